This is an optimization exercise on Yosys and OpenROAD, whose aim is small area, a short achievable clock period and few clock cycles per item, not a production implementation.
At most, simulation tests tie the RTL to the original design; equivalence was not proved.
The runs stand in the order in which they began. Some may have run side by side, so a run need not build on the results above it, and the first need not be the original design.
Some runs may be left out. An edit can pass the tests and still lose a function that they never use.
The RTL of runs 5, 6 and 8 was laid out without a check of its function.
Power figures rest on the tool's default switching activity, not on a simulated workload.

`design/flow/design.v`:
```
module sio_core (
    input  wire        clk,
    input  wire        rst,
    input  wire        req_valid,
    output wire        req_ready,
    input  wire        req_evt,
    input  wire [63:0] req_data,
    input  wire        din_valid,
    output wire        din_ready,
    input  wire [7:0]  din,
    output reg         dout_valid,
    output reg  [7:0]  dout,
    output reg         rsp_valid,
    output reg  [31:0] rsp,
    output reg         adp_valid,
    output reg  [15:0] adp,
    output wire        mat_req,
    output wire [7:0]  mat_len,
    input  wire [7:0]  mat_addr,
    output wire [7:0]  mat_data,
    input  wire        mat_ack,
    input  wire [31:0] mat_res
);
    localparam K    = 5;
    localparam CAP  = 1 << K;
    localparam [K-1:0] USABLE = CAP - 1;
    localparam [7:0] OP_OCCUPIED = 8'h01, OP_CAPUSE  = 8'h02, OP_ISFULL = 8'h03,
                     OP_PUSH     = 8'h04, OP_PEEK    = 8'h05, OP_POP    = 8'h06,
                     OP_WRITE    = 8'h10, OP_READ    = 8'h11,
                     OP_ENTX     = 8'h12, OP_DISTX   = 8'h13,
                     OP_ENRX     = 8'h14, OP_DISRX   = 8'h15,
                     OP_STATUS   = 8'h16, OP_FIND    = 8'h20;
    localparam [1:0] ST_IDLE = 2'd0, ST_TX = 2'd1, ST_RX = 2'd2, ST_ERR = 2'd3;
    localparam [7:0] CV_OVERFLOW = 8'd3, CV_UNDERFLOW = 8'd4, CV_STATE = 8'd5,
                     CV_MATCHER  = 8'd6, CV_ILLEGAL   = 8'd7;
    localparam [15:0] ADP_TX_ABORT = 16'h0002, ADP_RX_ONE = 16'h0003,
                      ADP_RX_ABORT = 16'h0004;
    localparam [3:0] S_IDLE  = 4'd0,
                     S_DEC   = 4'd1,
                     S_DIN   = 4'd2,
                     S_DOUT  = 4'd3,
                     S_MAT   = 4'd4,
                     S_KICK1 = 4'd5,
                     S_KICK2 = 4'd6,
                     S_ENRX2 = 4'd7,
                     S_POST  = 4'd8;
    reg [7:0]   rxq_mem [0:CAP-1];
    reg [7:0]   txq_mem [0:CAP-1];
    reg [K-1:0] rx_start, rx_end, tx_start, tx_end;
    reg [1:0]   status;
    reg         rx_enabled, tx_enabled;
    reg         fault;
    reg [7:0]   fault_cause;
    reg [3:0]   state;
    reg         t_evt;
    reg [63:0]  t_word;
    reg [23:0]  cnt;         
    reg [23:0]  len;         
    reg [23:0]  keep;        
    reg [K-1:0] rd_ptr;      
    reg         do_pop;      
    reg [30:0]  rsp_value;   
    wire [7:0]  opc   = t_word[7:0];
    wire        qsel  = t_word[8];
    wire [6:0]  resv  = t_word[15:9];
    wire [23:0] n_fld = t_word[39:16];
    wire [23:0] o_fld = t_word[63:40];
    wire [7:0]  ev_code = t_word[7:0];
    wire [7:0]  ev_byte = t_word[15:8];
    wire [K-1:0] rx_occ = rx_end - rx_start;
    wire [K-1:0] tx_occ = tx_end - tx_start;
    wire         rx_full = (rx_occ == USABLE);
    wire [K-1:0] q_start = qsel ? tx_start : rx_start;
    wire [K-1:0] q_end   = qsel ? tx_end   : rx_end;
    wire [K-1:0] q_occ   = q_end - q_start;
    wire fmt_q   = (resv == 7'd0) && (n_fld == 24'd0) && (o_fld == 24'd0);
    wire fmt_qn  = (resv == 7'd0) && (o_fld == 24'd0);
    wire fmt_qon = (resv == 7'd0);
    wire fmt_z   = !qsel && fmt_q;
    wire fmt_n   = !qsel && fmt_qn;
    reg cmd_legal;
    always @(*) begin
        case (opc)
            OP_OCCUPIED, OP_CAPUSE, OP_ISFULL:  cmd_legal = fmt_q;
            OP_PUSH, OP_POP, OP_FIND:           cmd_legal = fmt_qn;
            OP_PEEK:                            cmd_legal = fmt_qon;
            OP_WRITE, OP_READ:                  cmd_legal = fmt_n;
            OP_ENTX, OP_DISTX, OP_ENRX, OP_DISRX, OP_STATUS:
                                                cmd_legal = fmt_z;
            default:                            cmd_legal = 1'b0;
        endcase
    end
    wire evt_legal = (ev_code == 8'h01) || (ev_code == 8'h02 && ev_byte == 8'h00);
    wire [24:0] push_need  = {20'd0, q_occ} + {1'b0, n_fld};
    wire        push_bad   = push_need > {20'd0, USABLE};
    wire [24:0] peek_need  = {1'b0, o_fld} + {1'b0, n_fld};
    wire        peek_bad   = {20'd0, q_occ} < peek_need;
    wire        pop_bad    = {19'd0, q_occ} < n_fld;
    wire [K-1:0] tx_free   = USABLE - tx_occ;
    wire [23:0] write_m    = (n_fld < {19'd0, tx_free}) ? n_fld : {19'd0, tx_free};
    wire [23:0] read_m     = (n_fld < {19'd0, rx_occ})  ? n_fld : {19'd0, rx_occ};
    wire        r_neg   = mat_res[31];
    wire        r_zero  = (mat_res == 32'd0);
    wire [32:0] r_drop  = r_zero ? 33'd1 : (33'd0 - {mat_res[31], mat_res});
    wire [K-1:0] ff_d   = (r_drop < {28'd0, q_occ}) ? r_drop[K-1:0] : q_occ;
    wire        dc_small = {8'd0, n_fld} < mat_res;        
    wire        r_big    = mat_res > {27'd0, q_occ};
    assign req_ready = (state == S_IDLE);
    assign din_ready = (state == S_DIN);
    wire   req_fire  = req_valid && req_ready;
    wire   din_fire  = din_valid && din_ready;
    assign mat_req  = (state == S_MAT);
    assign mat_len  = {3'd0, q_occ};
    wire [K-1:0] view_slot = q_start + mat_addr[K-1:0];
    assign mat_data = qsel ? txq_mem[view_slot] : rxq_mem[view_slot];
    wire [7:0] rd_byte = qsel ? txq_mem[rd_ptr] : rxq_mem[rd_ptr];
    wire [7:0] tx_head = txq_mem[tx_start];
    always @(posedge clk) begin
        if (rst) begin
            state       <= S_IDLE;
            rx_start    <= {K{1'b0}};
            rx_end      <= {K{1'b0}};
            tx_start    <= {K{1'b0}};
            tx_end      <= {K{1'b0}};
            status      <= ST_IDLE;
            rx_enabled  <= 1'b0;
            tx_enabled  <= 1'b0;
            fault       <= 1'b0;
            fault_cause <= 8'd0;
            dout_valid  <= 1'b0;
            rsp_valid   <= 1'b0;
            adp_valid   <= 1'b0;
        end else begin
            dout_valid <= 1'b0;
            rsp_valid  <= 1'b0;
            adp_valid  <= 1'b0;
            case (state)
            S_IDLE: begin
                if (req_fire) begin
                    t_evt  <= req_evt;
                    t_word <= req_data;
                    state  <= S_DEC;
                end
            end
            S_DEC: begin
                state <= S_IDLE;
                if (fault) begin
                    rsp_valid <= 1'b1;
                    rsp       <= t_evt ? 32'd0 : {1'b1, 23'd0, fault_cause};
                end else if (t_evt) begin
                    rsp_valid <= 1'b1;
                    rsp       <= 32'd0;
                    if (!evt_legal) begin
                        fault       <= 1'b1;
                        fault_cause <= CV_ILLEGAL;
                        status      <= ST_ERR;
                    end else if (ev_code == 8'h01) begin
                        if (status != ST_RX) begin
                            fault       <= 1'b1;
                            fault_cause <= CV_STATE;
                            status      <= ST_ERR;
                        end else if (!rx_full) begin
                            rxq_mem[rx_end] <= ev_byte;
                            rx_end    <= rx_end + 1'b1;
                            adp_valid <= 1'b1;
                            adp       <= ADP_RX_ONE;
                        end else begin
                            rx_enabled <= 1'b0;
                            adp_valid  <= 1'b1;
                            adp        <= ADP_RX_ABORT;
                            status     <= ST_IDLE;
                        end
                    end else begin
                        if (status != ST_TX) begin
                            fault       <= 1'b1;
                            fault_cause <= CV_STATE;
                            status      <= ST_ERR;
                        end else if (tx_occ == {K{1'b0}}) begin
                            if (rx_enabled && !rx_full) begin
                                adp_valid <= 1'b1;
                                adp       <= ADP_RX_ONE;
                                status    <= ST_RX;
                            end else begin
                                status    <= ST_IDLE;
                            end
                        end else begin
                            tx_start  <= tx_start + 1'b1;
                            adp_valid <= 1'b1;
                            adp       <= {tx_head, 8'h01};
                        end
                    end
                end else if (!cmd_legal) begin
                    fault       <= 1'b1;
                    fault_cause <= CV_ILLEGAL;
                    rsp_valid   <= 1'b1;
                    rsp         <= {1'b1, 23'd0, CV_ILLEGAL};
                end else begin
                    rsp_value <= 31'd0;
                    cnt       <= 24'd0;
                    case (opc)
                    OP_OCCUPIED: begin
                        rsp_valid <= 1'b1;
                        rsp       <= {27'd0, q_occ};
                    end
                    OP_CAPUSE: begin
                        rsp_valid <= 1'b1;
                        rsp       <= {27'd0, USABLE};
                    end
                    OP_ISFULL: begin
                        rsp_valid <= 1'b1;
                        rsp       <= {31'd0, q_occ == USABLE};
                    end
                    OP_PUSH: begin
                        if (push_bad) begin
                            fault       <= 1'b1;
                            fault_cause <= CV_OVERFLOW;
                            rsp_valid   <= 1'b1;
                            rsp         <= {1'b1, 23'd0, CV_OVERFLOW};
                        end else begin
                            len   <= n_fld;
                            keep  <= n_fld;
                            state <= (n_fld == 24'd0) ? S_POST : S_DIN;
                        end
                    end
                    OP_PEEK, OP_POP: begin
                        if (opc == OP_PEEK ? peek_bad : pop_bad) begin
                            fault       <= 1'b1;
                            fault_cause <= CV_UNDERFLOW;
                            rsp_valid   <= 1'b1;
                            rsp         <= {1'b1, 23'd0, CV_UNDERFLOW};
                        end else begin
                            len    <= n_fld;
                            rd_ptr <= q_start + ((opc == OP_PEEK) ? o_fld[K-1:0] : {K{1'b0}});
                            do_pop <= (opc == OP_POP);
                            state  <= (n_fld == 24'd0) ? S_POST : S_DOUT;
                        end
                    end
                    OP_WRITE: begin
                        len       <= n_fld;
                        keep      <= write_m;
                        rsp_value <= {7'd0, write_m};
                        state     <= (n_fld == 24'd0) ? S_POST : S_DIN;
                    end
                    OP_READ: begin
                        len       <= read_m;
                        rsp_value <= {7'd0, read_m};
                        rd_ptr    <= rx_start;
                        do_pop    <= 1'b1;
                        state     <= (read_m == 24'd0) ? S_POST : S_DOUT;
                    end
                    OP_ENTX: begin
                        tx_enabled <= 1'b1;
                        state      <= S_KICK1;
                    end
                    OP_DISTX: begin
                        tx_enabled <= 1'b0;
                        rsp_valid  <= 1'b1;
                        rsp        <= 32'd0;
                        if (status == ST_TX) begin
                            adp_valid <= 1'b1;
                            adp       <= ADP_TX_ABORT;
                            status    <= ST_IDLE;
                        end
                    end
                    OP_ENRX: begin
                        rx_enabled <= 1'b1;
                        if (status == ST_TX) begin
                            adp_valid <= 1'b1;
                            adp       <= ADP_TX_ABORT;
                            status    <= ST_IDLE;
                            state     <= S_ENRX2;
                        end else begin
                            rsp_valid <= 1'b1;
                            rsp       <= 32'd0;
                            if (status == ST_IDLE) begin
                                adp_valid <= 1'b1;
                                adp       <= ADP_RX_ONE;
                                status    <= ST_RX;
                            end
                        end
                    end
                    OP_DISRX: begin
                        rx_enabled <= 1'b0;
                        rsp_valid  <= 1'b1;
                        rsp        <= 32'd0;
                        if (status == ST_RX) begin
                            adp_valid <= 1'b1;
                            adp       <= ADP_RX_ABORT;
                            status    <= ST_IDLE;
                        end
                    end
                    OP_STATUS: begin
                        rsp_valid <= 1'b1;
                        rsp       <= {30'd0, status};
                    end
                    OP_FIND: begin
                        state <= S_MAT;
                    end
                    default: begin
                        rsp_valid <= 1'b1;
                        rsp       <= 32'd0;
                    end
                    endcase
                end
            end
            S_DIN: begin
                if (din_fire) begin
                    if (cnt < keep) begin
                        if (qsel || opc == OP_WRITE) begin
                            txq_mem[tx_end] <= din;
                            tx_end <= tx_end + 1'b1;
                        end else begin
                            rxq_mem[rx_end] <= din;
                            rx_end <= rx_end + 1'b1;
                        end
                    end
                    cnt <= cnt + 1'b1;
                    if (cnt + 1'b1 == len)
                        state <= S_POST;
                end
            end
            S_DOUT: begin
                dout_valid <= 1'b1;
                dout       <= rd_byte;
                rd_ptr     <= rd_ptr + 1'b1;
                if (do_pop) begin
                    if (qsel)
                        tx_start <= tx_start + 1'b1;
                    else
                        rx_start <= rx_start + 1'b1;
                end
                cnt <= cnt + 1'b1;
                if (cnt + 1'b1 == len)
                    state <= S_POST;
            end
            S_MAT: begin
                if (mat_ack) begin
                    if (r_neg || r_zero) begin
                        if (qsel)
                            tx_start <= tx_start + ff_d;
                        else
                            rx_start <= rx_start + ff_d;
                        rsp_valid <= 1'b1;
                        rsp       <= 32'd0;
                        state     <= S_IDLE;
                    end else if (dc_small) begin
                        rsp_valid <= 1'b1;
                        rsp       <= 32'd0;
                        state     <= S_IDLE;
                    end else if (r_big) begin
                        fault       <= 1'b1;
                        fault_cause <= CV_MATCHER;
                        rsp_valid   <= 1'b1;
                        rsp         <= {1'b1, 23'd0, CV_MATCHER};
                        state       <= S_IDLE;
                    end else begin
                        len       <= mat_res[23:0];
                        rsp_value <= mat_res[30:0];
                        rd_ptr    <= q_start;
                        do_pop    <= 1'b1;
                        state     <= S_DOUT;
                    end
                end
            end
            S_POST: begin
                if (!t_evt && opc == OP_WRITE && tx_enabled) begin
                    state <= S_KICK1;
                end else begin
                    rsp_valid <= 1'b1;
                    rsp       <= {1'b0, rsp_value};
                    state     <= S_IDLE;
                end
            end
            S_KICK1: begin
                if (status == ST_RX) begin
                    adp_valid <= 1'b1;
                    adp       <= ADP_RX_ABORT;
                    status    <= ST_IDLE;
                end
                state <= S_KICK2;
            end
            S_KICK2: begin
                if (status == ST_IDLE && tx_occ != {K{1'b0}}) begin
                    tx_start  <= tx_start + 1'b1;
                    adp_valid <= 1'b1;
                    adp       <= {tx_head, 8'h01};
                    status    <= ST_TX;
                end
                rsp_valid <= 1'b1;
                rsp       <= {1'b0, rsp_value};
                state     <= S_IDLE;
            end
            S_ENRX2: begin
                adp_valid <= 1'b1;
                adp       <= ADP_RX_ONE;
                status    <= ST_RX;
                rsp_valid <= 1'b1;
                rsp       <= 32'd0;
                state     <= S_IDLE;
            end
            default: state <= S_IDLE;
            endcase
        end
    end
endmodule
```
`design/flow/run.sh`:
```
#!/bin/bash
# synth_recipe.tcl (not shown) runs the flow's synth.tcl, then flattens the netlist and writes it again
# the make line also repeats each setting of config.mk as NAME=value (left out here)
make -C /OpenROAD-flow-scripts/flow DESIGN_CONFIG=/design/flow/config.mk WORK_HOME=/design/flow/orfs CLKGATE_MAP_FILE= SYNTH_SCRIPT=/design/flow/synth_recipe.tcl finish
```
`design/flow/constraint.sdc`:
```
create_clock -name core_clock -period 10.0 [get_ports {clk}]
set_input_delay 2.0000 -clock core_clock [delete_from_list [all_inputs] [get_ports {clk}]]
set_output_delay 2.0000 -clock core_clock [all_outputs]
set_load 0.01 [all_outputs]
```
`design/flow/config.mk`:
```
export PLATFORM = sky130hd
export DESIGN_NAME = sio_core
export DESIGN_NICKNAME = sio_core
export VERILOG_FILES = /design/flow/design.v
export SDC_FILE = /design/flow/constraint.sdc
export NUM_CORES = 4
export LEC_CHECK = 0
export CAP_MARGIN = 20
export CORE_MARGIN = 2
export CORE_UTILIZATION = 40
export SLEW_MARGIN = 20
```
==> flow_metrics.py, run 1 <==
metrics = {
    "global_routing": {
        "grt_pass1_wl_um": 197000,
        "grt_use_total_pct": 23.9,
        "busiest_layer": "met2",
        "met2_usage_pct": 39.4,
        "grt_max_degree": 70,
        "use_met3_pct": 4.80,
        "grtUsageMet1_pct": 31.3,
        "grt_overflow": 0,
        "antenna_found_initial": 7,
        "grt_pass1_vias": 29500,
    },
    "cts": {
        "cts_buffers": 89,
        "cts_setup_buffers": 0,
        "cts_tree": "done",
        "cts.root.buffer_cell": "clkbuf_16",
        "cts_resized": 0,
        "clock_sinks": 787,
        "clk_pin_slew_worst_paths_ps": 60,
        "htreeDepth": 3,
        "clk_latency_ps": 700,
        "ctsHoldBuffers": 0,
        "cts.path.max_buffers": 3,
    },
    "routing": {
        "ant_nets": 0,
        "wl_per_cell_um": 27.9,
        "dr.first_iter.drc_count": 3052,
        "num_vias": 29600,
        "drc_errors": 0,
        "drt-pass1-iter-count": 6,
        "wl_um": 135000,
        "via_per_inst": 6.11,
    },
    "sta": {
        "period_needed_ps": 8550,
        "min_period_over_period_pct": 85.5,
        "relSlewSlack_pct": 22.1,
        "hold_viol_final": 0,
        "maxSlewViolCount": 0,
        "max_freq_mhz": 117,
        "final.setup.tns_ps": 0,
        "rsz0062_at_grt": "no",
        "worst_pin_slew_ps": 1170,
        "skew_ps": 47.1,
        "finalSetupViolCount": 0,
    },
    "floorplanning": {
        "die_h_um": 337,
        "num_rows": 122,
        "dieArea_mm2": 0.113,
        "ios": 196,
        "core_region_area_mm2": 0.110,
        "die_w_um": 337,
        "start_util_pct": 40.2,
    },
    "placed_design": {
        "dp_hpwl_um": 92900,
        "gp_congestion": 0.932,
        "portBuffers": 189,
    },
    "logic_synthesis": {
        "ys_warn_count": 1,
        "avgSynthCellArea_um2": 14.3,
        "postSynthCellCount": 3098,
        "synth_edf_count": 742,
        "synth_flop_cell": "edfxtp_1",
        "ys_seq_elements": 787,
        "async_flop_share_pct": 0,
        "syn_area_mm2": 0.0443,
        "ys_types": 87,
        "ys_seq_area_share_pct": 52.3,
    },
    "setup_path": {
        "slowest_delay_ps": 1200,
        "endpoint_kind": "output port",
        "cp_slowest_cell": "fa_4",
        "path_cells": "clkdlybuf4s50_1, ha_4, fa_4, buf_4, mux4_2, mux4_2, mux4_2, clkdlybuf4s50_1",
        "path_common_cell": "mux4_2",
        "critPathMaxFanout": 34,
        "crit_required_ps": 8000,
        "cp_data_arrival_time_ps": 6550,
        "critPathKind": "primary input to output port",
        "cp-start-kind": "primary input",
    },
    "finish": {
        "drive_above_1_share_pct": 21.6,
        "final_nets": 3551,
        "syn2layout_area_growth_pct": 15.7,
    },
    "run_status": {
        "status": "timing/DRC/antenna clean",
    },
    "pwr": {
        "powerDensity_mw_per_mm2": 158,
        "peakVddDrop_mv": 0.156,
        "finalPower_mw": 8.11,
        "power_leakage_nw": 16.8,
    },
    "min_path": {
        "min_path_type": "flop to flop",
    },
    "job": {
        "drv_cap": 0,
    },
}
==> cells in the final DEF (no fill, tap or decap), types with 13 or more instances in the layout <==
cell / n
o21ai_0: 105
clkdlybuf4s50_1: 188
a22oi_1: 16
clkbuf_1: 15
and2_1: 63
nor4_1: 34
edfxtp_1: 742
buf_4: 73
or3_1: 18
inv_1: 115
nor2_2: 30
or4_1: 13
ha_1: 139
clkbuf_16: 89
mux2i_1: 29
xor2_1: 30
dfxtp_1: 39
nor3_1: 49
a21o_1: 65
xnor2_1: 53
nor2_1: 227
mux4_2: 416
o211ai_1: 14
mux2_2: 15
o21a_1: 14
clkinv_2: 15
a211oi_1: 21
nand2b_1: 27
nor2b_1: 20
nand4_1: 41
nand2_1: 135
and3_1: 23
nand3_1: 67
a21oi_1: 137
==> kinds of logic (layout without fill, tap and decap cells) <==
group / after synthesis / after routing / share of synthesized area, %
compound gates: 506 / 506 / 7.54
other cells: 1 / 4 / 0.00847
flops: 787 / 787 / 52.3
simple gates: 812 / 812 / 9.22
fa+ha+maj: 149 / 149 / 4.36
mux: 465 / 465 / 22.3
xor+xnor: 87 / 87 / 1.72
buf+inv: 291 / 548 / 2.51
==> critical path: cells and delay by family <==
family | cells | cell delay [ps]
buf+inv | 3 | 1530
fa+ha+maj | 2 | 1450
mux | 3 | 1500
==> routing by layer <==
| metal | wire, µm | vias up |
|---|---|---|
| met1 | 53400 | 15200 |
| met4 | 4730 | 6 |
| met3 | 11400 | 241 |
| met5 | 41 | - |
| met2 | 65600 | 1311 |
| li1 | - | 12900 |
==> stage by stage <==
stage | cell area (µm²) | hold slack [ps] | std cells | utilization, % | setup slack (ps)
final | 51300 | 485 | 4846 | 46.5 | 1450
after global routing | 51300 | 515 | 4845 | 46.5 | 1390
after CTS | 51200 | 480 | 4843 | 46.5 | 1500
after detailed placement | 48200 | 470 | 4679 | 43.7 | 1510
after global placement | 48100 | 474 | 4672 | 43.6 | 1490
after floorplan | 44300 | 428 | 3100 | - | 1100
==> cell usage after synthesis, types with 56 or more instances <==
library cell | number | area share [%]
a21o_1 | 65 | 1.1
a21oi_1 | 140 | 1.6
and2_1 | 63 | 0.89
clkbuf_1 | 128 | 1.1
edfxtp_1 | 742 | 50
ha_1 | 140 | 4.0
inv_1 | 115 | 0.97
mux4_2 | 416 | 21
nand2_1 | 135 | 1.1
nand3_1 | 67 | 0.76
nor2_1 | 257 | 2.2
o21ai_0 | 105 | 1.2
xnor2_1 | 56 | 1.1
==> registers in the layout, indices dropped and copies added (netlist names), 24 cells and up, named ones only <==
name	flops
len	24
rsp	32
rxq_mem	256
rsp_value	31
txq_mem	256
cnt	24
keep	24
t_word	64
==> report_power, final <==
group	leakage (nW)	internal [mW]	total, mW	switching, mW
clock network	1.47	1.98	3.41	1.43
logic	8.29	0.460	0.985	0.525
registers	7.09	3.64	3.71	0.0688
total	16.8	6.08	8.11	2.03
==> worst paths after layout <==
check                              startpoint  slack (ps)  depth (start not counted)                           to
setup reg to reg          t_word[8]$_DFFE_PP_        2730                         19            len[22]$_DFFE_PP_
setup / recovery                  mat_addr[0]        1450                          8                  mat_data[6]
hold / removal    fault_cause[2]$_SDFFE_PP0P_         490                          2  fault_cause[2]$_SDFFE_PP0P_
hold reg to reg   fault_cause[2]$_SDFFE_PP0P_         490                          2  fault_cause[2]$_SDFFE_PP0P_
==> cell type report <==
| cell class | count | area, µm² |
|---|---|---|
| fillers | 9705 | 58900 |
| flip-flops and latches | 787 | 23200 |
| multi-input cells | 2022 | 20200 |
| repair buffers | 269 | 2540 |
| clock buffers | 105 | 2300 |
| well taps | 1488 | 1860 |
| clock inverters | 59 | 734 |
| inverters | 115 | 432 |
| diodes | 1 | 2.50 |
Testbench counts, summed over its fixed seeds: cycles 13,431, txns 3,200.
==> run 2: changes to the inputs <==
==> design/flow/design.v (replaced) <==
module sio_core (
    input  wire        clk,
    input  wire        rst,
    input  wire        req_valid,
    output wire        req_ready,
    input  wire        req_evt,
    input  wire [63:0] req_data,
    input  wire        din_valid,
    output wire        din_ready,
    input  wire [7:0]  din,
    output reg         dout_valid,
    output reg  [7:0]  dout,
    output wire        rsp_valid,
    output wire [31:0] rsp,
    output reg         adp_valid,
    output reg  [15:0] adp,
    output wire        mat_req,
    output wire [7:0]  mat_len,
    input  wire [7:0]  mat_addr,
    output wire [7:0]  mat_data,
    input  wire        mat_ack,
    input  wire [31:0] mat_res
);
    localparam K    = 5;
    localparam CAP  = 1 << K;
    localparam [K-1:0] USABLE = CAP - 1;
    localparam [7:0] OP_OCCUPIED = 8'h01, OP_CAPUSE  = 8'h02, OP_ISFULL = 8'h03,
                     OP_PUSH     = 8'h04, OP_PEEK    = 8'h05, OP_POP    = 8'h06,
                     OP_WRITE    = 8'h10, OP_READ    = 8'h11,
                     OP_ENTX     = 8'h12, OP_DISTX   = 8'h13,
                     OP_ENRX     = 8'h14, OP_DISRX   = 8'h15,
                     OP_STATUS   = 8'h16, OP_FIND    = 8'h20;
    localparam [1:0] ST_IDLE = 2'd0, ST_TX = 2'd1, ST_RX = 2'd2, ST_ERR = 2'd3;
    localparam [4:0] CV_OVERFLOW = 5'd3, CV_UNDERFLOW = 5'd4, CV_STATE = 5'd5,
                     CV_MATCHER  = 5'd6, CV_ILLEGAL   = 5'd7;
    localparam [15:0] ADP_TX_ABORT = 16'h0002, ADP_RX_ONE = 16'h0003,
                      ADP_RX_ABORT = 16'h0004;
    localparam [1:0] P_ISSUE = 2'd0,    
                     P_DOUT  = 2'd1,    
                     P_KICK  = 2'd2,    
                     P_ADP2  = 2'd3;    
    localparam FD = 8;
    localparam FW = 3;
    reg [7:0]   rxq_mem [0:CAP-1];
    reg [7:0]   txq_mem [0:CAP-1];
    reg [K-1:0] rx_start, rx_end, tx_start, tx_end;
    reg [K-1:0] rx_wp, tx_wp;       
    reg [1:0]   status;
    reg         rx_enabled, tx_enabled;
    reg         fault;
    reg [4:0]   fault_cause;
    reg         d_valid;
    reg [1:0]   d_ph;
    reg         d_evt;
    reg         d_occ, d_cap, d_isfull, d_push, d_peek, d_pop, d_write, d_read;
    reg         d_entx, d_distx, d_enrx, d_disrx, d_status, d_find, d_ill;
    reg         d_evrx, d_evtx, d_evill;
    reg         d_q;
    reg [23:0]  d_n;
    reg         d_nbig;        
    reg         d_nzero;       
    reg [4:0]   d_off;
    reg         d_obig;        
    reg [7:0]   d_byte;        
    reg [4:0]   d_cnt;         
    reg [4:0]   d_roff;        
    reg         d_dpop;        
    reg [4:0]   d_rv;          
    reg         mat_cool;      
    reg         ds_active;
    reg         ds_q;
    reg [23:0]  ds_rem;        
    reg [4:0]   ds_store;      
    reg [FW-1:0] ds_slot;      
    reg [5:0]   f_mem [0:FD-1];
    reg [FW-1:0] f_head, f_tail;
    reg [FW:0]  f_cnt;
    wire [7:0]  i_opc  = req_data[7:0];
    wire        i_q    = req_data[8];
    wire        i_r0   = (req_data[15:9] == 7'd0);
    wire        i_n0   = (req_data[39:16] == 24'd0);
    wire        i_o0   = (req_data[63:40] == 24'd0);
    wire        i_fq   = i_r0 && i_n0 && i_o0;
    wire        i_fqn  = i_r0 && i_o0;
    wire        i_fz   = !i_q && i_fq;
    wire        i_fn   = !i_q && i_fqn;
    wire [7:0]  i_code = req_data[7:0];
    wire [7:0]  i_byte = req_data[15:8];
    wire c_occ    = (i_opc == OP_OCCUPIED) && i_fq;
    wire c_cap    = (i_opc == OP_CAPUSE)   && i_fq;
    wire c_isfull = (i_opc == OP_ISFULL)   && i_fq;
    wire c_push   = (i_opc == OP_PUSH)     && i_fqn;
    wire c_peek   = (i_opc == OP_PEEK)     && i_r0;
    wire c_pop    = (i_opc == OP_POP)      && i_fqn;
    wire c_write  = (i_opc == OP_WRITE)    && i_fn;
    wire c_read   = (i_opc == OP_READ)     && i_fn;
    wire c_entx   = (i_opc == OP_ENTX)     && i_fz;
    wire c_distx  = (i_opc == OP_DISTX)    && i_fz;
    wire c_enrx   = (i_opc == OP_ENRX)     && i_fz;
    wire c_disrx  = (i_opc == OP_DISRX)    && i_fz;
    wire c_status = (i_opc == OP_STATUS)   && i_fz;
    wire c_find   = (i_opc == OP_FIND)     && i_fqn;
    wire c_legal  = c_occ | c_cap | c_isfull | c_push | c_peek | c_pop | c_write |
                    c_read | c_entx | c_distx | c_enrx | c_disrx | c_status | c_find;
    wire e_rx     = (i_code == 8'h01);
    wire e_tx     = (i_code == 8'h02) && (i_byte == 8'h00);
    wire [K-1:0] rx_occ  = rx_end - rx_start;
    wire [K-1:0] tx_occ  = tx_end - tx_start;
    wire         rx_full = (rx_occ == USABLE);
    wire [K-1:0] tx_free = ~tx_occ;                  
    wire         tx_head_ok = (tx_wp != tx_start);   
    wire         rx_pend = (rx_wp != rx_end);        
    wire         qs      = d_write | d_entx | d_evtx | ((d_q & ~d_read) & ~d_evrx);
    wire [K-1:0] q_start = qs ? tx_start : rx_start;
    wire [K-1:0] q_end   = qs ? tx_end   : rx_end;
    wire [K-1:0] q_wp    = qs ? tx_wp    : rx_wp;
    wire [K-1:0] q_occ   = q_end - q_start;
    wire         q_pend  = (q_wp != q_end);
    wire [K:0]   push_sum = {1'b0, q_occ} + {1'b0, d_n[4:0]};
    wire         push_bad = d_nbig || push_sum[K];
    wire [K:0]   peek_sum = {1'b0, d_off} + {1'b0, d_n[4:0]};
    wire         peek_bad = d_nbig || d_obig || ({1'b0, q_occ} < peek_sum);
    wire         pop_bad  = d_nbig || (q_occ < d_n[4:0]);
    wire [K-1:0] write_m  = (d_nbig || d_n[4:0] > tx_free) ? tx_free : d_n[4:0];
    wire [K-1:0] read_m   = (d_nbig || d_n[4:0] > rx_occ)  ? rx_occ  : d_n[4:0];
    wire        r_neg    = mat_res[31];
    wire        r_zero   = (mat_res == 32'd0);
    wire [31:0] r_negv   = 32'd0 - mat_res;
    wire        r_dsmall = (r_negv[31:K] == 0) && (r_negv[K-1:0] < q_occ);
    wire [K-1:0] ff_d    = r_zero ? {4'd0, q_occ != 0} : (r_dsmall ? r_negv[K-1:0] : q_occ);
    wire        dc_small = (mat_res[30:24] != 7'd0) || (d_n < mat_res[23:0]);
    wire        r_big    = (mat_res[30:K] != 0) || (mat_res[K-1:0] > q_occ);
    reg  [K-1:0] rd_off;
    always @(*) begin
        if (d_ph == P_DOUT)      rd_off = d_roff;
        else if (d_find)         rd_off = mat_addr[K-1:0];
        else if (d_peek)         rd_off = d_off;
        else                     rd_off = {K{1'b0}};
    end
    wire [K-1:0] rd_slot = q_start + rd_off;
    wire [7:0]   rd_byte = qs ? txq_mem[rd_slot] : rxq_mem[rd_slot];
    wire fifo_full = (f_cnt == FD);
    reg         fin;             
    reg         enq;             
    reg [5:0]   enq_v;
    reg         mreq;
    reg         o_adp;   reg [15:0] o_adp_w;
    reg         o_dout;
    reg         ds_load; reg [K-1:0] ds_ld_store;
    reg         ev_we;
    reg [K-1:0] n_rx_start, n_rx_end, n_tx_start, n_tx_end;
    reg [1:0]   n_status;
    reg         n_rx_en, n_tx_en, n_fault;
    reg [4:0]   n_cause;
    reg [1:0]   n_ph;
    reg [4:0]   n_cnt, n_roff, n_rv;
    reg         n_dpop;
    reg [K-1:0] k_occ;           
    task raise(input [4:0] cause, input chan);
        begin
            n_fault = 1'b1;
            n_cause = cause;
            if (chan) n_status = ST_ERR;
        end
    endtask
    task adv_start(input [K-1:0] by);
        begin
            if (qs) n_tx_start = tx_start + by;
            else    n_rx_start = rx_start + by;
        end
    endtask
    always @(*) begin
        fin = 1'b0; enq = 1'b0; enq_v = 6'd0; mreq = 1'b0;
        o_adp = 1'b0; o_adp_w = 16'd0; o_dout = 1'b0;
        ds_load = 1'b0; ds_ld_store = {K{1'b0}}; ev_we = 1'b0;
        n_rx_start = rx_start; n_rx_end = rx_end;
        n_tx_start = tx_start; n_tx_end = tx_end;
        n_status = status; n_rx_en = rx_enabled; n_tx_en = tx_enabled;
        n_fault = fault; n_cause = fault_cause;
        n_ph = d_ph; n_cnt = d_cnt; n_roff = d_roff; n_rv = d_rv; n_dpop = d_dpop;
        k_occ = tx_occ;
        if (d_valid) begin
            case (d_ph)
            P_ISSUE: if (!fifo_full) begin
                if (fault) begin
                    fin = 1'b1; enq = 1'b1;
                    enq_v = d_evt ? 6'd0 : {1'b1, fault_cause};
                end else if (d_evill) begin
                    fin = 1'b1; enq = 1'b1;
                    raise(CV_ILLEGAL, 1'b1);
                end else if (d_evrx) begin
                    if (status != ST_RX) begin
                        fin = 1'b1; enq = 1'b1;
                        raise(CV_STATE, 1'b1);
                    end else if (rx_full) begin
                        fin = 1'b1; enq = 1'b1;
                        n_rx_en = 1'b0;
                        o_adp = 1'b1; o_adp_w = ADP_RX_ABORT;
                        n_status = ST_IDLE;
                    end else if (!rx_pend) begin
                        fin = 1'b1; enq = 1'b1;
                        ev_we = 1'b1;
                        n_rx_end = rx_end + 1'b1;
                        o_adp = 1'b1; o_adp_w = ADP_RX_ONE;
                    end
                end else if (d_evtx) begin
                    if (status != ST_TX) begin
                        fin = 1'b1; enq = 1'b1;
                        raise(CV_STATE, 1'b1);
                    end else if (tx_occ == {K{1'b0}}) begin
                        fin = 1'b1; enq = 1'b1;
                        if (rx_enabled && !rx_full) begin
                            o_adp = 1'b1; o_adp_w = ADP_RX_ONE;
                            n_status = ST_RX;
                        end else begin
                            n_status = ST_IDLE;
                        end
                    end else if (tx_head_ok) begin
                        fin = 1'b1; enq = 1'b1;
                        n_tx_start = tx_start + 1'b1;
                        o_adp = 1'b1; o_adp_w = {rd_byte, 8'h01};
                    end
                end else if (d_ill) begin
                    fin = 1'b1; enq = 1'b1; enq_v = {1'b1, CV_ILLEGAL};
                    raise(CV_ILLEGAL, 1'b0);
                end else if (d_occ) begin
                    fin = 1'b1; enq = 1'b1; enq_v = {1'b0, q_occ};
                end else if (d_cap) begin
                    fin = 1'b1; enq = 1'b1; enq_v = {1'b0, USABLE};
                end else if (d_isfull) begin
                    fin = 1'b1; enq = 1'b1; enq_v = {5'd0, q_occ == USABLE};
                end else if (d_push) begin
                    if (push_bad) begin
                        fin = 1'b1; enq = 1'b1; enq_v = {1'b1, CV_OVERFLOW};
                        raise(CV_OVERFLOW, 1'b0);
                    end else if (d_nzero) begin
                        fin = 1'b1; enq = 1'b1;
                    end else if (!ds_active) begin
                        fin = 1'b1; enq = 1'b1;
                        ds_load = 1'b1; ds_ld_store = d_n[4:0];
                        if (qs) n_tx_end = tx_end + d_n[4:0];
                        else    n_rx_end = rx_end + d_n[4:0];
                    end
                end else if (d_peek || d_pop) begin
                    if (d_peek ? peek_bad : pop_bad) begin
                        fin = 1'b1; enq = 1'b1; enq_v = {1'b1, CV_UNDERFLOW};
                        raise(CV_UNDERFLOW, 1'b0);
                    end else if (d_nzero) begin
                        fin = 1'b1; enq = 1'b1;
                    end else if (!q_pend) begin
                        o_dout = 1'b1;
                        if (d_pop) adv_start(1);
                        if (d_n[4:0] == 5'd1) begin
                            fin = 1'b1; enq = 1'b1;
                        end else begin
                            n_ph = P_DOUT; n_cnt = d_n[4:0] - 1'b1;
                            n_roff = d_pop ? 5'd0 : d_off + 1'b1;
                            n_dpop = d_pop; n_rv = 5'd0;
                        end
                    end
                end else if (d_read) begin
                    if (read_m == {K{1'b0}}) begin
                        fin = 1'b1; enq = 1'b1;
                    end else if (!q_pend) begin
                        o_dout = 1'b1;
                        adv_start(1);
                        if (read_m == 5'd1) begin
                            fin = 1'b1; enq = 1'b1; enq_v = 6'd1;
                        end else begin
                            n_ph = P_DOUT; n_cnt = read_m - 1'b1;
                            n_roff = 5'd0; n_dpop = 1'b1; n_rv = read_m;
                        end
                    end
                end else if (d_write || d_entx) begin
                    if (!(d_write && !d_nzero && ds_active)) begin
                        if (d_write) begin
                            n_tx_end = tx_end + write_m;
                            k_occ    = tx_occ + write_m;
                            if (!d_nzero) begin
                                ds_load = 1'b1; ds_ld_store = write_m;
                            end
                        end else begin
                            n_tx_en = 1'b1;
                        end
                        n_rv = d_write ? write_m : 5'd0;
                        if (d_entx || tx_enabled) begin
                            if (status == ST_RX) begin
                                o_adp = 1'b1; o_adp_w = ADP_RX_ABORT;
                                n_status = ST_IDLE;
                                if (k_occ != {K{1'b0}}) n_ph = P_KICK;
                                else begin fin = 1'b1; enq = 1'b1; enq_v = {1'b0, n_rv}; end
                            end else if (status == ST_IDLE && k_occ != {K{1'b0}}) begin
                                if (tx_head_ok) begin
                                    fin = 1'b1; enq = 1'b1; enq_v = {1'b0, n_rv};
                                    n_tx_start = tx_start + 1'b1;
                                    o_adp = 1'b1; o_adp_w = {rd_byte, 8'h01};
                                    n_status = ST_TX;
                                end else begin
                                    n_ph = P_KICK;
                                end
                            end else begin
                                fin = 1'b1; enq = 1'b1; enq_v = {1'b0, n_rv};
                            end
                        end else begin
                            fin = 1'b1; enq = 1'b1; enq_v = {1'b0, n_rv};
                        end
                    end
                end else if (d_distx) begin
                    fin = 1'b1; enq = 1'b1;
                    n_tx_en = 1'b0;
                    if (status == ST_TX) begin
                        o_adp = 1'b1; o_adp_w = ADP_TX_ABORT;
                        n_status = ST_IDLE;
                    end
                end else if (d_enrx) begin
                    n_rx_en = 1'b1;
                    if (status == ST_TX) begin
                        o_adp = 1'b1; o_adp_w = ADP_TX_ABORT;
                        n_status = ST_RX;
                        n_ph = P_ADP2;
                    end else begin
                        fin = 1'b1; enq = 1'b1;
                        if (status == ST_IDLE) begin
                            o_adp = 1'b1; o_adp_w = ADP_RX_ONE;
                            n_status = ST_RX;
                        end
                    end
                end else if (d_disrx) begin
                    fin = 1'b1; enq = 1'b1;
                    n_rx_en = 1'b0;
                    if (status == ST_RX) begin
                        o_adp = 1'b1; o_adp_w = ADP_RX_ABORT;
                        n_status = ST_IDLE;
                    end
                end else if (d_status) begin
                    fin = 1'b1; enq = 1'b1; enq_v = {4'd0, status};
                end else if (d_find) begin
                    if (!q_pend && !mat_cool) begin
                        mreq = 1'b1;
                        if (mat_ack) begin
                            if (r_neg || r_zero) begin
                                fin = 1'b1; enq = 1'b1;
                                adv_start(ff_d);
                            end else if (dc_small) begin
                                fin = 1'b1; enq = 1'b1;
                            end else if (r_big) begin
                                fin = 1'b1; enq = 1'b1; enq_v = {1'b1, CV_MATCHER};
                                raise(CV_MATCHER, 1'b0);
                            end else begin
                                n_ph = P_DOUT; n_cnt = mat_res[4:0];
                                n_roff = 5'd0; n_dpop = 1'b1; n_rv = mat_res[4:0];
                            end
                        end
                    end
                end else begin
                    fin = 1'b1; enq = 1'b1;
                end
            end
            P_DOUT: begin
                o_dout = 1'b1;
                if (d_dpop) adv_start(1);
                else        n_roff = d_roff + 1'b1;
                n_cnt = d_cnt - 1'b1;
                if (d_cnt == 5'd1) begin
                    fin = 1'b1; enq = 1'b1; enq_v = {1'b0, d_rv};
                end
            end
            P_KICK: begin
                if (tx_head_ok) begin
                    fin = 1'b1; enq = 1'b1; enq_v = {1'b0, d_rv};
                    n_tx_start = tx_start + 1'b1;
                    o_adp = 1'b1; o_adp_w = {rd_byte, 8'h01};
                    n_status = ST_TX;
                end
            end
            default: begin  
                fin = 1'b1; enq = 1'b1;
                o_adp = 1'b1; o_adp_w = ADP_RX_ONE;
            end
            endcase
        end
    end
    wire req_fire = req_valid && req_ready;
    wire din_fire = din_valid && ds_active;
    wire deq      = rsp_valid;
    assign req_ready = !d_valid || fin;
    assign din_ready = ds_active;
    assign mat_req   = mreq;
    assign mat_len   = {3'd0, q_occ};
    assign mat_data  = rd_byte;
    assign rsp_valid = (f_cnt != 0) && !(ds_active && ds_slot == f_head);
    assign rsp       = {f_mem[f_head][5], 26'd0, f_mem[f_head][4:0]};
    wire       ds_wr  = din_fire && (ds_store != {K{1'b0}});
    wire       rx_we  = ev_we || (ds_wr && !ds_q);
    wire [K-1:0] rx_wa = ev_we ? rx_end : rx_wp;
    wire [7:0] rx_wd  = ev_we ? d_byte : din;
    wire       tx_we  = ds_wr && ds_q;
    always @(posedge clk) begin
        if (rx_we) rxq_mem[rx_wa] <= rx_wd;
        if (tx_we) txq_mem[tx_wp] <= din;
        if (enq)   f_mem[f_tail] <= enq_v;
    end
    always @(posedge clk) begin
        dout <= rd_byte;
        if (o_adp) adp <= o_adp_w;
        if (req_fire) begin
            d_evt    <= req_evt;
            d_occ    <= !req_evt && c_occ;
            d_cap    <= !req_evt && c_cap;
            d_isfull <= !req_evt && c_isfull;
            d_push   <= !req_evt && c_push;
            d_peek   <= !req_evt && c_peek;
            d_pop    <= !req_evt && c_pop;
            d_write  <= !req_evt && c_write;
            d_read   <= !req_evt && c_read;
            d_entx   <= !req_evt && c_entx;
            d_distx  <= !req_evt && c_distx;
            d_enrx   <= !req_evt && c_enrx;
            d_disrx  <= !req_evt && c_disrx;
            d_status <= !req_evt && c_status;
            d_find   <= !req_evt && c_find;
            d_ill    <= !req_evt && !c_legal;
            d_evrx   <= req_evt && e_rx;
            d_evtx   <= req_evt && e_tx;
            d_evill  <= req_evt && !e_rx && !e_tx;
            d_q      <= i_q;
            d_n      <= req_data[39:16];
            d_nbig   <= (req_data[39:21] != 19'd0);
            d_nzero  <= i_n0;
            d_off    <= req_data[44:40];
            d_obig   <= (req_data[63:45] != 19'd0);
            d_byte   <= i_byte;
        end
        d_cnt  <= n_cnt;
        d_roff <= n_roff;
        d_rv   <= n_rv;
        d_dpop <= n_dpop;
        if (ds_load) begin
            ds_q     <= qs;
            ds_rem   <= d_n;
            ds_store <= ds_ld_store;
            ds_slot  <= f_tail;
        end else if (din_fire) begin
            ds_rem <= ds_rem - 1'b1;
            if (ds_wr) ds_store <= ds_store - 1'b1;
        end
        if (rst) begin
            d_valid     <= 1'b0;
            d_ph        <= P_ISSUE;
            mat_cool    <= 1'b0;
            ds_active   <= 1'b0;
            rx_start    <= {K{1'b0}};
            rx_end      <= {K{1'b0}};
            rx_wp       <= {K{1'b0}};
            tx_start    <= {K{1'b0}};
            tx_end      <= {K{1'b0}};
            tx_wp       <= {K{1'b0}};
            status      <= ST_IDLE;
            rx_enabled  <= 1'b0;
            tx_enabled  <= 1'b0;
            fault       <= 1'b0;
            fault_cause <= 5'd0;
            dout_valid  <= 1'b0;
            adp_valid   <= 1'b0;
            f_head      <= {FW{1'b0}};
            f_tail      <= {FW{1'b0}};
            f_cnt       <= {(FW+1){1'b0}};
        end else begin
            dout_valid <= o_dout;
            adp_valid  <= o_adp;
            mat_cool   <= mreq && mat_ack;
            if (req_fire)      begin d_valid <= 1'b1; d_ph <= P_ISSUE; end
            else if (fin)      begin d_valid <= 1'b0; d_ph <= P_ISSUE; end
            else               d_ph <= n_ph;
            rx_start    <= n_rx_start;
            rx_end      <= n_rx_end;
            tx_start    <= n_tx_start;
            tx_end      <= n_tx_end;
            status      <= n_status;
            rx_enabled  <= n_rx_en;
            tx_enabled  <= n_tx_en;
            fault       <= n_fault;
            fault_cause <= n_cause;
            if (ev_we) rx_wp <= rx_wp + 1'b1;
            if (ds_wr) begin
                if (ds_q) tx_wp <= tx_wp + 1'b1;
                else      rx_wp <= rx_wp + 1'b1;
            end
            if (ds_load)
                ds_active <= 1'b1;
            else if (din_fire && ds_rem == 24'd1)
                ds_active <= 1'b0;
            if (enq) f_tail <= f_tail + 1'b1;
            if (deq) f_head <= f_head + 1'b1;
            f_cnt <= f_cnt + enq - deq;
        end
    end
endmodule
==> run 2 against run 1 <==
  * Highest routed layer is now met4
  * Clock skew is 3.5 ps lower
  * Die area fell by 17%
  * Combinational power decreased by 6.6%
  * Synthesized area is 17% lower
  * Still clean on timing, DRC and antenna
==> flow_metrics.py, run 2 <==
metrics = {
    "logic_synthesis": {
        "synth_common_cells": "edfxtp_1 (679), nor2_1 (227), mux4_2 (172)",
        "async_flop_share_pct": 0,
        "synth_comb_area_leader": "multiplexers",
        "synth_compound_area_share_pct": 8.02,
        "synthMuxAreaShare_pct": 12.2,
        "synthAdderAreaFrac_pct": 4.94,
        "ys_types": 85,
        "postSynthCellCount": 2689,
        "synth_xor_area_share_pct": 2.52,
        "yosys.area.top_type_share_pct": 55.3,
        "ys_seq_area_share_pct": 58.9,
        "synth_area_leader_cell": "edfxtp_1",
        "synth_most_common_cell": "edfxtp_1",
        "synth_edf_count": 679,
        "ys_warn_count": 1,
        "synthTopCellsByArea": "edfxtp_1 (55%), mux4_2 (11%), ha_1 (4.3%)",
        "avgSynthCellArea_um2": 13.7,
        "ys_seq_elements": 745,
        "yosys.area_share.simple_pct": 10.3,
        "synth_flop_cell": "edfxtp_1",
        "syn_area_mm2": 0.0369,
    },
    "floorplanning": {
        "ios": 196,
        "die_h_um": 308,
        "core_region_area_mm2": 0.0915,
        "die_w_um": 308,
        "num_rows": 111,
        "start_util_pct": 40.3,
        "dieArea_mm2": 0.0946,
    },
    "routing": {
        "ant_nets": 0,
        "drc_errors": 0,
        "wl_per_cell_um": 24.8,
        "drt-pass1-iter-count": 6,
        "wl_um": 102000,
        "via_per_inst": 5.86,
        "num_vias": 24100,
        "dr.first_iter.drc_count": 2452,
    },
    "finish": {
        "syn2layout_area_growth_pct": 15.1,
        "final_cell_area_mm2": 0.0424,
        "multi_input_area_mm2": 0.0142,
        "fillers": 7995,
        "n_antenna_cell": 0,
        "final_util_pct": 46.4,
        "seq_area_mm2": 0.0217,
        "final_cell_mix": "edfxtp_1 (679), nor2_1 (226), mux4_2 (172)",
        "drive_above_1_share_pct": 13.7,
        "mostFrequentLayoutCell": "edfxtp_1",
        "final_nets": 3112,
    },
    "global_routing": {
        "grt_pass1_vias": 24400,
        "grt_pass1_wl_um": 153000,
        "grt_max_degree": 60,
        "antenna_found_initial": 0,
        "grt_use_total_pct": 21.6,
        "grt_overflow": 0,
    },
    "setup_path": {
        "critPathMaxFanout": 12,
        "ff2ff_path_depth": 30,
        "cp-start-kind": "flop",
        "cp_data_arrival_time_ps": 7360,
        "crit_start": "tx_start[1]$_SDFFE_PP0P_",
        "critPathKind": "flop to output port",
        "endpoint_kind": "output port",
        "crit_required_ps": 8000,
        "rrSetupSlack_ps": 2150,
        "r2r_start": "d_read$_DFFE_PP_",
    },
    "sta": {
        "maxSlewViolCount": 0,
        "relSlewSlack_pct": 32.4,
        "worst_pin_slew_ps": 1010,
        "max_freq_mhz": 107,
        "min_period_over_period_pct": 93.6,
        "final.setup.tns_ps": 0,
        "rsz0062_at_grt": "no",
        "finalSetupViolCount": 0,
        "skew_ps": 43.6,
        "period_needed_ps": 9360,
        "hold_viol_final": 0,
    },
    "cts": {
        "clk_latency_ps": 670,
        "cts.path.max_buffers": 3,
        "cts_buffers": 80,
        "clk_pin_slew_worst_paths_ps": 60,
        "cts_setup_buffers": 0,
        "cts_tree": "done",
        "cts.root.buffer_cell": "clkbuf_16",
        "clock_sinks": 745,
        "htreeDepth": 3,
    },
    "pwr": {
        "powerDensity_mw_per_mm2": 173,
        "power_leakage_nw": 14.2,
        "peakVddDrop_mv": 0.148,
        "finalPower_mw": 7.35,
    },
    "run_status": {
        "status": "timing/DRC/antenna clean",
    },
    "min_path": {
        "min_path_type": "flop to flop",
        "min_from": "fault_cause[0]$_SDFFE_PP0P_",
        "worstHoldPathCells": 2,
    },
    "placed_design": {
        "portBuffers": 158,
        "postPlaceCellArea_mm2": 0.0398,
        "dp_hpwl_um": 71600,
        "gp_congestion": 0.942,
    },
    "job": {
        "drv_cap": 0,
    },
}
[run 2: cell types whose count changed after synthesis, sizes merged, moves of 15 or more]
cell	delta
a21o	-37
nor2	-30
a21oi	-27
mux4	-244
and2	-43
nor3	+23
nand4	-15
edfxtp	-63
xor2	+20
clkbuf	-26
dfxtp	+21
[run 2: through the flow]
| stage | hold WS [ps] | std cells | setup slack [ps] |
|---|---|---|---|
| global route | 565 | 4106 | 273 |
| CTS | 530 | 4105 | 391 |
| global placement | 514 | 3957 | 1120 |
| finish | 530 | 4106 | 638 |
| detailed placement | 516 | 3958 | 1120 |
| floorplan | 476 | 2722 | 2600 |
[run 2: area by class of cell]
cell class	instances	share of cell area (%)
clock buffers	100	4.99
clock inverters	47	1.10
inverters	112	0.991
multi-input cells	1705	33.5
flip-flops and latches	745	51.2
well taps	1186	3.50
repair buffers	211	4.75
[run 2: repair_timing]
action / 4_1_cts / 5_1_grt
endpoints found under the setup margin: 0 / 1
resized for setup: 0 / 1
hold buffers: 0 / 0
hold endpoints to repair: 0 / 0
[run 2: cell families after synthesis]
| group | after synthesis |
|---|---|
| fa+ha+maj | 139 |
| buf+inv | 272 |
| xor+xnor | 106 |
| other cells | 1 |
| compound gates | 447 |
| simple gates | 749 |
| mux | 230 |
| flops | 745 |
[run 2: power breakdown]
part	internal (mW)	switching (mW)	total, mW
Clock	1.63	1.27	2.90
Combinational	0.421	0.499	0.920
Sequential	3.45	0.0831	3.54
Total	5.50	1.85	7.35
[run 2: worst paths after layout]
kind,end
max,req_ready
min,fault_cause[0]$_SDFFE_PP0P_
max reg2reg,tx_start[4]$_SDFFE_PP0P_
min reg2reg,fault_cause[0]$_SDFFE_PP0P_
[run 2: metal layers]
layer	global-route usage, %	share of wire, %	wire, µm	up-vias
li1	-	-	-	10800
met1	28.9	42	43000	12200
met2	35.5	48	48800	923
met3	3.54	6.4	6520	197
met4	7.91	3.6	3640	0
met5	0	0	0	-
[run 2: worst max-delay path, cell delays in order, from the launching register on]
cell	delay, ps
dfxtp_1	620
inv_1	250
fa_1	500
nand3_1	100
and3_1	220
or2_0	310
inv_1	80
ha_1	320
nand4_1	150
o221ai_1	250
o21ai_2	200
nand2_1	110
o21ai_1	220
ha_1	300
fa_1	400
a21o_1	200
a21o_1	220
nand3_1	90
o21ai_0	130
o41a_1	540
o31a_1	340
o31ai_1	370
a31oi_1	200
clkdlybuf4s50_1	570
Testbench counts for the RTL of run 2, summed over its fixed seeds: cycles 7,410, txns 3,200.
==> run 3: changes to the inputs <==
==> design/flow/design.v (replaced) <==
module sio_core (
    input  wire        clk,
    input  wire        rst,
    input  wire        req_valid,
    output wire        req_ready,
    input  wire        req_evt,
    input  wire [63:0] req_data,
    input  wire        din_valid,
    output wire        din_ready,
    input  wire [7:0]  din,
    output reg         dout_valid,
    output reg  [7:0]  dout,
    output wire        rsp_valid,
    output wire [31:0] rsp,
    output reg         adp_valid,
    output reg  [15:0] adp,
    output wire        mat_req,
    output wire [7:0]  mat_len,
    input  wire [7:0]  mat_addr,
    output wire [7:0]  mat_data,
    input  wire        mat_ack,
    input  wire [31:0] mat_res
);
    localparam K    = 5;
    localparam CAP  = 1 << K;
    localparam [K-1:0] USABLE = CAP - 1;
    localparam [7:0] OP_OCCUPIED = 8'h01, OP_CAPUSE  = 8'h02, OP_ISFULL = 8'h03,
                     OP_PUSH     = 8'h04, OP_PEEK    = 8'h05, OP_POP    = 8'h06,
                     OP_WRITE    = 8'h10, OP_READ    = 8'h11,
                     OP_ENTX     = 8'h12, OP_DISTX   = 8'h13,
                     OP_ENRX     = 8'h14, OP_DISRX   = 8'h15,
                     OP_STATUS   = 8'h16, OP_FIND    = 8'h20;
    localparam [1:0] ST_IDLE = 2'd0, ST_TX = 2'd1, ST_RX = 2'd2, ST_ERR = 2'd3;
    localparam [4:0] CV_OVERFLOW = 5'd3, CV_UNDERFLOW = 5'd4, CV_STATE = 5'd5,
                     CV_MATCHER  = 5'd6, CV_ILLEGAL   = 5'd7;
    localparam [15:0] ADP_TX_ABORT = 16'h0002, ADP_RX_ONE = 16'h0003,
                      ADP_RX_ABORT = 16'h0004;
    localparam [1:0] P_ISSUE = 2'd0,    
                     P_KICK  = 2'd2,    
                     P_ADP2  = 2'd3;    
    localparam FD = 16;
    localparam FW = 4;
    localparam P = K + 1;               
    reg [7:0]   rxq_mem [0:CAP-1];
    reg [7:0]   txq_mem [0:CAP-1];
    reg [P-1:0] rx_start, rx_end, tx_start, tx_end;
    reg [P-1:0] rx_wp, tx_wp;       
    reg [1:0]   status;
    reg         rx_enabled, tx_enabled;
    reg         fault;
    reg [4:0]   fault_cause;
    reg         d_valid;
    reg [1:0]   d_ph;
    reg         d_evt;
    reg         d_occ, d_cap, d_isfull, d_push, d_peek, d_pop, d_write, d_read;
    reg         d_entx, d_distx, d_enrx, d_disrx, d_status, d_find, d_ill;
    reg         d_evrx, d_evtx, d_evill;
    reg         d_q;
    reg [23:0]  d_n;
    reg         d_nbig;        
    reg         d_nzero;       
    reg [4:0]   d_off;
    reg         d_obig;        
    reg [7:0]   d_byte;        
    reg [4:0]   d_rv;          
    reg         mat_cool;      
    reg          ia_v, ib_v;
    reg          ia_q, ib_q;
    reg [23:0]   ia_rem, ib_rem;       
    reg [4:0]    ia_st, ib_st;         
    reg [FW-1:0] ia_slot, ib_slot;     
    reg          oa_v, ob_v;
    reg          oa_q, ob_q;
    reg [P-1:0]  oa_ptr, ob_ptr;       
    reg [4:0]    oa_cnt, ob_cnt;       
    reg          oa_pop, ob_pop;
    reg [P-1:0]  oa_rp, ob_rp;         
    reg [FW-1:0] oa_slot, ob_slot;
    reg [5:0]    f_mem [0:FD-1];
    reg [FD-1:0] f_held;
    reg [FW-1:0] f_head, f_tail;
    reg [FW:0]   f_cnt;
    wire [7:0]  i_opc  = req_data[7:0];
    wire        i_q    = req_data[8];
    wire        i_r0   = (req_data[15:9] == 7'd0);
    wire        i_n0   = (req_data[39:16] == 24'd0);
    wire        i_o0   = (req_data[63:40] == 24'd0);
    wire        i_fq   = i_r0 && i_n0 && i_o0;
    wire        i_fqn  = i_r0 && i_o0;
    wire        i_fz   = !i_q && i_fq;
    wire        i_fn   = !i_q && i_fqn;
    wire [7:0]  i_code = req_data[7:0];
    wire [7:0]  i_byte = req_data[15:8];
    wire c_occ    = (i_opc == OP_OCCUPIED) && i_fq;
    wire c_cap    = (i_opc == OP_CAPUSE)   && i_fq;
    wire c_isfull = (i_opc == OP_ISFULL)   && i_fq;
    wire c_push   = (i_opc == OP_PUSH)     && i_fqn;
    wire c_peek   = (i_opc == OP_PEEK)     && i_r0;
    wire c_pop    = (i_opc == OP_POP)      && i_fqn;
    wire c_write  = (i_opc == OP_WRITE)    && i_fn;
    wire c_read   = (i_opc == OP_READ)     && i_fn;
    wire c_entx   = (i_opc == OP_ENTX)     && i_fz;
    wire c_distx  = (i_opc == OP_DISTX)    && i_fz;
    wire c_enrx   = (i_opc == OP_ENRX)     && i_fz;
    wire c_disrx  = (i_opc == OP_DISRX)    && i_fz;
    wire c_status = (i_opc == OP_STATUS)   && i_fz;
    wire c_find   = (i_opc == OP_FIND)     && i_fqn;
    wire c_legal  = c_occ | c_cap | c_isfull | c_push | c_peek | c_pop | c_write |
                    c_read | c_entx | c_distx | c_enrx | c_disrx | c_status | c_find;
    wire e_rx     = (i_code == 8'h01);
    wire e_tx     = (i_code == 8'h02) && (i_byte == 8'h00);
    wire [K-1:0] rx_occ  = rx_end[K-1:0] - rx_start[K-1:0];
    wire [K-1:0] tx_occ  = tx_end[K-1:0] - tx_start[K-1:0];
    wire         rx_full = (rx_occ == USABLE);
    wire [K-1:0] tx_free = ~tx_occ;                  
    wire         tx_some = (tx_end != tx_start);     
    wire [P-1:0] tx_hd   = tx_wp - tx_start;
    wire         tx_head_ok = (tx_hd != {P{1'b0}}) && (!tx_hd[K] || tx_hd[K-1:0] == {K{1'b0}});
    wire         rx_pend = (rx_wp != rx_end);        
    wire [P-1:0] rx_rp = (oa_v && !oa_q) ? oa_rp : (ob_v && !ob_q) ? ob_rp : rx_start;
    wire [P-1:0] tx_rp = (oa_v &&  oa_q) ? oa_rp : (ob_v &&  ob_q) ? ob_rp : tx_start;
    wire [P-1:0] rx_use = rx_wp - rx_rp;
    wire [P-1:0] tx_use = tx_wp - tx_rp;
    wire         rx_room = (rx_use != CAP);          
    wire         tx_room = (tx_use != CAP);
    wire         qs      = d_write | d_entx | d_evtx | ((d_q & ~d_read) & ~d_evrx);
    wire [P-1:0] q_start = qs ? tx_start : rx_start;
    wire [P-1:0] q_end   = qs ? tx_end   : rx_end;
    wire [P-1:0] q_wp    = qs ? tx_wp    : rx_wp;
    wire [K-1:0] q_occ   = q_end[K-1:0] - q_start[K-1:0];
    wire         q_pend  = (q_wp != q_end);
    wire [K:0]   push_sum = {1'b0, q_occ} + {1'b0, d_n[4:0]};
    wire         push_bad = d_nbig || push_sum[K];
    wire [K:0]   peek_sum = {1'b0, d_off} + {1'b0, d_n[4:0]};
    wire         peek_bad = d_nbig || d_obig || ({1'b0, q_occ} < peek_sum);
    wire         pop_bad  = d_nbig || (q_occ < d_n[4:0]);
    wire [K-1:0] write_m  = (d_nbig || d_n[4:0] > tx_free) ? tx_free : d_n[4:0];
    wire [K-1:0] read_m   = (d_nbig || d_n[4:0] > rx_occ)  ? rx_occ  : d_n[4:0];
    wire        r_neg    = mat_res[31];
    wire        r_zero   = (mat_res == 32'd0);
    wire [31:0] r_negv   = 32'd0 - mat_res;
    wire        r_dsmall = (r_negv[31:K] == 0) && (r_negv[K-1:0] < q_occ);
    wire [K-1:0] ff_d    = r_zero ? {4'd0, q_occ != 0} : (r_dsmall ? r_negv[K-1:0] : q_occ);
    wire        dc_small = (mat_res[30:24] != 7'd0) || (d_n < mat_res[23:0]);
    wire        r_big    = (mat_res[30:K] != 0) || (mat_res[K-1:0] > q_occ);
    wire [P-1:0] oa_wp   = oa_q ? tx_wp : rx_wp;
    wire [P-1:0] oa_dist = oa_wp - oa_ptr;
    wire         oa_avail = (oa_dist != {P{1'b0}}) && (!oa_dist[K] || oa_dist[K-1:0] == {K{1'b0}});
    wire [7:0]   pa_byte = oa_q ? txq_mem[oa_ptr[K-1:0]] : rxq_mem[oa_ptr[K-1:0]];
    wire         pc_q    = d_find ? qs : 1'b1;
    wire [K-1:0] pc_slot = d_find ? (q_start[K-1:0] + mat_addr[K-1:0]) : tx_start[K-1:0];
    wire [7:0]   pc_byte = pc_q ? txq_mem[pc_slot] : rxq_mem[pc_slot];
    wire fifo_full = (f_cnt == FD);
    wire kick_en = d_entx || (d_write && tx_enabled);
    wire k_some  = tx_some || (d_write && !d_nzero);    
    wire k_wait  = kick_en && k_some && ((status == ST_RX) || (status == ST_IDLE && !tx_head_ok));
    assign mat_req = d_valid && d_ph == P_ISSUE && d_find && !fault && !fifo_full &&
                     !q_pend && !mat_cool && !ob_v;
    reg go;                      
    reg fin;                     
    always @(*) begin
        go = 1'b0; fin = 1'b0;
        if (d_valid) begin
            case (d_ph)
            P_ISSUE: begin
                if (fifo_full)                   go = 1'b0;
                else if (fault)                  go = 1'b1;
                else if (d_evrx)                 go = (status != ST_RX) || (!rx_pend && rx_room);
                else if (d_evtx)                 go = (status != ST_TX) || !tx_some || tx_head_ok;
                else if (d_push || d_write)      go = d_nzero || !ib_v;
                else if (d_peek || d_pop || d_read) go = d_nzero || !ob_v;
                else if (d_find)                 go = mat_req && mat_ack;
                else                             go = 1'b1;
                fin = go && (fault || !(k_wait || (d_enrx && status == ST_TX)));
            end
            P_KICK:  begin go = tx_head_ok; fin = go; end
            default: begin go = 1'b1;       fin = 1'b1; end
            endcase
        end
    end
    reg         enq;             
    reg [4:0]   enq_v;
    reg         enq_f;
    reg         o_adp;   reg [15:0] o_adp_w;
    reg         il;              
    reg [K-1:0] il_st;
    reg         ol;              
    reg [P-1:0] ol_ptr;
    reg [K-1:0] ol_cnt;
    reg         ol_pop;
    reg         ev_we;
    reg [P-1:0] n_rx_end, n_tx_end;
    reg [1:0]   n_status;
    reg         n_rx_en, n_tx_en, n_fault;
    reg [4:0]   n_cause;
    reg [1:0]   n_ph;
    reg [4:0]   n_rv;
    reg [K-1:0] adv;             
    always @(*) begin
        enq = fin; enq_v = 5'd0; enq_f = 1'b0;
        o_adp = 1'b0; o_adp_w = 16'd0;
        il = 1'b0; il_st = {K{1'b0}};
        ol = 1'b0; ol_ptr = q_start; ol_cnt = {K{1'b0}}; ol_pop = 1'b1;
        ev_we = 1'b0; adv = {K{1'b0}};
        n_rx_end = rx_end; n_tx_end = tx_end;
        n_status = status; n_rx_en = rx_enabled; n_tx_en = tx_enabled;
        n_fault = fault; n_cause = fault_cause;
        n_ph = P_ISSUE; n_rv = d_rv;
        case (d_ph)
        P_ISSUE: begin
            if (fault) begin
                enq_f = !d_evt; enq_v = d_evt ? 5'd0 : fault_cause;
            end else if (d_evill) begin
                n_fault = 1'b1; n_cause = CV_ILLEGAL; n_status = ST_ERR;
            end else if (d_evrx) begin
                if (status != ST_RX) begin
                    n_fault = 1'b1; n_cause = CV_STATE; n_status = ST_ERR;
                end else if (rx_full) begin
                    n_rx_en = 1'b0;
                    o_adp = 1'b1; o_adp_w = ADP_RX_ABORT;
                    n_status = ST_IDLE;
                end else begin
                    ev_we = 1'b1;
                    n_rx_end = rx_end + 1'b1;
                    o_adp = 1'b1; o_adp_w = ADP_RX_ONE;
                end
            end else if (d_evtx) begin
                if (status != ST_TX) begin
                    n_fault = 1'b1; n_cause = CV_STATE; n_status = ST_ERR;
                end else if (!tx_some) begin
                    if (rx_enabled && !rx_full) begin
                        o_adp = 1'b1; o_adp_w = ADP_RX_ONE;
                        n_status = ST_RX;
                    end else begin
                        n_status = ST_IDLE;
                    end
                end else begin
                    adv = 5'd1;
                    o_adp = 1'b1; o_adp_w = {pc_byte, 8'h01};
                end
            end else if (d_ill) begin
                enq_f = 1'b1; enq_v = CV_ILLEGAL;
                n_fault = 1'b1; n_cause = CV_ILLEGAL;
            end else if (d_occ) begin
                enq_v = q_occ;
            end else if (d_cap) begin
                enq_v = USABLE;
            end else if (d_isfull) begin
                enq_v = {4'd0, q_occ == USABLE};
            end else if (d_push) begin
                if (push_bad) begin
                    enq_f = 1'b1; enq_v = CV_OVERFLOW;
                    n_fault = 1'b1; n_cause = CV_OVERFLOW;
                end else if (!d_nzero) begin
                    il = 1'b1; il_st = d_n[4:0];
                    if (qs) n_tx_end = tx_end + d_n[4:0];
                    else    n_rx_end = rx_end + d_n[4:0];
                end
            end else if (d_peek || d_pop) begin
                if (d_peek ? peek_bad : pop_bad) begin
                    enq_f = 1'b1; enq_v = CV_UNDERFLOW;
                    n_fault = 1'b1; n_cause = CV_UNDERFLOW;
                end else if (!d_nzero) begin
                    ol = 1'b1; ol_cnt = d_n[4:0]; ol_pop = d_pop;
                    ol_ptr = q_start + (d_pop ? 6'd0 : {1'b0, d_off});
                    if (d_pop) adv = d_n[4:0];
                end
            end else if (d_read) begin
                enq_v = read_m;
                if (read_m != {K{1'b0}}) begin
                    ol = 1'b1; ol_cnt = read_m;
                    adv = read_m;
                end
            end else if (d_write || d_entx) begin
                if (d_write) begin
                    n_tx_end = tx_end + write_m;
                    if (!d_nzero) begin
                        il = 1'b1; il_st = write_m;
                    end
                end else begin
                    n_tx_en = 1'b1;
                end
                n_rv = d_write ? write_m : 5'd0;
                enq_v = n_rv;
                if (kick_en) begin
                    if (status == ST_RX) begin
                        o_adp = 1'b1; o_adp_w = ADP_RX_ABORT;
                        n_status = ST_IDLE;
                        if (k_some) n_ph = P_KICK;
                    end else if (status == ST_IDLE && k_some) begin
                        if (tx_head_ok) begin
                            adv = 5'd1;
                            o_adp = 1'b1; o_adp_w = {pc_byte, 8'h01};
                            n_status = ST_TX;
                        end else begin
                            n_ph = P_KICK;
                        end
                    end
                end
            end else if (d_distx) begin
                n_tx_en = 1'b0;
                if (status == ST_TX) begin
                    o_adp = 1'b1; o_adp_w = ADP_TX_ABORT;
                    n_status = ST_IDLE;
                end
            end else if (d_enrx) begin
                n_rx_en = 1'b1;
                if (status == ST_TX) begin
                    o_adp = 1'b1; o_adp_w = ADP_TX_ABORT;
                    n_status = ST_RX;
                    n_ph = P_ADP2;
                end else if (status == ST_IDLE) begin
                    o_adp = 1'b1; o_adp_w = ADP_RX_ONE;
                    n_status = ST_RX;
                end
            end else if (d_disrx) begin
                n_rx_en = 1'b0;
                if (status == ST_RX) begin
                    o_adp = 1'b1; o_adp_w = ADP_RX_ABORT;
                    n_status = ST_IDLE;
                end
            end else if (d_status) begin
                enq_v = {3'd0, status};
            end else if (d_find) begin
                if (r_neg || r_zero) begin
                    adv = ff_d;
                end else if (dc_small) begin
                end else if (r_big) begin
                    enq_f = 1'b1; enq_v = CV_MATCHER;
                    n_fault = 1'b1; n_cause = CV_MATCHER;
                end else begin
                    enq_v = mat_res[4:0];
                    ol = 1'b1; ol_cnt = mat_res[4:0];
                    adv = mat_res[4:0];
                end
            end
        end
        P_KICK: begin
            enq_v = d_rv;
            adv = 5'd1;
            o_adp = 1'b1; o_adp_w = {pc_byte, 8'h01};
            n_status = ST_TX;
        end
        default: begin  
            o_adp = 1'b1; o_adp_w = ADP_RX_ONE;
        end
        endcase
    end
    reg [P-1:0] n_rx_start, n_tx_start;
    always @(*) begin
        n_rx_start = rx_start;
        n_tx_start = tx_start;
        if (qs) n_tx_start = tx_start + adv;
        else    n_rx_start = rx_start + adv;
    end
    wire ia_wq    = ia_q ? tx_room : rx_room;
    assign din_ready = ia_v && (ia_st == {K{1'b0}} || ia_wq);
    wire din_fire = din_valid && din_ready;
    wire ds_wr    = din_fire && (ia_st != {K{1'b0}});
    wire ia_done  = din_fire && (ia_rem == 24'd1);
    wire ia_busy  = ia_v && !ia_done;
    wire il_go    = go && il;
    wire il_held  = (ia_v && ia_slot == f_tail && !ia_done) || (ib_v && ib_slot == f_tail);
    wire oa_step  = oa_v && oa_avail;
    wire oa_done  = oa_step && (oa_cnt == 5'd1);
    wire oa_busy  = oa_v && !oa_done;
    wire ol_go    = go && ol;
    wire req_fire = req_valid && req_ready;
    wire deq      = rsp_valid;
    assign req_ready = !d_valid || fin;
    assign mat_len   = {3'd0, q_occ};
    assign mat_data  = pc_byte;
    assign rsp_valid = (f_cnt != 0) && !f_held[f_head];
    assign rsp       = {f_mem[f_head][5], 26'd0, f_mem[f_head][4:0]};
    wire         ev_wr = go && ev_we;
    wire         rx_we = ev_wr || (ds_wr && !ia_q);
    wire [K-1:0] rx_wa = ev_wr ? rx_end[K-1:0] : rx_wp[K-1:0];
    wire [7:0]   rx_wd = ev_wr ? d_byte : din;
    wire         tx_we = ds_wr && ia_q;
    always @(posedge clk) begin
        if (rx_we) rxq_mem[rx_wa] <= rx_wd;
        if (tx_we) txq_mem[tx_wp[K-1:0]] <= din;
        if (enq)   f_mem[f_tail] <= {enq_f, enq_v};
    end
    always @(posedge clk) begin
        dout <= pa_byte;
        if (go && o_adp) adp <= o_adp_w;
        if (req_fire) begin
            d_evt    <= req_evt;
            d_occ    <= !req_evt && c_occ;
            d_cap    <= !req_evt && c_cap;
            d_isfull <= !req_evt && c_isfull;
            d_push   <= !req_evt && c_push;
            d_peek   <= !req_evt && c_peek;
            d_pop    <= !req_evt && c_pop;
            d_write  <= !req_evt && c_write;
            d_read   <= !req_evt && c_read;
            d_entx   <= !req_evt && c_entx;
            d_distx  <= !req_evt && c_distx;
            d_enrx   <= !req_evt && c_enrx;
            d_disrx  <= !req_evt && c_disrx;
            d_status <= !req_evt && c_status;
            d_find   <= !req_evt && c_find;
            d_ill    <= !req_evt && !c_legal;
            d_evrx   <= req_evt && e_rx;
            d_evtx   <= req_evt && e_tx;
            d_evill  <= req_evt && !e_rx && !e_tx;
            d_q      <= i_q;
            d_n      <= req_data[39:16];
            d_nbig   <= (req_data[39:21] != 19'd0);
            d_nzero  <= i_n0;
            d_off    <= req_data[44:40];
            d_obig   <= (req_data[63:45] != 19'd0);
            d_byte   <= i_byte;
        end
        if (go) d_rv <= n_rv;
        if (ia_busy) begin
            if (din_fire) begin
                ia_rem <= ia_rem - 1'b1;
                if (ds_wr) ia_st <= ia_st - 1'b1;
            end
        end else if (ib_v) begin
            ia_q <= ib_q; ia_rem <= ib_rem; ia_st <= ib_st; ia_slot <= ib_slot;
        end else begin
            ia_q <= qs; ia_rem <= d_n; ia_st <= il_st; ia_slot <= f_tail;
        end
        if (il_go) begin
            ib_q <= qs; ib_rem <= d_n; ib_st <= il_st; ib_slot <= f_tail;
        end
        if (oa_busy) begin
            if (oa_avail) begin
                oa_ptr <= oa_ptr + 1'b1;
                oa_cnt <= oa_cnt - 1'b1;
                if (oa_pop) oa_rp <= oa_rp + 1'b1;
            end
        end else if (ob_v) begin
            oa_q <= ob_q; oa_ptr <= ob_ptr; oa_cnt <= ob_cnt; oa_pop <= ob_pop;
            oa_rp <= ob_rp; oa_slot <= ob_slot;
        end else begin
            oa_q <= qs; oa_ptr <= ol_ptr; oa_cnt <= ol_cnt; oa_pop <= ol_pop;
            oa_rp <= q_start; oa_slot <= f_tail;
        end
        if (ol_go) begin
            ob_q <= qs; ob_ptr <= ol_ptr; ob_cnt <= ol_cnt; ob_pop <= ol_pop;
            ob_rp <= q_start; ob_slot <= f_tail;
        end
        if (rst) begin
            d_valid     <= 1'b0;
            d_ph        <= P_ISSUE;
            mat_cool    <= 1'b0;
            ia_v        <= 1'b0;
            ib_v        <= 1'b0;
            oa_v        <= 1'b0;
            ob_v        <= 1'b0;
            rx_start    <= {P{1'b0}};
            rx_end      <= {P{1'b0}};
            rx_wp       <= {P{1'b0}};
            tx_start    <= {P{1'b0}};
            tx_end      <= {P{1'b0}};
            tx_wp       <= {P{1'b0}};
            status      <= ST_IDLE;
            rx_enabled  <= 1'b0;
            tx_enabled  <= 1'b0;
            fault       <= 1'b0;
            fault_cause <= 5'd0;
            dout_valid  <= 1'b0;
            adp_valid   <= 1'b0;
            f_head      <= {FW{1'b0}};
            f_tail      <= {FW{1'b0}};
            f_cnt       <= {(FW+1){1'b0}};
        end else begin
            dout_valid <= oa_step;
            adp_valid  <= go && o_adp;
            mat_cool   <= mat_req && mat_ack;
            if (req_fire)      begin d_valid <= 1'b1; d_ph <= P_ISSUE; end
            else if (fin)      begin d_valid <= 1'b0; d_ph <= P_ISSUE; end
            else if (go)       d_ph <= n_ph;
            if (go) begin
                rx_start    <= n_rx_start;
                rx_end      <= n_rx_end;
                tx_start    <= n_tx_start;
                tx_end      <= n_tx_end;
                status      <= n_status;
                rx_enabled  <= n_rx_en;
                tx_enabled  <= n_tx_en;
                fault       <= n_fault;
                fault_cause <= n_cause;
            end
            if (ev_wr) rx_wp <= rx_wp + 1'b1;
            if (ds_wr) begin
                if (ia_q) tx_wp <= tx_wp + 1'b1;
                else      rx_wp <= rx_wp + 1'b1;
            end
            ia_v <= ia_busy || ib_v || il_go;
            ib_v <= il_go ? (ia_busy || ib_v) : (ia_busy && ib_v);
            oa_v <= oa_busy || ob_v || ol_go;
            ob_v <= ol_go ? (oa_busy || ob_v) : (oa_busy && ob_v);
            if (enq) f_tail <= f_tail + 1'b1;
            if (deq) f_head <= f_head + 1'b1;
            f_cnt <= f_cnt + enq - deq;
            if (ia_done) f_held[ia_slot] <= 1'b0;
            if (oa_done) f_held[oa_slot] <= 1'b0;
            if (enq)     f_held[f_tail]  <= ol_go || il_go || il_held;
        end
    end
endmodule
==> run 3 against run 2 <==
  * Via count increased by 32%
  * Die area increased by 30%
  * Synthesized cell count increased by 30%
  * Sequential share of layout area decreased by 3.4 points
  * Worst hold slack got worse by 71 ps
  * Non-clock buffer count increased by 7
  * Setup slack improved by 500 ps
  * Register-to-register slack got worse by 780 ps
==> flow_metrics.py, run 3 <==
metrics = {
    "run_status": {
        "status": "timing/DRC/antenna clean",
    },
    "sta": {
        "relSlewSlack_pct": 28.4,
        "skew_ps": 41.2,
        "hold-worst-slack_ps": 459,
        "rsz0062_at_grt": "no",
        "worst_pin_slew_ps": 1070,
        "hold_viol_final": 0,
        "finalSetupViolCount": 0,
        "final.setup.tns_ps": 0,
        "maxSlewViolCount": 0,
        "period_needed_ps": 8860,
        "max_freq_mhz": 113,
        "min_period_over_period_pct": 88.6,
    },
    "logic_synthesis": {
        "synth_area_leader_cell": "edfxtp_1",
        "async_flop_share_pct": 0,
        "syn_area_mm2": 0.0480,
        "synth_flop_cell": "edfxtp_1",
        "ys_seq_elements": 897,
        "ys_warn_count": 1,
        "synth_common_cells": "edfxtp_1 (813), mux4_2 (331), nor2_1 (293)",
        "synth_edf_count": 813,
        "postSynthCellCount": 3491,
        "avgSynthCellArea_um2": 13.8,
        "ys_types": 101,
        "ys_seq_area_share_pct": 54.3,
        "yosys.area.top_type_share_pct": 50.8,
        "synth_most_common_cell": "edfxtp_1",
        "synthTopCellsByArea": "edfxtp_1 (51%), mux4_2 (16%), ha_1 (3.8%)",
    },
    "finish": {
        "multi_input_area_mm2": 0.0207,
        "syn2layout_area_growth_pct": 13.8,
        "final_cell_mix": "edfxtp_1 (813), mux4_2 (331), nor2_1 (292)",
        "drive_above_1_share_pct": 17.8,
        "fin_cells": 5330,
        "final_cell_area_mm2": 0.0546,
        "mostFrequentLayoutCell": "edfxtp_1",
        "fillers": 10600,
        "final_nets": 3909,
        "n_antenna_cell": 0,
        "seq_area_mm2": 0.0261,
    },
    "routing": {
        "dr.first_iter.drc_count": 3451,
        "drt-pass1-iter-count": 6,
        "drc_errors": 0,
        "wl_um": 138000,
        "wl_per_cell_um": 26.0,
        "via_per_inst": 5.95,
        "num_vias": 31700,
        "ant_nets": 0,
    },
    "setup_path": {
        "cp-start-kind": "flop",
        "rrSetupSlack_ps": 1370,
        "r2r_start": "d_write$_DFFE_PP_",
        "critPathMaxFanout": 64,
        "crit_start": "d_read$_DFFE_PP_",
        "cp_data_arrival_time_ps": 6860,
        "critPathCapture": "mat_data[2]",
        "ff2ff_path_depth": 26,
        "slowest_delay_ps": 720,
        "critPathKind": "flop to output port",
        "crit_required_ps": 8000,
        "rr_endpoint": "rx_start[5]$_SDFFE_PP0P_",
        "cp_slowest_cell": "edfxtp_1",
        "path_cells": "nor3b_2, nor2_1, inv_1, nor2_1, a21oi_1, inv_1, ha_1, a31o_2, or3_1, a31oi_4, buf_12, mux2i_1, o22ai_1, a221oi_1, nand2_1, clkdlybuf4s50_1",
        "endpoint_kind": "output port",
    },
    "cts": {
        "cts.path.max_buffers": 3,
        "clock_sinks": 897,
        "htreeDepth": 3,
        "cts_buffers": 97,
        "ctsHoldBuffers": 0,
        "cts_setup_buffers": 0,
        "clk_latency_ps": 700,
        "cts_resized": 0,
        "cts_tree": "done",
        "cts.root.buffer_cell": "clkbuf_16",
        "clk_pin_slew_worst_paths_ps": 60,
    },
    "job": {
        "drv_cap": 0,
    },
    "floorplanning": {
        "dieArea_mm2": 0.123,
        "ios": 196,
        "die_h_um": 351,
        "start_util_pct": 40.2,
        "die_w_um": 351,
        "num_rows": 127,
        "core_region_area_mm2": 0.119,
    },
    "pwr": {
        "combPwrFrac_pct": 13.3,
        "p_seq_share_pct": 47.0,
        "power_leakage_nw": 18.3,
        "peakVddDrop_mv": 0.134,
        "switching_share_pct": 25.5,
        "powerDensity_mw_per_mm2": 166,
        "p_sw_mw": 2.31,
        "clkPwrFrac_pct": 39.7,
        "intPower_mw": 6.74,
    },
    "global_routing": {
        "grt_overflow": 0,
        "antenna_found_initial": 10,
        "grt_max_degree": 65,
        "grt_use_total_pct": 22.4,
        "grt_pass1_vias": 30600,
        "grt_pass1_wl_um": 203000,
    },
    "placed_design": {
        "place_inst": 5148,
        "portBuffers": 158,
        "dp_hpwl_um": 97700,
        "gp_congestion": 0.936,
        "postPlaceCellArea_mm2": 0.0514,
    },
    "min_path": {
        "min_path_type": "flop to flop",
    },
}
[run 3: power by group through the flow]
stage / combinational (mW) / clock, mW / sequential [mW]
floorplan: 0.780 / 0 / 4.29
global placement: 1.19 / 0 / 4.34
detailed placement: 1.20 / 0 / 4.34
CTS: 1.20 / 3.66 / 4.26
global route: 1.31 / 3.81 / 4.27
finish: 1.20 / 3.59 / 4.26
[run 3: through the flow]
| step | util [%] | worst slack [ps] | total power, mW |
|---|---|---|---|
| 2_1_floorplan | - | 3090 | 5.07 |
| 3_3_place_gp | 43.0 | 1720 | 5.53 |
| 3_5_place_dp | 43.0 | 1600 | 5.54 |
| 4_1_cts | 45.7 | 1210 | 9.12 |
| 5_1_grt | 45.7 | 855 | 9.39 |
| 6_report | 45.7 | 1140 | 9.06 |
[run 3: cell type report]
class	instances	share of cell area (%)
sequential	897	47.8
clock inverter	54	1.00
multi-input combinational	2284	37.9
tap	1612	3.69
inverter	137	0.941
timing repair buffer	218	3.82
clock buffer	128	4.84
[run 3: layer usage]
metal / part of all wire [%] / routed length, µm / track usage, % / vias up
met2: 46 / 63300 / 34.7 / 1488
met5: 0.049 / 68 / 0 / -
met4: 2.7 / 3790 / 6.41 / 8
met1: 43 / 59100 / 32.2 / 16000
met3: 8.7 / 12100 / 4.05 / 225
li1: - / - / - / 14000
[run 3: worst max-delay path, delay by kind of cell, from the launching register on]
family | cells | cell delay, ps
AND/OR/NAND/NOR | 5 | 1350
flip-flops | 1 | 720
adder cells (fa/ha/maj) | 1 | 380
AO/OA/AOI/OAI | 5 | 1590
buffers and inverters | 4 | 1660
multiplexers | 1 | 340
[run 3: worst min path at each step]
stage | to | from | cells after the start | slack, ps
after floorplan | fault_cause[1]$_SDFFE_PP0P_ | fault_cause[1]$_SDFFE_PP0P_ | 2 | 430
final | fault_cause[1]$_SDFFE_PP0P_ | fault_cause[1]$_SDFFE_PP0P_ | 2 | 460
after detailed placement | fault_cause[1]$_SDFFE_PP0P_ | fault_cause[1]$_SDFFE_PP0P_ | 2 | 450
after global placement | fault_cause[1]$_SDFFE_PP0P_ | fault_cause[1]$_SDFFE_PP0P_ | 2 | 440
after global routing | fault_cause[0]$_SDFFE_PP0P_ | fault_cause[0]$_SDFFE_PP0P_ | 2 | 500
after CTS | fault_cause[1]$_SDFFE_PP0P_ | fault_cause[1]$_SDFFE_PP0P_ | 2 | 460
[run 3: logic make-up after synthesis]
kind of cell,count (synthesis),share of synthesized area [%]
XOR/XNOR,131,2.39
AND/OR/NAND/NOR,903,9.26
buffers and inverters,343,3.00
AO/OA/AOI/OAI,569,7.79
other,1,0.00781
multiplexers,490,19.0
adder cells (fa/ha/maj),157,4.23
flip-flops,897,54.3
Testbench counts for the RTL of run 3, summed over its fixed seeds: cycles 5,908, txns 3,200.
==> run 4: changes to the inputs <==
--- a/design/flow/config.mk
+++ b/design/flow/config.mk
@@ -5,7 +5,9 @@
 export SDC_FILE = /design/flow/constraint.sdc
 export NUM_CORES = 4
 export LEC_CHECK = 0
+export ABC_CLOCK_PERIOD_IN_PS = 6000
 export CAP_MARGIN = 20
 export CORE_MARGIN = 2
 export CORE_UTILIZATION = 40
+export SETUP_SLACK_MARGIN = 3
 export SLEW_MARGIN = 20
==> run 4 against run 3 <==
  * Largest cell class unchanged
  * Via count up 1.8%
  * Sequential power about the same
  * Critical endpoint is now mat_data[1]
  * Fmax up 27%
  * First-iteration DRC count up 6.3%
  * Final area up 3.0%
==> flow_metrics.py, run 4 <==
metrics = {
    "floorplanning": {
        "die_h_um": 351,
        "die_w_um": 351,
        "dieArea_mm2": 0.123,
        "num_rows": 127,
        "ios": 196,
        "start_util_pct": 40.2,
        "core_region_area_mm2": 0.119,
    },
    "logic_synthesis": {
        "synth_xor_area_share_pct": 2.39,
        "syn_area_mm2": 0.0480,
        "yosys.area_share.simple_pct": 9.26,
        "synth_compound_area_share_pct": 7.79,
        "async_flop_share_pct": 0,
        "avgSynthCellArea_um2": 13.8,
        "synth_common_cells": "edfxtp_1 (813), mux4_2 (331), nor2_1 (293)",
        "synth_most_common_cell": "edfxtp_1",
        "synth_edf_count": 813,
        "synthMuxAreaShare_pct": 19.0,
        "postSynthCellCount": 3491,
        "synth_comb_area_leader": "multiplexers",
        "ys_warn_count": 1,
        "ys_seq_area_share_pct": 54.3,
        "yosys.area.top_type_share_pct": 50.8,
        "synthAdderAreaFrac_pct": 4.23,
        "synth_area_leader_cell": "edfxtp_1",
        "ys_types": 101,
        "synth_flop_cell": "edfxtp_1",
        "ys_seq_elements": 897,
        "synthTopCellsByArea": "edfxtp_1 (51%), mux4_2 (16%), ha_1 (3.8%)",
    },
    "sta": {
        "skew_ps": 39.6,
        "maxSlewViolCount": 0,
        "min_period_over_period_pct": 69.5,
        "worst_pin_slew_ps": 1080,
        "max_freq_mhz": 144,
        "finalSetupViolCount": 0,
        "period_needed_ps": 6950,
        "rsz0062_at_grt": "no",
        "final.setup.tns_ps": 0,
        "relSlewSlack_pct": 27.9,
        "hold_viol_final": 0,
    },
    "cts": {
        "cts_tree": "done",
        "clk_pin_slew_worst_paths_ps": 60,
        "cts.root.buffer_cell": "clkbuf_16",
        "cts.path.max_buffers": 3,
        "ctsHoldBuffers": 0,
        "clock_sinks": 897,
        "htreeDepth": 3,
        "clk_latency_ps": 690,
        "cts_buffers": 97,
    },
    "finish": {
        "drive_above_1_share_pct": 21.9,
        "final_cell_mix": "edfxtp_1 (813), mux4_2 (331), nor2_1 (285)",
        "final_util_pct": 47.1,
        "fin_cells": 5396,
        "n_antenna_cell": 0,
        "syn2layout_area_growth_pct": 17.1,
        "seq_area_mm2": 0.0261,
        "multi_input_area_mm2": 0.0216,
        "mostFrequentLayoutCell": "edfxtp_1",
        "final_nets": 3975,
        "fillers": 10500,
    },
    "global_routing": {
        "grt_max_degree": 57,
        "grt_use_total_pct": 22.8,
        "grt_overflow": 0,
        "antenna_found_initial": 8,
        "grt_pass1_vias": 31000,
        "grt_pass1_wl_um": 207000,
    },
    "min_path": {
        "min_path_type": "flop to flop",
        "min_from": "fault_cause[1]$_SDFFE_PP0P_",
    },
    "setup_path": {
        "endpoint_kind": "output port",
        "cp_data_arrival_time_ps": 4950,
        "crit_required_ps": 8000,
        "critPathKind": "primary input to output port",
        "crit_start": "mat_addr[3]",
        "critPathMaxFanout": 8,
        "cp-start-kind": "primary input",
        "r2r_start": "d_evrx$_DFFE_PP_",
    },
    "routing": {
        "num_vias": 32300,
        "drt-pass1-iter-count": 6,
        "drc_errors": 0,
        "ant_nets": 0,
        "via_per_inst": 5.98,
        "dr.first_iter.drc_count": 3669,
        "wl_per_cell_um": 26.2,
        "wl_um": 141000,
    },
    "pwr": {
        "finalPower_mw": 9.18,
        "power_leakage_nw": 18.9,
        "powerDensity_mw_per_mm2": 163,
        "peakVddDrop_mv": 0.135,
    },
    "job": {
        "drv_cap": 0,
    },
    "run_status": {
        "status": "timing/DRC/antenna clean",
    },
    "placed_design": {
        "dp_hpwl_um": 97700,
        "portBuffers": 158,
        "gp_congestion": 0.936,
        "place_inst": 5148,
    },
}
[run 4: cell types whose count changed in the layout (fill, tap and decap cells not counted), moves of 9 or more]
cell,previous run,this run
buf_4,55,99
mux2i_1,101,82
a221oi_1,20,4
mux2_2,53,39
mux2_4,2,16
mux2i_4,2,15
o22ai_1,28,15
clkdlybuf4s50_1,157,145
a221oi_2,0,9
buf_16,0,9
[run 4: routing by layer]
layer	GRT usage [%]	wire length, µm	vias up
li1	-	-	14200
met1	32.9	59500	16200
met2	35.3	64400	1649
met3	4.36	13400	234
met4	6.50	3750	4
met5	0	40	-
[run 4: kinds of logic (layout without fill, tap and decap cells)]
family / after synthesis / count (layout)
xor gates and xnor gates: 131 / 131
other: 1 / 34
adders and majority gates: 157 / 157
DFF: 897 / 897
muxes: 490 / 490
buffers and inverters: 343 / 603
AOI/OAI and AO/OA: 569 / 569
and+or+nand+nor: 903 / 903
[run 4: layout make-up]
cell class | count | area share [%]
clock inverter | 54 | 0.974
sequential | 897 | 46.4
multi-input combinational | 2284 | 38.3
clock buffer | 128 | 4.70
tap | 1612 | 3.59
inverter | 137 | 0.925
timing repair buffer | 284 | 5.09
[run 4: path summary, 6_finish.rpt]
check / end / slack [ps] / cells after the start
hold / removal: fault_cause[1]$_SDFFE_PP0P_ / 460 / 2
hold reg to reg: fault_cause[1]$_SDFFE_PP0P_ / 460 / 2
setup / recovery: mat_data[1] / 3050 / 13
setup reg to reg: rx_start[4]$_SDFFE_PP0P_ / 3430 / 29
[run 4: power by group]
group          internal, mW  total, mW  switching, mW  leakage, nW
Sequential             4.17       4.26         0.0874         8.20
Clock                  2.06       3.60           1.54         1.56
Combinational         0.577       1.32          0.742         9.13
Total                  6.81       9.18           2.37         18.9
[run 4: metrics by stage]
stage | area, µm² | setup slack, ps | hold slack, ps
3_5_place_dp | 51400 | 1600 | 453
3_3_place_gp | 51400 | 1720 | 442
5_1_grt | 56300 | 2960 | 500
4_1_cts | 55700 | 2930 | 461
6_report | 56300 | 3050 | 464
2_1_floorplan | 48200 | 3090 | 427
[run 4: repair_timing]
item	in CTS	in global routing
gates cloned	7	0
pin swaps	20	24
setup buffers	29	30
resized for setup	141	72
setup endpoints to repair	67	21
[run 4: worst max-delay path, stage by stage]
cell and delay [ps]:
clkdlybuf4s15_1 300, ha_4 290, a31o_2 240, or3_4 370, a31oi_4 210, buf_12 140
buf_12 130, buf_16 180, buf_6 120, mux2_4 350, a221oi_4 350, nand2_1 90
buf_2 150
==> run 5: changes to the inputs <==
--- a/design/flow/design.v
+++ b/design/flow/design.v
@@ -66,7 +66,8 @@
     reg         mat_cool;      
     reg          ia_v, ib_v;
     reg          ia_q, ib_q;
-    reg [23:0]   ia_rem, ib_rem;       
+    reg [23:0]   ia_rem;               
+    reg [K-1:0]  ib_rem;               
     reg [4:0]    ia_st, ib_st;         
     reg [FW-1:0] ia_slot, ib_slot;     
     reg          oa_v, ob_v;
@@ -77,7 +78,6 @@
     reg [P-1:0]  oa_rp, ob_rp;         
     reg [FW-1:0] oa_slot, ob_slot;
     reg [5:0]    f_mem [0:FD-1];
-    reg [FD-1:0] f_held;
     reg [FW-1:0] f_head, f_tail;
     reg [FW:0]   f_cnt;
     wire [7:0]  i_opc  = req_data[7:0];
@@ -138,9 +138,9 @@
     wire [K-1:0] read_m   = (d_nbig || d_n[4:0] > rx_occ)  ? rx_occ  : d_n[4:0];
     wire        r_neg    = mat_res[31];
     wire        r_zero   = (mat_res == 32'd0);
-    wire [31:0] r_negv   = 32'd0 - mat_res;
-    wire        r_dsmall = (r_negv[31:K] == 0) && (r_negv[K-1:0] < q_occ);
-    wire [K-1:0] ff_d    = r_zero ? {4'd0, q_occ != 0} : (r_dsmall ? r_negv[K-1:0] : q_occ);
+    wire [K-1:0] r_negl  = {K{1'b0}} - mat_res[K-1:0];
+    wire        r_dsmall = (&mat_res[31:K]) && (mat_res[K-1:0] != {K{1'b0}}) && (r_negl < q_occ);
+    wire [K-1:0] ff_d    = r_zero ? {4'd0, q_occ != 0} : (r_dsmall ? r_negl : q_occ);
     wire        dc_small = (mat_res[30:24] != 7'd0) || (d_n < mat_res[23:0]);
     wire        r_big    = (mat_res[30:K] != 0) || (mat_res[K-1:0] > q_occ);
     wire [P-1:0] oa_wp   = oa_q ? tx_wp : rx_wp;
@@ -167,7 +167,7 @@
                 else if (fault)                  go = 1'b1;
                 else if (d_evrx)                 go = (status != ST_RX) || (!rx_pend && rx_room);
                 else if (d_evtx)                 go = (status != ST_TX) || !tx_some || tx_head_ok;
-                else if (d_push || d_write)      go = d_nzero || !ib_v;
+                else if (d_push || d_write)      go = d_nzero || (d_nbig ? !ia_v : !ib_v);
                 else if (d_peek || d_pop || d_read) go = d_nzero || !ob_v;
                 else if (d_find)                 go = mat_req && mat_ack;
                 else                             go = 1'b1;
@@ -360,7 +360,6 @@
     wire ia_done  = din_fire && (ia_rem == 24'd1);
     wire ia_busy  = ia_v && !ia_done;
     wire il_go    = go && il;
-    wire il_held  = (ia_v && ia_slot == f_tail && !ia_done) || (ib_v && ib_slot == f_tail);
     wire oa_step  = oa_v && oa_avail;
     wire oa_done  = oa_step && (oa_cnt == 5'd1);
     wire oa_busy  = oa_v && !oa_done;
@@ -370,7 +369,8 @@
     assign req_ready = !d_valid || fin;
     assign mat_len   = {3'd0, q_occ};
     assign mat_data  = pc_byte;
-    assign rsp_valid = (f_cnt != 0) && !f_held[f_head];
+    assign rsp_valid = (f_cnt != 0) && !(ia_v && ia_slot == f_head) && !(ib_v && ib_slot == f_head) &&
+                       !(oa_v && oa_slot == f_head) && !(ob_v && ob_slot == f_head);
     assign rsp       = {f_mem[f_head][5], 26'd0, f_mem[f_head][4:0]};
     wire         ev_wr = go && ev_we;
     wire         rx_we = ev_wr || (ds_wr && !ia_q);
@@ -420,12 +420,12 @@
                 if (ds_wr) ia_st <= ia_st - 1'b1;
             end
         end else if (ib_v) begin
-            ia_q <= ib_q; ia_rem <= ib_rem; ia_st <= ib_st; ia_slot <= ib_slot;
+            ia_q <= ib_q; ia_rem <= {19'd0, ib_rem}; ia_st <= ib_st; ia_slot <= ib_slot;
         end else begin
             ia_q <= qs; ia_rem <= d_n; ia_st <= il_st; ia_slot <= f_tail;
         end
         if (il_go) begin
-            ib_q <= qs; ib_rem <= d_n; ib_st <= il_st; ib_slot <= f_tail;
+            ib_q <= qs; ib_rem <= d_n[K-1:0]; ib_st <= il_st; ib_slot <= f_tail;
         end
         if (oa_busy) begin
             if (oa_avail) begin
@@ -498,9 +498,6 @@
             if (enq) f_tail <= f_tail + 1'b1;
             if (deq) f_head <= f_head + 1'b1;
             f_cnt <= f_cnt + enq - deq;
-            if (ia_done) f_held[ia_slot] <= 1'b0;
-            if (oa_done) f_held[oa_slot] <= 1'b0;
-            if (enq)     f_held[f_tail]  <= ol_go || il_go || il_held;
         end
     end
 endmodule
==> design/flow/config.mk (replaced) <==
export PLATFORM = sky130hd
export DESIGN_NAME = sio_core
export DESIGN_NICKNAME = sio_core
export VERILOG_FILES = /design/flow/design.v
export SDC_FILE = /design/flow/constraint.sdc
export NUM_CORES = 4
export LEC_CHECK = 0
export ABC_CLOCK_PERIOD_IN_PS = 4000
export CAP_MARGIN = 20
export CORE_MARGIN = 2
export CORE_UTILIZATION = 40
export SETUP_SLACK_MARGIN = 5
export SLEW_MARGIN = 20
==> run 5 against run 4 <==
  * Clock skew up 27 ps
  * Flip-flop and latch count down 35
  * Routed wire length about the same
  * Setup slack better by 290 ps
  * Final area down 0.90%
  * Synthesized cell count down 6.1%
  * Critical endpoint is now mat_data[2]
  * Clock power down 5%
  * Register-to-register slack better by 530 ps
  * Worst hold slack better by 18 ps
  * Critical path depth unchanged
  * Via count down 2.7%
==> flow_metrics.py, run 5 <==
metrics = {
    "run_status": {
        "status": "timing/DRC/antenna clean",
    },
    "setup_path": {
        "path_common_cell": "ha_4",
        "critical-path-top-delay-family": "compound AO/OA/AOI/OAI gates",
        "critPathBufInv": 4,
        "critPathKind": "primary input to output port",
        "cp_slowest_cell": "mux2i_1",
        "endpoint_kind": "output port",
        "path_cells": "buf_8, ha_4, ha_4, a311o_1, a211oi_2, xnor2_2, mux2i_4, buf_12, buf_16, mux2i_1, o22a_1, nand4_1, buf_2",
        "slowest_delay_ps": 370,
        "crit_required_ps": 8000,
        "cp-start-kind": "primary input",
        "cp_data_arrival_time_ps": 4660,
        "critPathMaxFanout": 16,
    },
    "finish": {
        "syn2layout_area_growth_pct": 21.2,
        "multi_input_area_mm2": 0.0212,
        "final_cell_mix": "edfxtp_1 (778), mux4_2 (326), nor2_1 (223)",
        "mostFrequentLayoutCell": "edfxtp_1",
        "final_cell_area_mm2": 0.0557,
        "seq_area_mm2": 0.0251,
        "final_nets": 3860,
        "fillers": 9832,
        "final_util_pct": 48.8,
        "drive_above_1_share_pct": 28.3,
    },
    "sta": {
        "rsz0062_at_grt": "yes",
        "max_freq_mhz": 150,
        "period_needed_ps": 6660,
        "hold_viol_final": 0,
        "final.setup.tns_ps": 0,
        "finalSetupViolCount": 0,
        "hold-worst-slack_ps": 482,
        "skew_ps": 66.2,
        "min_period_over_period_pct": 66.6,
        "worst_pin_slew_ps": 1120,
        "maxSlewViolCount": 0,
        "relSlewSlack_pct": 24.7,
    },
    "cts": {
        "ctsHoldBuffers": 0,
        "cts_buffers": 94,
        "clk_pin_slew_worst_paths_ps": 60,
        "cts_tree": "done",
        "cts.path.max_buffers": 3,
        "clk_latency_ps": 710,
        "htreeDepth": 3,
        "cts.root.buffer_cell": "clkbuf_16",
        "clock_sinks": 862,
    },
    "global_routing": {
        "grt_pass1_wl_um": 205000,
        "antenna_found_initial": 4,
        "grt_use_total_pct": 23.6,
        "grt_overflow": 0,
        "grt_max_degree": 66,
        "grt_pass1_vias": 30300,
    },
    "placed_design": {
        "gp_congestion": 0.933,
        "portBuffers": 158,
        "postPlaceCellArea_mm2": 0.0493,
        "dp_hpwl_um": 93900,
    },
    "floorplanning": {
        "start_util_pct": 40.3,
        "ios": 196,
        "num_rows": 124,
        "die_h_um": 343,
        "die_w_um": 343,
        "dieArea_mm2": 0.118,
        "core_region_area_mm2": 0.114,
    },
    "logic_synthesis": {
        "synth_compound_area_share_pct": 8.04,
        "ys_seq_area_share_pct": 54.5,
        "synth_area_leader_cell": "edfxtp_1",
        "syn_area_mm2": 0.0460,
        "synth_common_cells": "edfxtp_1 (778), mux4_2 (326), nor2_1 (250)",
        "synth_edf_count": 778,
        "ys_warn_count": 1,
        "synthMuxAreaShare_pct": 18.8,
        "synth_flop_cell": "edfxtp_1",
        "synthAdderAreaFrac_pct": 4.24,
        "synth_comb_area_leader": "multiplexers",
        "synth_xor_area_share_pct": 2.53,
        "ys_seq_elements": 862,
        "ys_types": 105,
        "yosys.area.top_type_share_pct": 50.8,
        "synthTopCellsByArea": "edfxtp_1 (51%), mux4_2 (16%), ha_1 (3.8%)",
        "synth_most_common_cell": "edfxtp_1",
        "postSynthCellCount": 3277,
        "avgSynthCellArea_um2": 14.0,
        "yosys.area_share.simple_pct": 8.72,
        "async_flop_share_pct": 0,
    },
    "pwr": {
        "power_leakage_nw": 18.8,
        "powerDensity_mw_per_mm2": 165,
        "peakVddDrop_mv": 0.145,
        "finalPower_mw": 9.19,
    },
    "min_path": {
        "min_path_type": "flop to flop",
    },
    "routing": {
        "dr.first_iter.drc_count": 3812,
        "drc_errors": 0,
        "via_per_inst": 6.05,
        "drt-pass1-iter-count": 5,
        "num_vias": 31400,
        "wl_per_cell_um": 27.2,
        "ant_nets": 0,
        "wl_um": 141000,
    },
    "job": {
        "drv_cap": 0,
    },
}
run 5: cell count changes after synthesis, sizes merged, moves of 13 or more:
| cell | delta |
|---|---|
| nor2 | -42 |
| edfxtp | -35 |
| mux2 | -29 |
| nand2 | -29 |
| o22a | +28 |
| o21ai | -23 |
| o22ai | -23 |
| xnor2 | -23 |
| xor2 | +22 |
| a31o | +16 |
| a221oi | -13 |
| a31oi | -13 |
run 5: logic make-up (layout without fill, tap and decap cells):
kind of cell	count (synthesis)	count (layout)
adder cells (fa/ha/maj)	151	151
AO/OA/AOI/OAI	538	538
flip-flops	862	862
buffers and inverters	339	699
AND/OR/NAND/NOR	804	807
multiplexers	452	452
XOR/XNOR	130	130
other	1	36
run 5: path summary, 6_finish.rpt:
kind / startpoint / to / slack [ps] / cells after the start
setup / recovery: mat_addr[0] / mat_data[2] / 3340 / 13
hold / removal: fault_cause[1]$_SDFFE_PP0P_ / fault_cause[1]$_SDFFE_PP0P_ / 480 / 2
setup reg to reg: d_evtx$_DFFE_PP_ / tx_start[4]$_SDFFE_PP0P_ / 3960 / 33
hold reg to reg: fault_cause[1]$_SDFFE_PP0P_ / fault_cause[1]$_SDFFE_PP0P_ / 480 / 2
run 5: power by group:
group / internal [mW] / switching [mW] / total [mW]
sequential: 4.00 / 0.0948 / 4.10
clock: 1.94 / 1.49 / 3.43
combinational: 0.788 / 0.877 / 1.66
run 5: layer usage:
layer  share of wire (%)  vias up  global-route usage [%]
met2                  45     1635                    35.9
met5                   0        -                       0
met4                 3.3        0                    8.20
met3                 9.3      262                    4.54
li1                    -    13600                       -
met1                  42    15900                    33.9
run 5: repair_timing:
| item | CTS | global route |
|---|---|---|
| setup buffers | 119 | 43 |
| gates resized for setup | 385 | 90 |
| gates cloned | 11 | 3 |
| endpoints found under the setup margin | 643 | 413 |
| pin swaps | 81 | 39 |
run 5: tightest hold or removal path: stages (launching register included):
cell and delay (ps):
dfxtp_1 310, inv_1 70, a221oi_2 60
run 5: stage by stage:
step                      std cells  setup WS, ps
after floorplan                3310          4020
final                          5187          3340
after CTS                      5138          3290
after global placement         4832          2110
after global routing           5186          3250
after detailed placement       4833          2110
run 5: final cells by class:
class / count / area share [%]
antenna: 2 / 0.00898
sequential: 862 / 45.0
clock inverter: 44 / 0.790
tap: 1512 / 3.39
inverter: 132 / 0.956
multi-input combinational: 2112 / 38.1
clock buffer: 131 / 4.67
timing repair buffer: 392 / 7.16
==> run 6: changes to the inputs <==
==> design/flow/config.mk (replaced) <==
export PLATFORM = sky130hd
export DESIGN_NAME = sio_core
export DESIGN_NICKNAME = sio_core
export VERILOG_FILES = /design/flow/design.v
export SDC_FILE = /design/flow/constraint.sdc
export NUM_CORES = 4
export LEC_CHECK = 0
export ABC_CLOCK_PERIOD_IN_PS = 6000
export CAP_MARGIN = 20
export CORE_MARGIN = 2
export CORE_UTILIZATION = 40
export SETUP_SLACK_MARGIN = 4
export SLEW_MARGIN = 20
==> run 6 against run 5 <==
  * Sequential power about the same
  * Synthesized area unchanged
  * Fmax down 1.6%
  * Flip-flop and latch count unchanged
  * Via count down 1.4%
  * Routed wire length down 1.4%
  * Combinational power down 6%
  * Non-clock buffer count down 65
  * Cell count down 1.4%
  * First-iteration DRC count down 9.2%
  * Critical path type unchanged
  * Largest cell class unchanged
  * Largest power group unchanged
==> flow_metrics.py, run 6 <==
metrics = {
    "run_status": {
        "status": "timing/DRC/antenna clean",
    },
    "sta": {
        "rsz0062_at_grt": "yes",
        "skew_ps": 40.4,
        "hold_viol_final": 0,
        "period_needed_ps": 6770,
        "final.setup.tns_ps": 0,
        "finalSetupViolCount": 0,
        "relSlewSlack_pct": 26.5,
        "maxSlewViolCount": 0,
        "hold-worst-slack_ps": 477,
        "worst_pin_slew_ps": 1100,
        "min_period_over_period_pct": 67.7,
        "max_freq_mhz": 148,
    },
    "routing": {
        "wl_um": 139000,
        "dr.first_iter.drc_count": 3462,
        "drc_errors": 0,
        "drt-pass1-iter-count": 5,
        "num_vias": 31000,
        "ant_nets": 0,
        "via_per_inst": 6.06,
        "wl_per_cell_um": 27.2,
    },
    "logic_synthesis": {
        "syn_area_mm2": 0.0460,
        "synth_most_common_cell": "edfxtp_1",
        "avgSynthCellArea_um2": 14.0,
        "ys_warn_count": 1,
        "ys_seq_area_share_pct": 54.5,
        "ys_types": 105,
        "postSynthCellCount": 3277,
        "synth_edf_count": 778,
        "async_flop_share_pct": 0,
        "synth_common_cells": "edfxtp_1 (778), mux4_2 (326), nor2_1 (250)",
        "ys_seq_elements": 862,
        "synthTopCellsByArea": "edfxtp_1 (51%), mux4_2 (16%), ha_1 (3.8%)",
        "yosys.area.top_type_share_pct": 50.8,
        "synth_flop_cell": "edfxtp_1",
        "synth_area_leader_cell": "edfxtp_1",
    },
    "finish": {
        "n_antenna_cell": 0,
        "final_util_pct": 47.6,
        "fin_cells": 5114,
        "final_cell_mix": "edfxtp_1 (778), mux4_2 (326), nor2_1 (246)",
        "drive_above_1_share_pct": 24.3,
        "final_nets": 3791,
        "mostFrequentLayoutCell": "edfxtp_1",
        "syn2layout_area_growth_pct": 18.3,
    },
    "pwr": {
        "intPower_mw": 6.65,
        "peakVddDrop_mv": 0.133,
        "p_sw_mw": 2.40,
        "finalPower_mw": 9.05,
        "switching_share_pct": 26.6,
        "p_seq_share_pct": 45.2,
        "powerDensity_mw_per_mm2": 166,
        "clkPwrFrac_pct": 37.6,
        "power_leakage_nw": 18.4,
        "combPwrFrac_pct": 17.2,
    },
    "cts": {
        "cts_tree": "done",
        "cts_buffers": 91,
        "ctsHoldBuffers": 0,
        "cts.path.max_buffers": 3,
        "clock_sinks": 862,
        "clk_latency_ps": 700,
        "clk_pin_slew_worst_paths_ps": 60,
        "cts.root.buffer_cell": "clkbuf_16",
        "htreeDepth": 3,
    },
    "floorplanning": {
        "ios": 196,
        "core_region_area_mm2": 0.114,
        "die_w_um": 343,
        "dieArea_mm2": 0.118,
        "num_rows": 124,
        "start_util_pct": 40.3,
        "die_h_um": 343,
    },
    "global_routing": {
        "grt_pass1_vias": 29800,
        "grt_max_degree": 61,
        "grt_use_total_pct": 23.3,
        "antenna_found_initial": 8,
        "grt_pass1_wl_um": 202000,
        "grt_overflow": 0,
    },
    "placed_design": {
        "dp_hpwl_um": 92900,
        "place_inst": 4836,
        "portBuffers": 158,
        "gp_congestion": 0.913,
    },
    "setup_path": {
        "cp_data_arrival_time_ps": 4770,
        "ff2ff_path_depth": 31,
        "endpoint_kind": "output port",
        "crit_required_ps": 8000,
        "cp-start-kind": "primary input",
        "critPathKind": "primary input to output port",
        "critPathMaxFanout": 8,
    },
    "min_path": {
        "worstHoldPathCells": 2,
        "min_path_type": "flop to flop",
    },
    "job": {
        "drv_cap": 0,
    },
}
## run 6: stage by stage
| stage | setup WS [ps] | area [µm²] |
|---|---|---|
| 2_1_floorplan | 4000 | 46200 |
| 3_3_place_gp | 2110 | 49200 |
| 3_5_place_dp | 2030 | 49200 |
| 4_1_cts | 3260 | 53600 |
| 5_1_grt | 3140 | 54400 |
| 6_report | 3230 | 54400 |
## run 6: what timing repair did
action | CTS | global route
setup buffers | 50 | 44
pin swaps | 23 | 34
setup endpoints to repair | 111 | 41
cloned | 12 | 1
resized for setup | 194 | 106
## run 6: final cells by class
class | instances | area [µm²]
clock buffers | 120 | 2540
flip-flops and latches | 862 | 25100
inverters | 132 | 520
repair inverters | 1 | 3.75
clock inverters | 50 | 479
fillers | 9920 | 59800
well taps | 1512 | 1890
multi-input cells | 2110 | 20600
repair buffers | 327 | 3340
## run 6: power by group through the flow
stage	sequential [mW]	clock, mW	combinational [mW]
CTS	4.09	3.45	1.50
floorplan	4.12	0	0.943
global placement	4.17	0	1.37
detailed placement	4.17	0	1.39
finish	4.09	3.40	1.56
global route	4.10	3.59	1.66
## run 6: critical path, cell delays in order
cell             delay (ps)
clkdlybuf4s50_1         500
inv_1                   100
xnor2_1                 280
xor2_1                  390
nor2_1                  160
a31oi_2                 590
o22a_1                  320
nand4_1                 210
buf_2                   210
## run 6: metal layers
layer / share of wire, % / wire length (µm) / global-route usage, %
met5: 0.019 / 27 / 0
met4: 3.4 / 4790 / 7.92
met3: 9.5 / 13300 / 4.56
met2: 45 / 62700 / 35.6
met1: 42 / 58300 / 33.4
## run 6: cells by family (layout without fill, tap and decap cells)
group | count (synthesis) | in the layout | share of synthesized area (%)
simple gates | 804 | 805 | 8.72
xor+xnor | 130 | 130 | 2.53
flops | 862 | 862 | 54.5
mux | 452 | 452 | 18.8
fa+ha+maj | 151 | 151 | 4.24
other cells | 1 | 34 | 0.00816
compound gates | 538 | 538 | 8.04
buf+inv | 339 | 630 | 3.20
## run 6: path summary, 6_finish.rpt
check / slack, ps / from / to
worst max-delay path: 3230 / mat_addr[2] / mat_data[0]
worst min-delay path: 480 / fault_cause[0]$_SDFFE_PP0P_ / fault_cause[0]$_SDFFE_PP0P_
worst max register to register: 3850 / d_write$_DFFE_PP_ / tx_start[5]$_SDFFE_PP0P_
worst min register to register: 480 / fault_cause[0]$_SDFFE_PP0P_ / fault_cause[0]$_SDFFE_PP0P_
==> run 7: changes to the inputs <==
--- a/design/flow/design.v
+++ b/design/flow/design.v
@@ -59,6 +59,7 @@
     reg [23:0]  d_n;
     reg         d_nbig;        
     reg         d_nzero;       
+    reg         d_none;        
     reg [4:0]   d_off;
     reg         d_obig;        
     reg [7:0]   d_byte;        
@@ -146,11 +147,15 @@
     wire [P-1:0] oa_wp   = oa_q ? tx_wp : rx_wp;
     wire [P-1:0] oa_dist = oa_wp - oa_ptr;
     wire         oa_avail = (oa_dist != {P{1'b0}}) && (!oa_dist[K] || oa_dist[K-1:0] == {K{1'b0}});
-    wire [7:0]   pa_byte = oa_q ? txq_mem[oa_ptr[K-1:0]] : rxq_mem[oa_ptr[K-1:0]];
-    wire         pc_q    = d_find ? qs : 1'b1;
-    wire [K-1:0] pc_slot = d_find ? (q_start[K-1:0] + mat_addr[K-1:0]) : tx_start[K-1:0];
-    wire [7:0]   pc_byte = pc_q ? txq_mem[pc_slot] : rxq_mem[pc_slot];
+    wire         pa_q    = mat_req ? qs : oa_q;
+    wire [K-1:0] pa_slot = mat_req ? (q_start[K-1:0] + mat_addr[K-1:0]) : oa_ptr[K-1:0];
+    wire [7:0]   pa_byte = pa_q ? txq_mem[pa_slot] : rxq_mem[pa_slot];
+    wire [7:0]   pc_byte = txq_mem[tx_start[K-1:0]];
     wire fifo_full = (f_cnt == FD);
+    wire d_isdin = d_valid && d_ph == P_ISSUE && d_write && !d_nzero && !fault &&
+                   !fifo_full && tx_room;
+    wire i_fire  = din_valid && !ia_v && d_isdin;
+    wire i_wr    = i_fire && (write_m != {K{1'b0}});
     wire kick_en = d_entx || (d_write && tx_enabled);
     wire k_some  = tx_some || (d_write && !d_nzero);    
     wire k_wait  = kick_en && k_some && ((status == ST_RX) || (status == ST_IDLE && !tx_head_ok));
@@ -274,8 +279,8 @@
             end else if (d_write || d_entx) begin
                 if (d_write) begin
                     n_tx_end = tx_end + write_m;
-                    if (!d_nzero) begin
-                        il = 1'b1; il_st = write_m;
+                    if (!d_nzero && !(i_fire && d_none)) begin
+                        il = 1'b1; il_st = write_m - i_wr;
                     end
                 end else begin
                     n_tx_en = 1'b1;
@@ -354,13 +359,13 @@
         else    n_rx_start = rx_start + adv;
     end
     wire ia_wq    = ia_q ? tx_room : rx_room;
-    assign din_ready = ia_v && (ia_st == {K{1'b0}} || ia_wq);
+    assign din_ready = ia_v ? (ia_st == {K{1'b0}} || ia_wq) : d_isdin;
     wire din_fire = din_valid && din_ready;
     wire ds_wr    = din_fire && (ia_st != {K{1'b0}});
     wire ia_done  = din_fire && (ia_rem == 24'd1);
     wire ia_busy  = ia_v && !ia_done;
     wire il_go    = go && il;
-    wire oa_step  = oa_v && oa_avail;
+    wire oa_step  = oa_v && oa_avail && !mat_req;
     wire oa_done  = oa_step && (oa_cnt == 5'd1);
     wire oa_busy  = oa_v && !oa_done;
     wire ol_go    = go && ol;
@@ -368,15 +373,14 @@
     wire deq      = rsp_valid;
     assign req_ready = !d_valid || fin;
     assign mat_len   = {3'd0, q_occ};
-    assign mat_data  = pc_byte;
-    assign rsp_valid = (f_cnt != 0) && !(ia_v && ia_slot == f_head) && !(ib_v && ib_slot == f_head) &&
-                       !(oa_v && oa_slot == f_head) && !(ob_v && ob_slot == f_head);
+    assign mat_data  = pa_byte;
+    assign rsp_valid = (f_cnt != 0) && !(ia_v && ia_slot == f_head) && !(oa_v && oa_slot == f_head);
     assign rsp       = {f_mem[f_head][5], 26'd0, f_mem[f_head][4:0]};
     wire         ev_wr = go && ev_we;
     wire         rx_we = ev_wr || (ds_wr && !ia_q);
     wire [K-1:0] rx_wa = ev_wr ? rx_end[K-1:0] : rx_wp[K-1:0];
     wire [7:0]   rx_wd = ev_wr ? d_byte : din;
-    wire         tx_we = ds_wr && ia_q;
+    wire         tx_we = (ds_wr && ia_q) || i_wr;
     always @(posedge clk) begin
         if (rx_we) rxq_mem[rx_wa] <= rx_wd;
         if (tx_we) txq_mem[tx_wp[K-1:0]] <= din;
@@ -409,6 +413,7 @@
             d_n      <= req_data[39:16];
             d_nbig   <= (req_data[39:21] != 19'd0);
             d_nzero  <= i_n0;
+            d_none   <= (req_data[39:16] == 24'd1);
             d_off    <= req_data[44:40];
             d_obig   <= (req_data[63:45] != 19'd0);
             d_byte   <= i_byte;
@@ -422,13 +427,13 @@
         end else if (ib_v) begin
             ia_q <= ib_q; ia_rem <= {19'd0, ib_rem}; ia_st <= ib_st; ia_slot <= ib_slot;
         end else begin
-            ia_q <= qs; ia_rem <= d_n; ia_st <= il_st; ia_slot <= f_tail;
+            ia_q <= qs; ia_rem <= d_n - i_fire; ia_st <= il_st; ia_slot <= f_tail;
         end
         if (il_go) begin
             ib_q <= qs; ib_rem <= d_n[K-1:0]; ib_st <= il_st; ib_slot <= f_tail;
         end
         if (oa_busy) begin
-            if (oa_avail) begin
+            if (oa_step) begin
                 oa_ptr <= oa_ptr + 1'b1;
                 oa_cnt <= oa_cnt - 1'b1;
                 if (oa_pop) oa_rp <= oa_rp + 1'b1;
@@ -487,8 +492,8 @@
                 fault_cause <= n_cause;
             end
             if (ev_wr) rx_wp <= rx_wp + 1'b1;
-            if (ds_wr) begin
-                if (ia_q) tx_wp <= tx_wp + 1'b1;
+            if (ds_wr || i_wr) begin
+                if (ia_q || i_wr) tx_wp <= tx_wp + 1'b1;
                 else      rx_wp <= rx_wp + 1'b1;
             end
             ia_v <= ia_busy || ib_v || il_go;
==> run 7 against run 6 <==
  * Cell count up 7.9%
  * Core utilization up 1.1 points
  * Highest routed layer unchanged
  * Final area is 0.60% higher
  * First-iteration DRC count down 6.9%
  * Via count up 2.3%
  * Non-clock buffer count rose by 55
  * Largest cell class unchanged
  * Fmax increased by 1.8%
  * Clock-buffer cell count increased by 8
  * Worst hold slack improved by 6.3 ps
  * Still clean on timing, DRC and antenna
  * Setup slack better by 120 ps
  * Critical path depth up 7
  * Combinational power decreased by 27%
==> flow_metrics.py, run 7 <==
metrics = {
    "setup_path": {
        "cp-start-kind": "flop",
        "rrSetupSlack_ps": 4120,
        "cp_data_arrival_time_ps": 4660,
        "endpoint_kind": "output port",
        "ff2ff_path_depth": 27,
        "cp_slowest_cell": "or3_4",
        "r2r_start": "d_evrx$_DFFE_PP_",
        "critPathMaxFanout": 8,
        "critPathKind": "flop to output port",
        "crit_required_ps": 8000,
        "rr_endpoint": "tx_start[5]$_SDFFE_PP0P_",
        "path_cells": "or3_4, nor2_4, inv_8, or3_4, a21bo_4, buf_12, mux2_8, buf_12, buf_4, mux2i_1, mux2i_2, mux2i_1, mux2i_4, o221ai_4, mux2i_4, buf_2",
        "slowest_delay_ps": 440,
    },
    "sta": {
        "maxSlewViolCount": 0,
        "min_period_over_period_pct": 66.6,
        "hold_viol_final": 0,
        "final.setup.tns_ps": 0,
        "max_freq_mhz": 150,
        "finalSetupViolCount": 0,
        "relSlewSlack_pct": 25.3,
        "skew_ps": 78.2,
        "setup_slack_ps": 3340,
        "worst_pin_slew_ps": 1120,
        "period_needed_ps": 6660,
        "hold-worst-slack_ps": 483,
        "rsz0062_at_grt": "yes",
    },
    "floorplanning": {
        "dieArea_mm2": 0.116,
        "die_h_um": 340,
        "ios": 196,
        "core_region_area_mm2": 0.112,
        "num_rows": 123,
        "start_util_pct": 40.3,
        "die_w_um": 340,
    },
    "finish": {
        "syn2layout_area_growth_pct": 21.2,
        "drive_above_1_share_pct": 18.6,
        "mostFrequentLayoutCell": "edfxtp_1",
        "final_cell_mix": "edfxtp_1 (779), nand2_1 (327), mux2i_1 (295)",
        "fin_cells": 5517,
        "final_cell_area_mm2": 0.0547,
        "final_nets": 4204,
    },
    "min_path": {
        "min_from": "rx_enabled$_SDFFE_PP0P_",
        "worstHoldPathCells": 2,
        "whs_endpoint": "rx_enabled$_SDFFE_PP0P_",
        "min_path_type": "flop to flop",
    },
    "cts": {
        "clk_pin_slew_worst_paths_ps": 60,
        "htreeDepth": 3,
        "clock_sinks": 863,
        "cts_buffers": 95,
        "cts_tree": "done",
        "ctsHoldBuffers": 0,
        "cts.path.max_buffers": 3,
        "clk_latency_ps": 700,
        "cts.root.buffer_cell": "clkbuf_16",
    },
    "global_routing": {
        "grt_pass1_wl_um": 197000,
        "grt_max_degree": 65,
        "antenna_found_initial": 3,
        "grt_overflow": 0,
        "grt_use_total_pct": 22.5,
        "grt_pass1_vias": 31000,
    },
    "routing": {
        "wl_um": 133000,
        "num_vias": 31700,
        "ant_nets": 0,
        "wl_per_cell_um": 24.1,
        "via_per_inst": 5.74,
        "dr.first_iter.drc_count": 3224,
        "drc_errors": 0,
        "drt-pass1-iter-count": 5,
    },
    "pwr": {
        "peakVddDrop_mv": 0.132,
        "power_leakage_nw": 20.1,
        "powerDensity_mw_per_mm2": 159,
    },
    "placed_design": {
        "dp_hpwl_um": 87700,
        "place_inst": 5183,
        "postPlaceCellArea_mm2": 0.0484,
        "portBuffers": 158,
        "gp_congestion": 0.943,
        "pre_cts_ws_ps": 1370,
    },
    "logic_synthesis": {
        "synthMuxAreaShare_pct": 14.2,
        "ys_warn_count": 1,
        "synth_most_common_cell": "edfxtp_1",
        "ys_seq_area_share_pct": 55.5,
        "synth_flop_cell": "edfxtp_1",
        "postSynthCellCount": 3627,
        "synthAdderAreaFrac_pct": 4.29,
        "synth_comb_area_leader": "multiplexers",
        "synthTopCellsByArea": "edfxtp_1 (52%), mux2i_1 (7.9%), mux4_2 (5.5%)",
        "ys_seq_elements": 863,
        "syn_area_mm2": 0.0452,
        "synth_area_leader_cell": "edfxtp_1",
        "ys_types": 108,
        "synth_common_cells": "edfxtp_1 (779), mux2i_1 (357), nand2_1 (334)",
        "yosys.area.top_type_share_pct": 51.8,
        "async_flop_share_pct": 0,
        "synth_compound_area_share_pct": 8.51,
        "yosys.area_share.simple_pct": 11.5,
        "synth_xor_area_share_pct": 2.54,
        "avgSynthCellArea_um2": 12.5,
        "synth_edf_count": 779,
    },
    "run_status": {
        "status": "timing/DRC/antenna clean",
    },
    "job": {
        "drv_cap": 0,
    },
}
[run 7: through the flow]
stage                     power, mW  utilization [%]
after floorplan                4.76                -
after global placement         5.14             43.1
after detailed placement       5.15             43.1
after CTS                      8.75             48.1
after global routing           9.01             48.8
final                          8.72             48.8
[run 7: worst max-delay path, delay by kind of cell, from the launching register on]
family | cells | cell delay [ps]
compound gates | 2 | 450
mux | 6 | 1340
buf+inv | 5 | 690
simple gates | 3 | 1030
flops | 1 | 430
[run 7: final cells by class]
| type | instances | area [µm²] |
|---|---|---|
| repair buffers | 382 | 4030 |
| diodes | 1 | 2.50 |
| flip-flops and latches | 863 | 25100 |
| multi-input cells | 2459 | 20100 |
| well taps | 1500 | 1880 |
| inverters | 134 | 514 |
| clock inverters | 49 | 538 |
| fillers | 9714 | 57500 |
| repair inverters | 1 | 6.26 |
| clock buffers | 128 | 2550 |
[run 7: per-layer routing]
layer  vias to the layer above  global-route usage (%)  share of wire, %  wire, µm
li1                      14400                       -                 -         -
met1                     15700                    31.4                43     57300
met2                      1322                    36.1                46     61700
met3                       244                    3.41               7.4      9920
met4                         4                    7.45               3.1      4130
met5                         -                       0             0.020        26
[run 7: logic make-up (layout without fill, tap and decap cells)]
kind of cell             count (synthesis)  after routing
multiplexers                           498            502
flip-flops                             863            863
buffers and inverters                  343            694
AO/OA/AOI/OAI                          570            571
adder cells (fa/ha/maj)                151            151
XOR/XNOR                               131            131
other                                    1             35
AND/OR/NAND/NOR                       1070           1070
[run 7: worst max-delay path by stage]
| stage | depth (start not counted) | slack [ps] | to | from |
|---|---|---|---|---|
| floorplan | 11 | 3970 | mat_data[6] | mat_addr[0] |
| global placement | 11 | 1390 | mat_data[1] | mat_addr[0] |
| detailed placement | 11 | 1370 | mat_data[1] | mat_addr[0] |
| CTS | 16 | 3300 | mat_data[7] | d_entx$_DFFE_PP_ |
| global route | 18 | 3230 | mat_data[3] | d_entx$_DFFE_PP_ |
| finish | 16 | 3340 | mat_data[4] | d_write$_DFFE_PP_ |
[run 7: power by group]
group | switching (mW) | total, mW | internal [mW]
Combinational | 0.626 | 1.14 | 0.515
Sequential | 0.0778 | 4.08 | 4.00
Clock | 1.48 | 3.49 | 2.01
[run 7: timing repair]
action                                 CTS  global route
endpoints found under the hold margin    0             0
setup endpoints to repair              580            54
gates cloned                            15             1
pin swaps                               51            38
setup buffers                          101            39
resized for setup                      308            88
Testbench counts for the RTL of run 7, summed over its fixed seeds: cycles 5,870, txns 3,200.
==> run 8: changes to the inputs <==
--- a/design/flow/design.v
+++ b/design/flow/design.v
@@ -8,12 +8,12 @@
     input  wire        din_valid,
     output wire        din_ready,
     input  wire [7:0]  din,
-    output reg         dout_valid,
-    output reg  [7:0]  dout,
+    output wire        dout_valid,
+    output wire [7:0]  dout,
     output wire        rsp_valid,
     output wire [31:0] rsp,
-    output reg         adp_valid,
-    output reg  [15:0] adp,
+    output wire        adp_valid,
+    output wire [15:0] adp,
     output wire        mat_req,
     output wire [7:0]  mat_len,
     input  wire [7:0]  mat_addr,
@@ -364,6 +364,8 @@
     wire ds_wr    = din_fire && (ia_st != {K{1'b0}});
     wire ia_done  = din_fire && (ia_rem == 24'd1);
     wire ia_busy  = ia_v && !ia_done;
+    wire [23:0] ia_src = ia_busy ? ia_rem : (ib_v ? {19'd0, ib_rem} : d_n);
+    wire        ia_dec = din_fire && (ia_busy || !ia_v);
     wire il_go    = go && il;
     wire oa_step  = oa_v && oa_avail && !mat_req;
     wire oa_done  = oa_step && (oa_cnt == 5'd1);
@@ -374,6 +376,10 @@
     assign req_ready = !d_valid || fin;
     assign mat_len   = {3'd0, q_occ};
     assign mat_data  = pa_byte;
+    assign dout      = pa_byte;
+    assign dout_valid = oa_step;
+    assign adp       = o_adp_w;
+    assign adp_valid = go && o_adp;
     assign rsp_valid = (f_cnt != 0) && !(ia_v && ia_slot == f_head) && !(oa_v && oa_slot == f_head);
     assign rsp       = {f_mem[f_head][5], 26'd0, f_mem[f_head][4:0]};
     wire         ev_wr = go && ev_we;
@@ -387,8 +393,6 @@
         if (enq)   f_mem[f_tail] <= {enq_f, enq_v};
     end
     always @(posedge clk) begin
-        dout <= pa_byte;
-        if (go && o_adp) adp <= o_adp_w;
         if (req_fire) begin
             d_evt    <= req_evt;
             d_occ    <= !req_evt && c_occ;
@@ -419,15 +423,13 @@
             d_byte   <= i_byte;
         end
         if (go) d_rv <= n_rv;
+        ia_rem <= ia_src - ia_dec;
         if (ia_busy) begin
-            if (din_fire) begin
-                ia_rem <= ia_rem - 1'b1;
-                if (ds_wr) ia_st <= ia_st - 1'b1;
-            end
+            if (ds_wr) ia_st <= ia_st - 1'b1;
         end else if (ib_v) begin
-            ia_q <= ib_q; ia_rem <= {19'd0, ib_rem}; ia_st <= ib_st; ia_slot <= ib_slot;
+            ia_q <= ib_q; ia_st <= ib_st; ia_slot <= ib_slot;
         end else begin
-            ia_q <= qs; ia_rem <= d_n - i_fire; ia_st <= il_st; ia_slot <= f_tail;
+            ia_q <= qs; ia_st <= il_st; ia_slot <= f_tail;
         end
         if (il_go) begin
             ib_q <= qs; ib_rem <= d_n[K-1:0]; ib_st <= il_st; ib_slot <= f_tail;
@@ -468,14 +470,10 @@
             tx_enabled  <= 1'b0;
             fault       <= 1'b0;
             fault_cause <= 5'd0;
-            dout_valid  <= 1'b0;
-            adp_valid   <= 1'b0;
             f_head      <= {FW{1'b0}};
             f_tail      <= {FW{1'b0}};
             f_cnt       <= {(FW+1){1'b0}};
         end else begin
-            dout_valid <= oa_step;
-            adp_valid  <= go && o_adp;
             mat_cool   <= mat_req && mat_ack;
             if (req_fire)      begin d_valid <= 1'b1; d_ph <= P_ISSUE; end
             else if (fin)      begin d_valid <= 1'b0; d_ph <= P_ISSUE; end
--- a/design/flow/config.mk
+++ b/design/flow/config.mk
@@ -8,6 +8,6 @@
 export ABC_CLOCK_PERIOD_IN_PS = 6000
 export CAP_MARGIN = 20
 export CORE_MARGIN = 2
-export CORE_UTILIZATION = 40
+export CORE_UTILIZATION = 60
 export SETUP_SLACK_MARGIN = 4
 export SLEW_MARGIN = 20
==> run 8 against run 7 <==
  * Still clean
  * Sequential power down 2%
  * Fmax is 1.7% lower
  * Die area fell by 35%
  * Setup slack lost 120 ps
  * Clock skew down 47 ps
  * Clock power is 5% lower
  * Global-route usage is 13 points higher
  * Core utilization grew 23 points
  * Synthesized cell count rose by 1.2%
  * Synthesized area decreased by 3.4%
  * Flip-flop and latch count is 21 lower
  * Largest cell class unchanged
  * Highest routed layer unchanged
==> flow_metrics.py, run 8 <==
metrics = {
    "routing": {
        "num_vias": 32600,
        "wl_met3_um": 11600,
        "drt-pass1-iter-count": 6,
        "via_per_inst": 6.62,
        "dr_wl_met2_um": 65300,
        "dr.first_iter.drc_count": 3894,
        "ant_nets": 0,
        "routed.top_layer": "met5",
        "drc_errors": 0,
        "wl_um": 135000,
        "wl_per_cell_um": 27.4,
        "wl_met1_um": 50100,
    },
    "sta": {
        "worst_pin_slew_ps": 1130,
        "relSlewSlack_pct": 24.3,
        "min_period_over_period_pct": 67.7,
        "hold-worst-slack_ps": 454,
        "final.setup.tns_ps": 0,
        "finalSetupViolCount": 0,
        "skew_ps": 31.4,
        "max_freq_mhz": 148,
        "hold_viol_final": 0,
        "period_needed_ps": 6770,
        "rsz0062_at_grt": "yes",
        "maxSlewViolCount": 0,
    },
    "logic_synthesis": {
        "postSynthCellCount": 3672,
        "synthAdderAreaFrac_pct": 4.58,
        "synth_xor_area_share_pct": 2.43,
        "ys_seq_elements": 842,
        "yosys.area.top_type_share_pct": 51.2,
        "synth_comb_area_leader": "simple AND/OR/NAND/NOR gates",
        "synth_compound_area_share_pct": 8.38,
        "synth_common_cells": "edfxtp_1 (744), nand2_1 (498), nor2_1 (252)",
        "synth_edf_count": 744,
        "async_flop_share_pct": 0,
        "avgSynthCellArea_um2": 11.9,
        "ys_warn_count": 1,
        "synth_most_common_cell": "edfxtp_1",
        "synth_area_leader_cell": "edfxtp_1",
        "synthTopCellsByArea": "edfxtp_1 (51%), mux4_2 (7.3%), dfxtp_1 (4.5%)",
        "synthMuxAreaShare_pct": 10.3,
        "ys_types": 102,
        "yosys.area_share.simple_pct": 14.9,
        "ys_seq_area_share_pct": 55.7,
        "syn_area_mm2": 0.0436,
        "synth_flop_cell": "edfxtp_1",
    },
    "setup_path": {
        "critPathKind": "primary input to output port",
        "r2r_start": "d_write$_DFFE_PP_",
        "critPathMaxFanout": 16,
        "crit_start": "mat_addr[0]",
        "cp_data_arrival_time_ps": 4770,
        "endpoint_kind": "output port",
        "crit_required_ps": 8000,
        "cp-start-kind": "primary input",
    },
    "placed_design": {
        "portBuffers": 158,
        "dp_hpwl_um": 89300,
        "gp_congestion": 0.974,
        "postPlaceCellArea_mm2": 0.0462,
    },
    "pwr": {
        "peakVddDrop_mv": 0.141,
        "p_sw_mw": 2.46,
        "clkPwrFrac_pct": 36.9,
        "powerDensity_mw_per_mm2": 174,
        "finalPower_mw": 9.01,
        "intPower_mw": 6.54,
        "power_leakage_nw": 18.2,
        "combPwrFrac_pct": 18.7,
        "switching_share_pct": 27.4,
        "p_seq_share_pct": 44.5,
    },
    "cts": {
        "clk_pin_slew_worst_paths_ps": 60,
        "clock_sinks": 842,
        "cts_buffers": 86,
        "cts.root.buffer_cell": "clkbuf_16",
        "htreeDepth": 3,
        "cts_tree": "done",
        "clk_latency_ps": 660,
        "cts.path.max_buffers": 3,
    },
    "finish": {
        "final_cell_area_mm2": 0.0517,
        "mostFrequentLayoutCell": "edfxtp_1",
        "final_nets": 4183,
        "syn2layout_area_growth_pct": 18.6,
        "seq_area_mm2": 0.0243,
        "final_cell_mix": "edfxtp_1 (744), nand2_1 (491), nor2_1 (237)",
        "multi_input_area_mm2": 0.0194,
        "drive_above_1_share_pct": 19.4,
        "n_antenna_cell": 0,
        "fillers": 4774,
    },
    "floorplanning": {
        "die_h_um": 274,
        "start_util_pct": 60.8,
        "die_w_um": 274,
        "dieArea_mm2": 0.0749,
        "num_rows": 98,
        "core_region_area_mm2": 0.0717,
        "ios": 196,
    },
    "global_routing": {
        "antenna_found_initial": 1,
        "grt_overflow": 0,
        "grt_use_total_pct": 35.5,
        "grt_max_degree": 84,
        "grt_pass1_vias": 31400,
        "grt_pass1_wl_um": 197000,
    },
    "job": {
        "drv_cap": 0,
    },
    "run_status": {
        "status": "timing/DRC/antenna clean",
    },
    "min_path": {
        "min_from": "ia_rem[6]$_DFF_P_",
        "min_path_type": "flop to flop",
    },
}
==> run 8: cell count changes in the layout (fill, tap and decap cells not counted), sizes merged, moves of 18 or more <==
cell,before,now
mux2i,359,103
nand2,335,500
nand3,117,226
edfxtp,779,744
mux4,110,142
clkdlybuf4s50,140,113
nand4,36,58
o211ai,12,32
o21ai,126,108
==> run 8: repair_timing <==
action | 4_1_cts | 5_1_grt
setup buffers | 79 | 47
gates cloned | 8 | 1
hold buffers | 0 | 0
endpoints found under the setup margin | 864 | 300
pin swaps | 81 | 79
gates resized for setup | 318 | 134
==> run 8: per-layer routing <==
layer,vias to the layer above,track usage [%]
met5,-,0
met2,1823,58.9
li1,14200,-
met1,16200,45.4
met4,2,18.1
met3,351,5.58
==> run 8: path summary, 6_finish.rpt <==
path,end,slack [ps],depth (start not counted)
max,dout[4],3230,13
min,ia_rem[6]$_DFF_P_,450,2
max reg2reg,tx_start[4]$_SDFFE_PP0P_,4010,33
min reg2reg,ia_rem[6]$_DFF_P_,450,2
==> run 8: area by class of cell <==
type,count,area share [%]
multi-input cells,2499,37.5
repair buffers,349,6.49
inverters,137,1.04
flip-flops and latches,842,47.1
clock buffers,121,4.72
well taps,950,2.30
clock inverters,33,0.922
==> run 8: critical path: stages <==
cell     delay (ps)
buf_6           110
ha_4            150
ha_2            160
a311o_2         410
buf_6           160
xor2_4          250
a21oi_2         120
nor2b_1         140
buf_4           250
a32oi_2         350
nand3_1         230
and4_1          260
buf_2           140
==> run 8: kinds of logic (layout without fill, tap and decap cells) <==
kind of cell               count (synthesis)  after routing
and+or+nand+nor                         1370           1371
DFF                                      842            842
AOI/OAI and AO/OA                        546            546
buffers and inverters                    368            640
muxes                                    270            273
adders and majority gates                155            155
xor gates and xnor gates                 120            120
other                                      1             34
==> run 8: per-stage QoR <==
step | utilization (%) | setup slack [ps] | std cells
after floorplan | - | 3830 | 3705
after global placement | 64.3 | 1760 | 4641
after detailed placement | 64.4 | 1730 | 4642
after CTS | 70.8 | 3310 | 4883
after global routing | 72.1 | 3180 | 4931
final | 72.1 | 3230 | 4931
==> run 8: power groups by stage <==
stage               registers [mW]  clock network (mW)  logic [mW]
floorplan                     4.02                   0       0.926
global placement              4.08                   0        1.40
detailed placement            4.08                   0        1.44
CTS                           4.01                3.34        1.60
global route                  4.01                3.49        1.78
finish                        4.01                3.32        1.68
==> run 9: changes to the inputs <==
--- a/design/flow/design.v
+++ b/design/flow/design.v
@@ -36,10 +36,11 @@
     localparam [15:0] ADP_TX_ABORT = 16'h0002, ADP_RX_ONE = 16'h0003,
                       ADP_RX_ABORT = 16'h0004;
     localparam [1:0] P_ISSUE = 2'd0,    
+                     P_FJOB  = 2'd1,    
                      P_KICK  = 2'd2,    
                      P_ADP2  = 2'd3;    
-    localparam FD = 16;
-    localparam FW = 4;
+    localparam FD = 8;
+    localparam FW = 3;
     localparam P = K + 1;               
     reg [7:0]   rxq_mem [0:CAP-1];
     reg [7:0]   txq_mem [0:CAP-1];
@@ -55,7 +56,7 @@
     reg         d_occ, d_cap, d_isfull, d_push, d_peek, d_pop, d_write, d_read;
     reg         d_entx, d_distx, d_enrx, d_disrx, d_status, d_find, d_ill;
     reg         d_evrx, d_evtx, d_evill;
-    reg         d_q;
+    reg         d_qs;          
     reg [23:0]  d_n;
     reg         d_nbig;        
     reg         d_nzero;       
@@ -65,12 +66,22 @@
     reg [7:0]   d_byte;        
     reg [4:0]   d_rv;          
     reg         mat_cool;      
-    reg          ia_v, ib_v;
-    reg          ia_q, ib_q;
+    reg         d_fpop;        
+    reg          ia_v;
+    reg          ia_q;
     reg [23:0]   ia_rem;               
-    reg [K-1:0]  ib_rem;               
-    reg [4:0]    ia_st, ib_st;         
-    reg [FW-1:0] ia_slot, ib_slot;     
+    reg [4:0]    ia_st;                
+    reg [FW-1:0] ia_slot;              
+    localparam IQ = 2;
+    localparam IQW = 1;
+    localparam JW = 1 + K + K + FW;
+    reg [JW-1:0]  iq_mem [0:IQ-1];
+    reg [IQW-1:0] iq_head, iq_tail;
+    reg [IQW:0]   iq_cnt;
+    wire          iq_some = (iq_cnt != 0);
+    wire          iq_full = (iq_cnt == IQ);
+    wire [JW-1:0] iq_top  = iq_mem[iq_head];
+    wire [FW-1:0] iq_lslot = iq_mem[iq_tail - 1'b1][FW-1:0];
     reg          oa_v, ob_v;
     reg          oa_q, ob_q;
     reg [P-1:0]  oa_ptr, ob_ptr;       
@@ -78,9 +89,12 @@
     reg          oa_pop, ob_pop;
     reg [P-1:0]  oa_rp, ob_rp;         
     reg [FW-1:0] oa_slot, ob_slot;
+    localparam ZW = 3;
     reg [5:0]    f_mem [0:FD-1];
+    reg [ZW-1:0] f_z   [0:FD-1];       
     reg [FW-1:0] f_head, f_tail;
     reg [FW:0]   f_cnt;
+    reg          f_hz;                 
     wire [7:0]  i_opc  = req_data[7:0];
     wire        i_q    = req_data[8];
     wire        i_r0   = (req_data[15:9] == 7'd0);
@@ -124,7 +138,7 @@
     wire [P-1:0] tx_use = tx_wp - tx_rp;
     wire         rx_room = (rx_use != CAP);          
     wire         tx_room = (tx_use != CAP);
-    wire         qs      = d_write | d_entx | d_evtx | ((d_q & ~d_read) & ~d_evrx);
+    wire         qs      = d_qs;
     wire [P-1:0] q_start = qs ? tx_start : rx_start;
     wire [P-1:0] q_end   = qs ? tx_end   : rx_end;
     wire [P-1:0] q_wp    = qs ? tx_wp    : rx_wp;
@@ -147,8 +161,9 @@
     wire [P-1:0] oa_wp   = oa_q ? tx_wp : rx_wp;
     wire [P-1:0] oa_dist = oa_wp - oa_ptr;
     wire         oa_avail = (oa_dist != {P{1'b0}}) && (!oa_dist[K] || oa_dist[K-1:0] == {K{1'b0}});
-    wire         pa_q    = mat_req ? qs : oa_q;
-    wire [K-1:0] pa_slot = mat_req ? (q_start[K-1:0] + mat_addr[K-1:0]) : oa_ptr[K-1:0];
+    wire         pa_mat  = mat_req;
+    wire         pa_q    = pa_mat ? qs : oa_q;
+    wire [K-1:0] pa_slot = pa_mat ? (q_start[K-1:0] + mat_addr[K-1:0]) : oa_ptr[K-1:0];
     wire [7:0]   pa_byte = pa_q ? txq_mem[pa_slot] : rxq_mem[pa_slot];
     wire [7:0]   pc_byte = txq_mem[tx_start[K-1:0]];
     wire fifo_full = (f_cnt == FD);
@@ -160,7 +175,7 @@
     wire k_some  = tx_some || (d_write && !d_nzero);    
     wire k_wait  = kick_en && k_some && ((status == ST_RX) || (status == ST_IDLE && !tx_head_ok));
     assign mat_req = d_valid && d_ph == P_ISSUE && d_find && !fault && !fifo_full &&
-                     !q_pend && !mat_cool && !ob_v;
+                     !q_pend && !mat_cool;
     reg go;                      
     reg fin;                     
     always @(*) begin
@@ -172,13 +187,14 @@
                 else if (fault)                  go = 1'b1;
                 else if (d_evrx)                 go = (status != ST_RX) || (!rx_pend && rx_room);
                 else if (d_evtx)                 go = (status != ST_TX) || !tx_some || tx_head_ok;
-                else if (d_push || d_write)      go = d_nzero || (d_nbig ? !ia_v : !ib_v);
+                else if (d_push || d_write)      go = d_nzero || (d_nbig ? !ia_v : !iq_full);
                 else if (d_peek || d_pop || d_read) go = d_nzero || !ob_v;
                 else if (d_find)                 go = mat_req && mat_ack;
                 else                             go = 1'b1;
-                fin = go && (fault || !(k_wait || (d_enrx && status == ST_TX)));
+                fin = go && (fault || !(k_wait || (d_enrx && status == ST_TX) || (d_find && ob_v)));
             end
             P_KICK:  begin go = tx_head_ok; fin = go; end
+            P_FJOB:  begin go = !d_fpop || !ob_v; fin = go; end
             default: begin go = 1'b1;       fin = 1'b1; end
             endcase
         end
@@ -201,6 +217,7 @@
     reg [1:0]   n_ph;
     reg [4:0]   n_rv;
     reg [K-1:0] adv;             
+    reg         n_fpop;
     always @(*) begin
         enq = fin; enq_v = 5'd0; enq_f = 1'b0;
         o_adp = 1'b0; o_adp_w = 16'd0;
@@ -210,7 +227,7 @@
         n_rx_end = rx_end; n_tx_end = tx_end;
         n_status = status; n_rx_en = rx_enabled; n_tx_en = tx_enabled;
         n_fault = fault; n_cause = fault_cause;
-        n_ph = P_ISSUE; n_rv = d_rv;
+        n_ph = P_ISSUE; n_rv = d_rv; n_fpop = 1'b0;
         case (d_ph)
         P_ISSUE: begin
             if (fault) begin
@@ -333,13 +350,26 @@
                 end else if (r_big) begin
                     enq_f = 1'b1; enq_v = CV_MATCHER;
                     n_fault = 1'b1; n_cause = CV_MATCHER;
-                end else begin
+                end else if (!ob_v) begin
                     enq_v = mat_res[4:0];
                     ol = 1'b1; ol_cnt = mat_res[4:0];
                     adv = mat_res[4:0];
+                end else begin
+                    n_fpop = 1'b1; n_rv = mat_res[4:0];
+                end
+                if (ob_v) begin
+                    n_ph = P_FJOB;
+                    if (!n_fpop) n_rv = 5'd0;
                 end
             end
         end
+        P_FJOB: begin
+            enq_f = fault; enq_v = fault ? CV_MATCHER : d_rv;
+            if (d_fpop) begin
+                ol = 1'b1; ol_cnt = d_rv;
+                adv = d_rv;
+            end
+        end
         P_KICK: begin
             enq_v = d_rv;
             adv = 5'd1;
@@ -364,15 +394,26 @@
     wire ds_wr    = din_fire && (ia_st != {K{1'b0}});
     wire ia_done  = din_fire && (ia_rem == 24'd1);
     wire ia_busy  = ia_v && !ia_done;
-    wire [23:0] ia_src = ia_busy ? ia_rem : (ib_v ? {19'd0, ib_rem} : d_n);
+    wire [23:0] ia_src = ia_busy ? ia_rem : (iq_some ? {19'd0, iq_top[JW-2:JW-1-K]} : d_n);
     wire        ia_dec = din_fire && (ia_busy || !ia_v);
     wire il_go    = go && il;
-    wire oa_step  = oa_v && oa_avail && !mat_req;
+    wire iq_pop   = !ia_busy && iq_some;
+    wire iq_push  = il_go && (ia_busy || iq_some);
+    wire oa_step  = oa_v && oa_avail && !pa_mat;
     wire oa_done  = oa_step && (oa_cnt == 5'd1);
     wire oa_busy  = oa_v && !oa_done;
     wire ol_go    = go && ol;
     wire req_fire = req_valid && req_ready;
     wire deq      = rsp_valid;
+    wire [FW-1:0] f_last = f_tail - 1'b1;
+    wire [ZW-1:0] z_head = f_z[f_head];
+    wire [ZW-1:0] z_last = f_z[f_last];
+    wire z_end    = f_hz ? (z_head == 1) : (z_head == 0);   
+    wire enq_zero = !enq_f && enq_v == 5'd0 && !ol_go && !il_go &&
+                    !(ia_v && ia_slot == f_tail) && !(iq_some && iq_lslot == f_tail);
+    wire merge    = enq && enq_zero && f_cnt != 0 && z_last != {ZW{1'b1}};
+    wire enq_new  = enq && !merge;
+    wire pop      = deq && z_end && !(merge && f_last == f_head);
     assign req_ready = !d_valid || fin;
     assign mat_len   = {3'd0, q_occ};
     assign mat_data  = pa_byte;
@@ -380,8 +421,8 @@
     assign dout_valid = oa_step;
     assign adp       = o_adp_w;
     assign adp_valid = go && o_adp;
-    assign rsp_valid = (f_cnt != 0) && !(ia_v && ia_slot == f_head) && !(oa_v && oa_slot == f_head);
-    assign rsp       = {f_mem[f_head][5], 26'd0, f_mem[f_head][4:0]};
+    assign rsp_valid = (f_cnt != 0) && (f_hz || !((ia_v && ia_slot == f_head) || (oa_v && oa_slot == f_head)));
+    assign rsp       = f_hz ? 32'd0 : {f_mem[f_head][5], 26'd0, f_mem[f_head][4:0]};
     wire         ev_wr = go && ev_we;
     wire         rx_we = ev_wr || (ds_wr && !ia_q);
     wire [K-1:0] rx_wa = ev_wr ? rx_end[K-1:0] : rx_wp[K-1:0];
@@ -390,7 +431,13 @@
     always @(posedge clk) begin
         if (rx_we) rxq_mem[rx_wa] <= rx_wd;
         if (tx_we) txq_mem[tx_wp[K-1:0]] <= din;
-        if (enq)   f_mem[f_tail] <= {enq_f, enq_v};
+        if (enq_new) f_mem[f_tail] <= {enq_f, enq_v};
+        if (enq_new) f_z[f_tail] <= {ZW{1'b0}};
+        if (merge && deq && f_hz && f_last == f_head) begin
+        end else begin
+            if (merge)              f_z[f_last] <= z_last + 1'b1;
+            if (deq && f_hz && !pop) f_z[f_head] <= z_head - 1'b1;
+        end
     end
     always @(posedge clk) begin
         if (req_fire) begin
@@ -413,7 +460,7 @@
             d_evrx   <= req_evt && e_rx;
             d_evtx   <= req_evt && e_tx;
             d_evill  <= req_evt && !e_rx && !e_tx;
-            d_q      <= i_q;
+            d_qs     <= req_evt ? (e_tx || (i_q && !e_rx)) : (c_write || c_entx || (i_q && !c_read));
             d_n      <= req_data[39:16];
             d_nbig   <= (req_data[39:21] != 19'd0);
             d_nzero  <= i_n0;
@@ -423,16 +470,17 @@
             d_byte   <= i_byte;
         end
         if (go) d_rv <= n_rv;
+        if (go) d_fpop <= n_fpop;
         ia_rem <= ia_src - ia_dec;
         if (ia_busy) begin
             if (ds_wr) ia_st <= ia_st - 1'b1;
-        end else if (ib_v) begin
-            ia_q <= ib_q; ia_st <= ib_st; ia_slot <= ib_slot;
+        end else if (iq_some) begin
+            ia_q <= iq_top[JW-1]; ia_st <= iq_top[K+FW-1:FW]; ia_slot <= iq_top[FW-1:0];
         end else begin
             ia_q <= qs; ia_st <= il_st; ia_slot <= f_tail;
         end
-        if (il_go) begin
-            ib_q <= qs; ib_rem <= d_n[K-1:0]; ib_st <= il_st; ib_slot <= f_tail;
+        if (iq_push) begin
+            iq_mem[iq_tail] <= {qs, d_n[K-1:0], il_st, f_tail};
         end
         if (oa_busy) begin
             if (oa_step) begin
@@ -456,7 +504,9 @@
             d_ph        <= P_ISSUE;
             mat_cool    <= 1'b0;
             ia_v        <= 1'b0;
-            ib_v        <= 1'b0;
+            iq_head     <= {IQW{1'b0}};
+            iq_tail     <= {IQW{1'b0}};
+            iq_cnt      <= {(IQW+1){1'b0}};
             oa_v        <= 1'b0;
             ob_v        <= 1'b0;
             rx_start    <= {P{1'b0}};
@@ -473,6 +523,7 @@
             f_head      <= {FW{1'b0}};
             f_tail      <= {FW{1'b0}};
             f_cnt       <= {(FW+1){1'b0}};
+            f_hz        <= 1'b0;
         end else begin
             mat_cool   <= mat_req && mat_ack;
             if (req_fire)      begin d_valid <= 1'b1; d_ph <= P_ISSUE; end
@@ -494,13 +545,16 @@
                 if (ia_q || i_wr) tx_wp <= tx_wp + 1'b1;
                 else      rx_wp <= rx_wp + 1'b1;
             end
-            ia_v <= ia_busy || ib_v || il_go;
-            ib_v <= il_go ? (ia_busy || ib_v) : (ia_busy && ib_v);
+            ia_v <= ia_busy || iq_some || il_go;
+            if (iq_push) iq_tail <= iq_tail + 1'b1;
+            if (iq_pop)  iq_head <= iq_head + 1'b1;
+            iq_cnt <= iq_cnt + iq_push - iq_pop;
             oa_v <= oa_busy || ob_v || ol_go;
             ob_v <= ol_go ? (oa_busy || ob_v) : (oa_busy && ob_v);
-            if (enq) f_tail <= f_tail + 1'b1;
-            if (deq) f_head <= f_head + 1'b1;
-            f_cnt <= f_cnt + enq - deq;
+            if (enq_new) f_tail <= f_tail + 1'b1;
+            if (pop)     f_head <= f_head + 1'b1;
+            if (deq)     f_hz   <= !pop;
+            f_cnt <= f_cnt + enq_new - pop;
         end
     end
 endmodule
==> run 9 against run 8 <==
  * Largest cell class unchanged
  * Worst hold slack improved by 57 ps
  * Via count fell by 2.5%
  * Still clean on timing, DRC and antenna
  * Core utilization rose by 1.4 points
  * Critical path depth rose by 1
  * Highest routed layer is now met4
  * Clock skew rose by 6.0 ps
==> flow_metrics.py, run 9 <==
metrics = {
    "routing": {
        "via_per_inst": 6.71,
        "num_vias": 31800,
        "dr.first_iter.drc_count": 3570,
        "drt-pass1-iter-count": 8,
        "drc_errors": 0,
        "wl_met3_um": 10900,
        "wl_per_cell_um": 28.3,
        "wl_met1_um": 49600,
        "wl_um": 134000,
        "dr_wl_met2_um": 66400,
        "routed.top_layer": "met4",
        "ant_nets": 0,
    },
    "setup_path": {
        "cp_data_arrival_time_ps": 4950,
        "crit_required_ps": 8000,
        "cp-start-kind": "primary input",
        "critical-path-top-delay-family": "multiplexers",
        "critPathKind": "primary input to output port",
        "critPathMaxFanout": 5,
        "rrSetupSlack_ps": 3660,
        "path_depth": 14,
        "crit_start": "mat_addr[0]",
        "critPathCapture": "mat_data[5]",
        "cp_slowest_cell": "fa_1",
        "endpoint_kind": "output port",
        "path_common_cell": "buf_6",
        "rr_endpoint": "f_cnt[2]$_SDFF_PP0_",
        "r2r_start": "d_qs$_DFFE_PP_",
        "ff2ff_path_depth": 32,
        "path_cells": "buf_6, ha_4, fa_1, mux2i_4, buf_4, buf_6, buf_16, buf_6, mux4_2, mux2i_4, mux2i_2, a22oi_2, o221ai_2, buf_2",
        "critPathBufInv": 6,
        "slowest_delay_ps": 480,
    },
    "global_routing": {
        "grt_pass1_vias": 32000,
        "grt_overflow": 0,
        "grt_pass1_wl_um": 198000,
        "grt_use_total_pct": 34.4,
        "grt_max_degree": 68,
        "antenna_found_initial": 2,
    },
    "floorplanning": {
        "dieArea_mm2": 0.0764,
        "num_rows": 99,
        "core_region_area_mm2": 0.0732,
        "die_w_um": 276,
        "ios": 196,
        "start_util_pct": 60.8,
        "die_h_um": 276,
    },
    "finish": {
        "syn2layout_area_growth_pct": 20.8,
        "drive_above_1_share_pct": 27.5,
        "final_nets": 3985,
        "final_util_pct": 73.5,
        "mostFrequentLayoutCell": "edfxtp_1",
        "final_cell_mix": "edfxtp_1 (732), nor2_1 (292), mux4_2 (232)",
        "fin_cells": 4738,
        "n_antenna_cell": 0,
    },
    "sta": {
        "rsz0062_at_grt": "yes",
        "period_needed_ps": 6950,
        "setup_slack_ps": 3050,
        "relSlewSlack_pct": 19.4,
        "finalSetupViolCount": 0,
        "worst_pin_slew_ps": 1200,
        "min_period_over_period_pct": 69.5,
        "skew_ps": 37.4,
        "maxSlewViolCount": 0,
        "final.setup.tns_ps": 0,
        "hold_viol_final": 0,
        "max_freq_mhz": 144,
    },
    "cts": {
        "cts_buffers": 87,
        "clock_sinks": 831,
        "clk_pin_slew_worst_paths_ps": 50,
        "cts_tree": "done",
        "cts.root.buffer_cell": "clkbuf_16",
        "cts.path.max_buffers": 3,
        "ctsHoldBuffers": 0,
        "clk_latency_ps": 660,
        "htreeDepth": 3,
    },
    "pwr": {
        "finalPower_mw": 9.67,
        "powerDensity_mw_per_mm2": 180,
        "peakVddDrop_mv": 0.222,
        "power_leakage_nw": 19.1,
    },
    "logic_synthesis": {
        "ys_seq_area_share_pct": 53.8,
        "ys_types": 103,
        "yosys.area.top_type_share_pct": 49.4,
        "avgSynthCellArea_um2": 13.1,
        "syn_area_mm2": 0.0445,
        "ys_warn_count": 1,
        "synth_flop_cell": "edfxtp_1",
        "synth_area_leader_cell": "edfxtp_1",
        "postSynthCellCount": 3397,
        "synth_common_cells": "edfxtp_1 (732), nor2_1 (312), mux4_2 (232)",
        "synth_most_common_cell": "edfxtp_1",
        "ys_seq_elements": 831,
        "synthTopCellsByArea": "edfxtp_1 (49%), mux4_2 (12%), dfxtp_1 (4.5%)",
        "synth_edf_count": 732,
        "async_flop_share_pct": 0,
    },
    "placed_design": {
        "dp_hpwl_um": 87500,
        "place_inst": 4396,
        "gp_congestion": 0.990,
        "pre_cts_ws_ps": 1430,
        "portBuffers": 158,
    },
    "job": {
        "drv_cap": 0,
    },
    "min_path": {
        "min_path_type": "flop to flop",
    },
    "run_status": {
        "status": "timing/DRC/antenna clean",
    },
}
## run 9: changes by cell type after synthesis, moves of 18 or more
cell,delta
mux4_2,+90
a32oi_1,-41
clkbuf_1,-25
nand4_1,-18
nand3_1,-176
nor2_1,+60
mux2i_1,+72
nand2_1,-316
nor3_1,-18
## run 9: how the worst min path moves through the flow
stage	startpoint	to	slack (ps)	depth (start not counted)
final	iq_head$_SDFFE_PP0P_	iq_head$_SDFFE_PP0P_	510	2
after global routing	fault_cause[2]$_SDFFE_PP0P_	fault_cause[2]$_SDFFE_PP0P_	540	2
after CTS	fault_cause[0]$_SDFFE_PP0P_	fault_cause[0]$_SDFFE_PP0P_	510	2
after detailed placement	fault_cause[0]$_SDFFE_PP0P_	fault_cause[0]$_SDFFE_PP0P_	500	2
after global placement	rx_enabled$_SDFFE_PP0P_	rx_enabled$_SDFFE_PP0P_	470	2
after floorplan	f_tail[2]$_SDFFE_PP0P_	iq_mem[0][2]$_DFFE_PP_	440	0
## run 9: area by class of cell
class | count | area, µm²
Clock inverter | 47 | 542
Tap cell | 959 | 1200
Fill cell | 4667 | 19400
Multi-Input combinational cell | 2238 | 21000
Sequential cell | 831 | 24000
Clock buffer | 116 | 2470
Inverter | 149 | 576
Timing Repair Buffer | 398 | 4040
## run 9: power breakdown
part	internal (mW)	switching, mW
logic	0.933	1.23
registers	3.96	0.165
clock network	2.00	1.38
total	6.89	2.77
## run 9: worst min-delay path: stages, from the launching register on
cell	delay, ps
dfxtp_1	320
xnor2_1	80
nor2_1	80
## run 9: routing by layer
metal / global-route usage [%] / vias up
met5: 0 / -
met4: 17.3 / 0
met3: 4.84 / 395
met2: 58.1 / 1765
met1: 43.9 / 15900
li1: - / 13700
## run 9: repair_timing
item,in CTS,in global routing
hold endpoints to repair,0,0
setup endpoints to repair,191,201
gates cloned,12,2
setup buffers,108,57
gates resized for setup,396,188
pin swaps,71,91
## run 9: kinds of logic (layout without fill, tap and decap cells)
logic type | Yosys count | in the layout | share of synthesized area (%)
DFF | 831 | 831 | 53.8
other | 1 | 34 | 0.00842
buffers and inverters | 361 | 710 | 3.51
xor gates and xnor gates | 135 | 135 | 2.65
muxes | 449 | 449 | 16.7
and+or+nand+nor | 903 | 903 | 10.0
adders and majority gates | 164 | 164 | 4.78
AOI/OAI and AO/OA | 553 | 553 | 8.49
## run 9: stage by stage
step           hold slack [ps]  instance area, µm²
5_1_grt                    539               53800
4_1_cts                    509               52600
2_1_floorplan              441               45000
3_5_place_dp               500               47200
6_report                   511               53800
3_3_place_gp               471               47200
Testbench counts for the RTL of run 9, summed over its fixed seeds: cycles 5,525, txns 3,200.
==> run 10: changes to the inputs <==
==> design/flow/flow/run.sh (new file) <==
#!/bin/bash
# Own layout flow: the standard layout (standard.sh, unchanged synthesis,
# floorplan, power grid, placement, CTS and routing), except that the port
# buffers that global placement inserts on every input and output are
# sky130_fd_sc_hd__buf_2 cells instead of the buffer OpenROAD picks by itself
# (a slow clkdlybuf4s50 delay cell). Every port still gets its buffer.
set -euo pipefail
export BUFFER_PORTS_ARGS="-buffer_cell sky130_fd_sc_hd__buf_2"
bash standard.sh > standard_flow.log 2>&1
==> design/flow/standard.sh (new file) <==
#!/bin/bash
# synth_recipe.tcl (not shown) runs the flow's synth.tcl, then flattens the netlist and writes it again
# the make line also repeats each setting of config.mk as NAME=value (left out here)
make -C /OpenROAD-flow-scripts/flow DESIGN_CONFIG=/design/flow/config.mk WORK_HOME=/design/flow/orfs CLKGATE_MAP_FILE= SYNTH_SCRIPT=/design/flow/synth_recipe.tcl "${@:-finish}"
--- a/design/flow/config.mk
+++ b/design/flow/config.mk
@@ -9,5 +9,7 @@
 export CAP_MARGIN = 20
 export CORE_MARGIN = 2
 export CORE_UTILIZATION = 60
+export CTS_CLUSTER_DIAMETER = 100
+export CTS_CLUSTER_SIZE = 24
 export SETUP_SLACK_MARGIN = 4
 export SLEW_MARGIN = 20
removed: design/flow/run.sh
==> run 10 against run 9 <==
  * Still clean
  * Power decreased by 16%
  * Worst hold slack about the same
  * Sequential power about the same
  * Fmax increased by 2.2%
  * Flip-flop and latch count unchanged
  * Clock power decreased by 41%
  * Setup slack improved by 150 ps
  * First-iteration DRC count decreased by 5.4%
  * Final area decreased by 6.9%
  * Routed wire length decreased by 2.8%
  * Critical endpoint is now dout[6]
  * Largest cell class unchanged
==> flow_metrics.py, run 10 <==
metrics = {
    "logic_synthesis": {
        "async_flop_share_pct": 0,
        "ys_types": 103,
        "yosys.area.top_type_share_pct": 49.4,
        "synth_area_leader_cell": "edfxtp_1",
        "ys_seq_elements": 831,
        "avgSynthCellArea_um2": 13.1,
        "ys_seq_area_share_pct": 53.8,
        "synth_common_cells": "edfxtp_1 (732), nor2_1 (312), mux4_2 (232)",
        "ys_warn_count": 1,
        "synth_edf_count": 732,
        "synthTopCellsByArea": "edfxtp_1 (49%), mux4_2 (12%), dfxtp_1 (4.5%)",
        "postSynthCellCount": 3397,
        "syn_area_mm2": 0.0445,
        "synth_flop_cell": "edfxtp_1",
        "synth_most_common_cell": "edfxtp_1",
    },
    "floorplanning": {
        "die_w_um": 276,
        "dieArea_mm2": 0.0764,
        "start_util_pct": 60.8,
        "ios": 196,
        "core_region_area_mm2": 0.0732,
        "die_h_um": 276,
        "num_rows": 99,
    },
    "finish": {
        "fin_cells": 4566,
        "mostFrequentLayoutCell": "edfxtp_1",
        "multi_input_area_mm2": 0.0204,
        "final_cell_mix": "edfxtp_1 (732), nor2_1 (286), mux4_2 (232)",
        "drive_above_1_share_pct": 25.2,
        "final_util_pct": 68.4,
        "seq_area_mm2": 0.0240,
        "fillers": 5099,
        "syn2layout_area_growth_pct": 12.4,
        "final_nets": 3852,
        "final_cell_area_mm2": 0.0501,
    },
    "setup_path": {
        "critPathKind": "primary input to output port",
        "ff2ff_path_depth": 30,
        "endpoint_kind": "output port",
        "cp-start-kind": "primary input",
        "cp_data_arrival_time_ps": 4800,
        "critPathMaxFanout": 9,
        "crit_required_ps": 8000,
    },
    "routing": {
        "wl_per_cell_um": 28.5,
        "ant_nets": 0,
        "wl_um": 130000,
        "drt-pass1-iter-count": 6,
        "via_per_inst": 6.74,
        "drc_errors": 0,
        "wl_met1_um": 50300,
        "routed.top_layer": "met4",
        "wl_met3_um": 10100,
        "dr.first_iter.drc_count": 3378,
        "dr_wl_met2_um": 63600,
        "num_vias": 30800,
    },
    "sta": {
        "hold_viol_final": 0,
        "hold-worst-slack_ps": 511,
        "min_period_over_period_pct": 68.0,
        "worst_pin_slew_ps": 1130,
        "max_freq_mhz": 147,
        "final.setup.tns_ps": 0,
        "relSlewSlack_pct": 24.6,
        "period_needed_ps": 6800,
        "skew_ps": 49.3,
        "rsz0062_at_grt": "yes",
        "setup_slack_ps": 3200,
        "finalSetupViolCount": 0,
        "maxSlewViolCount": 0,
    },
    "global_routing": {
        "grt_pass1_wl_um": 193000,
        "grt_overflow": 0,
        "grt_use_total_pct": 33.5,
        "grt_pass1_vias": 30700,
        "grt_max_degree": 68,
        "antenna_found_initial": 2,
    },
    "placed_design": {
        "dp_hpwl_um": 87700,
        "pre_cts_ws_ps": 2160,
        "gp_congestion": 0.977,
        "place_inst": 4382,
        "postPlaceCellArea_mm2": 0.0462,
        "portBuffers": 158,
    },
    "pwr": {
        "power_leakage_nw": 17.7,
        "peakVddDrop_mv": 0.203,
        "finalPower_mw": 8.13,
        "powerDensity_mw_per_mm2": 162,
    },
    "cts": {
        "clock_sinks": 831,
        "cts.path.max_buffers": 3,
        "htreeDepth": 2,
        "clk_latency_ps": 640,
        "cts_tree": "done",
        "cts.root.buffer_cell": "clkbuf_16",
        "clk_pin_slew_worst_paths_ps": 90,
        "ctsHoldBuffers": 0,
        "cts_buffers": 43,
    },
    "min_path": {
        "worstHoldPathCells": 2,
        "min_path_type": "flop to flop",
    },
    "job": {
        "drv_cap": 0,
    },
    "run_status": {
        "status": "timing/DRC/antenna clean",
    },
}
run 10: cell count changes in the layout (fill, tap and decap cells not counted), moves of 11 or more:
cell	before	now
a21oi_2	36	25
buf_2	22	153
buf_4	160	111
buf_6	40	12
clkbuf_1	14	28
clkbuf_16	92	46
clkbuf_8	12	0
clkdlybuf4s50_1	116	0
clkinv_1	14	3
clkinv_2	14	0
mux2i_1	134	145
mux2i_4	20	8
run 10: worst max-delay path: stages:
cell	delay (ps)
buf_6	100
ha_4	150
fa_1	480
mux2i_4	180
buf_12	230
buf_16	190
mux4_2	320
mux2i_2	230
mux2i_1	170
a22oi_2	360
o221ai_2	200
buf_2	180
run 10: timing repair:
action | in CTS | in global routing
resized for setup | 172 | 131
setup endpoints to repair | 160 | 236
pin swaps | 25 | 53
gates cloned | 13 | 3
setup buffers | 43 | 45
endpoints found under the hold margin | 0 | 0
run 10: cell type report:
type	count	area share, %
repair buffers	309	5.05
clock buffers	71	2.36
flip-flops and latches	831	47.9
well taps	959	2.40
multi-input cells	2238	40.8
inverters	149	1.15
diodes	1	0.00500
clock inverters	8	0.315
run 10: path summary, 6_finish.rpt:
path | end | slack, ps | start
max | dout[6] | 3200 | mat_addr[0]
min | fault_cause[2]$_SDFFE_PP0P_ | 510 | fault_cause[2]$_SDFFE_PP0P_
max reg2reg | f_cnt[2]$_SDFF_PP0_ | 3870 | d_qs$_DFFE_PP_
min reg2reg | fault_cause[2]$_SDFFE_PP0P_ | 510 | fault_cause[2]$_SDFFE_PP0P_
run 10: cell families (layout without fill, tap and decap cells):
logic type / after synthesis / after routing / synth area share (%)
AOI/OAI and AO/OA: 553 / 553 / 8.49
and+or+nand+nor: 903 / 903 / 10.0
DFF: 831 / 831 / 53.8
other: 1 / 35 / 0.00842
buffers and inverters: 361 / 537 / 3.51
adders and majority gates: 164 / 164 / 4.78
xor gates and xnor gates: 135 / 135 / 2.65
muxes: 449 / 449 / 16.7
run 10: layer usage:
metal,global-route usage [%],vias up
met5,0,-
met3,4.66,287
met1,44.6,15600
met2,55.8,1506
li1,-,13400
met4,14.4,0
run 10: power breakdown:
| group | internal (mW) | leakage, nW | total, mW | switching [mW] |
|---|---|---|---|---|
| logic | 0.823 | 9.52 | 1.99 | 1.16 |
| registers | 3.95 | 7.57 | 4.13 | 0.179 |
| clock network | 0.868 | 0.633 | 2.01 | 1.14 |
| total | 5.64 | 17.7 | 8.13 | 2.48 |
==> run 11: changes to the inputs <==
==> design/flow/run.sh (new file) <==
#!/bin/bash
# synth_recipe.tcl (not shown) runs the flow's synth.tcl, then flattens the netlist and writes it again
# the make line also repeats each setting of config.mk as NAME=value (left out here)
make -C /OpenROAD-flow-scripts/flow DESIGN_CONFIG=/design/flow/config.mk WORK_HOME=/design/flow/orfs CLKGATE_MAP_FILE= SYNTH_SCRIPT=/design/flow/synth_recipe.tcl finish
==> design/flow/config.mk (replaced) <==
export PLATFORM = sky130hd
export DESIGN_NAME = sio_core
export DESIGN_NICKNAME = sio_core
export VERILOG_FILES = /design/flow/design.v
export SDC_FILE = /design/flow/constraint.sdc
export NUM_CORES = 4
export LEC_CHECK = 0
export ABC_AREA = 1
export CAP_MARGIN = 20
export CORE_MARGIN = 2
export CORE_UTILIZATION = 60
export SETUP_SLACK_MARGIN = 4
export SLEW_MARGIN = 20
removed: design/flow/flow/run.sh
removed: design/flow/standard.sh
==> run 11 against run 10 <==
  * Still clean
  * Core utilization increased by 2.2 points
  * Clock power increased by 64%
  * Final area increased by 5.1%
  * Register-to-register slack improved by 420 ps
  * Largest power group is now combinational cells
==> flow_metrics.py, run 11 <==
metrics = {
    "routing": {
        "dr.first_iter.drc_count": 5106,
        "wl_um": 146000,
        "wl_per_cell_um": 23.5,
        "drt-pass1-iter-count": 9,
        "via_per_inst": 6.28,
        "drc_errors": 0,
        "ant_nets": 0,
        "num_vias": 39100,
    },
    "logic_synthesis": {
        "synth_edf_count": 732,
        "async_flop_share_pct": 0,
        "ys_seq_area_share_pct": 53.0,
        "postSynthCellCount": 5006,
        "synthTopCellsByArea": "edfxtp_1 (49%), o21ai_0 (6.7%), nand2_1 (6.3%)",
        "synth_most_common_cell": "nand2_1",
        "ys_seq_elements": 831,
        "ys_warn_count": 1,
        "yosys.area.top_type_share_pct": 48.6,
        "avgSynthCellArea_um2": 9.03,
        "synth_flop_cell": "edfxtp_1",
        "synth_area_leader_cell": "edfxtp_1",
        "synth_common_cells": "nand2_1 (757), nor2_1 (746), edfxtp_1 (732)",
        "syn_area_mm2": 0.0452,
        "ys_types": 71,
    },
    "sta": {
        "max_freq_mhz": 150,
        "maxSlewViolCount": 0,
        "final.setup.tns_ps": 0,
        "rsz0062_at_grt": "yes",
        "worst_pin_slew_ps": 1290,
        "skew_ps": 48.6,
        "relSlewSlack_pct": 14.2,
        "hold_viol_final": 0,
        "finalSetupViolCount": 0,
        "min_period_over_period_pct": 66.6,
        "period_needed_ps": 6660,
        "setup_slack_ps": 3340,
        "hold-worst-slack_ps": 451,
    },
    "global_routing": {
        "antenna_found_initial": 7,
        "grt_overflow": 0,
        "grt_max_degree": 87,
        "grt_use_total_pct": 36.4,
        "grt_pass1_wl_um": 215000,
        "grt_pass1_vias": 36500,
    },
    "finish": {
        "fillers": 5730,
        "n_antenna_cell": 0,
        "mostFrequentLayoutCell": "nor2_1",
        "final_nets": 5460,
        "syn2layout_area_growth_pct": 16.3,
        "final_cell_mix": "nor2_1 (734), edfxtp_1 (732), nand2_1 (725)",
        "drive_above_1_share_pct": 9.98,
    },
    "setup_path": {
        "cp-start-kind": "primary input",
        "cp_data_arrival_time_ps": 4660,
        "critPathMaxFanout": 9,
        "crit_required_ps": 8000,
        "critPathKind": "primary input to output port",
        "endpoint_kind": "output port",
    },
    "floorplanning": {
        "die_w_um": 279,
        "core_region_area_mm2": 0.0746,
        "start_util_pct": 60.7,
        "die_h_um": 279,
        "dieArea_mm2": 0.0776,
        "ios": 196,
        "num_rows": 100,
    },
    "pwr": {
        "finalPower_mw": 12.1,
        "peakVddDrop_mv": 0.188,
        "power_leakage_nw": 20.2,
        "powerDensity_mw_per_mm2": 229,
    },
    "run_status": {
        "status": "timing/DRC/antenna clean",
    },
    "placed_design": {
        "pre_cts_ws_ps": 1740,
        "dp_hpwl_um": 92200,
        "portBuffers": 158,
        "gp_congestion": 1.02,
    },
    "cts": {
        "clk_latency_ps": 660,
        "ctsHoldBuffers": 0,
        "clk_pin_slew_worst_paths_ps": 60,
        "cts.root.buffer_cell": "clkbuf_16",
        "cts_tree": "done",
        "htreeDepth": 3,
        "cts.path.max_buffers": 3,
        "clock_sinks": 831,
        "cts_buffers": 87,
    },
    "job": {
        "drv_cap": 0,
    },
    "min_path": {
        "min_path_type": "flop to flop",
    },
}
-- run 11: changes by cell type after synthesis, moves of 173 or more --
cell,before,now
nand2_1,182,757
o21ai_0,95,601
nor2_1,312,746
inv_1,144,416
mux4_2,232,0
nand3_1,50,253
mux2i_1,175,2
-- run 11: worst paths after layout --
check,startpoint,endpoint,slack (ps),cells past startpoint
setup / recovery,mat_addr[0],mat_data[0],3340,15
hold reg to reg,tx_enabled$_SDFFE_PP0P_,tx_enabled$_SDFFE_PP0P_,450,2
hold / removal,tx_enabled$_SDFFE_PP0P_,tx_enabled$_SDFFE_PP0P_,450,2
setup reg to reg,d_qs$_DFFE_PP_,f_cnt[2]$_SDFF_PP0_,4290,35
-- run 11: layout make-up --
| cell class | instances | area [µm²] | area share [%] |
|---|---|---|---|
| clock inverter | 57 | 601 | 1.14 |
| timing repair buffer | 310 | 3470 | 6.60 |
| inverter | 442 | 1740 | 3.30 |
| multi-input combinational | 3499 | 19200 | 36.5 |
| sequential | 831 | 24000 | 45.6 |
| clock buffer | 104 | 2300 | 4.38 |
| tap | 969 | 1210 | 2.30 |
| timing repair inverter | 9 | 116 | 0.221 |
-- run 11: timing repair --
| action | 4_1_cts | 5_1_grt |
|---|---|---|
| gates cloned | 20 | 6 |
| setup buffers | 26 | 53 |
| pin swaps | 72 | 64 |
| gates resized for setup | 231 | 157 |
| endpoints found under the setup margin | 228 | 210 |
-- run 11: power breakdown --
| part | leakage [nW] | internal, mW | total (mW) | switching [mW] |
|---|---|---|---|---|
| registers | 7.55 | 4.03 | 4.24 | 0.213 |
| clock network | 1.40 | 1.89 | 3.30 | 1.41 |
| logic | 11.2 | 1.56 | 4.52 | 2.96 |
| total | 20.2 | 7.48 | 12.1 | 4.58 |
-- run 11: cells by family after synthesis --
group | share of synthesized area [%]
simple gates | 18.0
compound gates | 16.2
flops | 53.0
buf+inv | 6.46
fa+ha+maj | 4.69
xor+xnor | 1.53
mux | 0.0692
other cells | 0.00829
-- run 11: per-layer routing --
layer / share of wire, % / track usage (%) / vias to the layer above / wire (µm)
met5: 0.0069 / 0 / - / 10
met4: 5.7 / 17.2 / 2 / 8300
met3: 10 / 5.73 / 473 / 14500
met2: 46 / 59.1 / 2291 / 67300
met1: 38 / 48.0 / 18300 / 55800
li1: - / - / 17900 / -
-- run 11: critical path, stage by stage --
cell and delay, ps:
buf_6 100, ha_4 150, fa_1 530, nor2_2 60
nor2_4 200, buf_12 210, inv_16 80, buf_16 160
o21ai_0 70, o22ai_1 100, o211ai_1 350, nand3_1 250
nand3_1 150, nand2_2 90, buf_6 130
-- run 11: metrics by stage --
step | utilization [%] | std cells | instance area, µm²
after global routing | 70.6 | 6221 | 52600
after CTS | 69.1 | 6160 | 51600
final | 70.6 | 6221 | 52600
after global placement | 63.6 | 5953 | 47400
after floorplan | - | 5039 | 45600
after detailed placement | 63.6 | 5953 | 47400
==> run 12: changes to the inputs <==
==> design/flow/flow/run.sh (new file) <==
#!/bin/bash
# Own layout flow: the standard layout (standard.sh, unchanged synthesis,
# floorplan, power grid, placement, CTS and routing), except that the port
# buffers that global placement inserts on every input and output are
# sky130_fd_sc_hd__buf_2 cells instead of the buffer OpenROAD picks by itself
# (a slow clkdlybuf4s50 delay cell). Every port still gets its buffer.
set -euo pipefail
export BUFFER_PORTS_ARGS="-buffer_cell sky130_fd_sc_hd__buf_2"
bash standard.sh > standard_flow.log 2>&1
==> design/flow/standard.sh (new file) <==
#!/bin/bash
# synth_recipe.tcl (not shown) runs the flow's synth.tcl, then flattens the netlist and writes it again
# the make line also repeats each setting of config.mk as NAME=value (left out here)
make -C /OpenROAD-flow-scripts/flow DESIGN_CONFIG=/design/flow/config.mk WORK_HOME=/design/flow/orfs CLKGATE_MAP_FILE= SYNTH_SCRIPT=/design/flow/synth_recipe.tcl "${@:-finish}"
--- a/design/flow/config.mk
+++ b/design/flow/config.mk
@@ -5,9 +5,13 @@
 export SDC_FILE = /design/flow/constraint.sdc
 export NUM_CORES = 4
 export LEC_CHECK = 0
-export ABC_AREA = 1
+export ABC_CLOCK_PERIOD_IN_PS = 6000
 export CAP_MARGIN = 20
 export CORE_MARGIN = 2
 export CORE_UTILIZATION = 60
+export CTS_CLUSTER_DIAMETER = 100
+export CTS_CLUSTER_SIZE = 24
+export PLACE_DENSITY = 0.7
 export SETUP_SLACK_MARGIN = 4
 export SLEW_MARGIN = 20
+export TNS_END_PERCENT = 20
removed: design/flow/run.sh
==> run 12 against run 11 <==
  * Worst hold slack improved by 60 ps
  * Clock skew shrank 7.2 ps
  * Sequential power is 3% lower
  * Non-clock buffer count grew 21
  * Register-to-register slack got worse by 280 ps
  * Clock-buffer cell count down 35
  * Final area fell by 4.7%
  * Fmax down 4.8%
  * Largest cell class unchanged
  * Flip-flop and latch count unchanged
  * Synthesized area decreased by 1.5%
  * Core utilization shrank 2.1 points
  * Combinational power down 56%
==> flow_metrics.py, run 12 <==
metrics = {
    "cts": {
        "clk_latency_ps": 640,
        "cts.path.max_buffers": 3,
        "cts_tree": "done",
        "ctsHoldBuffers": 0,
        "cts.root.buffer_cell": "clkbuf_16",
        "htreeDepth": 2,
        "clock_sinks": 831,
        "clk_pin_slew_worst_paths_ps": 80,
        "cts_buffers": 42,
    },
    "min_path": {
        "min_path_type": "flop to flop",
        "min_from": "fault_cause[1]$_SDFFE_PP0P_",
        "whs_endpoint": "fault_cause[1]$_SDFFE_PP0P_",
        "worstHoldPathCells": 2,
    },
    "logic_synthesis": {
        "ys_seq_area_share_pct": 53.8,
        "ys_warn_count": 1,
        "avgSynthCellArea_um2": 13.1,
        "async_flop_share_pct": 0,
        "yosys.area.top_type_share_pct": 49.4,
        "ys_types": 103,
        "syn_area_mm2": 0.0445,
        "synth_area_leader_cell": "edfxtp_1",
        "ys_seq_elements": 831,
        "synth_edf_count": 732,
        "synth_common_cells": "edfxtp_1 (732), nor2_1 (312), mux4_2 (232)",
        "synth_most_common_cell": "edfxtp_1",
        "synthTopCellsByArea": "edfxtp_1 (49%), mux4_2 (12%), dfxtp_1 (4.5%)",
        "synth_flop_cell": "edfxtp_1",
        "postSynthCellCount": 3397,
    },
    "pwr": {
        "powerDensity_mw_per_mm2": 161,
        "power_leakage_nw": 17.9,
        "finalPower_mw": 8.06,
        "peakVddDrop_mv": 0.150,
    },
    "setup_path": {
        "cp-start-kind": "primary input",
        "cp_data_arrival_time_ps": 5000,
        "critPathMaxFanout": 8,
        "rr_endpoint": "tx_start[4]$_SDFFE_PP0P_",
        "rrSetupSlack_ps": 4010,
        "r2r_start": "d_qs$_DFFE_PP_",
        "endpoint_kind": "output port",
        "crit_required_ps": 8000,
        "critPathKind": "primary input to output port",
        "ff2ff_path_depth": 32,
    },
    "finish": {
        "mostFrequentLayoutCell": "edfxtp_1",
        "final_nets": 3873,
        "fin_cells": 4589,
        "syn2layout_area_growth_pct": 12.5,
        "final_cell_mix": "edfxtp_1 (732), nor2_1 (295), mux4_2 (232)",
        "drive_above_1_share_pct": 25.1,
    },
    "routing": {
        "drt-pass1-iter-count": 9,
        "ant_nets": 0,
        "wl_um": 129000,
        "dr.first_iter.drc_count": 3260,
        "wl_per_cell_um": 28.0,
        "drc_errors": 0,
        "num_vias": 30700,
        "via_per_inst": 6.68,
    },
    "global_routing": {
        "grt_pass1_vias": 30700,
        "grt_max_degree": 68,
        "antenna_found_initial": 3,
        "grt_use_total_pct": 33.0,
        "grt_overflow": 0,
        "grt_pass1_wl_um": 191000,
    },
    "job": {
        "drv_cap": 0,
    },
    "sta": {
        "relSlewSlack_pct": 19.1,
        "rsz0062_at_grt": "yes",
        "max_freq_mhz": 143,
        "worst_pin_slew_ps": 1200,
        "final.setup.tns_ps": 0,
        "skew_ps": 41.4,
        "setup_slack_ps": 3000,
        "period_needed_ps": 7000,
        "hold_viol_final": 0,
        "maxSlewViolCount": 0,
        "min_period_over_period_pct": 70.0,
        "finalSetupViolCount": 0,
    },
    "floorplanning": {
        "core_region_area_mm2": 0.0732,
        "ios": 196,
        "die_h_um": 276,
        "die_w_um": 276,
        "num_rows": 99,
        "start_util_pct": 60.8,
        "dieArea_mm2": 0.0764,
    },
    "placed_design": {
        "pre_cts_ws_ps": 2220,
        "gp_congestion": 0.973,
        "place_inst": 4384,
        "dp_hpwl_um": 87200,
        "portBuffers": 158,
    },
    "run_status": {
        "status": "timing/DRC/antenna clean",
    },
}
run 12: worst max path at each step:
stage | startpoint | to | slack (ps) | cells after the start
after detailed placement | mat_addr[0] | dout[4] | 2220 | 12
after floorplan | mat_addr[0] | mat_data[0] | 3890 | 11
final | mat_addr[0] | dout[3] | 3000 | 14
after global routing | mat_addr[0] | dout[3] | 2980 | 14
after CTS | mat_addr[0] | dout[0] | 3120 | 14
after global placement | mat_addr[0] | dout[4] | 2030 | 11
run 12: power breakdown:
part / total, mW / leakage (nW) / internal, mW / switching (mW)
Sequential: 4.12 / 7.57 / 3.95 / 0.166
Combinational: 1.97 / 9.68 / 0.819 / 1.15
Clock: 1.97 / 0.608 / 0.822 / 1.15
run 12: what timing repair did:
| item | in CTS | in global routing |
|---|---|---|
| pin swaps | 30 | 72 |
| gates resized for setup | 143 | 142 |
| setup buffers | 44 | 65 |
| endpoints found under the setup margin | 188 | 189 |
| gates cloned | 13 | 1 |
run 12: layout make-up:
| type | count | area [µm²] |
|---|---|---|
| antenna | 3 | 7.51 |
| clock buffer | 69 | 1150 |
| clock inverter | 9 | 133 |
| fill | 5159 | 23100 |
| inverter | 149 | 578 |
| multi-input combinational | 2238 | 20300 |
| sequential | 831 | 24000 |
| tap | 959 | 1200 |
| timing repair buffer | 331 | 2750 |
run 12: logic make-up (layout without fill, tap and decap cells):
logic type | count (synthesis) | after routing | share of synthesized area (%)
multiplexers | 449 | 449 | 16.7
flip-flops | 831 | 831 | 53.8
AND/OR/NAND/NOR | 903 | 903 | 10.0
adder cells (fa/ha/maj) | 164 | 164 | 4.78
buffers and inverters | 361 | 558 | 3.51
XOR/XNOR | 135 | 135 | 2.65
other | 1 | 37 | 0.00842
AO/OA/AOI/OAI | 553 | 553 | 8.49
run 12: layer usage:
| layer | up-vias | global-route usage, % | share of wire (%) |
|---|---|---|---|
| met5 | - | 0 | 0.010 |
| met4 | 2 | 15.4 | 5.1 |
| met3 | 292 | 4.43 | 7.1 |
| met2 | 1465 | 55.5 | 49 |
| met1 | 15500 | 43.0 | 38 |
| li1 | 13400 | - | - |
run 12: critical path: stages:
cell	delay (ps)
buf_6	100
ha_4	150
fa_2	560
mux2i_4	80
buf_12	150
buf_16	150
buf_12	130
buf_16	130
mux4_2	310
mux2i_4	200
mux2i_2	120
a22oi_2	480
o221ai_2	220
buf_2	190
run 12: per-stage QoR:
step / cell area (µm²) / util (%) / hold WS, ps
2_1_floorplan: 45000 / - / 441
3_3_place_gp: 46200 / 63.2 / 478
3_5_place_dp: 46300 / 63.2 / 494
4_1_cts: 48900 / 66.8 / 509
5_1_grt: 50100 / 68.5 / 533
6_report: 50100 / 68.5 / 511
==> run 13: changes to the inputs <==
==> design/flow/config.mk (replaced) <==
export PLATFORM = sky130hd
export DESIGN_NAME = sio_core
export DESIGN_NICKNAME = sio_core
export VERILOG_FILES = /design/flow/design.v
export SDC_FILE = /design/flow/constraint.sdc
export NUM_CORES = 4
export LEC_CHECK = 0
export ABC_AREA = 1
export CAP_MARGIN = 20
export CORE_MARGIN = 2
export CORE_UTILIZATION = 60
export CTS_CLUSTER_DIAMETER = 100
export CTS_CLUSTER_SIZE = 24
export SETUP_SLACK_MARGIN = 4
export SLEW_MARGIN = 20
==> run 13 against run 12 <==
  * Global-route usage is 2.5 points higher
  * Synthesized cell count is 47% higher
  * Final area is 0.89% lower
  * Core utilization is 1.9 points lower
  * Routed wire length is 10% higher
  * Via count is 24% higher
  * Sequential share of layout area is 0.38 points higher
==> flow_metrics.py, run 13 <==
metrics = {
    "sta": {
        "worst_pin_slew_ps": 1110,
        "hold_viol_final": 0,
        "rsz0062_at_grt": "yes",
        "finalSetupViolCount": 0,
        "maxSlewViolCount": 0,
        "max_freq_mhz": 148,
        "relSlewSlack_pct": 25.5,
        "min_period_over_period_pct": 67.3,
        "skew_ps": 52.1,
        "final.setup.tns_ps": 0,
        "period_needed_ps": 6730,
    },
    "logic_synthesis": {
        "async_flop_share_pct": 0,
        "avgSynthCellArea_um2": 9.03,
        "ys_warn_count": 1,
        "ys_seq_elements": 831,
        "postSynthCellCount": 5006,
        "synth_flop_cell": "edfxtp_1",
        "synth_common_cells": "nand2_1 (757), nor2_1 (746), edfxtp_1 (732)",
        "synth_most_common_cell": "nand2_1",
        "syn_area_mm2": 0.0452,
        "yosys.area.top_type_share_pct": 48.6,
        "synth_edf_count": 732,
        "ys_types": 71,
        "ys_seq_area_share_pct": 53.0,
        "synthTopCellsByArea": "edfxtp_1 (49%), o21ai_0 (6.7%), nand2_1 (6.3%)",
        "synth_area_leader_cell": "edfxtp_1",
    },
    "floorplanning": {
        "dieArea_mm2": 0.0776,
        "core_region_area_mm2": 0.0746,
        "ios": 196,
        "die_w_um": 279,
        "num_rows": 100,
        "start_util_pct": 60.7,
        "die_h_um": 279,
    },
    "pwr": {
        "switching_share_pct": 40.2,
        "power_leakage_nw": 18.9,
        "intPower_mw": 6.27,
        "powerDensity_mw_per_mm2": 211,
        "clkPwrFrac_pct": 19.0,
        "p_sw_mw": 4.22,
        "p_seq_share_pct": 40.2,
        "peakVddDrop_mv": 0.155,
        "combPwrFrac_pct": 40.8,
    },
    "placed_design": {
        "gp_congestion": 1.01,
        "dp_hpwl_um": 92000,
        "portBuffers": 158,
        "postPlaceCellArea_mm2": 0.0466,
    },
    "routing": {
        "via_per_inst": 6.23,
        "dr.first_iter.drc_count": 4992,
        "num_vias": 38000,
        "drt-pass1-iter-count": 8,
        "wl_per_cell_um": 23.3,
        "wl_um": 142000,
        "drc_errors": 0,
        "ant_nets": 0,
    },
    "global_routing": {
        "grt_pass1_wl_um": 210000,
        "grt_max_degree": 100,
        "grt_use_total_pct": 35.6,
        "grt_overflow": 0,
        "grt_pass1_vias": 35100,
        "antenna_found_initial": 1,
        "use_met3_pct": 4.68,
        "busiest_layer": "met2",
        "grtUsageMet1_pct": 47.7,
        "met2_usage_pct": 58.1,
    },
    "finish": {
        "drive_above_1_share_pct": 10.1,
        "syn2layout_area_growth_pct": 9.83,
        "fillers": 6109,
        "final_cell_mix": "nor2_1 (733), edfxtp_1 (732), nand2_1 (727)",
        "final_nets": 5372,
        "final_cell_area_mm2": 0.0497,
        "multi_input_area_mm2": 0.0190,
        "seq_area_mm2": 0.0240,
        "mostFrequentLayoutCell": "nor2_1",
    },
    "cts": {
        "ctsHoldBuffers": 0,
        "cts_buffers": 42,
        "htreeDepth": 2,
        "cts.root.buffer_cell": "clkbuf_16",
        "cts_tree": "done",
        "clk_pin_slew_worst_paths_ps": 100,
        "clock_sinks": 831,
        "clk_latency_ps": 650,
        "cts.path.max_buffers": 3,
    },
    "setup_path": {
        "cp-start-kind": "primary input",
        "crit_start": "mat_addr[0]",
        "endpoint_kind": "output port",
        "crit_required_ps": 8000,
        "critPathKind": "primary input to output port",
        "critPathMaxFanout": 44,
        "r2r_start": "d_qs$_DFFE_PP_",
        "cp_data_arrival_time_ps": 4730,
    },
    "min_path": {
        "min_path_type": "flop to flop",
        "min_from": "iq_head$_SDFFE_PP0P_",
    },
    "job": {
        "drv_cap": 0,
    },
    "run_status": {
        "status": "timing/DRC/antenna clean",
    },
}
[run 13: worst max-delay path: stages]
cell	delay [ps]
buf_6	100
ha_4	150
fa_1	550
nor2_2	70
nor2_4	140
buf_12	230
inv_8	160
o21ai_0	110
o21ai_0	90
o211ai_1	520
nand3_2	200
nand3_2	150
nand2_2	80
buf_2	140
[run 13: per-stage QoR]
stage / instances / setup WS [ps] / hold WS, ps / util [%] / power [mW]
global placement: 5946 / 2220 / 434 / 62.5 / 7.94
finish: 6096 / 3270 / 458 / 66.6 / 10.5
floorplan: 5039 / 3970 / 424 / - / 6.89
detailed placement: 5946 / 2200 / 446 / 62.5 / 8.00
CTS: 6067 / 3370 / 459 / 65.7 / 10.3
global route: 6095 / 3190 / 484 / 66.6 / 11.0
[run 13: kinds of logic (layout without fill, tap and decap cells)]
family                   count (synthesis)  after routing  share of synthesized area, %
multiplexers                             3              3                        0.0692
XOR/XNOR                                79             79                          1.53
AND/OR/NAND/NOR                       1948           1948                          18.0
flip-flops                             831            831                          53.0
buffers and inverters                  709            796                          6.46
AO/OA/AOI/OAI                         1272           1272                          16.2
other                                    1             35                       0.00829
adder cells (fa/ha/maj)                163            163                          4.69
[run 13: worst paths after layout]
path	to	slack (ps)	cells past startpoint
setup reg to reg	tx_start[4]$_SDFFE_PP0P_	4150	31
hold reg to reg	flop	460	1
setup / recovery	dout[0]	3270	14
hold / removal	flop	460	1
[run 13: final cells by class]
type,instances,area share (%)
flip-flops and latches,831,48.3
clock inverters,9,0.295
inverters,442,3.49
well taps,969,2.44
repair inverters,6,0.126
repair buffers,270,4.74
clock buffers,69,2.32
diodes,1,0.00504
multi-input cells,3499,38.3
[run 13: what timing repair did]
item	CTS	global route
setup endpoints to repair	179	583
pin swaps	47	53
setup buffers	26	22
gates resized for setup	133	107
cloned	17	5
[run 13: layer usage]
metal	up-vias	share of wire [%]
met5	-	0.0063
met4	2	5.1
met3	384	9.1
met2	2071	47
met1	17800	39
li1	17700	-
[run 13: power by group through the flow]
stage               combinational [mW]  clock [mW]  sequential, mW
global placement                  3.65           0            4.29
floorplan                         2.69           0            4.20
global route                      4.67        2.12            4.24
CTS                               4.06        2.00            4.21
finish                            4.28        1.99            4.22
detailed placement                3.70           0            4.30
==> run 14: changes to the inputs <==
--- a/design/flow/config.mk
+++ b/design/flow/config.mk
@@ -11,5 +11,5 @@
 export CORE_UTILIZATION = 60
 export CTS_CLUSTER_DIAMETER = 100
 export CTS_CLUSTER_SIZE = 24
-export SETUP_SLACK_MARGIN = 4
+export SETUP_SLACK_MARGIN = 5
 export SLEW_MARGIN = 20
==> run 14 against run 13 <==
  * Still clean on timing, DRC and antenna
  * Setup slack improved by 100 ps
  * Critical path depth up 1
  * Via count rose by 2.2%
  * First-iteration DRC count up 0.38%
  * Critical endpoint is now mat_data[2]
  * Cell count rose by 1.1%
  * Clock power barely moved
  * Critical path type unchanged
  * Combinational power is 8.2% higher
  * Worst hold slack better by 5.3 ps
  * Final area rose by 5.0%
  * Sequential power hardly changed
==> flow_metrics.py, run 14 <==
metrics = {
    "run_status": {
        "status": "timing/DRC/antenna clean",
    },
    "floorplanning": {
        "die_h_um": 279,
        "die_w_um": 279,
        "start_util_pct": 60.7,
        "num_rows": 100,
        "core_region_area_mm2": 0.0746,
        "ios": 196,
        "dieArea_mm2": 0.0776,
    },
    "min_path": {
        "min_from": "iq_head$_SDFFE_PP0P_",
        "worstHoldPathCells": 1,
        "min_path_type": "flop to flop",
        "whs_endpoint": "iq_head$_SDFFE_PP0P_",
    },
    "placed_design": {
        "postPlaceCellArea_mm2": 0.0470,
        "gp_congestion": 1.01,
        "place_inst": 5947,
        "dp_hpwl_um": 92200,
        "portBuffers": 158,
    },
    "routing": {
        "wl_um": 145000,
        "num_vias": 38800,
        "dr.first_iter.drc_count": 5011,
        "drc_errors": 0,
        "drt-pass1-iter-count": 6,
        "wl_per_cell_um": 23.6,
        "via_per_inst": 6.29,
        "ant_nets": 0,
    },
    "logic_synthesis": {
        "avgSynthCellArea_um2": 9.03,
        "ys_warn_count": 1,
        "ys_seq_area_share_pct": 53.0,
        "synth_edf_count": 732,
        "async_flop_share_pct": 0,
        "synth_common_cells": "nand2_1 (757), nor2_1 (746), edfxtp_1 (732)",
        "postSynthCellCount": 5006,
        "synth_most_common_cell": "nand2_1",
        "syn_area_mm2": 0.0452,
        "ys_types": 71,
        "synth_area_leader_cell": "edfxtp_1",
        "yosys.area.top_type_share_pct": 48.6,
        "synthTopCellsByArea": "edfxtp_1 (49%), o21ai_0 (6.7%), nand2_1 (6.3%)",
        "ys_seq_elements": 831,
        "synth_flop_cell": "edfxtp_1",
    },
    "finish": {
        "final_cell_mix": "edfxtp_1 (732), nand2_1 (684), nor2_1 (650)",
        "fillers": 5657,
        "fin_cells": 6164,
        "final_cell_area_mm2": 0.0521,
        "syn2layout_area_growth_pct": 15.3,
        "drive_above_1_share_pct": 16.6,
        "mostFrequentLayoutCell": "edfxtp_1",
        "final_nets": 5440,
    },
    "pwr": {
        "power_leakage_nw": 19.6,
        "powerDensity_mw_per_mm2": 208,
        "peakVddDrop_mv": 0.148,
    },
    "setup_path": {
        "endpoint_kind": "output port",
        "critical-path-top-delay-family": "simple AND/OR/NAND/NOR gates",
        "critPathKind": "primary input to output port",
        "crit_required_ps": 8000,
        "cp-start-kind": "primary input",
        "slowest_delay_ps": 530,
        "path_cells": "buf_6, ha_4, fa_1, nor2_4, nor2_4, buf_12, buf_12, inv_6, o21ai_0, o21ai_0, o211ai_1, nand3_1, nand3_2, nand2_2, buf_2",
        "rr_endpoint": "f_cnt[2]$_SDFF_PP0_",
        "critPathBufInv": 5,
        "cp_data_arrival_time_ps": 4630,
        "r2r_start": "d_qs$_DFFE_PP_",
        "cp_slowest_cell": "fa_1",
        "critPathMaxFanout": 18,
        "rrSetupSlack_ps": 4330,
        "ff2ff_path_depth": 38,
    },
    "global_routing": {
        "grtUsageMet1_pct": 48.1,
        "grt_pass1_vias": 35700,
        "use_met3_pct": 5.21,
        "grt_max_degree": 83,
        "grt_overflow": 0,
        "grt_use_total_pct": 35.8,
        "antenna_found_initial": 5,
        "grt_pass1_wl_um": 212000,
        "busiest_layer": "met2",
        "met2_usage_pct": 58.3,
    },
    "sta": {
        "rsz0062_at_grt": "yes",
        "skew_ps": 38.7,
        "finalSetupViolCount": 0,
        "maxSlewViolCount": 0,
        "max_freq_mhz": 151,
        "min_period_over_period_pct": 66.3,
        "worst_pin_slew_ps": 1040,
        "final.setup.tns_ps": 0,
        "period_needed_ps": 6630,
        "relSlewSlack_pct": 30.0,
        "hold_viol_final": 0,
    },
    "cts": {
        "cts.path.max_buffers": 3,
        "clock_sinks": 831,
        "clk_pin_slew_worst_paths_ps": 90,
        "cts.root.buffer_cell": "clkbuf_16",
        "cts_tree": "done",
        "cts_buffers": 42,
        "ctsHoldBuffers": 0,
        "htreeDepth": 2,
        "clk_latency_ps": 650,
    },
    "job": {
        "drv_cap": 0,
    },
}
run 14: what timing repair did:
item | 4_1_cts | 5_1_grt
setup buffers | 53 | 58
gates cloned | 14 | 11
pin swaps | 47 | 99
resized for setup | 336 | 266
setup endpoints to repair | 1015 | 782
run 14: per-layer routing:
| layer | vias to the layer above | part of all wire, % |
|---|---|---|
| met5 | - | 0.019 |
| li1 | 17900 | - |
| met3 | 362 | 9.9 |
| met4 | 4 | 4.7 |
| met2 | 2215 | 47 |
| met1 | 18300 | 39 |
run 14: cell type report:
class                           count  area (µm²)  share of cell area [%]
Multi-Input combinational cell   3501       20700                    39.7
Inverter                          442        1860                    3.58
Timing Repair Buffer              336        3040                    5.83
Sequential cell                   831       24000                    46.0
Timing Repair inverter              6        53.8                   0.103
Clock buffer                       67        1140                    2.20
Tap cell                          969        1210                    2.33
Clock inverter                      9         128                   0.245
Antenna cell                        3        7.51                  0.0144
run 14: kinds of logic (layout without fill, tap and decap cells):
| group | count (synthesis) | after routing | synth area share, % |
|---|---|---|---|
| compound gates | 1272 | 1272 | 16.2 |
| xor+xnor | 79 | 79 | 1.53 |
| fa+ha+maj | 163 | 163 | 4.69 |
| buf+inv | 709 | 860 | 6.46 |
| flops | 831 | 831 | 53.0 |
| mux | 3 | 3 | 0.0692 |
| other cells | 1 | 37 | 0.00829 |
| simple gates | 1948 | 1950 | 18.0 |
run 14: power breakdown:
group | leakage [nW] | switching [mW] | total [mW] | internal (mW)
Sequential | 7.55 | 0.208 | 4.23 | 4.03
Combinational | 11.4 | 3.06 | 4.63 | 1.57
Clock | 0.605 | 1.17 | 1.99 | 0.821
run 14: how the worst max path moves through the flow:
stage | start | endpoint | slack, ps | cells past startpoint
6_report | mat_addr[0] | mat_data[2] | 3370 | 15
5_1_grt | mat_addr[0] | mat_data[7] | 3300 | 16
4_1_cts | mat_addr[0] | dout[7] | 3440 | 13
3_5_place_dp | mat_addr[0] | dout[1] | 2110 | 14
3_3_place_gp | mat_addr[0] | mat_data[2] | 2100 | 14
2_1_floorplan | mat_addr[0] | mat_data[2] | 4010 | 15
run 14: stage by stage:
stage / total power [mW] / util, % / worst slack [ps] / hold slack, ps
2_1_floorplan: 6.93 / - / 4010 / 424
3_3_place_gp: 8.00 / 63.0 / 2100 / 433
3_5_place_dp: 8.08 / 63.0 / 2110 / 443
4_1_cts: 10.4 / 67.4 / 3440 / 457
5_1_grt: 11.4 / 69.9 / 3300 / 500
6_report: 10.9 / 69.9 / 3370 / 464
==> run 15: changes to the inputs <==
--- a/design/flow/config.mk
+++ b/design/flow/config.mk
@@ -8,8 +8,8 @@
 export ABC_AREA = 1
 export CAP_MARGIN = 20
 export CORE_MARGIN = 2
-export CORE_UTILIZATION = 60
+export CORE_UTILIZATION = 65
 export CTS_CLUSTER_DIAMETER = 100
 export CTS_CLUSTER_SIZE = 24
-export SETUP_SLACK_MARGIN = 5
+export SETUP_SLACK_MARGIN = 4
 export SLEW_MARGIN = 20
==> run 15 against run 14 <==
  * Largest cell class unchanged
  * Synthesized cell count stayed put
  * Final area is 5.6% lower
  * Global-route usage up 3.5 points
  * Still clean
  * Fmax fell by 1.5%
  * Critical endpoint is now mat_data[1]
  * Critical path depth unchanged
==> flow_metrics.py, run 15 <==
metrics = {
    "routing": {
        "drc_errors": 0,
        "dr.first_iter.drc_count": 5492,
        "drt-pass1-iter-count": 9,
        "via_per_inst": 6.47,
        "num_vias": 39000,
        "wl_per_cell_um": 23.9,
        "wl_um": 144000,
        "ant_nets": 0,
    },
    "logic_synthesis": {
        "postSynthCellCount": 5006,
        "synth_edf_count": 732,
        "avgSynthCellArea_um2": 9.03,
        "synth_common_cells": "nand2_1 (757), nor2_1 (746), edfxtp_1 (732)",
        "synth_most_common_cell": "nand2_1",
        "synthTopCellsByArea": "edfxtp_1 (49%), o21ai_0 (6.7%), nand2_1 (6.3%)",
        "yosys.area.top_type_share_pct": 48.6,
        "ys_seq_area_share_pct": 53.0,
        "synth_flop_cell": "edfxtp_1",
        "synth_area_leader_cell": "edfxtp_1",
        "ys_seq_elements": 831,
        "ys_warn_count": 1,
        "async_flop_share_pct": 0,
        "ys_types": 71,
        "syn_area_mm2": 0.0452,
    },
    "global_routing": {
        "antenna_found_initial": 2,
        "grt_max_degree": 101,
        "grt_use_total_pct": 39.3,
        "grt_pass1_wl_um": 212000,
        "grt_pass1_vias": 35800,
        "grt_overflow": 0,
    },
    "cts": {
        "clock_sinks": 831,
        "cts.root.buffer_cell": "clkbuf_16",
        "cts_buffers": 41,
        "cts_tree": "done",
        "htreeDepth": 2,
        "cts.path.max_buffers": 3,
        "clk_pin_slew_worst_paths_ps": 90,
        "ctsHoldBuffers": 0,
        "clk_latency_ps": 630,
    },
    "floorplanning": {
        "ios": 196,
        "start_util_pct": 65.8,
        "core_region_area_mm2": 0.0687,
        "num_rows": 96,
        "die_h_um": 268,
        "die_w_um": 268,
        "dieArea_mm2": 0.0717,
    },
    "setup_path": {
        "cp_data_arrival_time_ps": 4730,
        "critPathMaxFanout": 10,
        "critPathKind": "primary input to output port",
        "endpoint_kind": "output port",
        "crit_required_ps": 8000,
        "cp-start-kind": "primary input",
    },
    "finish": {
        "final_nets": 5350,
        "multi_input_area_mm2": 0.0190,
        "final_cell_mix": "nand2_1 (736), edfxtp_1 (732), nor2_1 (719)",
        "n_antenna_cell": 0,
        "mostFrequentLayoutCell": "nand2_1",
        "fillers": 5277,
        "seq_area_mm2": 0.0240,
        "drive_above_1_share_pct": 9.46,
        "syn2layout_area_growth_pct": 8.79,
        "final_util_pct": 71.6,
    },
    "min_path": {
        "min_path_type": "flop to flop",
    },
    "sta": {
        "final.setup.tns_ps": 0,
        "rsz0062_at_grt": "yes",
        "hold-worst-slack_ps": 449,
        "worst_pin_slew_ps": 1240,
        "max_freq_mhz": 149,
        "min_period_over_period_pct": 67.3,
        "relSlewSlack_pct": 16.9,
        "skew_ps": 33.0,
        "hold_viol_final": 0,
        "maxSlewViolCount": 0,
        "period_needed_ps": 6730,
        "finalSetupViolCount": 0,
    },
    "placed_design": {
        "portBuffers": 158,
        "dp_hpwl_um": 90100,
        "gp_congestion": 1.02,
    },
    "pwr": {
        "finalPower_mw": 10.4,
        "power_leakage_nw": 18.8,
        "peakVddDrop_mv": 0.169,
        "powerDensity_mw_per_mm2": 212,
    },
    "run_status": {
        "status": "timing/DRC/antenna clean",
    },
    "job": {
        "drv_cap": 0,
    },
}
run 15: cell counts after synthesis:
Identical to the previous run, type by type.
run 15: logic make-up (layout without fill, tap and decap cells):
family / count (synthesis) / in the layout / share of synthesized area (%)
AND/OR/NAND/NOR: 1948 / 1950 / 18.0
XOR/XNOR: 79 / 79 / 1.53
AO/OA/AOI/OAI: 1272 / 1273 / 16.2
other: 1 / 34 / 0.00829
adder cells (fa/ha/maj): 163 / 163 / 4.69
multiplexers: 3 / 3 / 0.0692
flip-flops: 831 / 831 / 53.0
buffers and inverters: 709 / 760 / 6.46
run 15: metal layers:
metal,vias to the layer above,share of wire [%],track usage [%]
met5,-,0,0
met1,18300,37,51.7
met4,0,5.9,20.9
met2,2542,46,62.9
met3,465,12,6.70
li1,17700,-,-
run 15: cell type report:
class,instances,area share [%]
flip-flops and latches,831,48.7
repair inverters,5,0.132
clock inverters,8,0.267
repair buffers,247,4.14
multi-input cells,3502,38.6
clock buffers,58,2.26
inverters,442,3.50
well taps,931,2.37
run 15: path summary, 6_finish.rpt:
check,cells past startpoint,from,endpoint,slack [ps]
max,15,mat_addr[0],mat_data[1],3270
min,2,tx_enabled$_SDFFE_PP0P_,tx_enabled$_SDFFE_PP0P_,450
max reg2reg,36,d_qs$_DFFE_PP_,f_cnt[2]$_SDFF_PP0_,3880
min reg2reg,2,tx_enabled$_SDFFE_PP0P_,tx_enabled$_SDFFE_PP0P_,450
run 15: per-stage QoR:
step	std cells	cell area, µm²	setup WS [ps]
floorplan	5039	45600	3970
global placement	5896	46500	2250
detailed placement	5896	46500	2220
CTS	6015	48900	3410
global route	6024	49200	3240
finish	6024	49200	3270
run 15: critical path, cell delays in order:
cell and delay (ps):
buf_2 110, ha_4 160, fa_2 570, nor2_4 50
nor2_4 140, buf_12 210, buf_12 130, buf_16 130
o21ai_0 80, o221ai_1 290, o211ai_1 250, nand3_2 180
nand3_2 110, nand2_2 140, buf_2 150
run 15: power breakdown:
part	leakage [nW]	internal (mW)	switching (mW)
combinational	10.6	1.33	2.90
sequential	7.54	4.03	0.200
clock	0.601	0.846	1.12
total	18.8	6.20	4.22
run 15: repair_timing:
item / CTS / global route
pin swaps: 29 / 14
gates resized for setup: 108 / 57
setup buffers: 32 / 8
cloned: 21 / 1
setup endpoints to repair: 429 / 405
==> run 16: changes to the inputs <==
--- a/design/flow/config.mk
+++ b/design/flow/config.mk
@@ -8,8 +8,8 @@
 export ABC_AREA = 1
 export CAP_MARGIN = 20
 export CORE_MARGIN = 2
-export CORE_UTILIZATION = 65
+export CORE_UTILIZATION = 60
 export CTS_CLUSTER_DIAMETER = 100
 export CTS_CLUSTER_SIZE = 24
-export SETUP_SLACK_MARGIN = 4
+export SETUP_SLACK_MARGIN = 3.5
 export SLEW_MARGIN = 20
==> run 16 against run 15 <==
  * Setup slack improved by 72 ps
  * Worst hold slack improved by 11 ps
  * Core utilization fell by 5.2 points
  * Largest power group unchanged
==> flow_metrics.py, run 16 <==
metrics = {
    "sta": {
        "hold_viol_final": 0,
        "max_freq_mhz": 150,
        "hold-worst-slack_ps": 460,
        "period_needed_ps": 6660,
        "worst_pin_slew_ps": 1240,
        "final.setup.tns_ps": 0,
        "min_period_over_period_pct": 66.6,
        "skew_ps": 41.3,
        "relSlewSlack_pct": 17.3,
        "rsz0062_at_grt": "yes",
        "maxSlewViolCount": 0,
        "finalSetupViolCount": 0,
    },
    "setup_path": {
        "cp_data_arrival_time_ps": 4660,
        "path_cells": "buf_6, ha_4, fa_2, nor2_4, nor2_4, buf_12, buf_16, clkbuf_16, o21ai_0, o22ai_1, o211ai_1, nand3_1, nand3_2, nand2_2, buf_2",
        "endpoint_kind": "output port",
        "critPathMaxFanout": 6,
        "slowest_delay_ps": 550,
        "crit_required_ps": 8000,
        "cp_slowest_cell": "fa_2",
        "path_common_cell": "nor2_4",
        "cp-start-kind": "primary input",
        "critPathKind": "primary input to output port",
        "rrSetupSlack_ps": 3890,
    },
    "logic_synthesis": {
        "synthTopCellsByArea": "edfxtp_1 (49%), o21ai_0 (6.7%), nand2_1 (6.3%)",
        "ys_warn_count": 1,
        "async_flop_share_pct": 0,
        "syn_area_mm2": 0.0452,
        "yosys.area.top_type_share_pct": 48.6,
        "synth_most_common_cell": "nand2_1",
        "synth_common_cells": "nand2_1 (757), nor2_1 (746), edfxtp_1 (732)",
        "synth_flop_cell": "edfxtp_1",
        "ys_seq_elements": 831,
        "ys_seq_area_share_pct": 53.0,
        "avgSynthCellArea_um2": 9.03,
        "synth_area_leader_cell": "edfxtp_1",
        "synth_edf_count": 732,
        "ys_types": 71,
        "postSynthCellCount": 5006,
    },
    "floorplanning": {
        "num_rows": 100,
        "core_region_area_mm2": 0.0746,
        "dieArea_mm2": 0.0776,
        "start_util_pct": 60.7,
        "ios": 196,
        "die_h_um": 279,
        "die_w_um": 279,
    },
    "cts": {
        "clock_sinks": 831,
        "cts_buffers": 41,
        "cts_tree": "done",
        "clk_pin_slew_worst_paths_ps": 90,
        "cts.path.max_buffers": 3,
        "ctsHoldBuffers": 0,
        "clk_latency_ps": 640,
        "cts.root.buffer_cell": "clkbuf_16",
        "htreeDepth": 2,
    },
    "finish": {
        "fin_cells": 6075,
        "final_cell_mix": "nor2_1 (740), nand2_1 (735), edfxtp_1 (732)",
        "seq_area_mm2": 0.0240,
        "syn2layout_area_growth_pct": 9.43,
        "drive_above_1_share_pct": 8.87,
        "n_antenna_cell": 0,
        "final_nets": 5353,
        "fillers": 6146,
        "mostFrequentLayoutCell": "nor2_1",
        "multi_input_area_mm2": 0.0189,
    },
    "pwr": {
        "intPower_mw": 6.28,
        "combPwrFrac_pct": 41.1,
        "clkPwrFrac_pct": 18.8,
        "switching_share_pct": 40.4,
        "p_sw_mw": 4.26,
        "power_leakage_nw": 18.9,
        "powerDensity_mw_per_mm2": 213,
        "peakVddDrop_mv": 0.126,
        "p_seq_share_pct": 40.1,
    },
    "placed_design": {
        "dp_hpwl_um": 91000,
        "portBuffers": 158,
        "place_inst": 5936,
        "gp_congestion": 1.00,
    },
    "global_routing": {
        "grt_pass1_vias": 35200,
        "grt_use_total_pct": 35.7,
        "grt_max_degree": 114,
        "antenna_found_initial": 1,
        "grt_pass1_wl_um": 211000,
        "grt_overflow": 0,
    },
    "routing": {
        "dr.first_iter.drc_count": 5150,
        "drc_errors": 0,
        "wl_um": 145000,
        "via_per_inst": 6.32,
        "ant_nets": 0,
        "drt-pass1-iter-count": 6,
        "wl_per_cell_um": 23.9,
        "num_vias": 38400,
    },
    "run_status": {
        "status": "timing/DRC/antenna clean",
    },
    "min_path": {
        "min_path_type": "flop to flop",
    },
    "job": {
        "drv_cap": 0,
    },
}
## run 16: cell counts after synthesis
Identical to the previous run, type by type.
## run 16: cell type report
type                            count  share of cell area [%]
Multi-Input combinational cell   3500                    38.2
Inverter                          442                    3.49
Sequential cell                   831                    48.4
Timing Repair Buffer              254                    4.83
Clock inverter                      8                   0.255
Tap cell                          969                    2.45
Clock buffer                       68                    2.30
Timing Repair inverter              3                  0.0809
## run 16: power groups by stage
| stage | Combinational (mW) | Sequential [mW] | Clock, mW |
|---|---|---|---|
| 2_1_floorplan | 2.63 | 4.20 | 0 |
| 3_3_place_gp | 3.63 | 4.30 | 0 |
| 3_5_place_dp | 3.68 | 4.30 | 0 |
| 4_1_cts | 4.01 | 4.23 | 1.98 |
| 5_1_grt | 4.70 | 4.25 | 2.10 |
| 6_report | 4.33 | 4.23 | 1.98 |
## run 16: final timing paths
kind / start / endpoint / cells after the start
setup / recovery: mat_addr[0] / mat_data[2] / 15
hold / removal: iq_head$_SDFFE_PP0P_ / iq_head$_SDFFE_PP0P_ / 1
setup reg to reg: d_qs$_DFFE_PP_ / f_cnt[2]$_SDFF_PP0_ / 33
hold reg to reg: iq_head$_SDFFE_PP0P_ / iq_head$_SDFFE_PP0P_ / 1
## run 16: repair_timing
action	4_1_cts	5_1_grt
endpoints found under the setup margin	121	55
pin swaps	36	74
endpoints found under the hold margin	0	0
gates cloned	16	14
setup buffers	20	13
resized for setup	99	97
## run 16: worst max-delay path, delay by kind of cell
kind	cells	cell delay, ps
buffers and inverters	5	770
AND/OR/NAND/NOR	5	630
AO/OA/AOI/OAI	3	540
adder cells (fa/ha/maj)	2	700
## run 16: per-layer routing
metal	track usage [%]	routed length [µm]	up-vias
met5	0	0	-
met4	13.7	6480	0
met3	5.29	14900	358
met2	57.7	66800	2243
met1	49.0	56900	18200
li1	-	-	17700
## run 16: cells by family after synthesis
| logic type | count (synthesis) | synth area share, % |
|---|---|---|
| AOI/OAI and AO/OA | 1272 | 16.2 |
| adders and majority gates | 163 | 4.69 |
| other | 1 | 0.00829 |
| DFF | 831 | 53.0 |
| xor gates and xnor gates | 79 | 1.53 |
| muxes | 3 | 0.0692 |
| buffers and inverters | 709 | 6.46 |
| and+or+nand+nor | 1948 | 18.0 |
## run 16: stage by stage
stage	power (mW)	instance area [µm²]	util [%]	setup WS, ps
after floorplan	6.83	45400	-	3600
after global placement	7.93	46500	62.3	2460
after detailed placement	7.99	46500	62.3	2430
after CTS	10.2	48700	65.3	3410
after global routing	11.0	49500	66.4	3320
final	10.5	49500	66.4	3340

-- re-timing with driven ports --
The flow's constraints put no driver on any port. The routed layouts listed below were extracted and timed again, unchanged, in two steps. Step 1 sets driving cells, clkbuf_16 on the clock port and buf_2 on the other inputs (assumed; they add their load-dependent delay and slew). Step 2 moves the port delays by t, midway between the first and last clock arrival at a register: inputs arrive t later, outputs are due t later. That takes back most of the time a late clock gives input paths. a / b / c = ideal ports / drivers / drivers and shift; a / b = the first two.
run | t, ns | slack for setup (ns) | worst setup path after step 2 | worst register clock-pin slew, ns | cell pins on the clock port's net
run 1 | 0.756 | 1.451 / 1.421 / 1.421 | input to output | 0.07 / 0.07 | 1
run 2 | 0.716 | 0.638 / 0.572 / 1.046 | input to output | 0.06 / 0.06 | 1
run 3 | 0.752 | 1.139 / 1.063 / 1.369 | register to register | 0.07 / 0.07 | 1
run 4 | 0.750 | 3.047 / 2.989 / 2.569 | input to register | 0.07 / 0.07 | 1
run 5 | 0.750 | 3.337 / 3.293 / 3.293 | input to output | 0.07 / 0.07 | 1
run 6 | 0.750 | 3.227 / 3.180 / 3.180 | input to output | 0.07 / 0.07 | 1
run 7 | 0.741 | 3.344 / 3.268 / 3.326 | input to output | 0.06 / 0.06 | 1
run 8 | 0.710 | 3.226 / 3.136 / 3.136 | input to output | 0.07 / 0.07 | 1
run 9 | 0.712 | 3.050 / 3.018 / 3.018 | input to output | 0.07 / 0.07 | 1
run 10 | 0.682 | 3.201 / 3.167 / 3.167 | input to output | 0.10 / 0.10 | 1
run 11 | 0.706 | 3.339 / 3.303 / 3.307 | input to output | 0.07 / 0.07 | 1
run 12 | 0.690 | 3.000 / 2.965 / 2.965 | input to output | 0.10 / 0.10 | 1
run 13 | 0.691 | 3.265 / 3.234 / 3.234 | input to output | 0.11 / 0.11 | 1
run 14 | 0.697 | 3.366 / 3.335 / 3.335 | input to output | 0.10 / 0.10 | 1
run 15 | 0.686 | 3.268 / 3.248 / 3.248 | input to output | 0.11 / 0.11 | 1
run 16 | 0.689 | 3.340 / 3.306 / 3.275 | input to register | 0.11 / 0.11 | 1
After both steps setup and hold are still met in every run listed. The setup slack of run 4, which loses most, moves by -0.058 ns with the drivers and by -0.478 ns with both steps.
